From an optimization exercise on the open Yosys and OpenROAD flow, aimed at small area; shortcuts taken in it are not production practice.
Where RTL was checked, it was by simulation tests only, not by an equivalence proof against the original.
Order is by start time. A run may have started before the one above it ended, and the first run may already hold edits.
Some runs may be left out. An edit can pass the tests and still lose a function that they never use.
Function not checked in run 8: the RTL went through the layout flow alone.
The flow treats the clock pin as an ideal source, which a real chip does not have.

### flow/constraint.sdc
create_clock -name core_clock -period 62.5 [get_ports {clk}]
set_input_delay 12.5000 -clock core_clock [delete_from_list [all_inputs] [get_ports {clk}]]
set_output_delay 12.5000 -clock core_clock [all_outputs]
set_load 0.01 [all_outputs]
### flow/design.v
module pwm_cmd_rom (
    input  wire [31:0] op,           
    output reg         op_hit,       
    output reg  [2:0]  op_entry,     
    output reg  [2:0]  op_count,     
    output wire        op_reinit,    
    input  wire        sel_init,     
    input  wire [2:0]  sel_entry,
    input  wire [1:0]  sel_idx,
    output reg  [31:0] frame_value,
    output reg  [4:0]  frame_len,
    output reg  [2:0]  sel_count     
);
    localparam [31:0] REINIT_OPCODE = 32'h0000ABCD;
    localparam [31:0] KEY0 = 32'h0000E716;
    localparam [31:0] KEY1 = 32'h0000E70E;
    localparam [31:0] KEY2 = 32'h0000E72A;
    localparam [31:0] KEY3 = 32'h00001F05;
    localparam [31:0] KEY4 = 32'h8000B3C1;
    localparam [31:0] KEY5 = 32'h00000003;
    localparam [31:0] KEY6 = 32'h0000E731;
    assign op_reinit = (op == REINIT_OPCODE);
    always @* begin
        op_hit = 1'b1;
        if      (op == KEY0) op_entry = 3'd0;
        else if (op == KEY1) op_entry = 3'd1;
        else if (op == KEY2) op_entry = 3'd2;
        else if (op == KEY3) op_entry = 3'd3;
        else if (op == KEY4) op_entry = 3'd4;
        else if (op == KEY5) op_entry = 3'd5;
        else if (op == KEY6) op_entry = 3'd6;
        else begin
            op_hit   = 1'b0;
            op_entry = 3'd0;
        end
    end
    always @* begin
        case (op_entry)
            3'd0:    op_count = 3'd4;
            3'd1:    op_count = 3'd1;
            3'd2:    op_count = 3'd2;
            3'd3:    op_count = 3'd1;
            3'd4:    op_count = 3'd2;
            3'd5:    op_count = 3'd0;
            3'd6:    op_count = 3'd3;
            default: op_count = 3'd0;
        endcase
        case (sel_entry)
            3'd0:    sel_count = 3'd4;
            3'd1:    sel_count = 3'd1;
            3'd2:    sel_count = 3'd2;
            3'd3:    sel_count = 3'd1;
            3'd4:    sel_count = 3'd2;
            3'd5:    sel_count = 3'd0;
            3'd6:    sel_count = 3'd3;
            default: sel_count = 3'd0;
        endcase
    end
    always @* begin
        frame_value = 32'h00000000;
        frame_len   = 5'd0;
        if (sel_init) begin
            case (sel_idx[0])
                1'b0: begin frame_value = 32'h00000005; frame_len = 5'd2; end
                1'b1: begin frame_value = 32'h00000002; frame_len = 5'd1; end
            endcase
        end else begin
            case ({sel_entry, sel_idx})
                {3'd0, 2'd0}: begin frame_value = 32'h0030C692; frame_len = 5'd21; end
                {3'd0, 2'd1}: begin frame_value = 32'h000C301C; frame_len = 5'd19; end
                {3'd0, 2'd2}: begin frame_value = 32'h0030C703; frame_len = 5'd21; end
                {3'd0, 2'd3}: begin frame_value = 32'h000C301F; frame_len = 5'd19; end
                {3'd1, 2'd0}: begin frame_value = 32'h0000E70E; frame_len = 5'd21; end
                {3'd2, 2'd0}: begin frame_value = 32'h0030C6A0; frame_len = 5'd21; end
                {3'd2, 2'd1}: begin frame_value = 32'h000C3010; frame_len = 5'd19; end
                {3'd3, 2'd0}: begin frame_value = 32'h0000001B; frame_len = 5'd4;  end
                {3'd4, 2'd0}: begin frame_value = 32'hFFFFFFFF; frame_len = 5'd31; end
                {3'd4, 2'd1}: begin frame_value = 32'hFFFFFFFE; frame_len = 5'd0;  end
                {3'd6, 2'd0}: begin frame_value = 32'h0030C6FF; frame_len = 5'd21; end
                {3'd6, 2'd1}: begin frame_value = 32'h000C3055; frame_len = 5'd19; end
                {3'd6, 2'd2}: begin frame_value = 32'h00000A5A; frame_len = 5'd11; end
                default:      begin frame_value = 32'h00000000; frame_len = 5'd0;  end
            endcase
        end
    end
endmodule
module pwm_codec (
    input  wire clk,
    input  wire rst,         
    input  wire bus_in,
    output wire bus_drive
);
    localparam [15:0] MARK1   = 16'd10400;
    localparam [15:0] SPACE1  = 16'd5600;
    localparam [15:0] MARK0   = 16'd1600;
    localparam [15:0] SPACE0  = 16'd14400;
    localparam [15:0] SETTLE  = 16'd64000;
    localparam [15:0] INIT_GAP = 16'd16000;
    localparam [7:0] TH_NOISE_MAX = 8'd5;
    localparam [7:0] TH_ZERO_MAX  = 8'd49;
    localparam [7:0] TH_ONE_MAX   = 8'd219;
    localparam [3:0] RETRY_BOUND  = 4'd10;
    localparam [2:0] MP_HIGH   = 3'd0;
    localparam [2:0] MP_LOW    = 3'd1;
    localparam [2:0] TX_MARK   = 3'd2;
    localparam [2:0] TX_SPACE  = 3'd3;
    localparam [2:0] TX_SETTLE = 3'd4;
    localparam [2:0] GAP       = 3'd5;
    localparam CTX_RX = 1'b0;
    localparam CTX_TX = 1'b1;
    localparam [1:0] SC_NONE = 2'd0;
    localparam [1:0] SC_INIT = 2'd1;
    localparam [1:0] SC_RESP = 2'd2;
    reg  [5:0]  presc;
    reg  [7:0]  tcnt;
    reg         tov;
    reg  [31:0] acc;
    reg         rxs;
    reg         discard;
    reg  [2:0]  ctl;
    reg         mp_ctx;
    reg  [1:0]  script;
    reg  [2:0]  sc_entry;
    reg  [1:0]  sc_idx;
    reg  [3:0]  retry;
    reg  [4:0]  bitidx;
    reg  [15:0] dly;
    assign bus_drive = (ctl == TX_MARK);
    wire        op_hit;
    wire [2:0]  op_entry;
    wire [2:0]  op_count;
    wire        op_reinit;
    wire [31:0] frame_value;
    wire [4:0]  frame_len;
    wire [2:0]  sel_count;
    pwm_cmd_rom u_rom (
        .op          (acc),
        .op_hit      (op_hit),
        .op_entry    (op_entry),
        .op_count    (op_count),
        .op_reinit   (op_reinit),
        .sel_init    (script == SC_INIT),
        .sel_entry   (sc_entry),
        .sel_idx     (sc_idx),
        .frame_value (frame_value),
        .frame_len   (frame_len),
        .sel_count   (sel_count)
    );
    wire cur_bit   = frame_value[bitidx];
    wire first_bit = frame_value[frame_len];
    wire next_bit  = frame_value[bitidx - 5'd1];
    wire in_mp   = (ctl == MP_HIGH) || (ctl == MP_LOW);
    wire mp_done = in_mp && (tov || (ctl == MP_LOW && bus_in));
    wire mp_ovf  = tov;      
    wire cls_noise = !mp_ovf && (tcnt <= TH_NOISE_MAX);
    wire cls_zero  = !mp_ovf && (tcnt >  TH_NOISE_MAX) && (tcnt <= TH_ZERO_MAX);
    wire cls_one   = !mp_ovf && (tcnt >  TH_ZERO_MAX)  && (tcnt <= TH_ONE_MAX);
    wire cls_idle  = mp_ovf  || (tcnt >  TH_ONE_MAX);
    wire fire = cls_idle && !discard && rxs;
    reg  [2:0]  ctl_n;
    reg         mp_ctx_n;
    reg  [1:0]  script_n;
    reg  [2:0]  sc_entry_n;
    reg  [1:0]  sc_idx_n;
    reg  [3:0]  retry_n;
    reg  [4:0]  bitidx_n;
    reg  [15:0] dly_n;
    reg  [31:0] acc_n;
    reg         rxs_n;
    reg         discard_n;
    reg         timer_reset;
    reg         fin_to_gap;
    reg         fin_next_frame;
    always @* begin
        fin_to_gap     = (script == SC_INIT) && (sc_idx == 2'd0);
        fin_next_frame = (script == SC_RESP) && ({1'b0, sc_idx} + 3'd1 < sel_count);
    end
    always @* begin
        ctl_n       = ctl;
        mp_ctx_n    = mp_ctx;
        script_n    = script;
        sc_entry_n  = sc_entry;
        sc_idx_n    = sc_idx;
        retry_n     = retry;
        bitidx_n    = bitidx;
        dly_n       = dly;
        acc_n       = acc;
        rxs_n       = rxs;
        discard_n   = discard;
        timer_reset = 1'b0;
        case (ctl)
            MP_HIGH, MP_LOW: begin
                if (mp_done) begin
                    if (mp_ctx == CTX_RX) begin
                        ctl_n       = MP_HIGH;
                        mp_ctx_n    = CTX_RX;
                        timer_reset = 1'b1;
                        if (cls_noise) begin
                            acc_n     = 32'd0;
                            rxs_n     = 1'b0;
                            discard_n = 1'b1;
                        end else if (cls_zero || cls_one) begin
                            acc_n = {acc[30:0], cls_one};
                            rxs_n = 1'b1;
                        end else begin
                            acc_n     = 32'd0;
                            rxs_n     = 1'b0;
                            discard_n = 1'b0;
                            if (fire) begin
                                if (op_reinit) begin
                                    script_n   = SC_INIT;
                                    sc_entry_n = 3'd0;
                                    sc_idx_n   = 2'd0;
                                    retry_n    = 4'd0;
                                    mp_ctx_n   = CTX_TX;
                                end else if (op_hit && op_count != 3'd0) begin
                                    script_n   = SC_RESP;
                                    sc_entry_n = op_entry;
                                    sc_idx_n   = 2'd0;
                                    retry_n    = 4'd0;
                                    mp_ctx_n   = CTX_TX;
                                end
                            end
                        end
                    end else begin
                        if (mp_ovf) begin
                            bitidx_n = frame_len;
                            ctl_n    = TX_MARK;
                            dly_n    = (first_bit ? MARK1 : MARK0) - 16'd1;
                        end else begin
                            retry_n = retry + 4'd1;
                            if (retry + 4'd1 == RETRY_BOUND) begin
                                if (fin_to_gap) begin
                                    ctl_n    = GAP;
                                    dly_n    = INIT_GAP - 16'd1;
                                    sc_idx_n = 2'd1;
                                end else if (fin_next_frame) begin
                                    sc_idx_n    = sc_idx + 2'd1;
                                    retry_n     = 4'd0;
                                    ctl_n       = MP_HIGH;
                                    mp_ctx_n    = CTX_TX;
                                    timer_reset = 1'b1;
                                end else begin
                                    script_n    = SC_NONE;
                                    ctl_n       = MP_HIGH;
                                    mp_ctx_n    = CTX_RX;
                                    timer_reset = 1'b1;
                                end
                            end else begin
                                ctl_n       = MP_HIGH;
                                mp_ctx_n    = CTX_TX;
                                timer_reset = 1'b1;
                            end
                        end
                    end
                end else if (ctl == MP_HIGH && !bus_in) begin
                    ctl_n       = MP_LOW;
                    timer_reset = 1'b1;
                end
            end
            TX_MARK: begin
                if (dly == 16'd0) begin
                    ctl_n = TX_SPACE;
                    dly_n = (cur_bit ? SPACE1 : SPACE0) - 16'd1;
                end else begin
                    dly_n = dly - 16'd1;
                end
            end
            TX_SPACE: begin
                if (dly == 16'd0) begin
                    if (bitidx == 5'd0) begin
                        ctl_n = TX_SETTLE;
                        dly_n = SETTLE - 16'd1;
                    end else begin
                        bitidx_n = bitidx - 5'd1;
                        ctl_n    = TX_MARK;
                        dly_n    = (next_bit ? MARK1 : MARK0) - 16'd1;
                    end
                end else begin
                    dly_n = dly - 16'd1;
                end
            end
            TX_SETTLE: begin
                if (dly == 16'd0) begin
                    if (fin_to_gap) begin
                        ctl_n    = GAP;
                        dly_n    = INIT_GAP - 16'd1;
                        sc_idx_n = 2'd1;
                    end else if (fin_next_frame) begin
                        sc_idx_n    = sc_idx + 2'd1;
                        retry_n     = 4'd0;
                        ctl_n       = MP_HIGH;
                        mp_ctx_n    = CTX_TX;
                        timer_reset = 1'b1;
                    end else begin
                        script_n    = SC_NONE;
                        ctl_n       = MP_HIGH;
                        mp_ctx_n    = CTX_RX;
                        timer_reset = 1'b1;
                    end
                end else begin
                    dly_n = dly - 16'd1;
                end
            end
            GAP: begin
                if (dly == 16'd0) begin
                    script_n    = SC_INIT;
                    sc_entry_n  = 3'd0;
                    sc_idx_n    = 2'd1;
                    retry_n     = 4'd0;
                    ctl_n       = MP_HIGH;
                    mp_ctx_n    = CTX_TX;
                    timer_reset = 1'b1;
                end else begin
                    dly_n = dly - 16'd1;
                end
            end
            default: ;
        endcase
    end
    always @(posedge clk) begin
        if (rst) begin
            presc    <= 6'd0;
            tcnt     <= 8'd0;
            tov      <= 1'b0;
            acc      <= 32'd0;
            rxs      <= 1'b0;
            discard  <= 1'b0;
            ctl      <= MP_HIGH;
            mp_ctx   <= CTX_TX;
            script   <= SC_INIT;
            sc_entry <= 3'd0;
            sc_idx   <= 2'd0;
            retry    <= 4'd0;
            bitidx   <= 5'd0;
            dly      <= 16'd0;
        end else begin
            ctl      <= ctl_n;
            mp_ctx   <= mp_ctx_n;
            script   <= script_n;
            sc_entry <= sc_entry_n;
            sc_idx   <= sc_idx_n;
            retry    <= retry_n;
            bitidx   <= bitidx_n;
            dly      <= dly_n;
            acc      <= acc_n;
            rxs      <= rxs_n;
            discard  <= discard_n;
            if (timer_reset) begin
                presc <= 6'd0;
                tcnt  <= 8'd0;
                tov   <= 1'b0;
            end else if (presc == 6'd63) begin
                presc <= 6'd0;
                tcnt  <= tcnt + 8'd1;
                if (tcnt == 8'd255)
                    tov <= 1'b1;
            end else begin
                presc <= presc + 6'd1;
            end
        end
    end
endmodule
### flow/config.mk
export PLATFORM = sky130hd
export DESIGN_NAME = pwm_codec
export DESIGN_NICKNAME = pwm_codec
export VERILOG_FILES = /design/flow/design.v
export SDC_FILE = /design/flow/constraint.sdc
export NUM_CORES = 4
export LEC_CHECK = 0
export CAP_MARGIN = 20
export CORE_MARGIN = 2
export CORE_UTILIZATION = 40
export SLEW_MARGIN = 20
### flow/run.sh
#!/bin/bash
# synth_recipe.tcl (not shown) runs the flow's synth.tcl, then flattens the netlist and writes it again
# the make line also repeats each setting of config.mk as NAME=value (left out here)
make -C /OpenROAD-flow-scripts/flow DESIGN_CONFIG=/design/flow/config.mk WORK_HOME=/design/flow/orfs CLKGATE_MAP_FILE= SYNTH_SCRIPT=/design/flow/synth_recipe.tcl finish
==> Implementation_results.wiki, run 1 <==
{| class="wikitable"
! Metric !! Value
|-
| Max Clk Rate || 68.03 MHz
|-
| Top cell type's share of synthesized area || 25.94%
|-
| Die outline area || 0.01744 sq mm
|-
| Total iterations of the first detailed-routing run || 5
|-
| Clk slew on worst S/H paths || 0.06 ns
|-
| Share of final-layout standard cells stronger than drive strength 1 || 8.038%
|-
| First-pass GRT wire length || 29590 um
|-
| Via count of the routed design || 6423
|-
| Number of instances in the synthesized netlist || 881
|-
| Library cell with the largest summed area after synthesis || dfxtp_1
|-
| Clock Path Buffers || 2
|-
| Slowest cell on the critical path || clkdlybuf4s50_1
|-
| Result of the run || timing/DRC/antenna clean
|-
| Global-route usage over all layers || 20.18%
|-
| Number of warning messages in the yosys log || 2
|-
| Count of flip-flops with a built-in enable after synthesis || 0
|-
| Y dimension of the die || 132.1 um
|-
| Biggest cell delay along the critical path || 0.54 ns
|-
| Post-layout min period || 14.70 ns
|-
| WL/cell || 16.52 um
|-
| Crit Path Max Fanout || 9
|-
| Routability congestion estimate from global placement || 0.8778
|-
| Data arrival at the endpoint of the critical path || 2.20 ns
|-
| Number of hold violations in the final report || 0
|-
| Category of the worst setup path launch point || flip-flop
|-
| Pin slew with the least headroom to its limit || 0.8218 ns
|-
| Top-level port count || 4
|-
| Count of clock tree sinks || 85
|-
| RSZ-0062 raised after global routing || false
|-
| Starting density of the core || 41.15%
|-
| Standard-cell rows || 46
|-
| Post-layout utilization of the core || 43.48%
|-
| Total Negative Setup Slacks || 0 ns
|-
| Syn Std Cell Area || 0.006560 sq mm
|-
| Crit path buf inv count || 3
|-
| Max Slew Vio Count || 0
|-
| Placed wire-length estimate || 12190 um
|-
| Clock network latency to the later pin of the worst-skew pair || 0.35 ns
|-
| Antenna violations before repair || 0
|-
| Post_cts resized || 0
|-
| Number of levels the H-tree was split into || 3
|-
| NumNets Final || 863
|-
| Antenna-violating nets left || 0
|-
| Number of vias per cell after detailed routing || 6.048
|-
| Worst hold margin || 0.4468 ns
|-
| Die span in x || 132.1 um
|-
| Via count of the first global-routing pass || 5863
|-
| Part of the cycle the worst path needs || 23.52%
|-
| Number of input and output port buffers inserted || 3
|-
| Post-synthesis net count || 903
|-
| Residual DRC || 0
|-
| CP Class || reg -> out
|-
| Library cells used by synthesis || 93
|-
| Total Routed Length || 17550 um
|-
| Final setup violating endpoints || 0
|-
| Share of flip-flops with an asynchronous set or reset || 0%
|-
| Register bit count reported by yosys || 85
|-
| Cell types occupying the most area after synthesis || dfxtp_1, a21oi_1, nand2_1, nor2_1, nand3_1
|-
| Maximum number of pins on one net before global-route repair || 74
|-
| Postcts setup bufs || 0
|-
| Post-CTS Hold Fix Bufs || 0
|-
| Required time worst endpoint || 50.00 ns
|-
| CTS root buf || clkbuf_16
|-
| DRT iter0 DRCs || 510
|-
| Placeable core region || 0.01594 sq mm
|-
| Family with the most delay on the worst path || buffers and inverters
|-
| Number of maximum-capacitance constraint violations || 0
|-
| Multi-input gate area || 0.004506 sq mm
|-
| Aggregate global routing overflow || 0
|-
| Type of element capturing the critical path || output port
|-
| Relative slew slack || 44.71%
|-
| Most frequent cell on the critical path || inv_1
|-
| Cell-by-cell trace of the critical path || inv_1 -> or3_1 -> inv_1 -> clkdlybuf4s50_1
|-
| Ys flop type || dfxtp_1
|-
| Seq/Total Area, Yosys || 25.94%
|-
| Mean Syn Cell Area || 7.446 sq um
|-
| Final-layout fill cell count || 1654
|-
| Area added between synthesis and finish || 5.665%
|-
| Area of all sequential standard cells || 0.001702 sq mm
|-
| Type of the most critical hold path || reg -> reg
|-
| Number of clock buffers inserted by TritonCTS || 9
|-
| Max Clock Skew || 0.008528 ns
|-
| Clock tree from TritonCTS || done
|-
| Final antenna diode count || 0
|}
## cell type report
class,count,area share (%)
multi-input combinational,711,65.00
inverter,23,1.245
clock buffer,10,3.448
sequential,85,24.55
clock inverter,6,0.6318
tap,216,3.899
timing repair buffer,11,1.227
## path summary, 6_finish.rpt
path,from,end,slack [ns],cells after the start
setup reg to reg,sc_idx[0],dly[6],58.32,11
hold / removal,presc[0],presc[0],0.45,1
setup / recovery,ctl[1],bus_drive,47.80,4
hold reg to reg,presc[0],presc[0],0.45,1
## metrics by stage
step	cells	setup WS (ns)	instance area [sq um]
after CTS	1062	47.80	6929
after global routing	1062	47.63	6932
after floorplan	881	48.28	6560
final	1062	47.80	6932
after detailed placement	1046	47.57	6646
after global placement	1046	47.64	6646
## placed cells by master (no fill, tap or decap), drive strengths merged, types with 5 or more instances in the layout
cell type | synthesis | layout
a2111oi | 6 | 6
a211oi | 17 | 17
a21boi | 5 | 5
a21o | 5 | 5
a21oi | 77 | 77
a221oi | 7 | 7
a22oi | 6 | 6
a311oi | 5 | 5
a31oi | 14 | 14
and2 | 9 | 9
and3 | 8 | 8
buf | 15 | 9
clkbuf | 47 | 10
dfxtp | 85 | 85
ha | 19 | 19
inv | 23 | 26
mux2i | 13 | 13
nand2 | 96 | 96
nand2b | 20 | 20
nand3 | 53 | 53
nand4 | 5 | 5
nor2 | 89 | 89
nor2b | 10 | 10
nor3 | 31 | 31
nor3b | 5 | 5
nor4 | 13 | 13
o211ai | 9 | 9
o21a | 6 | 6
o21ai | 54 | 54
o22ai | 5 | 5
o31ai | 9 | 9
or2 | 5 | 5
or3 | 8 | 8
xnor2 | 13 | 13
xor2 | 13 | 13
## state kept, by name, summed over array words and instances, names as in the netlist
register and flops:
acc 32, bitidx 5, ctl 3, discard 1, dly 16, mp_ctx 1
presc 6, retry 4, rxs 1, sc_entry 3, sc_idx 2, script 2
tcnt 8, tov 1
## cells by family after synthesis
group	Yosys count	synth area share [%]
AO/OA/AOI/OAI	273	29.52
XOR/XNOR	26	3.471
adder cells (fa/ha/maj)	20	3.777
buffers and inverters	85	5.665
flip-flops	85	25.94
multiplexers	17	2.842
AND/OR/NAND/NOR	375	28.78
## layer usage
| layer | track usage [%] | vias to the layer above | part of all wire (%) |
|---|---|---|---|
| li1 | - | 3167 | - |
| met1 | 28.02 | 3031 | 48 |
| met2 | 31.08 | 191 | 45 |
| met3 | 3.537 | 34 | 4.4 |
| met4 | 7.850 | 0 | 2.6 |
| met5 | 0 | - | 0 |
## worst register-to-register path, cell delays in order, from the launching register on
cell and delay (ns):
dfxtp_1 0.51, inv_1 0.29, ha_1 0.54, inv_1 0.29, nor3_1 0.68, o22ai_1 0.24
a32oi_1 0.27, o311a_1 0.31, a211oi_1 0.12, o21ai_1 0.32, o21ai_1 0.15, a2111oi_2 0.37
## synthesized netlist by cell type, types with 6 or more instances
cell type  count
nor3_1        27
ha_1          19
o31ai_1        7
nor2b_1       10
and3_1         8
mux2i_1       13
and2_1         8
a21oi_1       77
nand2b_1      19
inv_1         23
xnor2_1       13
clkbuf_1      47
nand2_1       96
o211ai_1       9
or3_1          7
nor4_1        13
a211oi_1      16
xor2_1        13
o21ai_0       49
buf_2          6
a31oi_1       14
dfxtp_1       85
nand3_1       53
nor2_1        89
a22oi_1        6
o21a_1         6
Power of run 1 is not shown: the default activity estimate is doubtful for this run.
==> run 2, diff against run 1 <==
==> flow/design.v (replaced) <==
module pwm_cmd_rom (
    input  wire [15:0] sr,      
    input  wire [4:0]  z,       
    output wire        hit,     
    output wire [3:0]  f_start, 
    input  wire [3:0]  f,       
    input  wire [4:0]  n,       
    output wire        f_bit,   
    output wire [4:0]  f_len,   
    output wire [3:0]  f_next   
);
    wire k_00001f05 = (z == 5'd16) && (sr == 16'h1f05);
    wire k_0000abcd = (z == 5'd16) && (sr == 16'habcd);
    wire k_0000e70e = (z == 5'd16) && (sr == 16'he70e);
    wire k_0000e716 = (z == 5'd16) && (sr == 16'he716);
    wire k_0000e72a = (z == 5'd16) && (sr == 16'he72a);
    wire k_0000e731 = (z == 5'd16) && (sr == 16'he731);
    wire k_8000b3c1 = (z == 5'd15) && (sr == 16'hb3c1);
    assign hit = k_00001f05 | k_0000abcd | k_0000e70e | k_0000e716 | k_0000e72a | k_0000e731 | k_8000b3c1;
    assign f_start[0] = k_00001f05 | k_0000e72a;
    assign f_start[1] = k_0000e70e | k_0000e716 | k_0000e72a | k_8000b3c1;
    assign f_start[2] = k_0000e70e | k_0000e72a | k_0000e731;
    assign f_start[3] = k_00001f05 | k_0000e731 | k_8000b3c1;
    assign f_len[0] = (f[0] & !f[3]) | (f[2]) | (!f[0] & f[3]) | (!f[0] & f[1]);
    assign f_len[1] = (!f[0] & !f[1] & !f[2]) | (f[0] & f[1] & !f[2] & !f[3]) | (f[0] & !f[1] & f[2]) | (!f[0] & f[1] & f[3]);
    assign f_len[2] = (f[0] & !f[1] & !f[2] & f[3]) | (!f[0] & f[1] & !f[2]) | (!f[0] & !f[1] & f[2]) | (f[1] & f[2] & !f[3]);
    assign f_len[3] = (!f[0] & f[1] & f[3]);
    assign f_len[4] = (f[1] & !f[3]) | (!f[1] & f[2]) | (!f[0] & !f[2] & f[3]);
    assign f_next[0] = (!f[0]) | (!f[1] & !f[3]) | (!f[2] & f[3]);
    assign f_next[1] = (f[0] & !f[1]) | (!f[0] & f[1]) | (!f[2] & f[3]);
    assign f_next[2] = (f[0] & !f[2]) | (!f[0] & f[2]) | (!f[1] & f[3]) | (f[0] & !f[1]);
    assign f_next[3] = (f[0] & !f[1]) | (f[1] & f[2]) | (f[3]);
    assign f_bit = (!f[0] & f[1] & !f[2] & f[3]) | (n[0] & !n[1] & !n[2] & !n[4] & !f[0] & f[1]) | (!n[0] & !n[1] & n[2] & !n[3] & !f[2]) | (n[2] & n[4] & !f[2]) | (!n[1] & n[2] & n[3] & f[0] & !f[2]) | (n[2] & n[4] & !f[1]) | (!n[1] & n[2] & n[3] & f[0] & !f[1]) | (n[0] & n[2] & !n[3] & f[0] & f[1] & f[2]) | (n[0] & !n[1] & !n[2] & n[3] & f[1] & f[2]) | (n[2] & n[4] & f[0]) | (!n[0] & !n[3] & !n[4] & !f[1] & f[2] & f[3]) | (n[1] & n[2] & n[3] & !f[0] & !f[3]) | (n[1] & n[4] & f[0] & !f[1]) | (n[1] & !n[2] & !n[3] & f[0] & f[1] & !f[2]) | (!n[0] & !n[2] & n[3] & !f[0] & f[2] & !f[3]) | (!n[3] & !n[4] & !f[0] & !f[1] & f[2] & f[3]) | (!n[2] & !n[3] & !n[4] & f[0] & !f[1] & f[2] & !f[3]) | (n[0] & f[0] & !f[1] & !f[2]) | (n[0] & !n[1] & !n[2] & !n[4] & !f[0] & f[2]) | (n[1] & n[4] & !f[2] & f[3]) | (n[0] & !n[2] & f[1] & f[3]) | (!n[0] & n[2] & f[1] & f[3]) | (n[1] & n[2] & n[3] & f[1] & f[2]) | (!n[0] & !f[0] & !f[1] & !f[2] & !f[3]) | (!n[1] & n[2] & n[3] & !f[1] & !f[2]) | (n[1] & n[2] & n[3] & !f[0] & f[2]) | (n[1] & !n[2] & !n[3] & !n[4] & !f[0] & f[1] & f[2] & !f[3]) | (!n[0] & !n[1] & n[2] & f[0] & !f[1]) | (!n[1] & f[0] & !f[1] & !f[2] & f[3]) | (!n[0] & n[1] & n[3] & !f[0] & !f[3]) | (n[0] & !n[1] & n[3] & !f[0] & f[1] & f[2]) | (!n[0] & n[1] & n[3] & f[0] & f[1] & f[2]) | (n[0] & n[1] & n[2] & !f[0] & f[1] & !f[2]) | (!n[0] & n[1] & n[3] & !f[0] & !f[1] & f[2]) | (!n[0] & !n[1] & !n[2] & !n[3] & !n[4] & !f[1] & f[2]);
endmodule
module pwm_codec (
    input  wire clk,
    input  wire rst,         
    input  wire bus_in,
    output wire bus_drive
);
    localparam [1:0] PH_HIGH   = 2'd0;    
    localparam [1:0] PH_LOW    = 2'd1;    
    localparam [1:0] PH_BIT    = 2'd2;    
    localparam [1:0] PH_SETTLE = 2'd3;    
    localparam [3:0] F_INIT0 = 4'd0;
    localparam [3:0] F_NONE  = 4'd15;    
    reg  [14:0] c;
    reg  [1:0]  ph;
    reg         drv;
    reg  [3:0]  f;
    reg  [4:0]  n;
    reg  [15:0] sr;
    reg  [4:0]  z;
    assign bus_drive = drv;
    wire        rx_mode = (f == F_NONE);
    wire        tov     = c[14];
    wire        in_mp   = !ph[1];
    wire        mp_done = in_mp && (tov || (ph[0] && bus_in));
    wire w_ge6   = (c[13:7] >= 7'd3);            
    wire w_ge50  = (c[13:7] >= 7'd25);           
    wire w_ge220 = (c[13:8] >= 6'd55);           
    wire idle    = tov || w_ge220;
    wire noise   = !tov && !w_ge6;
    wire rbit    = w_ge50;
    wire per_end  = &{c[13:9], c[6:0]};                        
    wire mark_end = f_bit ? &{c[13], c[11], c[7], c[4:0]}      
                          : &{c[10:9], c[5:0]};                
    wire retry_out = n[3] & n[0];                              
    wire       hit;
    wire [3:0] f_start;
    wire       f_bit;
    wire [4:0] f_len;
    wire [3:0] f_next;
    pwm_cmd_rom u_rom (
        .sr(sr), .z(z), .hit(hit), .f_start(f_start),
        .f(f), .n(n), .f_bit(f_bit), .f_len(f_len), .f_next(f_next)
    );
    always @(posedge clk) begin
        if (rst) begin
            c   <= 15'd0;
            ph  <= PH_HIGH;
            drv <= 1'b0;
            f   <= F_INIT0;
            n   <= 5'd0;
            sr  <= 16'd0;
            z   <= 5'd16;
        end else begin
            c <= c + 15'd1;
            case (ph)
                PH_HIGH, PH_LOW: begin
                    if (mp_done) begin
                        c  <= 15'd0;
                        ph <= PH_HIGH;
                        if (rx_mode) begin
                            if (idle) begin
                                sr <= 16'd0;
                                z  <= 5'd16;
                                if (hit) begin
                                    f <= f_start;
                                    n <= 5'd0;
                                end
                            end else if (noise) begin
                                z <= 5'd31;
                            end else if (z != 5'd31) begin
                                sr <= {sr[14:0], rbit};
                                if (sr[15])
                                    z <= 5'd0;
                                else if (!z[4])
                                    z <= z + 5'd1;
                            end
                        end else if (tov) begin
                            ph  <= PH_BIT;
                            drv <= 1'b1;
                            n   <= f_len;
                        end else begin
                            n <= n + 5'd1;
                            if (retry_out) begin
                                n <= 5'd0;
                                if (f == F_INIT0)
                                    ph <= PH_SETTLE;      
                                else
                                    f <= f_next;
                            end
                        end
                    end else if (!ph[0] && !bus_in) begin
                        c  <= 15'd0;
                        ph <= PH_LOW;
                    end
                end
                PH_BIT: begin
                    if (mark_end)
                        drv <= 1'b0;
                    if (per_end) begin
                        c <= 15'd0;
                        if (n == 5'd0) begin
                            ph <= PH_SETTLE;
                            n  <= (f == F_INIT0) ? 5'd4 : 5'd3;
                        end else begin
                            n   <= n - 5'd1;
                            drv <= 1'b1;
                        end
                    end
                end
                default: begin   
                    if (per_end) begin
                        c <= 15'd0;
                        n <= n - 5'd1;
                        if (n == 5'd0) begin
                            ph <= PH_HIGH;
                            f  <= f_next;
                            n  <= 5'd0;
                        end
                    end
                end
            endcase
        end
    end
endmodule
==> run 2 against run 1 <==
Compared with the run above:
- register-to-register slack better by 1.4 ns
- cell count fell by 50%
- die area is 47% lower
- highest routed layer unchanged
- flip-flop and latch count fell by 37
- synthesized area is 49% lower
- maximum frequency is 2.6% higher
- synthesized cell count decreased by 49%
- via count decreased by 52%
- global-route usage shrank 2.0 points
- hold slack better by 0.019 ns
==> Implementation_results.wiki, run 2 <==
{| class="wikitable"
! Metric !! Value
|-
| Result of the run || timing/DRC/antenna clean
|-
| Clk slew on worst S/H paths || 0.10 ns
|-
| Die outline area || 0.009181 sq mm
|-
| Min-Delay Startpoint || c[0]
|-
| RSZ-0062 raised after global routing || false
|-
| Part of the cycle the worst path needs || 22.92%
|-
| DRT iter0 DRCs || 246
|-
| Library cell with the largest summed area after synthesis || dfxtp_1
|-
| Area of all sequential standard cells || 960.9 sq um
|-
| Worst slack at placement || 47.70 ns
|-
| Routability congestion estimate from global placement || 0.8570
|-
| Y dimension of the die || 95.82 um
|-
| CTS root buf || clkbuf_8
|-
| Number of warning messages in the yosys log || 1
|-
| Data arrival at the endpoint of the critical path || 14.52 ns
|-
| Max Slew Vio Count || 0
|-
| Post-CTS Hold Fix Bufs || 0
|-
| First-pass GRT wire length || 13570 um
|-
| Number of vias per cell after detailed routing || 5.851
|-
| Die span in x || 95.82 um
|-
| Postcts setup bufs || 0
|-
| Final setup violating endpoints || 0
|-
| Multi-input gate area || 0.002172 sq mm
|-
| Antenna violations before repair || 0
|-
| Max Clock Skew || 0.01032 ns
|-
| Placeable core region || 0.008175 sq mm
|-
| Total Routed Length || 7890 um
|-
| Post-synthesis net count || 462
|-
| Area added between synthesis and finish || 3.562%
|-
| Required time worst endpoint || 62.69 ns
|-
| Count of flip-flops with a built-in enable after synthesis || 0
|-
| WL/cell || 14.91 um
|-
| Max Clk Rate || 69.81 MHz
|-
| Via count of the first global-routing pass || 2869
|-
| Highest layer used for signal routing || met4
|-
| Number of levels the H-tree was split into || 2
|-
| Count of clock tree sinks || 48
|-
| Post-layout min period || 14.32 ns
|-
| Placed wire-length estimate || 5451 um
|-
| Number of hold violations in the final report || 0
|-
| Final antenna diode count || 0
|-
| Share of final-layout standard cells stronger than drive strength 1 || 7.547%
|-
| Post_cts resized || 0
|-
| Seq/Total Area, Yosys || 28.50%
|-
| Relative slew slack || 53.56%
|-
| Syn Std Cell Area || 0.003372 sq mm
|-
| Number of maximum-capacitance constraint violations || 0
|-
| Met3 WL post-DR || 336 um
|-
| Global-route usage over all layers || 18.19%
|-
| Mean Syn Cell Area || 7.577 sq um
|-
| Largest register FFs || 16
|-
| Final-layout fill cell count || 846
|-
| Leading cell types in the layout, fill and taps excluded || nor2_1, dfxtp_1, a21oi_1
|-
| Biggest cell delay along the critical path || 0.53 ns
|-
| Maximum number of pins on one net before global-route repair || 39
|-
| Wire length on met2 || 3489 um
|-
| Number of instances in the synthesized netlist || 445
|-
| CP Class || in -> reg
|-
| Post-synth top cells || dfxtp_1, nor2_1, a21oi_1
|-
| Ys flop type || dfxtp_1
|-
| Total Negative Setup Slacks || 0 ns
|-
| Post-layout utilization of the core || 42.71%
|-
| Antenna-violating nets left || 0
|-
| Cell-by-cell trace of the critical path || clkdlybuf4s50_1 -> and2_1 -> o21ai_0 -> a21o_1 -> a211oi_1 -> a21oi_1 -> nor2_1
|-
| Type of the most critical hold path || reg -> reg
|-
| Top-level port count || 4
|-
| Launch point of the critical path || bus_in
|-
| R2r startpoint || f[0]
|-
| NumNets Final || 440
|-
| Largest registers || sr (16), c (15)
|-
| Category of the worst setup path launch point || input port
|-
| Aggregate global routing overflow || 0
|-
| Cell types occupying the most area after synthesis || dfxtp_1, a21oi_1, nor2_1, ha_1, nand3_1
|-
| Clock tree from TritonCTS || done
|-
| Residual DRC || 0
|-
| Via count of the routed design || 3095
|-
| Pin slew with the least headroom to its limit || 0.6875 ns
|-
| Share of flip-flops with an asynchronous set or reset || 0%
|-
| Crit Path Max Fanout || 17
|-
| Clock network latency to the later pin of the worst-skew pair || 0.31 ns
|-
| Number of input and output port buffers inserted || 3
|-
| Clock Path Buffers || 2
|-
| Number of clock buffers inserted by TritonCTS || 5
|-
| Wire length on met1 || 4001 um
|-
| Library cells used by synthesis || 69
|-
| Total iterations of the first detailed-routing run || 5
|-
| Starting density of the core || 41.25%
|-
| Min setup slack post-route || 48.18 ns
|-
| Standard-cell rows || 33
|-
| Top cell type's share of synthesized area || 28.50%
|-
| Slowest cell on the critical path || a21o_1
|-
| Register with the highest flop count || sr
|-
| Type of element capturing the critical path || flip-flop
|-
| Register bit count reported by yosys || 48
|}
## run 2: cell types whose count changed in the layout (fill, tap and decap cells not counted), moves of 10 or more
cell | previous run | this run
dfxtp_1 | 85 | 48
nand2_1 | 96 | 43
nor3_1 | 27 | 7
nor2_1 | 88 | 48
nor4_1 | 13 | 2
nand3_1 | 53 | 34
o21ai_0 | 49 | 23
nand2b_1 | 19 | 7
a21oi_1 | 77 | 44
mux2i_1 | 13 | 3
## run 2: critical path: cells and delay by family
family | cells | cell delay (ns)
simple gates | 2 | 0.27
buf+inv | 1 | 0.47
compound gates | 4 | 1.27
## run 2: worst paths after layout
path	to	slack (ns)	depth (start not counted)
max	sr[0]	48.18	7
min	c[0]	0.47	1
max reg2reg	z[2]	59.68	8
min reg2reg	c[0]	0.47	1
## run 2: area by class of cell
type | count | area share, %
well taps | 105 | 3.762
flip-flops and latches | 48 | 27.52
inverters | 18 | 1.935
repair buffers | 5 | 1.290
multi-input cells | 345 | 62.20
clock buffers | 5 | 1.971
clock inverters | 3 | 1.326
## run 2: cell families after synthesis
group | after synthesis | synth area share [%]
multiplexers | 3 | 0.8906
flip-flops | 48 | 28.50
AND/OR/NAND/NOR | 188 | 29.83
buffers and inverters | 52 | 7.198
AO/OA/AOI/OAI | 122 | 23.71
XOR/XNOR | 18 | 4.675
adder cells (fa/ha/maj) | 14 | 5.195
## run 2: through the flow
step           std cells  hold WS [ns]  instance area, sq um
2_1_floorplan        445        0.4260                  3372
3_3_place_gp         521        0.4426                  3373
3_5_place_dp         521        0.4495                  3373
4_1_cts              529        0.4723                  3488
5_1_grt              529        0.4985                  3492
6_report             529        0.4656                  3492
## run 2: layer usage
metal  global-route usage, %  up-vias
li1                        -     1561
met1                   26.76     1461
met2                   27.97       67
met3                   2.741        6
met4                   4.048        0
met5                       0        -
Power of run 2 is not shown: the default activity estimate is doubtful for this run.
==> run 3, diff against run 2 <==
==> flow/flow/run.sh (new file) <==
#!/bin/bash
# Layout flow: the standard synthesis; then the combinational logic between
# the flip-flops is mapped again by ABC with an area-oriented script (the
# flip-flops keep their instances, names and cell types), proven equivalent
# to the standard netlist, and laid out by the standard flow from
# floorplan to finish. Each tool writes its output to its own log here.
set -euo pipefail
here=$(pwd)
R=$here/orfs/results/$FLOW_PLATFORM/pwm_codec/base
LIB=$FLOW_HOME/platforms/$FLOW_PLATFORM/lib/sky130_fd_sc_hd__tt_025C_1v80.lib
YOSYS=$(command -v yosys || true)
[[ -n "$YOSYS" ]] || YOSYS=$FLOW_HOME/../tools/install/yosys/bin/yosys

bash standard.sh synth > synth.log 2>&1
cp "$R/1_2_yosys.v" std_synth.v

python3 flow/resyn.py std_synth.v resyn.v "$FLOW_TOP" "$LIB" "$YOSYS" > resyn.log 2>&1
bash flow/eqcheck.sh std_synth.v resyn.v "$FLOW_TOP" "$YOSYS" > eqcheck.log 2>&1

cp resyn.v "$R/1_2_yosys.v"
bash standard.sh > layout.log 2>&1
==> flow/flow/eqcheck.sh (new file) <==
#!/bin/bash
# eqcheck.sh STD.v NEW.v TOP YOSYS: prove NEW.v equivalent to STD.v (flip-flops paired by name)
set -euo pipefail
sed -e 's/^(\* blackbox \*)$//' cell_models.v > eq_models.v
python3 - eq_models.v <<'PY'
import re, sys
t = open(sys.argv[1]).read()
t = re.sub(r'(module (sky130_fd_sc_hd__dfxtp_\d)\(CLK, D, Q\);\n  input CLK;\n  input D;\n  output Q;\n)',
           r'\1  reg Q;\n  always @(posedge CLK) Q <= D;\n', t)
open(sys.argv[1], 'w').write(t)
PY
sed -e "s/^module $3\b/module eq_gold/" $1 > eq_gold.v
sed -e "s/^module $3\b/module eq_gate/" $2 > eq_gate.v
$4 -p "read_verilog eq_models.v; read_verilog eq_gold.v; read_verilog eq_gate.v; \
  hierarchy -check; proc; flatten eq_gold eq_gate; opt_clean; \
  equiv_make eq_gold eq_gate eq; hierarchy -top eq; equiv_simple; equiv_induct; equiv_status -assert"
==> flow/flow/resyn.py (new file) <==
#!/usr/bin/env python3
"""Map the combinational logic of a synthesised sky130hd netlist again, for area.

usage: resyn.py STD.v OUT.v TOP LIB YOSYS

Every combinational cell of STD.v is replaced by its function (from the
liberty), the flip-flops stay as they are (same instances, names and cell
types), and ABC maps the logic between them again with an area-oriented
script. Writes OUT.v, then checks that the flip-flops and ports are unchanged.
"""
import re, subprocess, sys

std, out, top, lib, yosys = sys.argv[1:6]
libtext = open(lib).read()
nl = open(std).read()
used = set(re.findall(r'^\s*(sky130_fd_sc_hd__\w+)\s', nl, re.M))
SEQ = re.compile(r'sky130_fd_sc_hd__(df|edf|sdf|sedf|dl)')

def block(text, start):
    i, depth = start, 1
    while depth:
        if text[i] == '{': depth += 1
        elif text[i] == '}': depth -= 1
        i += 1
    return text[start:i]

models = []
dont_use = []
for m in re.finditer(r'\n\s*cell\s*\(\s*"?(sky130_fd_sc_hd__\w+)"?\s*\)\s*\{', libtext):
    name = m.group(1)
    if 'lpflow' in name or 'probe' in name:
        dont_use.append(name)
    body = block(libtext, m.end())
    pins = []
    for pm in re.finditer(r'\n\s*pin\s*\(\s*"?(\w+)"?\s*\)\s*\{', body):
        pb = block(body, pm.end())
        d = re.search(r'direction\s*:\s*"?(\w+)', pb).group(1)
        f = re.search(r'\bfunction\s*:\s*"([^"]*)"', pb)
        pins.append((pm.group(1), d, f.group(1) if f else None))
    seq = SEQ.match(name) is not None
    outs = [p for p, d, f in pins if d != 'input']
    if not outs or (not seq and any(f is None for p, d, f in pins if d != 'input')):
        continue
    if any(d not in ('input', 'output') for p, d, f in pins):
        continue
    if len(set(p for p, d, f in pins)) != len(pins) or name in dont_use:
        continue
    models.append(('(* blackbox *)\n' if seq else '') + 'module %s(%s);' % (name, ', '.join(p for p, _, _ in pins)))
    for p, d, f in pins:
        models.append('  %s %s;' % ('input' if d == 'input' else 'output', p))
    if not seq:
        for p, d, f in pins:
            if d == 'output':
                e = f.replace('!', '~').replace('+', '|').replace('*', '&')
                e = re.sub(r'([\w)])\s+(?=[\w(~])', r'\1 & ', e)
                models.append('  assign %s = %s;' % (p, e))
    models.append('endmodule')
open('cell_models.v', 'w').write('\n'.join(models) + '\n')

open('resyn.abc', 'w').write('strash\n&get -n\n&dch -f\n&nf -R 1000\n&put\n')
du = ' '.join('-dont_use %s' % c for c in dont_use)
open('resyn.ys', 'w').write(f"""read_verilog cell_models.v
read_verilog {std}
hierarchy -top {top}
scratchpad -set flatten.separator @@
flatten
rename -hide w:*@@*
techmap
opt
abc -liberty {lib} {du} -script resyn.abc
opt_clean
hilomap -singleton -hicell sky130_fd_sc_hd__conb_1 HI -locell sky130_fd_sc_hd__conb_1 LO
write_verilog -noattr -nohex -nodec {out}
stat -liberty {lib}
""")
subprocess.run([yosys, '-s', 'resyn.ys'], check=True)

def flops(text):
    return sorted((c, n) for c, n in re.findall(r'^\s*(sky130_fd_sc_hd__\w+)\s+(\\\S+|\w+)\s*\(', text, re.M)
                  if SEQ.match(c))
def ports(text):
    m = re.search(r'module\s+' + re.escape(top) + r'\s*\((.*?)\);', text, re.S)
    return sorted(x.strip() for x in m.group(1).split(','))
new = open(out).read()
a, b = flops(nl), flops(new)
print('flip-flops: %d standard, %d remapped' % (len(a), len(b)))
if a != b or ports(nl) != ports(new):
    print('MISMATCH in flip-flops or ports')
    sys.exit(1)
bad = [c for c in set(re.findall(r'^\s*(sky130_fd_sc_hd__\w+)\s', new, re.M)) if c in dont_use]
if bad:
    print('dont_use cells used:', bad)
    sys.exit(1)
print('ok')
==> flow/standard.sh (new file) <==
#!/bin/bash
# synth_recipe.tcl (not shown) runs the flow's synth.tcl, then flattens the netlist and writes it again
# the make line also repeats each setting of config.mk as NAME=value (left out here)
make -C /OpenROAD-flow-scripts/flow DESIGN_CONFIG=/design/flow/config.mk WORK_HOME=/design/flow/orfs CLKGATE_MAP_FILE= SYNTH_SCRIPT=/design/flow/synth_recipe.tcl "${@:-finish}"
removed: flow/run.sh
==> run 3 against run 2 <==
Compared with the run above:
- still clean
- synthesized cell count fell by 16%
- wire length down 10%
- register-to-register slack got worse by 0.71 ns
- maximum frequency shrank 3.5%
- clock skew is 0.0035 ns lower
- non-clock buffer count did not move
- sequential share of layout area is 4.3 points higher
- setup slack lost 0.52 ns
- flip-flop and latch count is the same
- global-route usage rose by 1.1 points
- synthesized area is 18% lower
- critical path depth is the same
- largest cell class unchanged
- highest routed layer unchanged
==> Implementation_results.wiki, run 3 <==
{| class="wikitable"
! Metric !! Value
|-
| Total Negative Setup Slacks || 0 ns
|-
| Largest registers || sr (16), c (15)
|-
| Biggest cell delay along the critical path || 0.67 ns
|-
| Routability congestion estimate from global placement || 0.8430
|-
| Total iterations of the first detailed-routing run || 5
|-
| Post-synthesis net count || 379
|-
| DRT iter0 DRCs || 264
|-
| Number of hold violations in the final report || 0
|-
| Via count of the first global-routing pass || 2532
|-
| Standard-cell rows || 30
|-
| Antenna violations before repair || 0
|-
| Crit Path Max Fanout || 11
|-
| Number of clock buffers inserted by TritonCTS || 5
|-
| Placed wire-length estimate || 4782 um
|-
| Family with the most delay on the worst path || compound AO/OA/AOI/OAI gates
|-
| Type of element capturing the critical path || flip-flop
|-
| Post_cts resized || 0
|-
| Top-level port count || 4
|-
| Starting density of the core || 41.15%
|-
| Largest register FFs || 16
|-
| Area added between synthesis and finish || 8.731%
|-
| Number of instances in the synthesized netlist || 376
|-
| First-pass GRT wire length || 12190 um
|-
| Data arrival at the endpoint of the critical path || 15.08 ns
|-
| Postcts setup bufs || 0
|-
| Maximum number of pins on one net before global-route repair || 31
|-
| Max Slew Vio Count || 0
|-
| RSZ-0062 raised after global routing || false
|-
| Final setup violating endpoints || 0
|-
| Relative slew slack || 44.73%
|-
| Required time worst endpoint || 62.74 ns
|-
| Crit path buf inv count || 1
|-
| Clock Path Buffers || 2
|-
| Number of input and output port buffers inserted || 3
|-
| Residual DRC || 0
|-
| Slowest cell on the critical path || a22oi_1
|-
| Final antenna diode count || 0
|-
| Placeable core region || 0.006756 sq mm
|-
| Register-to-register setup slack || 58.97 ns
|-
| WL/cell || 15.11 um
|-
| Max Clock Skew || 0.006859 ns
|-
| Number of levels the H-tree was split into || 2
|-
| Via count of the routed design || 2884
|-
| Syn Std Cell Area || 0.002780 sq mm
|-
| Category of the worst setup path launch point || input port
|-
| Most frequent cell on the critical path || a21oi_1
|-
| Cell-by-cell trace of the critical path || clkdlybuf4s50_1 -> a21oi_1 -> a211o_1 -> a22oi_1 -> nand3_1 -> or3_1 -> a21oi_1
|-
| Total Routed Length || 7088 um
|-
| NumNets Final || 391
|-
| Type of the most critical hold path || reg -> reg
|-
| Number of warning messages in the yosys log || 1
|-
| CP Class || in -> reg
|-
| Most common library cell in the layout ignoring fill and taps || dfxtp_1
|-
| CTS root buf || clkbuf_8
|-
| Clk slew on worst S/H paths || 0.09 ns
|-
| Max Clk Rate || 67.35 MHz
|-
| Post-layout min period || 14.85 ns
|-
| Number of vias per cell after detailed routing || 6.149
|-
| Post-CTS Hold Fix Bufs || 0
|-
| Share of final-layout standard cells stronger than drive strength 1 || 2.571%
|-
| Result of the run || timing/DRC/antenna clean
|-
| Number of maximum-capacitance constraint violations || 0
|-
| Mean Syn Cell Area || 7.394 sq um
|-
| Register with the highest flop count || sr
|-
| Count of clock tree sinks || 48
|-
| Part of the cycle the worst path needs || 23.75%
|-
| Antenna-violating nets left || 0
|-
| Global-route usage over all layers || 19.31%
|-
| Die outline area || 0.007634 sq mm
|-
| Aggregate global routing overflow || 0
|-
| Die span in x || 87.37 um
|-
| Pin slew with the least headroom to its limit || 0.8290 ns
|-
| Clock tree from TritonCTS || done
|-
| Y dimension of the die || 87.37 um
|-
| Leading cell types in the layout, fill and taps excluded || dfxtp_1, nand2_1, nor2_1
|-
| Clock network latency to the later pin of the worst-skew pair || 0.30 ns
|}
## run 3: per-layer routing
metal	share of wire, %	global-route usage [%]	vias to the layer above
li1	-	-	1466
met1	51	29.61	1337
met2	43	27.82	72
met3	4.4	3.033	9
met4	1.2	5.035	0
met5	0	0	-
## run 3: final timing paths
kind,endpoint,start,cells after the start
worst max-delay path,f[1],bus_in,7
worst max register to register,f[1],z[1],10
worst min register to register,c[0],c[0],1
worst min-delay path,c[0],c[0],1
## run 3: area by class of cell
class	instances	area (sq um)
Clock buffer	6	82.58
Clock inverter	2	15.01
Fill cell	685	3734
Inverter	6	22.52
Multi-Input combinational cell	322	1797
Sequential cell	48	960.9
Tap cell	80	100.1
Timing Repair Buffer	5	45.04
## run 3: worst register-to-register path, cell delays in order, from the launching register on
cell and delay [ns]:
dfxtp_1 0.36, nor2_1 0.16, and3_1 0.23, nand3_1 0.14
or4_1 0.60, nor3_1 0.27, nor3_1 0.12, a22oi_1 0.65
nand3_1 0.40, or3_1 0.43, a21oi_1 0.12
## run 3: per-stage QoR
step | cells | setup WS (ns) | instance area (sq um) | utilization, % | hold WS, ns
global placement | 461 | 47.48 | 2925 | 43.30 | 0.4458
finish | 469 | 47.65 | 3023 | 44.74 | 0.4777
global route | 469 | 47.50 | 3023 | 44.74 | 0.5065
CTS | 469 | 47.67 | 3023 | 44.74 | 0.4823
detailed placement | 461 | 47.36 | 2925 | 43.30 | 0.4599
floorplan | 376 | 48.25 | 2780 | - | 0.4330
Power of run 3 is not shown: the default activity estimate is doubtful for this run.
==> run 4, diff against run 3 <==
--- a/flow/design.v
+++ b/flow/design.v
@@ -48,9 +48,8 @@
     reg  [1:0]  ph;
     reg         drv;
     reg  [3:0]  f;
-    reg  [4:0]  n;
+    reg  [4:0]  q;       
     reg  [15:0] sr;
-    reg  [4:0]  z;
     assign bus_drive = drv;
     wire        rx_mode = (f == F_NONE);
     wire        tov     = c[14];
@@ -65,15 +64,15 @@
     wire per_end  = &{c[13:9], c[6:0]};                        
     wire mark_end = f_bit ? &{c[13], c[11], c[7], c[4:0]}      
                           : &{c[10:9], c[5:0]};                
-    wire retry_out = n[3] & n[0];                              
+    wire retry_out = q[4] & q[3] & q[0];                       
     wire       hit;
     wire [3:0] f_start;
     wire       f_bit;
     wire [4:0] f_len;
     wire [3:0] f_next;
     pwm_cmd_rom u_rom (
-        .sr(sr), .z(z), .hit(hit), .f_start(f_start),
-        .f(f), .n(n), .f_bit(f_bit), .f_len(f_len), .f_next(f_next)
+        .sr(sr), .z(q), .hit(hit), .f_start(f_start),
+        .f(f), .n(q), .f_bit(f_bit), .f_len(f_len), .f_next(f_next)
     );
     always @(posedge clk) begin
         if (rst) begin
@@ -81,9 +80,8 @@
             ph  <= PH_HIGH;
             drv <= 1'b0;
             f   <= F_INIT0;
-            n   <= 5'd0;
+            q   <= 5'd16;
             sr  <= 16'd0;
-            z   <= 5'd16;
         end else begin
             c <= c + 15'd1;
             case (ph)
@@ -94,32 +92,32 @@
                         if (rx_mode) begin
                             if (idle) begin
                                 sr <= 16'd0;
-                                z  <= 5'd16;
-                                if (hit) begin
+                                q  <= 5'd16;
+                                if (hit)
                                     f <= f_start;
-                                    n <= 5'd0;
-                                end
                             end else if (noise) begin
-                                z <= 5'd31;
-                            end else if (z != 5'd31) begin
+                                q <= 5'd31;
+                            end else if (q != 5'd31) begin
                                 sr <= {sr[14:0], rbit};
                                 if (sr[15])
-                                    z <= 5'd0;
-                                else if (!z[4])
-                                    z <= z + 5'd1;
+                                    q <= 5'd0;
+                                else if (!q[4])
+                                    q <= q + 5'd1;
                             end
                         end else if (tov) begin
                             ph  <= PH_BIT;
                             drv <= 1'b1;
-                            n   <= f_len;
+                            q   <= f_len;
                         end else begin
-                            n <= n + 5'd1;
+                            q <= q + 5'd1;
                             if (retry_out) begin
-                                n <= 5'd0;
-                                if (f == F_INIT0)
+                                if (f == F_INIT0) begin
                                     ph <= PH_SETTLE;      
-                                else
+                                    q  <= 5'd0;
+                                end else begin
                                     f <= f_next;
+                                    q <= 5'd16;
+                                end
                             end
                         end
                     end else if (!ph[0] && !bus_in) begin
@@ -132,11 +130,11 @@
                         drv <= 1'b0;
                     if (per_end) begin
                         c <= 15'd0;
-                        if (n == 5'd0) begin
+                        if (q == 5'd0) begin
                             ph <= PH_SETTLE;
-                            n  <= (f == F_INIT0) ? 5'd4 : 5'd3;
+                            q  <= (f == F_INIT0) ? 5'd4 : 5'd3;
                         end else begin
-                            n   <= n - 5'd1;
+                            q   <= q - 5'd1;
                             drv <= 1'b1;
                         end
                     end
@@ -144,11 +142,11 @@
                 default: begin   
                     if (per_end) begin
                         c <= 15'd0;
-                        n <= n - 5'd1;
-                        if (n == 5'd0) begin
+                        q <= q - 5'd1;
+                        if (q == 5'd0) begin
                             ph <= PH_HIGH;
                             f  <= f_next;
-                            n  <= 5'd0;
+                            q  <= 5'd16;
                         end
                     end
                 end
--- a/flow/flow/run.sh
+++ b/flow/flow/run.sh
@@ -3,7 +3,8 @@
 # the flip-flops is mapped again by ABC with an area-oriented script (the
 # flip-flops keep their instances, names and cell types), proven equivalent
 # to the standard netlist, and laid out by the standard flow from
-# floorplan to finish. Each tool writes its output to its own log here.
+# floorplan to finish, with the clock tree options in flow/cts.args. Each
+# tool writes its output to its own log here.
 set -euo pipefail
 here=$(pwd)
 R=$here/orfs/results/$FLOW_PLATFORM/pwm_codec/base
@@ -18,4 +19,5 @@
 bash flow/eqcheck.sh std_synth.v resyn.v "$FLOW_TOP" "$YOSYS" > eqcheck.log 2>&1
 
 cp resyn.v "$R/1_2_yosys.v"
-bash standard.sh > layout.log 2>&1
+# clock tree options (flow/cts.args): the standard ones without dummy loads
+bash standard.sh "CTS_ARGS=$(cat flow/cts.args)" finish > layout.log 2>&1
==> flow/flow/cts.args (new file) <==
-sink_clustering_enable -repair_clock_nets -dont_use_dummy_load -sink_clustering_size 50 -sink_clustering_max_diameter 300 -buf_list sky130_fd_sc_hd__clkbuf_16
==> run 4 against run 3 <==
Compared with the run above:
- still clean
- non-clock buffer count is the same
- synthesized area down 5.3%
- via count shrank 0.80%
- synthesized cell count decreased by 1.1%
- critical path depth rose by 4
- cell count down 2.1%
- clock skew up 0.0058 ns
- flip-flop and latch count down 5
- register-to-register slack gained 0.43 ns
- count of clock-buffer cells in the layout fell by 1
- critical path type unchanged
==> Implementation_results.wiki, run 4 <==
{| class="wikitable"
! Metric !! Value
|-
| Antenna-violating nets left || 0
|-
| Postcts setup bufs || 0
|-
| Register-to-register setup slack || 59.40 ns
|-
| Post-CTS Hold Fix Bufs || 0
|-
| End of the worst hold path || c[0]
|-
| DRT iter0 DRCs || 306
|-
| Clock tree from TritonCTS || done
|-
| Die outline area || 0.007246 sq mm
|-
| Clock Path Buffers || 2
|-
| Via count of the routed design || 2861
|-
| Number of levels the H-tree was split into || 2
|-
| Share of final-layout standard cells stronger than drive strength 1 || 2.094%
|-
| Y dimension of the die || 85.13 um
|-
| R2r startpoint || q[0]
|-
| Total iterations of the first detailed-routing run || 6
|-
| Max Clk Rate || 68.76 MHz
|-
| Crit Path Max Fanout || 7
|-
| Category of the worst setup path launch point || input port
|-
| Post-synthesis net count || 375
|-
| Result of the run || timing/DRC/antenna clean
|-
| Number of clock buffers inserted by TritonCTS || 5
|-
| Top-level port count || 4
|-
| Number of hold violations in the final report || 0
|-
| Aggregate global routing overflow || 0
|-
| Largest registers || sr (16), c (15), q (5)
|-
| RSZ-0062 raised after global routing || false
|-
| Slowest cell on the critical path || clkdlybuf4s50_1
|-
| Starting density of the core || 41.46%
|-
| Leading cell types in the layout, fill and taps excluded || nand2_1, nor2_1, a21oi_1
|-
| Total Routed Length || 7214 um
|-
| Required time worst endpoint || 62.64 ns
|-
| Worst hold margin || 0.4716 ns
|-
| Number of input and output port buffers inserted || 3
|-
| Area added between synthesis and finish || 9.934%
|-
| Die span in x || 85.13 um
|-
| Max Clock Skew || 0.01268 ns
|-
| Endpoint of the lowest-slack register-to-register path || f[0]
|-
| Mean Syn Cell Area || 7.077 sq um
|-
| Data arrival at the endpoint of the critical path || 14.68 ns
|-
| Final std cells w/o fill || 459
|-
| Cell-by-cell trace of the critical path || clkdlybuf4s50_1 -> nor2_1 -> nor2_1 -> o21a_1 -> a21oi_1 -> nor2_1 -> o21ai_0 -> nor3_1 -> o21a_1 -> mux2i_1 -> nor2_1
|-
| Placed wire-length estimate || 4945 um
|-
| DP Cell Count || 454
|-
| Via count of the first global-routing pass || 2568
|-
| Maximum number of pins on one net before global-route repair || 31
|-
| Most common library cell in the layout ignoring fill and taps || nand2_1
|-
| Clk slew on worst S/H paths || 0.06 ns
|-
| Post_cts resized || 0
|-
| Pin slew with the least headroom to its limit || 0.8745 ns
|-
| Post-layout min period || 14.54 ns
|-
| Global-route usage over all layers || 20.80%
|-
| Number of warning messages in the yosys log || 1
|-
| NumNets Final || 387
|-
| Largest register FFs || 16
|-
| Antenna violations before repair || 0
|-
| Part of the cycle the worst path needs || 23.27%
|-
| Number of instances in the synthesized netlist || 372
|-
| Register with the highest flop count || sr
|-
| Number of vias per cell after detailed routing || 6.233
|-
| CTS root buf || clkbuf_16
|-
| Clock network latency to the later pin of the worst-skew pair || 0.28 ns
|-
| Logic depth of the worst register-to-register path || 7
|-
| Final antenna diode count || 0
|-
| Total Negative Setup Slacks || 0 ns
|-
| Type of the most critical hold path || reg -> reg
|-
| Residual DRC || 0
|-
| Placeable core region || 0.006350 sq mm
|-
| Most frequent cell on the critical path || nor2_1
|-
| Routability congestion estimate from global placement || 0.8667
|-
| Syn Std Cell Area || 0.002633 sq mm
|-
| Final setup violating endpoints || 0
|-
| Standard-cell rows || 29
|-
| Min-Delay Startpoint || c[0]
|-
| Biggest cell delay along the critical path || 0.51 ns
|-
| Number of maximum-capacitance constraint violations || 0
|-
| Type of element capturing the critical path || flip-flop
|-
| Relative slew slack || 41.16%
|-
| WL/cell || 15.72 um
|-
| Max Slew Vio Count || 0
|-
| CP Class || in -> reg
|-
| Count of clock tree sinks || 43
|-
| First-pass GRT wire length || 12580 um
|-
| Number of cells traversed by the worst hold path || 1
|}
run 4: routing by layer:
layer	vias to the layer above	global-route usage, %	share of wire [%]
met4	0	4.762	1.1
met3	11	3.016	5.3
met1	1317	30.25	48
li1	1440	-	-
met2	93	32.60	45
met5	-	0	0
run 4: area by class of cell:
class                           count  area [sq um]
Timing Repair Buffer                5         40.04
Clock buffer                        5         125.1
Sequential cell                    43         860.8
Tap cell                           77         96.34
Fill cell                         655          3456
Inverter                            6         22.52
Multi-Input combinational cell    323          1749
run 4: worst max path at each step:
stage | start | end | slack, ns | cells past startpoint
after floorplan | bus_in | f[0] | 48.56 | 10
after global placement | bus_in | f[0] | 47.74 | 11
after detailed placement | bus_in | f[0] | 47.70 | 11
after CTS | bus_in | f[0] | 47.97 | 11
after global routing | bus_in | f[1] | 47.71 | 11
final | bus_in | f[0] | 47.96 | 11
run 4: worst max-delay path, delay by kind of cell:
kind                   cells  cell delay [ns]
multiplexers               1             0.20
AO/OA/AOI/OAI              4             0.72
AND/OR/NAND/NOR            5             0.74
buffers and inverters      1             0.51
run 4: metrics by stage:
step	cell area (sq um)	util, %	setup slack [ns]
finish	2894	45.58	47.96
global route	2894	45.58	47.71
CTS	2899	45.66	47.97
detailed placement	2774	43.68	47.70
global placement	2766	43.57	47.74
floorplan	2633	-	48.56
Power of run 4 is not shown: the default activity estimate is doubtful for this run.
==> run 5, diff against run 4 <==
==> flow/flow/cts.args (replaced) <==
-sink_clustering_enable -repair_clock_nets -dont_use_dummy_load
==> run 5 against run 4 <==
Compared with the run above:
- flip-flop and latch count unchanged
- cell count unchanged
- first-iteration DRC count increased by 7.8%
- wire length increased by 0.50%
- setup slack improved by 0.0034 ns
- global-route usage unchanged
==> Implementation_results.wiki, run 5 <==
{| class="wikitable"
! Metric !! Value
|-
| Max Clock Skew || 0.02058 ns
|-
| Type of element capturing the critical path || flip-flop
|-
| RSZ-0062 raised after global routing || false
|-
| Number of warning messages in the yosys log || 1
|-
| Area added between synthesis and finish || 7.795%
|-
| Largest registers || sr (16), c (15), q (5)
|-
| Final setup violating endpoints || 0
|-
| Required time worst endpoint || 62.65 ns
|-
| Number of maximum-capacitance constraint violations || 0
|-
| Register with the highest flop count || sr
|-
| Clock tree from TritonCTS || done
|-
| Slowest cell on the critical path || clkdlybuf4s50_1
|-
| Top-level port count || 4
|-
| Category of the worst setup path launch point || input port
|-
| Total iterations of the first detailed-routing run || 4
|-
| Data arrival at the endpoint of the critical path || 14.69 ns
|-
| Final std cells w/o fill || 459
|-
| Total Negative Setup Slacks || 0 ns
|-
| Number of vias per cell after detailed routing || 6.190
|-
| Y dimension of the die || 85.13 um
|-
| Launch point of the critical path || bus_in
|-
| Post-CTS Hold Fix Bufs || 0
|-
| DRT iter0 DRCs || 330
|-
| Largest register FFs || 16
|-
| Postcts setup bufs || 0
|-
| Die span in x || 85.13 um
|-
| Antenna-violating nets left || 0
|-
| Count of clock tree sinks || 43
|-
| Number of instances in the synthesized netlist || 372
|-
| Part of the cycle the worst path needs || 23.26%
|-
| Placeable core region || 0.006350 sq mm
|-
| Leading cell types in the layout, fill and taps excluded || nand2_1, nor2_1, a21oi_1
|-
| Relative slew slack || 42.90%
|-
| Syn Std Cell Area || 0.002633 sq mm
|-
| Biggest cell delay along the critical path || 0.51 ns
|-
| Final-layout fill cell count || 660
|-
| Antenna violations before repair || 0
|-
| Standard-cell rows || 29
|-
| Cell-by-cell trace of the critical path || clkdlybuf4s50_1 -> nor2_1 -> nor2_1 -> o21a_1 -> a21oi_1 -> nor2_1 -> o21ai_0 -> nor3_1 -> o21a_1 -> mux2i_1 -> nor2_1
|-
| Post_cts resized || 0
|-
| Total Routed Length || 7250 um
|-
| Maximum number of pins on one net before global-route repair || 31
|-
| Starting density of the core || 41.46%
|-
| Max Slew Vio Count || 0
|-
| Most common library cell in the layout ignoring fill and taps || nand2_1
|-
| Number of clock buffers inserted by TritonCTS || 5
|-
| Pin slew with the least headroom to its limit || 0.8487 ns
|-
| Final antenna diode count || 0
|-
| Mean Syn Cell Area || 7.077 sq um
|-
| Clk slew on worst S/H paths || 0.08 ns
|-
| Number of hold violations in the final report || 0
|-
| R2r startpoint || q[0]
|-
| Min-Delay Startpoint || c[0]
|-
| Clock Path Buffers || 2
|-
| Residual DRC || 0
|-
| Post-synthesis net count || 375
|-
| Routability congestion estimate from global placement || 0.8667
|-
| Via count of the routed design || 2841
|-
| Global-route usage over all layers || 20.80%
|-
| Die outline area || 0.007246 sq mm
|-
| Post-layout min period || 14.54 ns
|-
| Placed wire-length estimate || 4945 um
|-
| WL/cell || 15.80 um
|-
| Number of input and output port buffers inserted || 3
|-
| Crit Path Max Fanout || 7
|-
| Share of final-layout standard cells stronger than drive strength 1 || 2.094%
|-
| DP Cell Count || 454
|-
| Via count of the first global-routing pass || 2577
|-
| First-pass GRT wire length || 12580 um
|-
| Number of levels the H-tree was split into || 2
|-
| CTS root buf || clkbuf_8
|-
| CP Class || in -> reg
|-
| Most frequent cell on the critical path || nor2_1
|-
| Result of the run || timing/DRC/antenna clean
|-
| Aggregate global routing overflow || 0
|-
| NumNets Final || 387
|-
| Clock network latency to the later pin of the worst-skew pair || 0.30 ns
|-
| Type of the most critical hold path || reg -> reg
|-
| Max Clk Rate || 68.78 MHz
|}
==> run 5: cell types whose count changed in the layout (fill, tap and decap cells not counted) <==
cell       delta
clkbuf_16     -5
clkbuf_8      +5
==> run 5: layer usage <==
layer / share of wire [%] / routed length (um) / vias up / track usage (%)
met5: 0 / 0 / - / 0
met2: 46 / 3314 / 85 / 32.46
li1: - / - / 1436 / -
met4: 0.73 / 53 / 0 / 4.762
met1: 48 / 3500 / 1314 / 30.37
met3: 5.3 / 381 / 6 / 3.016
==> run 5: through the flow <==
stage / worst slack, ns / util (%) / hold WS (ns) / cell area [sq um]
after floorplan: 48.56 / - / 0.4330 / 2633
after global placement: 47.74 / 43.57 / 0.4477 / 2766
after detailed placement: 47.70 / 43.68 / 0.4554 / 2774
after CTS: 47.98 / 44.77 / 0.4765 / 2843
after global routing: 47.73 / 44.69 / 0.5063 / 2838
final: 47.96 / 44.69 / 0.4770 / 2838
==> run 5: final cells by class <==
class | instances | area (sq um) | area share [%]
Clock buffer | 5 | 68.82 | 2.425
Sequential cell | 43 | 860.8 | 30.34
Multi-Input combinational cell | 323 | 1749 | 61.64
Timing Repair Buffer | 5 | 40.04 | 1.411
Inverter | 6 | 22.52 | 0.7937
Tap cell | 77 | 96.34 | 3.395
==> run 5: path summary, 6_finish.rpt <==
| path | endpoint | cells after the start | slack (ns) |
|---|---|---|---|
| max | f[0] | 11 | 47.96 |
| min | c[0] | 1 | 0.48 |
| min reg2reg | c[0] | 1 | 0.48 |
| max reg2reg | f[0] | 7 | 59.42 |
==> run 5: critical path, delay by kind of cell <==
kind,cells,cell delay [ns]
buffers and inverters,1,0.51
AO/OA/AOI/OAI,4,0.74
AND/OR/NAND/NOR,5,0.75
multiplexers,1,0.20
Power of run 5 is not shown: the default activity estimate is doubtful for this run.
==> run 6, diff against run 5 <==
--- a/flow/flow/run.sh
+++ b/flow/flow/run.sh
@@ -3,7 +3,7 @@
 # the flip-flops is mapped again by ABC with an area-oriented script (the
 # flip-flops keep their instances, names and cell types), proven equivalent
 # to the standard netlist, and laid out by the standard flow from
-# floorplan to finish, with the clock tree options in flow/cts.args. Each
+# floorplan to finish, with the options in flow/cts.args and flow/ports.args. Each
 # tool writes its output to its own log here.
 set -euo pipefail
 here=$(pwd)
@@ -19,5 +19,6 @@
 bash flow/eqcheck.sh std_synth.v resyn.v "$FLOW_TOP" "$YOSYS" > eqcheck.log 2>&1
 
 cp resyn.v "$R/1_2_yosys.v"
-# clock tree options (flow/cts.args): the standard ones without dummy loads
-bash standard.sh "CTS_ARGS=$(cat flow/cts.args)" finish > layout.log 2>&1
+# clock tree options (flow/cts.args: the standard ones, without dummy loads and
+# with small buffers) and the port buffer cell (flow/ports.args)
+bash standard.sh "CTS_ARGS=$(cat flow/cts.args)" "BUFFER_PORTS_ARGS=$(cat flow/ports.args)" finish > layout.log 2>&1
==> flow/flow/cts.args (replaced) <==
-sink_clustering_enable -repair_clock_nets -dont_use_dummy_load -buf_list sky130_fd_sc_hd__clkbuf_8
==> flow/flow/ports.args (new file) <==
-buffer_cell sky130_fd_sc_hd__buf_1
--- a/flow/config.mk
+++ b/flow/config.mk
@@ -7,5 +7,6 @@
 export LEC_CHECK = 0
 export CAP_MARGIN = 20
 export CORE_MARGIN = 2
-export CORE_UTILIZATION = 40
+export CORE_UTILIZATION = 65
+export PLACE_DENSITY = 0.8
 export SLEW_MARGIN = 20
==> run 6 against run 5 <==
Compared with the run above:
- synthesized area unchanged
- maximum frequency up 3.3%
- design area down 1.7%
- setup slack better by 0.46 ns
- core utilization up 26 points
- wire length down 9.5%
- still clean on timing, DRC and antenna
- die area down 37%
- sequential share of layout area up 0.52 points
- largest cell class unchanged
==> Implementation_results.wiki, run 6 <==
{| class="wikitable"
! Metric !! Value
|-
| Global-route usage over all layers || 30.32%
|-
| Syn Std Cell Area || 0.002633 sq mm
|-
| Number of levels the H-tree was split into || 2
|-
| Number of hold violations in the final report || 0
|-
| Crit Path Max Fanout || 7
|-
| CTS root buf || clkbuf_8
|-
| Post-synthesis net count || 375
|-
| R2r startpoint || q[0]
|-
| Relative slew slack || 35.88%
|-
| Clk slew on worst S/H paths || 0.09 ns
|-
| First-pass GRT wire length || 10690 um
|-
| Data arrival at the endpoint of the critical path || 14.24 ns
|-
| Clock network latency to the later pin of the worst-skew pair || 0.30 ns
|-
| Number of maximum-capacitance constraint violations || 0
|-
| Residual DRC || 0
|-
| Number of input and output port buffers inserted || 3
|-
| Type of element capturing the critical path || flip-flop
|-
| Share of final-layout standard cells stronger than drive strength 1 || 1.832%
|-
| Most frequent cell on the critical path || nor2_1
|-
| Via count of the first global-routing pass || 2315
|-
| Die span in x || 67.64 um
|-
| Post-CTS Hold Fix Bufs || 0
|-
| Number of clock buffers inserted by TritonCTS || 5
|-
| Number of warning messages in the yosys log || 1
|-
| Routability congestion estimate from global placement || 0.8726
|-
| Required time worst endpoint || 62.66 ns
|-
| Total Routed Length || 6558 um
|-
| Post-route design area || 0.002790 sq mm
|-
| Number of instances in the synthesized netlist || 372
|-
| RSZ-0062 raised after global routing || false
|-
| Biggest cell delay along the critical path || 0.38 ns
|-
| CP Class || in -> reg
|-
| Crit path buf inv count || 1
|-
| Max Clk Rate || 71.02 MHz
|-
| DRT iter0 DRCs || 351
|-
| Result of the run || timing/DRC/antenna clean
|-
| Pin slew with the least headroom to its limit || 0.9545 ns
|-
| Starting density of the core || 66.77%
|-
| Standard-cell rows || 23
|-
| Y dimension of the die || 67.64 um
|-
| Type of the most critical hold path || reg -> reg
|-
| Clock tree from TritonCTS || done
|-
| Total iterations of the first detailed-routing run || 6
|-
| Post-layout min period || 14.08 ns
|-
| Count of clock tree sinks || 43
|-
| Die outline area || 0.004575 sq mm
|-
| Area added between synthesis and finish || 5.989%
|-
| Max Slew Vio Count || 0
|-
| Max Clock Skew || 0.02117 ns
|-
| Postcts setup bufs || 0
|-
| Part of the cycle the worst path needs || 22.53%
|-
| Family with the most delay on the worst path || simple AND/OR/NAND/NOR gates
|-
| NumNets Final || 387
|-
| Category of the worst setup path launch point || input port
|-
| Most common library cell in the layout ignoring fill and taps || nand2_1
|-
| Launch point of the critical path || bus_in
|-
| Antenna violations before repair || 0
|-
| Placed wire-length estimate || 4592 um
|-
| Number of vias per cell after detailed routing || 6.706
|-
| Antenna-violating nets left || 0
|-
| Largest registers || sr (16), c (15), q (5)
|-
| Placed cell areas || 0.002721 sq mm
|-
| Clock Path Buffers || 2
|-
| Register with the highest flop count || sr
|-
| WL/cell || 15.18 um
|-
| Min-Delay Startpoint || c[0]
|-
| Top-level port count || 4
|-
| Largest register FFs || 16
|-
| Post_cts resized || 0
|-
| Mean Syn Cell Area || 7.077 sq um
|-
| Aggregate global routing overflow || 0
|-
| Placeable core region || 0.003943 sq mm
|-
| Maximum number of pins on one net before global-route repair || 31
|-
| Cell-by-cell trace of the critical path || buf_1 -> nor2_1 -> nor2_1 -> o21a_1 -> a21oi_1 -> nor2_1 -> o21ai_0 -> nor3_1 -> o21a_1 -> mux2i_1 -> nor2_1
|-
| Slowest cell on the critical path || nor3_1
|-
| Final setup violating endpoints || 0
|-
| Via count of the routed design || 2897
|-
| Final antenna diode count || 0
|-
| Leading cell types in the layout, fill and taps excluded || nand2_1, nor2_1, a21oi_1
|-
| Total Negative Setup Slacks || 0 ns
|}
## run 6: final cells by class
type,count,area [sq um]
clock buffer,5,68.82
sequential,43,860.8
fill,339,1152
multi-input combinational,323,1749
timing repair buffer,5,26.28
inverter,6,22.52
tap,50,62.56
## run 6: metrics by stage
| step | hold slack (ns) | std cells | utilization, % | setup WS [ns] |
|---|---|---|---|---|
| floorplan | 0.4330 | 372 | - | 48.56 |
| global placement | 0.4499 | 426 | 68.84 | 48.22 |
| detailed placement | 0.4574 | 427 | 69.03 | 48.14 |
| CTS | 0.4761 | 432 | 70.77 | 48.42 |
| global route | 0.5200 | 432 | 70.77 | 48.17 |
| finish | 0.4730 | 432 | 70.77 | 48.42 |
## run 6: per-layer routing
| layer | vias up | routed length (um) | global-route usage, % |
|---|---|---|---|
| met5 | - | 0 | 0 |
| met4 | 0 | 129 | 9.949 |
| met3 | 16 | 427 | 6.000 |
| met2 | 125 | 3019 | 48.53 |
| met1 | 1317 | 2981 | 40.70 |
| li1 | 1439 | - | - |
## run 6: final timing paths
| kind | slack [ns] | cells past startpoint | end |
|---|---|---|---|
| setup / recovery | 48.42 | 11 | f[1] |
| setup reg to reg | 59.16 | 8 | sr[14] |
| hold / removal | 0.47 | 1 | c[0] |
| hold reg to reg | 0.47 | 1 | c[0] |
## run 6: worst register-to-register path, cell delays in order (launching register included)
cell	delay [ns]
dfxtp_1	0.75
clkinv_1	0.31
nor3_1	0.83
nand2_1	0.30
o21ai_0	0.23
nand2_1	0.09
nand3_1	0.48
nand2_1	0.11
a21oi_1	0.17
Power of run 6 is not shown: the default activity estimate is doubtful for this run.
==> run 7, diff against run 6 <==
--- a/flow/flow/run.sh
+++ b/flow/flow/run.sh
@@ -15,7 +15,7 @@
 bash standard.sh synth > synth.log 2>&1
 cp "$R/1_2_yosys.v" std_synth.v
 
-python3 flow/resyn.py std_synth.v resyn.v "$FLOW_TOP" "$LIB" "$YOSYS" > resyn.log 2>&1
+python3 flow/resyn.py std_synth.v resyn.v "$FLOW_TOP" "$LIB" "$YOSYS" 3 60 > resyn.log 2>&1
 bash flow/eqcheck.sh std_synth.v resyn.v "$FLOW_TOP" "$YOSYS" > eqcheck.log 2>&1
 
 cp resyn.v "$R/1_2_yosys.v"
--- a/flow/flow/resyn.py
+++ b/flow/flow/resyn.py
@@ -1,16 +1,19 @@
 #!/usr/bin/env python3
 """Map the combinational logic of a synthesised sky130hd netlist again, for area.
 
-usage: resyn.py STD.v OUT.v TOP LIB YOSYS
+usage: resyn.py STD.v OUT.v TOP LIB YOSYS [NSEEDS [SECONDS]]
 
 Every combinational cell of STD.v is replaced by its function (from the
 liberty), the flip-flops stay as they are (same instances, names and cell
-types), and ABC maps the logic between them again with an area-oriented
-script. Writes OUT.v, then checks that the flip-flops and ports are unchanged.
+types), and ABC maps the logic between them again with area-oriented
+scripts (&deepsyn with a few seeds, and a plain &dch/&nf mapping); the
+smallest result is kept. Writes OUT.v, then checks that the flip-flops and ports are unchanged.
 """
 import re, subprocess, sys
 
 std, out, top, lib, yosys = sys.argv[1:6]
+NSEEDS = int(sys.argv[6]) if len(sys.argv) > 6 else 3
+DEEP_T = int(sys.argv[7]) if len(sys.argv) > 7 else 60
 libtext = open(lib).read()
 nl = open(std).read()
 used = set(re.findall(r'^\s*(sky130_fd_sc_hd__\w+)\s', nl, re.M))
@@ -57,9 +60,15 @@
     models.append('endmodule')
 open('cell_models.v', 'w').write('\n'.join(models) + '\n')
 
-open('resyn.abc', 'w').write('strash\n&get -n\n&dch -f\n&nf -R 1000\n&put\n')
 du = ' '.join('-dont_use %s' % c for c in dont_use)
-open('resyn.ys', 'w').write(f"""read_verilog cell_models.v
+SCRIPTS = {'nf': 'strash\n&get -n\n&dch -f\n&nf -R 1000\n&put\n'}
+for seed in range(1, NSEEDS + 1):
+    SCRIPTS['deep%d' % seed] = ('strash\n&get -n\n&deepsyn -T %d -S %d\n&dch -f\n&nf -R 1000\n&put\n'
+                                % (DEEP_T, seed))
+procs = {}
+for tag, script in SCRIPTS.items():
+    open('resyn_%s.abc' % tag, 'w').write(script)
+    open('resyn_%s.ys' % tag, 'w').write(f"""read_verilog cell_models.v
 read_verilog {std}
 hierarchy -top {top}
 scratchpad -set flatten.separator @@
@@ -67,13 +76,23 @@
 rename -hide w:*@@*
 techmap
 opt
-abc -liberty {lib} {du} -script resyn.abc
+abc -liberty {lib} {du} -script resyn_{tag}.abc
 opt_clean
 hilomap -singleton -hicell sky130_fd_sc_hd__conb_1 HI -locell sky130_fd_sc_hd__conb_1 LO
-write_verilog -noattr -nohex -nodec {out}
-stat -liberty {lib}
+write_verilog -noattr -nohex -nodec resyn_{tag}.v
+tee -o resyn_{tag}.stat stat -liberty {lib}
 """)
-subprocess.run([yosys, '-s', 'resyn.ys'], check=True)
+    procs[tag] = subprocess.Popen([yosys, '-s', 'resyn_%s.ys' % tag],
+                                  stdout=open('resyn_%s.log' % tag, 'w'), stderr=subprocess.STDOUT)
+areas = {}
+for tag, p in procs.items():
+    if p.wait() == 0:
+        st = open('resyn_%s.stat' % tag).read()
+        areas[tag] = float(re.search(r'Chip area for module .*?: ([\d.]+)', st).group(1))
+print('areas:', areas)
+best = min(areas, key=areas.get)
+print('best:', best, areas[best])
+open(out, 'w').write(open('resyn_%s.v' % best).read())
 
 def flops(text):
     return sorted((c, n) for c, n in re.findall(r'^\s*(sky130_fd_sc_hd__\w+)\s+(\\\S+|\w+)\s*\(', text, re.M)
--- a/flow/config.mk
+++ b/flow/config.mk
@@ -7,6 +7,5 @@
 export LEC_CHECK = 0
 export CAP_MARGIN = 20
 export CORE_MARGIN = 2
-export CORE_UTILIZATION = 65
-export PLACE_DENSITY = 0.8
+export CORE_UTILIZATION = 40
 export SLEW_MARGIN = 20
==> run 7 against run 6 <==
Compared with the run above:
- cell count fell by 11%
- die area is 40% higher
- global-route usage fell by 11 points
- via count decreased by 22%
- synthesized cell count decreased by 19%
- register-to-register slack got worse by 0.24 ns
- maximum frequency is 0.18% lower
- largest cell class unchanged
==> Implementation_results.wiki, run 7 <==
{| class="wikitable"
! Metric !! Value
|-
| Result of the run || timing/DRC/antenna clean
|-
| Largest register FFs || 16
|-
| Post_cts resized || 0
|-
| CP Class || in -> reg
|-
| Slowest cell on the critical path || nor2_1
|-
| Post-layout min period || 14.11 ns
|-
| Number of clock buffers inserted by TritonCTS || 5
|-
| Pin slew with the least headroom to its limit || 1.012 ns
|-
| Mean Syn Cell Area || 7.669 sq um
|-
| Biggest cell delay along the critical path || 0.78 ns
|-
| End of the worst hold path || c[0]
|-
| Total Routed Length || 5671 um
|-
| Worst hold margin || 0.4816 ns
|-
| Type of element capturing the critical path || flip-flop
|-
| Standard-cell rows || 27
|-
| Placed wire-length estimate || 3958 um
|-
| Number of maximum-capacitance constraint violations || 0
|-
| Via count of the first global-routing pass || 2006
|-
| Number of levels the H-tree was split into || 2
|-
| Maximum number of pins on one net before global-route repair || 19
|-
| Type of the most critical hold path || reg -> reg
|-
| Routability congestion estimate from global placement || 0.8727
|-
| Share of final-layout standard cells stronger than drive strength 1 || 1.929%
|-
| Clock Path Buffers || 2
|-
| NumNets Final || 316
|-
| Number of instances in the synthesized netlist || 302
|-
| Max Slew Vio Count || 0
|-
| Clk slew on worst S/H paths || 0.07 ns
|-
| Register-to-register setup slack || 58.92 ns
|-
| Starting density of the core || 41.80%
|-
| Family with the most delay on the worst path || simple AND/OR/NAND/NOR gates
|-
| Clock network latency to the later pin of the worst-skew pair || 0.30 ns
|-
| Data arrival at the endpoint of the critical path || 14.34 ns
|-
| Y dimension of the die || 80.09 um
|-
| Max Clock Skew || 0.02117 ns
|-
| Aggregate global routing overflow || 0
|-
| Total iterations of the first detailed-routing run || 5
|-
| Final antenna diode count || 0
|-
| Number of input and output port buffers inserted || 3
|-
| Top-level port count || 4
|-
| Syn Std Cell Area || 0.002316 sq mm
|-
| Total Negative Setup Slacks || 0 ns
|-
| Post-CTS Hold Fix Bufs || 0
|-
| R2r startpoint || f[0]
|-
| Global-route usage over all layers || 18.98%
|-
| Leading cell types in the layout, fill and taps excluded || nor2_1, dfxtp_1, nand2_1
|-
| Die span in x || 80.09 um
|-
| Part of the cycle the worst path needs || 22.57%
|-
| Antenna violations before repair || 0
|-
| Most frequent cell on the critical path || nor2_1
|-
| Number of warning messages in the yosys log || 1
|-
| Post-synthesis net count || 305
|-
| Placeable core region || 0.005540 sq mm
|-
| Final std cells w/o fill || 383
|-
| CTS root buf || clkbuf_8
|-
| Number of vias per cell after detailed routing || 5.922
|-
| Largest registers || sr (16), c (15), q (5)
|-
| DP Cell Count || 378
|-
| Residual DRC || 0
|-
| Logic depth of the worst register-to-register path || 12
|-
| Endpoint of the lowest-slack register-to-register path || drv
|-
| DRT iter0 DRCs || 219
|-
| Area added between synthesis and finish || 7.671%
|-
| Max Clk Rate || 70.89 MHz
|-
| Multi-input gate area || 0.001436 sq mm
|-
| Number of cells traversed by the worst hold path || 1
|-
| Via count of the routed design || 2268
|-
| Final setup violating endpoints || 0
|-
| Cell-by-cell trace of the critical path || buf_1 -> a31oi_1 -> nor2_1 -> o21ai_0 -> nor2_1 -> nor2_1 -> a22o_1
|-
| Clock tree from TritonCTS || done
|-
| Crit Path Max Fanout || 16
|-
| Area of all sequential standard cells || 860.8 sq um
|-
| Crit path buf inv count || 1
|-
| Number of hold violations in the final report || 0
|-
| Min-Delay Startpoint || c[0]
|-
| Category of the worst setup path launch point || input port
|-
| Register with the highest flop count || sr
|-
| Required time worst endpoint || 62.73 ns
|-
| Count of clock tree sinks || 43
|-
| Die outline area || 0.006414 sq mm
|-
| Final-layout fill cell count || 597
|-
| Postcts setup bufs || 0
|-
| First-pass GRT wire length || 9756 um
|-
| Antenna-violating nets left || 0
|-
| Relative slew slack || 32.32%
|-
| RSZ-0062 raised after global routing || false
|-
| WL/cell || 14.81 um
|}
run 7: how the worst max path moves through the flow:
stage | startpoint | endpoint | depth (start not counted)
2_1_floorplan | bus_in | sr[0] | 5
3_3_place_gp | bus_in | sr[13] | 7
3_5_place_dp | bus_in | sr[8] | 7
4_1_cts | bus_in | sr[5] | 7
5_1_grt | bus_in | sr[4] | 7
6_report | bus_in | sr[5] | 7
run 7: per-stage QoR:
step | setup slack, ns | utilization, % | instance area [sq um]
final | 48.39 | 45.01 | 2494
after global routing | 48.14 | 45.01 | 2494
after CTS | 48.40 | 45.01 | 2494
after detailed placement | 48.08 | 43.77 | 2425
after global placement | 48.11 | 43.77 | 2425
after floorplan | 48.37 | - | 2316
run 7: layout make-up:
cell class	instances	share of cell area (%)
tap	72	3.613
inverter	5	0.7526
sequential	43	34.52
timing repair buffer	4	0.7526
clock buffer	5	2.760
multi-input combinational	254	57.60
run 7: worst register-to-register path: cells and delay by family, from the launching register on:
| kind | cells | cell delay (ns) |
|---|---|---|
| AO/OA/AOI/OAI | 7 | 1.90 |
| AND/OR/NAND/NOR | 5 | 0.84 |
| flip-flops | 1 | 0.71 |
run 7: metal layers:
layer | track usage [%] | share of wire, %
met3 | 4.157 | 3.8
met2 | 28.08 | 45
met5 | 0 | 0
met4 | 5.424 | 0.78
met1 | 27.60 | 51
Power of run 7 is not shown: the default activity estimate is doubtful for this run.
==> run 8, diff against run 7 <==
==> flow/design.v (replaced) <==
module pwm_cmd_rom (
    input  wire [15:0] sr,      
    input  wire [4:0]  z,       
    output wire        hit,     
    output wire [3:0]  f_start, 
    input  wire [3:0]  f,       
    input  wire [4:0]  n,       
    output wire        f_bit,   
    output wire [4:0]  f_len,   
    output wire [3:0]  f_next,  
    output wire        f_last   
);
    wire k_00001f05 = (z == 5'd16) && (sr == 16'h1f05);
    wire k_0000abcd = (z == 5'd16) && (sr == 16'habcd);
    wire k_0000e70e = (z == 5'd16) && (sr == 16'he70e);
    wire k_0000e716 = (z == 5'd16) && (sr == 16'he716);
    wire k_0000e72a = (z == 5'd16) && (sr == 16'he72a);
    wire k_0000e731 = (z == 5'd16) && (sr == 16'he731);
    wire k_8000b3c1 = (z == 5'd15) && (sr == 16'hb3c1);
    assign hit = k_00001f05 | k_0000abcd | k_0000e70e | k_0000e716 | k_0000e72a | k_0000e731 | k_8000b3c1;
    assign f_start[0] = k_00001f05 | k_0000e70e | k_0000e72a;
    assign f_start[1] = k_0000abcd | k_0000e72a | k_0000e731;
    assign f_start[2] = k_0000abcd | k_0000e70e;
    assign f_start[3] = k_0000abcd | k_0000e70e | k_0000e716 | k_0000e72a;
    assign f_len[0] = (!f[0] & !f[2]) | (!f[1] & f[2]) | (f[0] & f[3]) | (f[2] & !f[3]);
    assign f_len[1] = (!f[0] & !f[1] & !f[3]) | (f[2] & !f[3]) | (!f[0] & f[2]) | (f[1] & f[2]);
    assign f_len[2] = (!f[1] & !f[2]) | (!f[0] & !f[2] & !f[3]) | (f[0] & !f[2] & f[3]) | (f[0] & !f[1] & f[3]);
    assign f_len[3] = (!f[0] & !f[1] & !f[2] & !f[3]) | (f[0] & f[2] & !f[3]);
    assign f_len[4] = (!f[0] & !f[3]) | (f[0] & f[3]) | (!f[0] & !f[1]);
    assign f_next[0] = (f[2] & !f[3]) | (f[0] & f[2]) | (!f[0] & !f[1]);
    assign f_next[1] = (!f[0] & f[3]) | (!f[0] & !f[2]);
    assign f_next[2] = (!f[2] & f[3]) | (f[1] & !f[3]);
    assign f_next[3] = (!f[0] & f[3]) | (f[1] & f[3]);
    assign f_last = (f[0] & !f[3]) | (!f[1] & f[2]) | (!f[0] & f[1] & !f[2] & f[3]);
    assign f_bit = (!n[0] & !n[1] & n[2] & !n[3] & !f[0]) | (!n[1] & !n[2] & !n[4] & f[0] & !f[1] & !f[2]) | (n[0] & n[1] & n[2] & !f[0] & !f[2]) | (n[2] & n[4] & !f[2]) | (!n[0] & n[1] & n[3] & !f[2]) | (n[0] & n[2] & !n[3] & f[1] & !f[2]) | (n[0] & !n[1] & !n[2] & n[3] & !f[2]) | (n[1] & n[4] & !f[0] & f[2]) | (!n[0] & n[2] & f[0] & !f[3]) | (!n[0] & !n[1] & n[2] & f[1] & f[2]) | (!f[0] & !f[1] & !f[2] & !f[3]) | (!n[0] & !n[2] & !n[3] & !n[4] & !f[0] & !f[3]) | (n[0] & !n[2] & f[0] & !f[3]) | (n[0] & !n[1] & n[2] & n[3] & f[2]) | (n[1] & !n[2] & !n[3] & f[1] & f[2] & f[3]) | (n[1] & n[2] & n[3] & f[0] & !f[1]) | (!n[3] & !n[4] & !f[0] & !f[2] & !f[3]) | (!n[0] & !n[1] & n[2] & !f[0] & f[2]) | (n[0] & !n[2] & !n[3] & !n[4] & !f[1] & !f[3]) | (n[0] & !n[1] & !n[2] & !n[4] & f[0] & !f[1]) | (!n[0] & !n[2] & n[3] & f[0] & !f[1] & f[3]) | (n[0] & !n[1] & !n[2] & !n[4] & !f[0] & !f[2]) | (!n[0] & !n[3] & !n[4] & !f[0] & f[1] & f[2]) | (n[1] & !n[2] & !n[3] & !n[4] & f[0] & f[2] & f[3]) | (n[1] & n[2] & n[3] & !f[2]);
endmodule
module pwm_codec (
    input  wire clk,
    input  wire rst,         
    input  wire bus_in,
    output wire bus_drive
);
    localparam [2:0] RX_HIGH   = 3'd0;    
    localparam [2:0] RX_LOW    = 3'd1;    
    localparam [2:0] TX_HIGH   = 3'd2;    
    localparam [2:0] TX_LOW    = 3'd3;    
    localparam [2:0] TX_SPACE  = 3'd4;    
    localparam [2:0] TX_SETTLE = 3'd5;    
    localparam [2:0] TX_MARK   = 3'd6;    
    localparam [3:0] F_INIT0 = 4'd14;
    reg  [14:0] c;
    reg  [2:0]  ph;
    reg  [4:0]  q;       
    reg  [15:0] sr;      
    wire [3:0] f = sr[3:0];
    assign bus_drive = (ph == TX_MARK);
    wire        tov     = c[14];
    wire        in_mp   = !ph[2];
    wire        rx_mode = !ph[1];
    wire        mp_done = in_mp && (tov || (ph[0] && bus_in));
    wire w_ge6   = (c[13:7] >= 7'd3);            
    wire w_ge50  = (c[13:7] >= 7'd25);           
    wire w_ge220 = (c[13:8] >= 6'd55);           
    wire idle    = tov || w_ge220;
    wire noise   = !tov && !w_ge6;
    wire rbit    = w_ge50;
    wire per_end  = &{c[13:9], c[6:0]};                        
    wire mark_end = f_bit ? &{c[13], c[11], c[7], c[4:0]}      
                          : &{c[10:9], c[5:0]};                
    wire retry_out = q[4] & q[3] & q[0];                       
    wire       hit;
    wire [3:0] f_start;
    wire       f_bit;
    wire [4:0] f_len;
    wire [3:0] f_next;
    wire       f_last;
    pwm_cmd_rom u_rom (
        .sr(sr), .z(q), .hit(hit), .f_start(f_start),
        .f(f), .n(q), .f_bit(f_bit), .f_len(f_len), .f_next(f_next), .f_last(f_last)
    );
    always @(posedge clk) begin
        if (rst) begin
            c   <= 15'd0;
            ph  <= TX_HIGH;
            q   <= 5'd16;
            sr  <= {12'd0, F_INIT0};
        end else begin
            c <= c + 15'd1;
            if (in_mp) begin
                if (mp_done) begin
                    c  <= 15'd0;
                    ph <= {1'b0, ph[1], 1'b0};
                    if (rx_mode) begin
                        if (idle) begin
                            q  <= 5'd16;
                            sr <= 16'd0;
                            if (hit) begin
                                ph <= TX_HIGH;
                                sr <= {12'd0, f_start};
                            end
                        end else if (noise) begin
                            q <= 5'd31;
                        end else if (q != 5'd31) begin
                            sr <= {sr[14:0], rbit};
                            if (sr[15])
                                q <= 5'd0;
                            else if (!q[4])
                                q <= q + 5'd1;
                        end
                    end else if (tov) begin
                        ph <= TX_MARK;
                        q  <= f_len;
                    end else begin
                        q <= q + 5'd1;
                        if (retry_out) begin
                            if (f == F_INIT0) begin
                                ph <= TX_SETTLE;      
                                q  <= 5'd0;
                            end else begin
                                q <= 5'd16;
                                if (f_last) begin
                                    ph <= RX_HIGH;
                                    sr <= 16'd0;
                                end else begin
                                    sr[3:0] <= f_next;
                                end
                            end
                        end
                    end
                end else if (!ph[0] && !bus_in) begin
                    c  <= 15'd0;
                    ph <= {1'b0, ph[1], 1'b1};
                end
            end else if (ph != TX_SETTLE) begin
                if (mark_end && ph == TX_MARK)
                    ph <= TX_SPACE;
                if (per_end) begin
                    c <= 15'd0;
                    if (q == 5'd0) begin
                        ph <= TX_SETTLE;
                        q  <= (f == F_INIT0) ? 5'd4 : 5'd3;
                    end else begin
                        q  <= q - 5'd1;
                        ph <= TX_MARK;
                    end
                end
            end else begin
                if (per_end) begin
                    c <= 15'd0;
                    q <= q - 5'd1;
                    if (q == 5'd0) begin
                        q <= 5'd16;
                        if (f_last) begin
                            ph <= RX_HIGH;
                            sr <= 16'd0;
                        end else begin
                            ph <= TX_HIGH;
                            sr[3:0] <= f_next;
                        end
                    end
                end
            end
        end
    end
endmodule
==> flow/flow/run.sh (replaced) <==
#!/bin/bash
# Layout flow: the standard synthesis; then the combinational logic between
# the flip-flops is mapped again by ABC with an area-oriented script (the
# flip-flops keep their instances, names and cell types), proven equivalent
# to the standard netlist, and laid out by the standard flow from
# floorplan to finish, with its own clock buffering (see below). Each tool
# writes its output to its own log here.
set -euo pipefail
here=$(pwd)
R=$here/orfs/results/$FLOW_PLATFORM/pwm_codec/base
LIB=$FLOW_HOME/platforms/$FLOW_PLATFORM/lib/sky130_fd_sc_hd__tt_025C_1v80.lib
YOSYS=$(command -v yosys || true)
[[ -n "$YOSYS" ]] || YOSYS=$FLOW_HOME/../tools/install/yosys/bin/yosys

bash standard.sh synth > synth.log 2>&1
cp "$R/1_2_yosys.v" std_synth.v

python3 flow/resyn.py std_synth.v resyn.v "$FLOW_TOP" "$LIB" "$YOSYS" 3 60 > resyn.log 2>&1
bash flow/eqcheck.sh std_synth.v resyn.v "$FLOW_TOP" "$YOSYS" > eqcheck.log 2>&1

cp resyn.v "$R/1_2_yosys.v"
# Clock: flow/clkbuf.tcl, run before CTS, drives the flip-flops' clock pins
# through CLKBUF_N buffers fed by the clock port and has CTS skip the clock
# nets (flow/cts.args keeps CTS from adding dummy loads). Port buffers use the
# cell in flow/ports.args.
CLKBUF_CELL=sky130_fd_sc_hd__clkbuf_8 CLKBUF_N=3 CLKBUF_PORT=clk \
  bash standard.sh "CTS_ARGS=$(cat flow/cts.args)" "BUFFER_PORTS_ARGS=$(cat flow/ports.args)" \
  "PRE_CTS_TCL=$here/flow/clkbuf.tcl" finish > layout.log 2>&1
==> flow/flow/clkbuf.tcl (new file) <==
# Clock distribution for a small design, run before CTS (PRE_CTS_TCL): the
# flip-flops are split into CLKBUF_N groups of equal size by position
# (balanced k-means), and each
# group's clock pins are driven by one CLKBUF_CELL buffer, placed at the
# group's centroid, whose input is the clock port. CTS is then told to skip
# the clock nets, so it adds nothing.
set block [ord::get_db_block]
set db [ord::get_db]
set master [$db findMaster $::env(CLKBUF_CELL)]
set k $::env(CLKBUF_N)
set clknet [$block findNet $::env(CLKBUF_PORT)]
set sinks {}
foreach it [$clknet getITerms] {
  set bb [[$it getInst] getBBox]
  lappend sinks [list $it [expr {([$bb xMin] + [$bb xMax]) / 2.0}] [expr {([$bb yMin] + [$bb yMax]) / 2.0}]]
}
set n [llength $sinks]
# initial centres: k slices of the sinks sorted by y
set sorted [lsort -real -index 2 $sinks]
set cx {}
set cy {}
for {set j 0} {$j < $k} {incr j} {
  set s [lindex $sorted [expr {int(($j + 0.5) * $n / $k)}]]
  lappend cx [lindex $s 1]
  lappend cy [lindex $s 2]
}
# balanced k-means: each group takes at most ceil(n/k) flip-flops, nearest first
set cap [expr {($n + $k - 1) / $k}]
for {set iter 0} {$iter < 30} {incr iter} {
  set pairs {}
  for {set i 0} {$i < $n} {incr i} {
    set s [lindex $sinks $i]
    for {set j 0} {$j < $k} {incr j} {
      lappend pairs [list [expr {abs([lindex $s 1] - [lindex $cx $j]) + abs([lindex $s 2] - [lindex $cy $j])}] $i $j]
    }
  }
  set grp [lrepeat $n -1]
  set cnt [lrepeat $k 0]
  foreach p [lsort -real -index 0 $pairs] {
    lassign $p d i j
    if {[lindex $grp $i] < 0 && [lindex $cnt $j] < $cap} {
      lset grp $i $j
      lset cnt $j [expr {[lindex $cnt $j] + 1}]
    }
  }
  set ncx {}
  set ncy {}
  for {set j 0} {$j < $k} {incr j} {
    set sx 0.0
    set sy 0.0
    set m 0
    foreach s $sinks g $grp {
      if {$g == $j} { set sx [expr {$sx + [lindex $s 1]}]; set sy [expr {$sy + [lindex $s 2]}]; incr m }
    }
    if {$m > 0} { lappend ncx [expr {$sx / $m}]; lappend ncy [expr {$sy / $m}] } else { lappend ncx [lindex $cx $j]; lappend ncy [lindex $cy $j] }
  }
  set cx $ncx
  set cy $ncy
}
set skip [list [$clknet getName]]
for {set j 0} {$j < $k} {incr j} {
  set net [odb::dbNet_create $block clknet_leaf_$j]
  $net setSigType CLOCK
  set inst [odb::dbInst_create $block $master clkbuf_leaf_$j]
  [$inst findITerm A] connect $clknet
  [$inst findITerm X] connect $net
  set m 0
  foreach s $sinks g $grp {
    if {$g == $j} {
      set it [lindex $s 0]
      $it disconnect
      $it connect $net
      incr m
    }
  }
  $inst setLocation [expr {int([lindex $cx $j])}] [expr {int([lindex $cy $j])}]
  $inst setPlacementStatus PLACED
  lappend skip clknet_leaf_$j
  puts "clkbuf.tcl: clkbuf_leaf_$j drives $m clock pins"
}
global_connect
detailed_placement
set_cts_config -skip_nets $skip
==> run 8 against run 7 <==
Compared with the run above:
- flip-flop and latch count is 4 lower
- via count is 2.0% lower
- design area fell by 6.3%
- core utilization rose by 0.15 points
- die area down 5.9%
- setup slack worse by 0.11 ns
- maximum frequency is 0.80% lower
- critical endpoint is now sr[6]
- cell count is 3.7% lower
- critical path depth increased by 2
- clock skew is 0.0082 ns lower
==> Implementation_results.wiki, run 8 <==
{| class="wikitable"
! Metric !! Value
|-
| Total iterations of the first detailed-routing run || 4
|-
| Maximum number of pins on one net before global-route repair || 19
|-
| Antenna violations before repair || 0
|-
| Total Negative Setup Slacks || 0 ns
|-
| Total Routed Length || 5786 um
|-
| Highest layer used for signal routing || met4
|-
| Max Clock Skew || 0.01298 ns
|-
| Routability congestion estimate from global placement || 0.9041
|-
| Min-Delay Startpoint || c[0]
|-
| Data arrival at the endpoint of the critical path || 14.30 ns
|-
| Max Clk Rate || 70.33 MHz
|-
| Via count of the routed design || 2222
|-
| Global-route usage over all layers || 19.04%
|-
| Category of the worst setup path launch point || input port
|-
| NumNets Final || 304
|-
| Number of warning messages in the yosys log || 1
|-
| R2r startpoint || q[0]
|-
| Number of vias per cell after detailed routing || 6.022
|-
| Top-level port count || 4
|-
| CP Class || in -> reg
|-
| DRT iter0 DRCs || 170
|-
| Mean Syn Cell Area || 7.443 sq um
|-
| WL/cell || 15.68 um
|-
| Launch point of the critical path || bus_in
|-
| Share of final-layout standard cells stronger than drive strength 1 || 1.672%
|-
| Pin slew with the least headroom to its limit || 0.7348 ns
|-
| Clock network latency to the later pin of the worst-skew pair || 0.15 ns
|-
| Placed wire-length estimate || 4193 um
|-
| First-pass GRT wire length || 9839 um
|-
| Result of the run || timing/DRC/antenna clean
|-
| Via count of the first global-routing pass || 2017
|-
| Register with the highest flop count || sr
|-
| Final-layout fill cell count || 544
|-
| Part of the cycle the worst path needs || 22.75%
|-
| Number of maximum-capacitance constraint violations || 0
|-
| Post_cts resized || 0
|-
| Relative slew slack || 50.83%
|-
| Syn Std Cell Area || 0.002173 sq mm
|-
| Standard-cell rows || 26
|-
| Placeable core region || 0.005172 sq mm
|-
| Final setup violating endpoints || 0
|-
| Type of the most critical hold path || reg -> reg
|-
| Wire length on met1 || 2835 um
|-
| Number of instances in the synthesized netlist || 292
|-
| Postcts setup bufs || 0
|-
| Starting density of the core || 42.02%
|-
| Met3 WL post-DR || 288 um
|-
| Antenna-violating nets left || 0
|-
| Type of element capturing the critical path || flip-flop
|-
| Most common library cell in the layout ignoring fill and taps || nor2_1
|-
| Die outline area || 0.006039 sq mm
|-
| Number of hold violations in the final report || 0
|-
| Max Slew Vio Count || 0
|-
| Wire length on met2 || 2610 um
|-
| Aggregate global routing overflow || 0
|-
| Largest register FFs || 16
|-
| Largest registers || sr (16), c (15), q (5)
|-
| Number of input and output port buffers inserted || 3
|-
| Final antenna diode count || 0
|-
| Die span in x || 77.71 um
|-
| RSZ-0062 raised after global routing || false
|-
| Area added between synthesis and finish || 7.484%
|-
| Leading cell types in the layout, fill and taps excluded || nor2_1, dfxtp_1, nand2_1
|-
| Post-layout min period || 14.22 ns
|-
| Post-CTS Hold Fix Bufs || 0
|-
| Y dimension of the die || 77.71 um
|-
| Post-synthesis net count || 295
|-
| Residual DRC || 0
|-
| Required time worst endpoint || 62.58 ns
|-
| Clk slew on worst S/H paths || 0.08 ns
|-
| Crit Path Max Fanout || 12
|}
## run 8: per-layer routing
layer / GRT usage, % / vias to the layer above
met5: 0 / -
met4: 1.964 / 0
met3: 1.279 / 3
met2: 30.52 / 46
met1: 28.89 / 1039
li1: - / 1134
## run 8: final timing paths
| path | endpoint | slack [ns] | cells past startpoint |
|---|---|---|---|
| worst max-delay path | sr[6] | 48.28 | 9 |
| worst min-delay path | c[0] | 0.47 | 1 |
| worst max register to register | ph[1] | 59.37 | 9 |
| worst min register to register | c[0] | 0.47 | 1 |
## run 8: area by class of cell
cell class / instances / area [sq um] / area share, %
flip-flops and latches: 39 / 780.7 / 33.42
inverters: 6 / 22.52 / 0.9641
plain buffers: 3 / 41.29 / 1.768
repair buffers: 4 / 18.77 / 0.8034
well taps: 70 / 87.58 / 3.749
multi-input cells: 247 / 1385 / 59.29
## run 8: critical path, stage by stage
cell	delay, ns
buf_1	0.10
nand2_1	0.09
o21ai_0	0.13
a21oi_1	0.37
nor3_1	0.12
nand2b_1	0.10
nor2_1	0.06
nor2_1	0.59
a22o_1	0.22
## run 8: metrics by stage
stage	setup WS [ns]	utilization (%)	hold slack [ns]	instance area [sq um]	instances
global route	48.06	45.16	0.5002	2336	369
CTS	48.04	44.99	0.4622	2327	369
global placement	48.07	44.19	0.4501	2286	366
floorplan	48.05	-	0.4330	2173	292
finish	48.28	45.16	0.4749	2336	369
detailed placement	48.03	44.19	0.4642	2286	366
Power of run 8 is not shown: the default activity estimate is doubtful for this run.
==> run 9, diff against run 8 <==
--- a/flow/design.v
+++ b/flow/design.v
@@ -22,17 +22,17 @@
     assign f_start[1] = k_0000abcd | k_0000e72a | k_0000e731;
     assign f_start[2] = k_0000abcd | k_0000e70e;
     assign f_start[3] = k_0000abcd | k_0000e70e | k_0000e716 | k_0000e72a;
-    assign f_len[0] = (!f[0] & !f[2]) | (!f[1] & f[2]) | (f[0] & f[3]) | (f[2] & !f[3]);
-    assign f_len[1] = (!f[0] & !f[1] & !f[3]) | (f[2] & !f[3]) | (!f[0] & f[2]) | (f[1] & f[2]);
-    assign f_len[2] = (!f[1] & !f[2]) | (!f[0] & !f[2] & !f[3]) | (f[0] & !f[2] & f[3]) | (f[0] & !f[1] & f[3]);
-    assign f_len[3] = (!f[0] & !f[1] & !f[2] & !f[3]) | (f[0] & f[2] & !f[3]);
-    assign f_len[4] = (!f[0] & !f[3]) | (f[0] & f[3]) | (!f[0] & !f[1]);
+    assign f_len[0] = (f[0] & !f[2] & !f[3]) | (!f[0] & f[1] & f[2] & f[3]);
+    assign f_len[1] = (f[0] & !f[2]) | (f[1] & !f[2]) | (!f[2] & f[3]) | (f[0] & !f[1] & f[3]);
+    assign f_len[2] = (f[0] & f[1] & !f[3]) | (f[2] & !f[3]) | (!f[0] & f[1] & f[3]) | (!f[0] & f[2]) | (f[1] & f[2]);
+    assign f_len[3] = (f[0] & !f[2]) | (f[1]) | (!f[0] & f[2]) | (f[3]);
+    assign f_len[4] = (f[0] & !f[3]) | (!f[0] & f[1] & f[3]);
     assign f_next[0] = (f[2] & !f[3]) | (f[0] & f[2]) | (!f[0] & !f[1]);
     assign f_next[1] = (!f[0] & f[3]) | (!f[0] & !f[2]);
     assign f_next[2] = (!f[2] & f[3]) | (f[1] & !f[3]);
     assign f_next[3] = (!f[0] & f[3]) | (f[1] & f[3]);
     assign f_last = (f[0] & !f[3]) | (!f[1] & f[2]) | (!f[0] & f[1] & !f[2] & f[3]);
-    assign f_bit = (!n[0] & !n[1] & n[2] & !n[3] & !f[0]) | (!n[1] & !n[2] & !n[4] & f[0] & !f[1] & !f[2]) | (n[0] & n[1] & n[2] & !f[0] & !f[2]) | (n[2] & n[4] & !f[2]) | (!n[0] & n[1] & n[3] & !f[2]) | (n[0] & n[2] & !n[3] & f[1] & !f[2]) | (n[0] & !n[1] & !n[2] & n[3] & !f[2]) | (n[1] & n[4] & !f[0] & f[2]) | (!n[0] & n[2] & f[0] & !f[3]) | (!n[0] & !n[1] & n[2] & f[1] & f[2]) | (!f[0] & !f[1] & !f[2] & !f[3]) | (!n[0] & !n[2] & !n[3] & !n[4] & !f[0] & !f[3]) | (n[0] & !n[2] & f[0] & !f[3]) | (n[0] & !n[1] & n[2] & n[3] & f[2]) | (n[1] & !n[2] & !n[3] & f[1] & f[2] & f[3]) | (n[1] & n[2] & n[3] & f[0] & !f[1]) | (!n[3] & !n[4] & !f[0] & !f[2] & !f[3]) | (!n[0] & !n[1] & n[2] & !f[0] & f[2]) | (n[0] & !n[2] & !n[3] & !n[4] & !f[1] & !f[3]) | (n[0] & !n[1] & !n[2] & !n[4] & f[0] & !f[1]) | (!n[0] & !n[2] & n[3] & f[0] & !f[1] & f[3]) | (n[0] & !n[1] & !n[2] & !n[4] & !f[0] & !f[2]) | (!n[0] & !n[3] & !n[4] & !f[0] & f[1] & f[2]) | (n[1] & !n[2] & !n[3] & !n[4] & f[0] & f[2] & f[3]) | (n[1] & n[2] & n[3] & !f[2]);
+    assign f_bit = (!n[0] & !n[1] & !n[2] & !f[0] & !f[2]) | (n[0] & n[1] & !n[2] & n[3] & !f[0]) | (!n[2] & !n[4] & !f[2]) | (n[1] & n[2] & n[4] & f[0] & !f[1] & !f[2]) | (n[0] & !n[1] & !n[3] & !f[2]) | (!n[0] & n[1] & n[2] & !n[3] & !f[2]) | (!n[0] & !n[2] & n[3] & f[1] & !f[2]) | (!n[1] & !n[4] & !f[0] & f[2]) | (n[0] & !n[2] & f[0] & !f[3]) | (n[0] & n[1] & !n[2] & f[1] & f[2]) | (!f[0] & !f[1] & !f[2] & !f[3]) | (n[0] & n[2] & n[3] & n[4] & !f[0] & !f[3]) | (!n[0] & n[2] & f[0] & !f[3]) | (n[1] & !n[2] & !n[3] & !f[0] & f[2]) | (!n[1] & n[2] & n[3] & f[1] & f[2] & f[3]) | (n[3] & n[4] & !f[0] & !f[2] & !f[3]) | (!n[1] & !n[2] & !n[3] & f[0] & !f[1]) | (!n[0] & n[1] & !n[2] & !n[3] & f[2]) | (n[2] & n[3] & n[4] & !f[0] & !f[1] & !f[3]) | (n[0] & n[3] & n[4] & !f[0] & f[1] & f[2]) | (n[0] & n[2] & !n[3] & f[0] & !f[1] & f[3]) | (!n[0] & n[1] & n[2] & n[4] & f[0] & !f[1]) | (!n[0] & n[1] & n[2] & n[4] & !f[0] & !f[2]) | (!n[1] & n[2] & n[3] & n[4] & f[0] & f[2] & f[3]) | (!n[1] & !n[2] & !n[3] & !f[2]);
 endmodule
 module pwm_codec (
     input  wire clk,
@@ -115,7 +115,7 @@
                         if (retry_out) begin
                             if (f == F_INIT0) begin
                                 ph <= TX_SETTLE;      
-                                q  <= 5'd0;
+                                q  <= 5'd31;
                             end else begin
                                 q <= 5'd16;
                                 if (f_last) begin
@@ -136,19 +136,19 @@
                     ph <= TX_SPACE;
                 if (per_end) begin
                     c <= 15'd0;
-                    if (q == 5'd0) begin
+                    q <= q + 5'd1;
+                    if (&q) begin
                         ph <= TX_SETTLE;
-                        q  <= (f == F_INIT0) ? 5'd4 : 5'd3;
+                        q  <= (f == F_INIT0) ? 5'd27 : 5'd28;
                     end else begin
-                        q  <= q - 5'd1;
                         ph <= TX_MARK;
                     end
                 end
             end else begin
                 if (per_end) begin
                     c <= 15'd0;
-                    q <= q - 5'd1;
-                    if (q == 5'd0) begin
+                    q <= q + 5'd1;
+                    if (&q) begin
                         q <= 5'd16;
                         if (f_last) begin
                             ph <= RX_HIGH;
--- a/flow/flow/run.sh
+++ b/flow/flow/run.sh
@@ -15,7 +15,7 @@
 bash standard.sh synth > synth.log 2>&1
 cp "$R/1_2_yosys.v" std_synth.v
 
-python3 flow/resyn.py std_synth.v resyn.v "$FLOW_TOP" "$LIB" "$YOSYS" 3 60 > resyn.log 2>&1
+python3 flow/resyn.py std_synth.v resyn.v "$FLOW_TOP" "$LIB" "$YOSYS" 7 60 > resyn.log 2>&1
 bash flow/eqcheck.sh std_synth.v resyn.v "$FLOW_TOP" "$YOSYS" > eqcheck.log 2>&1
 
 cp resyn.v "$R/1_2_yosys.v"
--- a/flow/flow/resyn.py
+++ b/flow/flow/resyn.py
@@ -9,7 +9,7 @@
 scripts (&deepsyn with a few seeds, and a plain &dch/&nf mapping); the
 smallest result is kept. Writes OUT.v, then checks that the flip-flops and ports are unchanged.
 """
-import re, subprocess, sys
+import os, re, subprocess, sys, time
 
 std, out, top, lib, yosys = sys.argv[1:6]
 NSEEDS = int(sys.argv[6]) if len(sys.argv) > 6 else 3
@@ -65,10 +65,8 @@
 for seed in range(1, NSEEDS + 1):
     SCRIPTS['deep%d' % seed] = ('strash\n&get -n\n&deepsyn -T %d -S %d\n&dch -f\n&nf -R 1000\n&put\n'
                                 % (DEEP_T, seed))
-procs = {}
-for tag, script in SCRIPTS.items():
-    open('resyn_%s.abc' % tag, 'w').write(script)
-    open('resyn_%s.ys' % tag, 'w').write(f"""read_verilog cell_models.v
+def ys_text(tag):
+    return f"""read_verilog cell_models.v
 read_verilog {std}
 hierarchy -top {top}
 scratchpad -set flatten.separator @@
@@ -81,12 +79,27 @@
 hilomap -singleton -hicell sky130_fd_sc_hd__conb_1 HI -locell sky130_fd_sc_hd__conb_1 LO
 write_verilog -noattr -nohex -nodec resyn_{tag}.v
 tee -o resyn_{tag}.stat stat -liberty {lib}
-""")
-    procs[tag] = subprocess.Popen([yosys, '-s', 'resyn_%s.ys' % tag],
-                                  stdout=open('resyn_%s.log' % tag, 'w'), stderr=subprocess.STDOUT)
+"""
+# at most NUM_CORES runs at a time, so each &deepsyn gets a whole CPU for its time
+jobs = max(1, int(os.environ.get('NUM_CORES', '4')))
+rcs = {}
+running = {}
+for tag, script in SCRIPTS.items():
+    open('resyn_%s.abc' % tag, 'w').write(script)
+    open('resyn_%s.ys' % tag, 'w').write(ys_text(tag))
+    while len(running) >= jobs:
+        for t, p in list(running.items()):
+            if p.poll() is not None:
+                rcs[t] = p.returncode
+                del running[t]
+        time.sleep(0.5)
+    running[tag] = subprocess.Popen([yosys, '-s', 'resyn_%s.ys' % tag],
+                                    stdout=open('resyn_%s.log' % tag, 'w'), stderr=subprocess.STDOUT)
+for t, p in running.items():
+    rcs[t] = p.wait()
 areas = {}
-for tag, p in procs.items():
-    if p.wait() == 0:
+for tag, rc in rcs.items():
+    if rc == 0:
         st = open('resyn_%s.stat' % tag).read()
         areas[tag] = float(re.search(r'Chip area for module .*?: ([\d.]+)', st).group(1))
 print('areas:', areas)
==> run 9 against run 8 <==
Compared with the run above:
- critical path depth decreased by 1
- clock skew increased by 0.0038 ns
- still clean
- die area decreased by 1.7%
- maximum frequency decreased by 0.66%
- setup slack got worse by 0.094 ns
- highest routed layer unchanged
- sequential share of layout area increased by 0.83 points
- critical endpoint is now sr[7]
- flip-flop and latch count unchanged
- critical path type unchanged
==> Implementation_results.wiki, run 9 <==
{| class="wikitable"
! Metric !! Value
|-
| Most common library cell in the layout ignoring fill and taps || nor2_1
|-
| CP Class || in -> reg
|-
| Placeable core region || 0.005140 sq mm
|-
| Relative slew slack || 42.58%
|-
| Max Clk Rate || 69.86 MHz
|-
| Maximum number of pins on one net before global-route repair || 19
|-
| Destination of the critical timing path || sr[7]
|-
| Die outline area || 0.005937 sq mm
|-
| DP Cell Count || 367
|-
| RSZ-0062 raised after global routing || false
|-
| Post-CTS Hold Fix Bufs || 0
|-
| Area added between synthesis and finish || 6.800%
|-
| Launch point of the critical path || bus_in
|-
| Aggregate global routing overflow || 0
|-
| Postcts setup bufs || 0
|-
| Final std cells w/o fill || 370
|-
| Top-level port count || 4
|-
| Post-layout utilization of the core || 44.35%
|-
| Total Negative Setup Slacks || 0 ns
|-
| R2r startpoint || sr[1]
|-
| Global-route usage over all layers || 18.79%
|-
| Number of vias per cell after detailed routing || 5.995
|-
| Post_cts resized || 0
|-
| Post-layout min period || 14.31 ns
|-
| Required time worst endpoint || 62.59 ns
|-
| Residual DRC || 0
|-
| Part of the cycle the worst path needs || 22.90%
|-
| Max Slew Vio Count || 0
|-
| WL/cell || 14.74 um
|-
| Max Clock Skew || 0.01680 ns
|-
| Largest registers || sr (16), c (15), q (5)
|-
| Data arrival at the endpoint of the critical path || 14.40 ns
|-
| Worst hold margin || 0.4792 ns
|-
| Number of instances in the synthesized netlist || 294
|-
| Total iterations of the first detailed-routing run || 4
|-
| Endpoint of the lowest-slack register-to-register path || sr[7]
|-
| Number of input and output port buffers inserted || 3
|-
| Pin slew with the least headroom to its limit || 0.8613 ns
|-
| Logic depth of the worst register-to-register path || 10
|-
| Via count of the routed design || 2218
|-
| Routability congestion estimate from global placement || 0.8730
|-
| First-pass GRT wire length || 9522 um
|-
| Type of the most critical hold path || reg -> reg
|-
| Y dimension of the die || 77.05 um
|-
| Final-layout fill cell count || 570
|-
| Final setup violating endpoints || 0
|-
| Leading cell types in the layout, fill and taps excluded || nor2_1, dfxtp_1, nand2_1
|-
| Number of maximum-capacitance constraint violations || 0
|-
| Starting density of the core || 41.53%
|-
| Antenna-violating nets left || 0
|-
| Placed wire-length estimate || 3983 um
|-
| Mean Syn Cell Area || 7.260 sq um
|-
| Largest register FFs || 16
|-
| Total Routed Length || 5454 um
|-
| Syn Std Cell Area || 0.002135 sq mm
|-
| Standard-cell rows || 26
|-
| Category of the worst setup path launch point || input port
|-
| Number of warning messages in the yosys log || 1
|-
| Share of final-layout standard cells stronger than drive strength 1 || 1.333%
|-
| Number of hold violations in the final report || 0
|-
| Register-to-register setup slack || 59.18 ns
|-
| Clk slew on worst S/H paths || 0.08 ns
|-
| Register with the highest flop count || sr
|-
| Die span in x || 77.05 um
|-
| Result of the run || timing/DRC/antenna clean
|-
| Antenna violations before repair || 0
|-
| Crit Path Max Fanout || 12
|-
| Clock network latency to the later pin of the worst-skew pair || 0.16 ns
|-
| DRT iter0 DRCs || 146
|-
| Via count of the first global-routing pass || 1953
|-
| Type of element capturing the critical path || flip-flop
|-
| Post-synthesis net count || 297
|-
| NumNets Final || 305
|-
| Final antenna diode count || 0
|}
run 9: metrics by stage:
stage               cell area (sq um)  setup slack, ns
floorplan                        2135            48.53
global placement                 2233            48.12
detailed placement               2238            48.06
CTS                              2280            48.05
global route                     2280            47.97
finish                           2280            48.19
run 9: how the worst min path moves through the flow:
stage / from / endpoint / slack (ns) / depth (start not counted)
2_1_floorplan: c[0] / c[0] / 0.43 / 1
3_3_place_gp: c[0] / c[0] / 0.44 / 1
3_5_place_dp: c[0] / c[0] / 0.47 / 1
4_1_cts: c[0] / c[0] / 0.46 / 1
5_1_grt: c[0] / c[0] / 0.50 / 1
6_report: c[0] / c[0] / 0.48 / 1
run 9: cell type report:
class | count | area, sq um | area share, %
flip-flops and latches | 39 | 780.7 | 34.25
plain buffers | 3 | 41.29 | 1.811
repair buffers | 3 | 11.26 | 0.4940
inverters | 6 | 22.52 | 0.9879
well taps | 70 | 87.58 | 3.842
multi-input cells | 249 | 1336 | 58.62
run 9: per-layer routing:
layer	track usage, %	vias to the layer above	routed length [um]
met4	1.786	0	54
met2	29.91	78	2350
met1	28.90	1023	2711
li1	-	1111	-
met5	0	-	0
met3	1.059	6	338
run 9: critical path: stages:
cell	delay (ns)
buf_1	0.10
a21oi_1	0.17
nor2_1	0.10
nor2_1	0.26
a21o_1	0.27
clkinv_1	0.10
a21oi_1	0.68
a22o_1	0.23
Power of run 9 is not shown: the default activity estimate is doubtful for this run.
==> run 10, diff against run 9 <==
==> flow/design.v (replaced) <==
module pwm_cmd_rom (
    input  wire [2:0]  cls,     
    input  wire [4:0]  p,
    input  wire [4:0]  p1,      
    input  wire        b,       
    output reg  [2:0]  cls_n,   
    output reg  [4:0]  p_n,
    output wire        hit,     
    output wire [3:0]  f_start, 
    input  wire [3:0]  f,       
    input  wire [4:0]  n,       
    output wire        f_bit,   
    output wire [4:0]  f_len,   
    output wire [3:0]  f_next,  
    output wire        f_last   
);
    wire       e;        
    wire [2:0] z1;       
    assign e = (p[1] & !p[3] & !cls[1] & !cls[2]) | (p[0] & p[1] & p[2] & !cls[2]) | (p[0] & p[1] & !p[2] & p[3] & cls[0] & cls[2]) | (p[0] & !p[1] & p[2] & !cls[1] & cls[2]) | (!p[0] & p[1] & p[2] & !cls[1] & cls[2]) | (!p[0] & p[2] & p[3] & !cls[0] & cls[2]) | (!p[0] & p[1] & !p[3]) | (p[0] & p[2] & !p[3] & cls[2]) | (p[0] & !p[1] & !p[3] & cls[2]) | (!p[1] & !p[2] & p[3] & cls[0] & !cls[2]) | (!p[3] & !cls[0] & !cls[2]) | (!p[0] & p[1] & !p[2] & cls[1] & cls[2]) | (p[0] & p[2] & p[3] & cls[1] & !cls[2]) | (!p[0] & !p[1] & cls[0] & cls[1] & !cls[2]) | (p[0] & p[1] & p[2] & cls[0] & cls[1]);
    assign z1[0] = (p[0] & !p[3] & cls[2]) | (p[1] & p[2] & !cls[1] & cls[2]) | (p[0] & p[2] & !cls[0] & cls[2]) | (p[1] & !p[2] & cls[1] & cls[2]) | (!p[0] & p[3] & cls[0]) | (!p[0] & !cls[0] & !cls[2]) | (p[0] & p[1] & !p[3]) | (!p[0] & !p[2] & !p[4] & cls[2]) | (!p[1] & !p[2] & cls[0] & !cls[2]) | (p[1] & !p[3] & cls[2]) | (p[0] & !p[3] & cls[1]) | (!p[0] & p[2] & !cls[1] & !cls[2]) | (!p[0] & p[3] & !cls[1]) | (p[4] & cls[0] & cls[1]) | (p[0] & !p[1] & cls[0] & cls[1] & !cls[2]);
    assign z1[1] = (p[0] & !p[1] & p[2] & !p[3] & !cls[1]) | (!p[0] & p[1] & !p[2] & p[3] & cls[2]) | (!p[1] & p[2] & !p[3] & cls[2]) | (p[0] & p[1] & p[3] & cls[0] & !cls[2]) | (!p[0] & p[1] & p[3] & cls[1] & cls[2]) | (p[0] & !p[1] & p[3] & cls[0] & cls[2]) | (!p[0] & p[1] & !p[3] & cls[0] & !cls[2]) | (p[0] & !p[1] & !p[2] & p[3] & !cls[0]) | (p[4] & !cls[0] & cls[2]) | (p[0] & p[2] & p[3] & !cls[0] & !cls[2]) | (!p[0] & !p[1] & p[2] & cls[0] & cls[1] & !cls[2]) | (p[4] & !cls[1] & cls[2]) | (!p[0] & p[1] & !p[2] & !cls[0] & !cls[2]) | (!p[0] & p[2] & p[3] & !cls[0] & cls[1] & cls[2]) | (!p[0] & !p[1] & p[2] & p[3] & cls[0] & !cls[2]);
    assign z1[2] = (p[0] & p[1] & !p[2] & !cls[0] & !cls[2]) | (!p[1] & p[2] & p[3] & !cls[0] & !cls[2]) | (p[0] & p[2] & p[3] & !cls[1] & !cls[2]) | (p[1] & p[2] & p[3] & !cls[1] & !cls[2]) | (!p[0] & !p[1] & p[2] & p[3] & !cls[0] & !cls[1]) | (p[0] & p[1] & !p[2] & p[3] & !cls[1] & cls[2]) | (p[0] & p[1] & p[2] & p[3] & cls[0] & cls[1] & cls[2]);
    always @* begin
        cls_n = cls;
        p_n   = p1;
        if (cls == 3'd0) begin
            if (!b) begin
                if (p == 5'd19) p_n = p;
            end else if (p == 5'd15) begin
                cls_n = 3'd1; p_n = 5'd1;
            end else if (p == 5'd19) begin
                cls_n = 3'd2; p_n = 5'd4;
            end else if (p[4]) begin
                cls_n = 3'd4; p_n = 5'd1;
            end else begin
                cls_n = 3'd0; p_n = 5'd0;
            end
        end else if (cls[2] && p == 5'd1) begin
            cls_n = b ? 3'd4 : 3'd3;
        end else if (cls[2] && p == 5'd10) begin
            cls_n[1] = b;
        end else if (cls[2] && p == 5'd11) begin
            cls_n[0] = b;
        end else if (p[4] || b != e) begin
            if (cls == 3'd2 && !b && p == 5'd4) begin
                cls_n = 3'd3; p_n = 5'd2;
            end else if (cls == 3'd2 && !b && p == 5'd6) begin
                cls_n = 3'd4; p_n = 5'd4;
            end else begin
                cls_n = 3'd0; p_n = b ? 5'd0 : {2'd0, z1};
            end
        end
    end
    assign hit = (p == 5'd16) && (cls != 3'd0);
    assign f_start[0] = (!cls[0]);
    assign f_start[1] = (cls[0] & cls[1]) | (cls[1] & cls[2]);
    assign f_start[2] = (cls[0] & cls[1] & !cls[2]) | (!cls[0] & !cls[1]);
    assign f_start[3] = (cls[0] & cls[1] & !cls[2]) | (!cls[1] & cls[2]) | (!cls[0] & cls[2]);
    assign f_len[0] = (f[0] & !f[2] & !f[3]) | (!f[0] & f[1] & f[2] & f[3]);
    assign f_len[1] = (f[0] & !f[2]) | (f[1] & !f[2]) | (!f[2] & f[3]) | (f[0] & !f[1] & f[3]);
    assign f_len[2] = (f[0] & f[1] & !f[3]) | (f[2] & !f[3]) | (!f[0] & f[1] & f[3]) | (!f[0] & f[2]) | (f[1] & f[2]);
    assign f_len[3] = (f[0] & !f[2]) | (f[1]) | (!f[0] & f[2]) | (f[3]);
    assign f_len[4] = (f[0] & !f[3]) | (!f[0] & f[1] & f[3]);
    assign f_next[0] = (f[2] & !f[3]) | (f[0] & f[2]) | (!f[0] & !f[1]);
    assign f_next[1] = (!f[0] & f[3]) | (!f[0] & !f[2]);
    assign f_next[2] = (!f[2] & f[3]) | (f[1] & !f[3]);
    assign f_next[3] = (!f[0] & f[3]) | (f[1] & f[3]);
    assign f_last = (f[0] & !f[3]) | (!f[1] & f[2]) | (!f[0] & f[1] & !f[2] & f[3]);
    assign f_bit = (!n[0] & !n[1] & !n[2] & !f[0] & !f[2]) | (n[0] & n[1] & !n[2] & n[3] & !f[0]) | (!n[2] & !n[4] & !f[2]) | (n[1] & n[2] & n[4] & f[0] & !f[1] & !f[2]) | (n[0] & !n[1] & !n[3] & !f[2]) | (!n[0] & n[1] & n[2] & !n[3] & !f[2]) | (!n[0] & !n[2] & n[3] & f[1] & !f[2]) | (!n[1] & !n[4] & !f[0] & f[2]) | (n[0] & !n[2] & f[0] & !f[3]) | (n[0] & n[1] & !n[2] & f[1] & f[2]) | (!f[0] & !f[1] & !f[2] & !f[3]) | (n[0] & n[2] & n[3] & n[4] & !f[0] & !f[3]) | (!n[0] & n[2] & f[0] & !f[3]) | (n[1] & !n[2] & !n[3] & !f[0] & f[2]) | (!n[1] & n[2] & n[3] & f[1] & f[2] & f[3]) | (n[3] & n[4] & !f[0] & !f[2] & !f[3]) | (!n[1] & !n[2] & !n[3] & f[0] & !f[1]) | (!n[0] & n[1] & !n[2] & !n[3] & f[2]) | (n[2] & n[3] & n[4] & !f[0] & !f[1] & !f[3]) | (n[0] & n[3] & n[4] & !f[0] & f[1] & f[2]) | (n[0] & n[2] & !n[3] & f[0] & !f[1] & f[3]) | (!n[0] & n[1] & n[2] & n[4] & f[0] & !f[1]) | (!n[0] & n[1] & n[2] & n[4] & !f[0] & !f[2]) | (!n[1] & n[2] & n[3] & n[4] & f[0] & f[2] & f[3]) | (!n[1] & !n[2] & !n[3] & !f[2]);
endmodule
module pwm_codec (
    input  wire clk,
    input  wire rst,         
    input  wire bus_in,
    output wire bus_drive
);
    localparam [2:0] RX_HIGH   = 3'd0;    
    localparam [2:0] RX_LOW    = 3'd1;    
    localparam [2:0] TX_HIGH   = 3'd2;    
    localparam [2:0] TX_LOW    = 3'd3;    
    localparam [2:0] TX_SPACE  = 3'd4;    
    localparam [2:0] TX_SETTLE = 3'd5;    
    localparam [2:0] TX_MARK   = 3'd6;    
    localparam [3:0] F_INIT0 = 4'd14;
    localparam [8:0] R_EMPTY = {1'b0, 3'd0, 5'd19};    
    reg  [14:0] c;
    reg  [2:0]  ph;
    reg  [8:0]  r;
    wire [3:0] f   = r[8:5];
    wire [4:0] q   = r[4:0];
    wire [2:0] cls = r[7:5];
    wire [4:0] p   = r[4:0];
    assign bus_drive = (ph == TX_MARK);
    wire        tov     = c[14];
    wire        in_mp   = !ph[2];
    wire        rx_mode = !ph[1];
    wire        mp_done = in_mp && (tov || (ph[0] && bus_in));
    wire w_ge6   = (c[13:7] >= 7'd3);            
    wire w_ge50  = (c[13:7] >= 7'd25);           
    wire w_ge220 = (c[13:8] >= 6'd55);           
    wire idle    = tov || w_ge220;
    wire noise   = !tov && !w_ge6;
    wire rbit    = w_ge50;
    wire per_end  = &{c[13:9], c[6:0]};                        
    wire mark_end = f_bit ? &{c[13], c[11], c[7], c[4:0]}      
                          : &{c[10:9], c[5:0]};                
    wire retry_out = q[4] & q[3] & q[0];                       
    wire dead      = p[4] & p[3];                              
    wire [4:0] q1  = q + 5'd1;
    wire [2:0] cls_n;
    wire [4:0] p_n;
    wire       hit;
    wire [3:0] f_start;
    wire       f_bit;
    wire [4:0] f_len;
    wire [3:0] f_next;
    wire       f_last;
    pwm_cmd_rom u_rom (
        .cls(cls), .p(p), .p1(q1), .b(rbit), .cls_n(cls_n), .p_n(p_n), .hit(hit), .f_start(f_start),
        .f(f), .n(q), .f_bit(f_bit), .f_len(f_len), .f_next(f_next), .f_last(f_last)
    );
    always @(posedge clk) begin
        if (rst) begin
            c  <= 15'd0;
            ph <= TX_HIGH;
            r  <= {F_INIT0, 5'd16};
        end else begin
            c <= c + 15'd1;
            if (in_mp) begin
                if (mp_done) begin
                    c  <= 15'd0;
                    ph <= {1'b0, ph[1], 1'b0};
                    if (rx_mode) begin
                        if (idle) begin
                            r <= R_EMPTY;
                            if (hit) begin
                                ph <= TX_HIGH;
                                r  <= {f_start, 5'd16};
                            end
                        end else if (noise) begin
                            r[4:0] <= 5'd31;
                        end else if (!dead) begin
                            r[7:0] <= {cls_n, p_n};
                        end
                    end else if (tov) begin
                        ph     <= TX_MARK;
                        r[4:0] <= f_len;
                    end else begin
                        r[4:0] <= q1;
                        if (retry_out) begin
                            if (f == F_INIT0) begin
                                ph     <= TX_SETTLE;      
                                r[4:0] <= 5'd31;
                            end else if (f_last) begin
                                ph <= RX_HIGH;
                                r  <= R_EMPTY;
                            end else begin
                                r  <= {f_next, 5'd16};
                            end
                        end
                    end
                end else if (!ph[0] && !bus_in) begin
                    c  <= 15'd0;
                    ph <= {1'b0, ph[1], 1'b1};
                end
            end else if (ph != TX_SETTLE) begin
                if (mark_end && ph == TX_MARK)
                    ph <= TX_SPACE;
                if (per_end) begin
                    c      <= 15'd0;
                    r[4:0] <= q1;
                    if (&q) begin
                        ph     <= TX_SETTLE;
                        r[4:0] <= (f == F_INIT0) ? 5'd27 : 5'd28;
                    end else begin
                        ph <= TX_MARK;
                    end
                end
            end else begin
                if (per_end) begin
                    c      <= 15'd0;
                    r[4:0] <= q1;
                    if (&q) begin
                        if (f_last) begin
                            ph <= RX_HIGH;
                            r  <= R_EMPTY;
                        end else begin
                            ph <= TX_HIGH;
                            r  <= {f_next, 5'd16};
                        end
                    end
                end
            end
        end
    end
endmodule
--- a/flow/flow/run.sh
+++ b/flow/flow/run.sh
@@ -15,7 +15,7 @@
 bash standard.sh synth > synth.log 2>&1
 cp "$R/1_2_yosys.v" std_synth.v
 
-python3 flow/resyn.py std_synth.v resyn.v "$FLOW_TOP" "$LIB" "$YOSYS" 7 60 > resyn.log 2>&1
+python3 flow/resyn.py std_synth.v resyn.v "$FLOW_TOP" "$LIB" "$YOSYS" 11 60 > resyn.log 2>&1
 bash flow/eqcheck.sh std_synth.v resyn.v "$FLOW_TOP" "$YOSYS" > eqcheck.log 2>&1
 
 cp resyn.v "$R/1_2_yosys.v"
@@ -23,6 +23,6 @@
 # through CLKBUF_N buffers fed by the clock port and has CTS skip the clock
 # nets (flow/cts.args keeps CTS from adding dummy loads). Port buffers use the
 # cell in flow/ports.args.
-CLKBUF_CELL=sky130_fd_sc_hd__clkbuf_8 CLKBUF_N=3 CLKBUF_PORT=clk \
+CLKBUF_CELL=sky130_fd_sc_hd__clkbuf_8 CLKBUF_N=2 CLKBUF_PORT=clk \
   bash standard.sh "CTS_ARGS=$(cat flow/cts.args)" "BUFFER_PORTS_ARGS=$(cat flow/ports.args)" \
   "PRE_CTS_TCL=$here/flow/clkbuf.tcl" finish > layout.log 2>&1
==> run 10 against run 9 <==
Compared with the run above:
- wire length up 21%
- setup slack better by 0.31 ns
- largest cell class unchanged
- synthesized area down 4.0%
- global-route usage up 5.1 points
- register-to-register slack worse by 0.19 ns
- first-iteration DRC count up 69%
- clock skew down 0.0021 ns
- critical path depth unchanged
- sequential share of layout area down 9.5 points
- highest routed layer unchanged
- maximum frequency up 2.2%
- via count up 8.5%
- cell count up 5.1%
==> Implementation_results.wiki, run 10 <==
{| class="wikitable"
! Metric !! Value
|-
| Number of hold violations in the final report || 0
|-
| Starting density of the core || 40.91%
|-
| Final setup violating endpoints || 0
|-
| Placeable core region || 0.005010 sq mm
|-
| Antenna-violating nets left || 0
|-
| First-pass GRT wire length || 10650 um
|-
| Pin slew with the least headroom to its limit || 0.7500 ns
|-
| Placed wire-length estimate || 4850 um
|-
| Max Clk Rate || 71.41 MHz
|-
| Total Routed Length || 6624 um
|-
| Postcts setup bufs || 0
|-
| Clk slew on worst S/H paths || 0.10 ns
|-
| Standard-cell rows || 26
|-
| Number of instances in the synthesized netlist || 313
|-
| Via count of the first global-routing pass || 2136
|-
| Die span in x || 75.58 um
|-
| Aggregate global routing overflow || 0
|-
| Placed cell areas || 0.002156 sq mm
|-
| NumNets Final || 324
|-
| Number of maximum-capacitance constraint violations || 0
|-
| Final antenna diode count || 0
|-
| Logic depth of the worst register-to-register path || 13
|-
| DRT iter0 DRCs || 247
|-
| Endpoint of the lowest-slack register-to-register path || r[6]
|-
| End of the worst hold path || c[1]
|-
| RSZ-0062 raised after global routing || false
|-
| Mean Syn Cell Area || 6.548 sq um
|-
| R2r startpoint || r[7]
|-
| Data arrival at the endpoint of the critical path || 14.08 ns
|-
| Share of final-layout standard cells stronger than drive strength 1 || 0.9404%
|-
| Largest register FFs || 15
|-
| Antenna violations before repair || 0
|-
| Via count of the routed design || 2407
|-
| Y dimension of the die || 75.58 um
|-
| Post-layout min period || 14.00 ns
|-
| Top-level port count || 4
|-
| Die outline area || 0.005712 sq mm
|-
| Type of the most critical hold path || reg -> reg
|-
| Maximum number of pins on one net before global-route repair || 24
|-
| Number of vias per cell after detailed routing || 6.188
|-
| Largest registers || c (15), r (9), ph (3)
|-
| Register-to-register setup slack || 58.99 ns
|-
| Leading cell types in the layout, fill and taps excluded || nand2_1, nor2_1, o21ai_0
|-
| Required time worst endpoint || 62.58 ns
|-
| Type of element capturing the critical path || flip-flop
|-
| Residual DRC || 0
|-
| Category of the worst setup path launch point || input port
|-
| Number of input and output port buffers inserted || 3
|-
| CP Class || in -> reg
|-
| Routability congestion estimate from global placement || 1.005
|-
| Post_cts resized || 0
|-
| Min-Delay Startpoint || c[1]
|-
| Post-synthesis net count || 316
|-
| Area added between synthesis and finish || 6.532%
|-
| Max Clock Skew || 0.01469 ns
|-
| Max Slew Vio Count || 0
|-
| Number of warning messages in the yosys log || 2
|-
| Syn Std Cell Area || 0.002049 sq mm
|-
| Part of the cycle the worst path needs || 22.40%
|-
| Crit Path Max Fanout || 4
|-
| Most common library cell in the layout ignoring fill and taps || nand2_1
|-
| Result of the run || timing/DRC/antenna clean
|-
| Relative slew slack || 49.62%
|-
| Post-CTS Hold Fix Bufs || 0
|-
| Number of cells traversed by the worst hold path || 1
|-
| Register with the highest flop count || c
|-
| Clock network latency to the later pin of the worst-skew pair || 0.16 ns
|-
| WL/cell || 17.03 um
|-
| Post-route design area || 0.002183 sq mm
|-
| Total Negative Setup Slacks || 0 ns
|-
| Total iterations of the first detailed-routing run || 6
|-
| Global-route usage over all layers || 23.87%
|}
-- run 10: cell count changes in the layout (fill, tap and decap cells not counted), moves of 5 or more --
cell | before | now
nor3b_1 | 5 | 0
nand2b_1 | 6 | 11
o21ai_0 | 20 | 35
nand2_1 | 37 | 46
a22o_1 | 12 | 0
nor2b_1 | 1 | 6
dfxtp_1 | 39 | 27
-- run 10: worst max-delay path, cell delays in order --
cell and delay [ns]:
buf_1 0.09, a21oi_1 0.10, nor4_1 0.44, nor2b_1 0.33, nand2_1 0.10, o21ai_0 0.22
nor2_1 0.06, a311oi_1 0.23
-- run 10: per-stage QoR --
stage	hold WS (ns)	instances	worst slack [ns]	util (%)
after floorplan	0.4313	313	48.70	-
after global placement	0.4593	387	48.35	43.03
after detailed placement	0.4594	387	48.33	43.03
after CTS	0.4596	389	48.32	43.58
after global routing	0.5032	389	48.27	43.58
final	0.4713	389	48.50	43.58
-- run 10: layer usage --
metal	vias up	GRT usage [%]	share of wire (%)
met1	1097	33.17	43
met3	10	1.058	7.2
li1	1186	-	-
met5	-	0	0
met4	0	5.068	1.6
met2	114	41.26	48
-- run 10: final cells by class --
class	count	area [sq um]
fill	566	2826
multi-input combinational	278	1479
sequential	27	540.5
tap	70	87.58
inverter	8	30.03
buffer	2	27.53
timing repair buffer	4	18.77
-- run 10: worst max path at each step --
| stage | from | to | slack [ns] | cells after the start |
|---|---|---|---|---|
| floorplan | bus_in | r[5] | 48.70 | 7 |
| global placement | bus_in | r[5] | 48.35 | 8 |
| detailed placement | bus_in | r[5] | 48.33 | 8 |
| CTS | bus_in | r[5] | 48.32 | 8 |
| global route | bus_in | r[5] | 48.27 | 8 |
| finish | bus_in | r[5] | 48.50 | 8 |
Power of run 10 is not shown: the default activity estimate is doubtful for this run.
==> run 11, diff against run 10 <==
--- a/flow/design.v
+++ b/flow/design.v
@@ -101,9 +101,13 @@
     wire idle    = tov || w_ge220;
     wire noise   = !tov && !w_ge6;
     wire rbit    = w_ge50;
-    wire per_end  = &{c[13:9], c[6:0]};                        
-    wire mark_end = f_bit ? &{c[13], c[11], c[7], c[4:0]}      
-                          : &{c[10:9], c[5:0]};                
+    wire       pz     = ~|c[4:0];
+    wire       p63    = c[5] & pz;                             
+    wire       p31    = (c[5:0] == 6'b100100);                 
+    wire [14:0] c_inc = {c[14:6] + {8'd0, p63}, c[4:0], c[5] ^ c[0] ^ pz};
+    wire per_end  = &{c[13:9], c[6]} & p63;                    
+    wire mark_end = f_bit ? (c[13] & c[11] & c[7] & p31)       
+                          : (c[10] & c[9] & p63);              
     wire retry_out = q[4] & q[3] & q[0];                       
     wire dead      = p[4] & p[3];                              
     wire [4:0] q1  = q + 5'd1;
@@ -125,7 +129,7 @@
             ph <= TX_HIGH;
             r  <= {F_INIT0, 5'd16};
         end else begin
-            c <= c + 15'd1;
+            c <= c_inc;
             if (in_mp) begin
                 if (mp_done) begin
                     c  <= 15'd0;
==> run 11 against run 10 <==
Compared with the run above:
- synthesized cell count down 4.2%
- flip-flop and latch count is the same
- maximum frequency fell by 5.8%
- synthesized area fell by 0.12%
- critical path depth up 3
- setup slack lost 0.87 ns
- die area is 0.12% lower
- hold slack gained 0.00089 ns
- design area shrank 0.46%
- core utilization fell by 0.20 points
==> Implementation_results.wiki, run 11 <==
{| class="wikitable"
! Metric !! Value
|-
| Total iterations of the first detailed-routing run || 5
|-
| Largest registers || c (15), r (9), ph (3)
|-
| Final antenna diode count || 0
|-
| RSZ-0062 raised after global routing || false
|-
| Pin slew with the least headroom to its limit || 0.8380 ns
|-
| DRT iter0 DRCs || 315
|-
| Met1 usage || 33.63%
|-
| Required time worst endpoint || 62.54 ns
|-
| R2r startpoint || r[7]
|-
| Postcts setup bufs || 0
|-
| Aggregate global routing overflow || 0
|-
| Result of the run || timing/DRC/antenna clean
|-
| Data arrival at the endpoint of the critical path || 14.91 ns
|-
| Number of warning messages in the yosys log || 2
|-
| Final setup violating endpoints || 0
|-
| Standard-cell rows || 26
|-
| Post-layout min period || 14.87 ns
|-
| Register-to-register setup slack || 58.46 ns
|-
| Register with the highest flop count || c
|-
| Post_cts resized || 0
|-
| Antenna-violating nets left || 0
|-
| Clock network latency to the later pin of the worst-skew pair || 0.15 ns
|-
| Die span in x || 75.54 um
|-
| Largest register FFs || 15
|-
| Family with the most delay on the worst path || compound AO/OA/AOI/OAI gates
|-
| Category of the worst setup path launch point || input port
|-
| Via count of the routed design || 2340
|-
| Die outline area || 0.005706 sq mm
|-
| Part of the cycle the worst path needs || 23.79%
|-
| Count of cell instances traversed by the critical path || 11
|-
| Placed wire-length estimate || 4702 um
|-
| WL/cell || 16.75 um
|-
| Top-level port count || 4
|-
| Number of instances in the synthesized netlist || 300
|-
| Maximum number of pins on one net before global-route repair || 25
|-
| Mean Syn Cell Area || 6.823 sq um
|-
| Routability congestion estimate from global placement || 0.9544
|-
| Area added between synthesis and finish || 6.173%
|-
| Logic depth of the worst register-to-register path || 13
|-
| Share of final-layout standard cells stronger than drive strength 1 || 0.6557%
|-
| Post-layout utilization of the core || 43.38%
|-
| Global-route usage over all layers || 23.00%
|-
| Met2 routing resource usage after global routing || 38.55%
|-
| Crit path buf inv count || 1
|-
| Worst slack at placement || 47.54 ns
|-
| Biggest cell delay along the critical path || 0.65 ns
|-
| Most used routing layer || met2
|-
| Max Clk Rate || 67.26 MHz
|-
| Cell-by-cell trace of the critical path || buf_1 -> nand2_1 -> nand2_1 -> nor2_1 -> a221oi_1 -> and2_0 -> nor2b_1 -> o21ai_0 -> o21ai_0 -> o311ai_0 -> a211o_1
|-
| Residual DRC || 0
|-
| Destination of the critical timing path || r[6]
|-
| Number of input and output port buffers inserted || 3
|-
| Post-synthesis net count || 303
|-
| Total Negative Setup Slacks || 0 ns
|-
| Number of maximum-capacitance constraint violations || 0
|-
| Placeable core region || 0.005010 sq mm
|-
| Met3 Track Usage GR || 1.058%
|-
| NumNets Final || 310
|-
| Y dimension of the die || 75.54 um
|-
| Syn Std Cell Area || 0.002047 sq mm
|-
| Number of hold violations in the final report || 0
|-
| Max Slew Vio Count || 0
|-
| Type of the most critical hold path || reg -> reg
|-
| Number of vias per cell after detailed routing || 6.240
|-
| Post-CTS Hold Fix Bufs || 0
|-
| Relative slew slack || 44.06%
|-
| Starting density of the core || 40.86%
|-
| Via count of the first global-routing pass || 2089
|-
| Slowest cell on the critical path || a221oi_1
|-
| Min setup slack post-route || 47.63 ns
|-
| Crit Path Max Fanout || 8
|-
| Type of element capturing the critical path || flip-flop
|-
| Antenna violations before repair || 0
|-
| Endpoint of the lowest-slack register-to-register path || r[6]
|-
| CP Class || in -> reg
|-
| Max Clock Skew || 0.01087 ns
|-
| First-pass GRT wire length || 10410 um
|-
| Launch point of the critical path || bus_in
|-
| Leading cell types in the layout, fill and taps excluded || nor2_1, nand2_1, a21oi_1
|-
| Clk slew on worst S/H paths || 0.09 ns
|-
| Total Routed Length || 6283 um
|-
| Most common library cell in the layout ignoring fill and taps || nor2_1
|}
[run 11: final cells by class]
type	count	area, sq um
fillers	555	2836
multi-input cells	269	1491
flip-flops and latches	27	540.5
well taps	70	87.58
plain buffers	2	27.53
inverters	4	15.01
repair buffers	3	11.26
[run 11: per-layer routing]
metal,vias up,part of all wire (%)
met5,-,0
li1,1155,-
met4,0,1.8
met1,1066,46
met3,14,6.1
met2,105,46
[run 11: worst min path at each step]
| stage | depth (start not counted) | to | slack [ns] | startpoint |
|---|---|---|---|---|
| global route | 1 | c[5] | 0.49 | c[4] |
| CTS | 1 | c[5] | 0.45 | c[4] |
| detailed placement | 1 | c[5] | 0.45 | c[4] |
| global placement | 1 | c[5] | 0.45 | c[4] |
| floorplan | 1 | c[5] | 0.42 | c[4] |
| finish | 1 | c[5] | 0.47 | c[4] |
[run 11: worst register-to-register path, delay by kind of cell, from the launching register on]
kind                   cells  cell delay, ns
AOI/OAI and AO/OA          8            1.68
and+or+nand+nor            4            1.06
DFF                        1            0.81
buffers and inverters      1            0.38
[run 11: per-stage QoR]
step | hold slack, ns | std cells | instance area, sq um
4_1_cts | 0.4521 | 375 | 2173
5_1_grt | 0.4902 | 375 | 2173
3_5_place_dp | 0.4471 | 373 | 2146
6_report | 0.4722 | 375 | 2173
2_1_floorplan | 0.4240 | 300 | 2047
3_3_place_gp | 0.4523 | 373 | 2146
Power of run 11 is not shown: the default activity estimate is doubtful for this run.
==> run 12, diff against run 11 <==
--- a/flow/design.v
+++ b/flow/design.v
@@ -78,8 +78,8 @@
     localparam [2:0] RX_LOW    = 3'd1;    
     localparam [2:0] TX_HIGH   = 3'd2;    
     localparam [2:0] TX_LOW    = 3'd3;    
-    localparam [2:0] TX_SPACE  = 3'd4;    
-    localparam [2:0] TX_SETTLE = 3'd5;    
+    localparam [2:0] TX_SPACE  = 3'd5;    
+    localparam [2:0] TX_SETTLE = 3'd4;    
     localparam [2:0] TX_MARK   = 3'd6;    
     localparam [3:0] F_INIT0 = 4'd14;
     localparam [8:0] R_EMPTY = {1'b0, 3'd0, 5'd19};    
--- a/flow/flow/resyn.py
+++ b/flow/flow/resyn.py
@@ -65,6 +65,10 @@
 for seed in range(1, NSEEDS + 1):
     SCRIPTS['deep%d' % seed] = ('strash\n&get -n\n&deepsyn -T %d -S %d\n&dch -f\n&nf -R 1000\n&put\n'
                                 % (DEEP_T, seed))
+# and a few runs of &deepsyn twice in a row, with two seeds
+for s1, s2 in ((2, 3), (1, 2), (3, 1)):
+    SCRIPTS['deep%d_%d' % (s1, s2)] = ('strash\n&get -n\n&deepsyn -T %d -S %d\n&deepsyn -T %d -S %d\n'
+                                       '&dch -f\n&nf -R 1000\n&put\n' % (DEEP_T, s1, DEEP_T, s2))
 def ys_text(tag):
     return f"""read_verilog cell_models.v
 read_verilog {std}
==> run 12 against run 11 <==
Compared with the run above:
- critical path depth stayed put
- setup slack better by 0.15 ns
- hold slack worse by 0.017 ns
- wire length is 0.84% higher
- register-to-register slack better by 0.02 ns
- synthesized area is 0.24% lower
- design area is 0.40% higher
- via count is 2.0% higher
- critical path type unchanged
- cell count is 1.9% higher
==> Implementation_results.wiki, run 12 <==
{| class="wikitable"
! Metric !! Value
|-
| Area added between synthesis and finish || 6.863%
|-
| Starting density of the core || 40.76%
|-
| Global-route usage over all layers || 23.02%
|-
| Part of the cycle the worst path needs || 23.56%
|-
| DRT iter0 DRCs || 331
|-
| Clk slew on worst S/H paths || 0.09 ns
|-
| Number of maximum-capacitance constraint violations || 0
|-
| Post-synthesis net count || 309
|-
| Type of element capturing the critical path || flip-flop
|-
| First-pass GRT wire length || 10420 um
|-
| Final setup violating endpoints || 0
|-
| Most common library cell in the layout ignoring fill and taps || nor2_1
|-
| Type of the most critical hold path || reg -> reg
|-
| Post-layout min period || 14.72 ns
|-
| RSZ-0062 raised after global routing || false
|-
| Number of instances in the synthesized netlist || 306
|-
| Y dimension of the die || 75.45 um
|-
| Data arrival at the endpoint of the critical path || 14.77 ns
|-
| Register with the highest flop count || c
|-
| Number of vias per cell after detailed routing || 6.246
|-
| Antenna violations before repair || 0
|-
| Crit Path Max Fanout || 7
|-
| Top-level port count || 4
|-
| Post-CTS Hold Fix Bufs || 0
|-
| Number of warning messages in the yosys log || 2
|-
| Maximum number of pins on one net before global-route repair || 25
|-
| Share of final-layout standard cells stronger than drive strength 1 || 1.282%
|-
| Via count of the first global-routing pass || 2108
|-
| Result of the run || timing/DRC/antenna clean
|-
| Max Clock Skew || 0.004308 ns
|-
| Total Negative Setup Slacks || 0 ns
|-
| NumNets Final || 317
|-
| Number of input and output port buffers inserted || 3
|-
| Total Routed Length || 6336 um
|-
| Post_cts resized || 0
|-
| Pin slew with the least headroom to its limit || 0.8477 ns
|-
| Max Clk Rate || 67.92 MHz
|-
| Mean Syn Cell Area || 6.673 sq um
|-
| Routability congestion estimate from global placement || 0.9247
|-
| Largest registers || c (15), r (9), ph (3)
|-
| Die span in x || 75.45 um
|-
| Via count of the routed design || 2386
|-
| Total iterations of the first detailed-routing run || 5
|-
| Syn Std Cell Area || 0.002042 sq mm
|-
| Relative slew slack || 43.41%
|-
| Max Slew Vio Count || 0
|-
| Antenna-violating nets left || 0
|-
| Standard-cell rows || 26
|-
| Die outline area || 0.005693 sq mm
|-
| Number of hold violations in the final report || 0
|-
| Required time worst endpoint || 62.54 ns
|-
| Leading cell types in the layout, fill and taps excluded || nor2_1, nand2_1, o21ai_0
|-
| Clock network latency to the later pin of the worst-skew pair || 0.15 ns
|-
| WL/cell || 16.59 um
|-
| Postcts setup bufs || 0
|-
| Largest register FFs || 15
|-
| Final antenna diode count || 0
|-
| Placeable core region || 0.005010 sq mm
|-
| Aggregate global routing overflow || 0
|-
| Final std cells w/o fill || 382
|-
| DP Cell Count || 380
|-
| CP Class || in -> reg
|-
| Residual DRC || 0
|-
| Placed wire-length estimate || 4569 um
|-
| Category of the worst setup path launch point || input port
|}
run 12: layer usage:
layer	vias up	GRT usage, %	share of wire (%)
li1	1171	-	-
met1	1065	33.98	45
met3	20	1.984	8.1
met2	130	36.43	44
met5	-	0	0
met4	0	5.263	2.8
run 12: cell type report:
cell class                 count  area, sq um
buffer                         2        27.53
fill                         543         2828
inverter                       6        22.52
multi-input combinational    273         1485
sequential                    27        540.5
tap                           70        87.58
timing repair buffer           4        18.77
run 12: worst max-delay path, stage by stage:
cell     delay [ns]
buf_1          0.13
a21oi_1        0.10
nor2_1         0.38
nor2_1         0.13
a21oi_1        0.46
nand2_1        0.10
nor2_1         0.13
o21ai_0        0.13
a21oi_1        0.31
a21oi_1        0.10
a211o_1        0.30
run 12: per-stage QoR:
step	hold WS, ns	utilization [%]	worst slack (ns)	cell area [sq um]
2_1_floorplan	0.4222	-	48.29	2042
3_3_place_gp	0.4327	42.88	47.85	2148
3_5_place_dp	0.4499	42.88	47.71	2148
4_1_cts	0.4411	43.43	47.70	2176
5_1_grt	0.4765	43.56	47.53	2182
6_report	0.4556	43.56	47.78	2182
run 12: final timing paths:
check             startpoint    to  slack (ns)  depth (start not counted)
setup / recovery      bus_in  r[6]       47.78                         11
setup reg to reg        r[6]  r[6]       58.48                         16
hold reg to reg         c[3]  c[4]        0.46                          1
hold / removal          c[3]  c[4]        0.46                          1
Power of run 12 is not shown: the default activity estimate is doubtful for this run.

-- separate check: timing with driven ports --
In the flow no input, the clock included, has a driving cell. The finished layouts below were timed again as built, in two steps. Step 1, drivers: a clkbuf_16 drives clk and a buf_2 each remaining input, both assumed. Step 2 times the ports against the registers' clock, not the clock port: input delays grow and output delays shrink by t, the midpoint of the rising clock arrivals with the driver on. a / b / c = ideal ports / drivers / drivers and shift; a / b = the first two.
| run | shift t [ns] | setup WS [ns] | clock arrival spread, ns | worst slew at a driven data input, ns |
|---|---|---|---|---|
| run 1 | 0.394 | 47.801 / 47.756 / 47.449 | 0.008 / 0.009 | 0.03 |
| run 2 | 0.334 | 48.176 / 48.188 / 47.854 | 0.011 / 0.010 | 0.03 |
| run 3 | 0.323 | 47.653 / 47.662 / 47.339 | 0.007 / 0.006 | 0.03 |
| run 4 | 0.307 | 47.956 / 47.964 / 47.656 | 0.012 / 0.013 | 0.03 |
| run 5 | 0.317 | 47.960 / 47.963 / 47.646 | 0.021 / 0.020 | 0.03 |
| run 6 | 0.317 | 48.419 / 48.427 / 48.110 | 0.021 / 0.021 | 0.03 |
| run 7 | 0.324 | 48.394 / 48.403 / 48.080 | 0.021 / 0.021 | 0.03 |
| run 8 | 0.190 | 48.280 / 48.308 / 48.119 | 0.013 / 0.013 | 0.03 |
| run 9 | 0.197 | 48.186 / 48.214 / 48.017 | 0.016 / 0.016 | 0.03 |
| run 10 | 0.181 | 48.497 / 48.508 / 48.326 | 0.015 / 0.015 | 0.03 |
| run 11 | 0.177 | 47.631 / 47.641 / 47.464 | 0.011 / 0.011 | 0.03 |
| run 12 | 0.181 | 47.777 / 47.790 / 47.609 | 0.004 / 0.004 | 0.03 |
After both steps setup and hold are still met in every run listed. For run 1, which loses most, drivers alone change the setup slack by -0.045 ns; drivers and shift together by -0.352 ns.
